Source: an optimization exercise on an open RTL-to-GDS flow (aim: small area, a short achievable clock period and few clock cycles). Production flows keep margins and buffers that such runs may drop. RTL that was checked went through simulation tests only; none was proved equivalent to the original. The runs stand in the order in which they began. Some may have run side by side, so a run need not build on the results above it, and the first need not be the original design. Some runs may be left out. An edit can pass the tests and still lose a function that they never use. No functional check of the RTL was part of runs 4, 11, 12 and 18. Power figures rest on the tool's default switching activity, not on a simulated workload.

<file path="flow/run.sh">
#!/bin/bash
# synth_recipe.tcl (not shown) runs the flow's synth.tcl, then flattens the netlist and writes it again
# the make line also repeats each setting of config.mk as NAME=value (left out here)
make -C /OpenROAD-flow-scripts/flow DESIGN_CONFIG=/design/flow/config.mk WORK_HOME=/design/flow/orfs CLKGATE_MAP_FILE= SYNTH_SCRIPT=/design/flow/synth_recipe.tcl finish
</file>
<file path="flow/design.v">
module mdfu_ser_rx (
    input  wire       clk,
    input  wire       rst,         
    input  wire       dir_rsp,     
    input  wire       in_valid,
    input  wire [7:0] in_byte,
    output wire       in_ready,
    output wire       res_valid,
    input  wire       res_ready,
    output reg  [3:0] res_kind,    
    output reg  [3:0] res_sub,     
    output reg  [4:0] res_seq,
    output reg        res_flag,    
    output reg  [7:0] res_code,    
    output reg  [5:0] res_len,     
    input  wire [5:0] rd_addr,
    output wire [7:0] rd_data
);
    localparam CAP = 64;           
    localparam [7:0] START = 8'h56;
    localparam [7:0] END   = 8'h9E;
    localparam [7:0] ESC   = 8'hCC;
    localparam [3:0] K_PKT      = 4'h0;
    localparam [3:0] K_CHECKSUM = 4'h1;
    localparam [3:0] K_BADCMD   = 4'h3;
    localparam [3:0] K_BADSTS   = 4'h4;
    localparam [3:0] K_FRAMING  = 4'h6;
    localparam [3:0] K_SHORT    = 4'h7;
    localparam [3:0] FE_BAD_ESCAPE = 4'h3;
    localparam [3:0] FE_TOO_SHORT  = 4'h4;
    localparam [3:0] FE_OVERFLOW   = 4'h6;
    localparam [2:0] S_IDLE   = 3'd0,
                     S_DEC    = 3'd1,
                     S_UNESC  = 3'd2,
                     S_CSUM   = 3'd3,
                     S_DECODE = 3'd4,
                     S_RESULT = 3'd5;
    reg [2:0]  state;
    reg [7:0]  buf_mem [0:CAP-1];
    reg [6:0]  cnt;         
    reg [6:0]  rp;          
    reg [6:0]  wp;          
    reg [15:0] sum;
    assign in_ready  = (state == S_IDLE) || (state == S_DEC);
    assign res_valid = (state == S_RESULT);
    wire [7:0] rd_a = buf_mem[rp[5:0]];
    wire [7:0] rd_b = buf_mem[rp[5:0] + 6'd1];
    assign rd_data = buf_mem[rd_addr + 6'd2];
    wire       esc_ok   = (rd_b == 8'hA9) || (rd_b == 8'h61) || (rd_b == 8'h33);
    wire [6:0] pay_len  = wp - 7'd2;         
    wire [15:0] rx_csum = {rd_b, rd_a};      
    wire [7:0] code_b   = rd_b;              
    wire       code_ok  = (code_b >= 8'h01) && (code_b <= 8'h05);
    task set_error(input [3:0] kind, input [3:0] sub);
        begin
            res_kind <= kind;
            res_sub  <= sub;
            state    <= S_RESULT;
        end
    endtask
    always @(posedge clk) begin
        if (rst) begin
            state    <= S_IDLE;
            cnt      <= 7'd0;
            rp       <= 7'd0;
            wp       <= 7'd0;
            sum      <= 16'd0;
            res_kind <= 4'd0;
            res_sub  <= 4'd0;
            res_seq  <= 5'd0;
            res_flag <= 1'b0;
            res_code <= 8'd0;
            res_len  <= 6'd0;
        end else begin
            case (state)
                S_IDLE: begin
                    if (in_valid && in_byte == START) begin
                        state <= S_DEC;
                        cnt   <= 7'd0;
                    end
                end
                S_DEC: begin
                    if (in_valid) begin
                        if (in_byte == START) begin
                            cnt <= 7'd0;
                        end else if (in_byte == END) begin
                            state <= S_UNESC;
                            rp    <= 7'd0;
                            wp    <= 7'd0;
                        end else if (cnt == CAP) begin
                            set_error(K_FRAMING, FE_OVERFLOW);
                        end else begin
                            buf_mem[cnt[5:0]] <= in_byte;
                            cnt <= cnt + 7'd1;
                        end
                    end
                end
                S_UNESC: begin
                    if (rp == cnt) begin
                        state <= S_CSUM;
                        rp    <= 7'd0;
                        sum   <= 16'd0;
                    end else if (rd_a == ESC) begin
                        if (rp + 7'd1 == cnt || !esc_ok) begin
                            set_error(K_FRAMING, FE_BAD_ESCAPE);
                        end else begin
                            buf_mem[wp[5:0]] <= ~rd_b;
                            wp <= wp + 7'd1;
                            rp <= rp + 7'd2;
                        end
                    end else if (rd_a == START || rd_a == END) begin
                        set_error(K_FRAMING, FE_BAD_ESCAPE);
                    end else begin
                        buf_mem[wp[5:0]] <= rd_a;
                        wp <= wp + 7'd1;
                        rp <= rp + 7'd1;
                    end
                end
                S_CSUM: begin
                    if (wp < 7'd2) begin
                        set_error(K_FRAMING, FE_TOO_SHORT);
                    end else if (rp == pay_len) begin
                        if (~sum != rx_csum) begin
                            set_error(K_CHECKSUM, 4'd0);
                        end else begin
                            state <= S_DECODE;
                            rp    <= 7'd0;
                        end
                    end else begin
                        if (rp[0])
                            sum <= sum + {rd_a, 8'h00};
                        else
                            sum <= sum + {8'h00, rd_a};
                        rp <= rp + 7'd1;
                    end
                end
                S_DECODE: begin
                    if (pay_len < 7'd2) begin
                        set_error(K_SHORT, 4'd0);
                    end else if (!code_ok) begin
                        set_error(dir_rsp ? K_BADSTS : K_BADCMD, 4'd0);
                    end else begin
                        res_kind <= K_PKT;
                        res_sub  <= 4'd0;
                        res_seq  <= rd_a[4:0];
                        res_flag <= dir_rsp ? rd_a[6] : rd_a[7];
                        res_code <= code_b;
                        res_len  <= pay_len[5:0] - 6'd2;
                        state    <= S_RESULT;
                    end
                end
                S_RESULT: begin
                    if (res_ready)
                        state <= S_IDLE;
                end
                default: state <= S_IDLE;
            endcase
        end
    end
endmodule
</file>
<file path="flow/constraint.sdc">
create_clock -name core_clock -period 10.0 [get_ports {clk}]
set_input_delay 2.0000 -clock core_clock [delete_from_list [all_inputs] [get_ports {clk}]]
set_output_delay 2.0000 -clock core_clock [all_outputs]
set_load 0.01 [all_outputs]
</file>
<file path="flow/config.mk">
export PLATFORM = sky130hd
export DESIGN_NAME = mdfu_ser_rx
export DESIGN_NICKNAME = mdfu_ser_rx
export VERILOG_FILES = /design/flow/design.v
export SDC_FILE = /design/flow/constraint.sdc
export NUM_CORES = 4
export LEC_CHECK = 0
export CAP_MARGIN = 20
export CORE_MARGIN = 2
export CORE_UTILIZATION = 40
export SLEW_MARGIN = 20
</file>
==> metrics.md, run 1 <==
| Metric | Value |
|---|---|
| Relative slew slack | 18.9% |
| Yosys cell types | 93 |
| Initial core utilization | 40.3% |
| Sequential element share of the synthesized area | 49.1% |
| Min Tclk post-route | 7.82 ns |
| Post-Synthesis Cells | 2317 |
| DRT iter0 DRCs | 3356 |
| Setup crit start | rd_addr[1] |
| Post-CTS Resized | 0 |
| Buffers on Ports | 54 |
| TritonCTS buffer count | 66 |
| Vias per inst | 6.72 |
| FFs w/ async S/R, synth | 0% |
| Most frequent CP cell | mux4_2 |
| Share of layout cells above drive strength 1 | 27.4% |
| Via count | 23751 |
| Adder-cell share of the synthesized area | 1.10% |
| Clock Pin Slew Worst Setup and Hold Paths | 0.06 ns |
| Worst Tran Pin Value | 1.21 ns |
| Area contributors post-synth | edfxtp_1, mux4_2, dfxtp_1 |
| # IOs | 57 |
| Top Layer Used | met5 |
| # fillers | 7394 |
| Detailed Place HPWL | 79200 um |
| Min-delay worst type | register to register |
| Compound-cell area share of the yosys netlist | 6.68% |
| Remaining Overflow, GRT | 0 |
| Multiplexer share of the synthesized area | 29.9% |
| Post-synth EDFFs | 512 |
| RSZ-0062 raised after global routing | false |
| VDD IR max | 146 uV |
| Row count | 107 |
| Initial antenna violation count | 6 |
| Synth Register Bits | 584 |
| Critical path's largest stage delay | 0.74 ns |
| Worst slack at placement | 2.20 ns |
| Total core area | 85000 sq um |
| CTS max path bufs | 3 |
| GRT Overall Usage | 27.1% |
| Metal3 WL | 15100 um |
| Max Clk Rate | 0.128 GHz |
| Yosys top cell area share | 44.9% |
| Layout net count | 2379 |
| Final Hold Fails | 0 |
| Post-synth top flop | edfxtp_1 |
| Setup violations, final | 0 |
| Root Buffer | clkbuf_16 |
| Clk sinks | 584 |
| Die height | 297 um |
| Synthesis-to-layout area growth | 11.4% |
| CP max-delay cell | mux4_2 |
| Largest net degree at the start of global routing | 91 |
| Hold_buf cts | 0 |
| Final setup TNS | 0 ns |
| Outcome | timing/DRC/antenna clean |
| Mapped Area | 34300 sq um |
| RR Endpoint | buf_mem[7][7] |
| GP Congestion | 0.996 |
| CTS H-tree depth | 3 |
| Simple-Gate Fraction of Synth Area | 8.48% |
| TritonRoute pass-1 iters | 8 |
| Leakage | 11.7 nW |
| TritonCTS clock tree | built |
| WL final | 118000 um |
| Syn Area/Cell | 14.8 sq um |
| Worst r2r path cells | 12 |
| Setup WS post-layout | 2.18 ns |
| Clock Latency Late Sink | 0.63 ns |
| End point of the critical path | rd_data[3] |
| Largest area contributor in the netlist | edfxtp_1 |
| Main combinational cell family by area after synthesis | multiplexers |
| CP max FO | 83 |
| Max_cap viols | 0 |
| Xor/xnor cell area share of the yosys netlist | 1.40% |
| Part of the cycle the worst path needs | 78.2% |
| Mean routed wirelength per cell | 33.5 um |
| M1 wire length | 42400 um |
| Required time worst endpoint | 8.00 ns |
| Detail Route Antenna Nets | 0 |
| Die width | 297 um |
| Register-to-register path setup slack | 2.64 ns |
| Yosys warns | 1 |
| First-pass GRT wire length | 169000 um |
| Worst path cell trace | buf_6 -> ha_1 -> xor2_4 -> buf_4 -> mux4_2 -> mux4_2 -> clkdlybuf4s50_1 |
| Post-CTS Setup Bufs | 0 |
| Post-placement cell count | 3406 |
| Final Max Slew Viols | 0 |
| Die footprint | 88000 sq um |
| Crit. End Element | primary output |
| PwrDens | 142 nW/um^2 |
| Routed wl met2 | 54300 um |
| Setup CP Type | primary input to primary output |
| Finished Layout Cells | 3532 |
| Worst path arrival time | 5.82 ns |
| Setup Skew | 0.0363 ns |
| Number of global-route vias before repair | 23183 |
| DRC errors left | 0 |
| R2R Path Start | rp[2] |
| Crit path launch type | primary input |
final cells by class:
class,instances,area [sq um],share of cell area (%)
Sequential cell,584,16800,44.1
Multi-Input combinational cell,1517,16400,43.0
Clock buffer,81,1780,4.66
Tap cell,1144,1430,3.75
Timing Repair Buffer,128,1150,3.02
Clock inverter,37,408,1.07
Inverter,34,128,0.334
Antenna cell,7,17.5,0.0459
metal layers:
metal / up-vias / track usage (%)
met5: - / 0
met4: 8 / 13.1
met3: 330 / 8.00
met2: 1711 / 41.8
met1: 12124 / 35.1
li1: 9578 / -
cells in the final DEF (no fill, tap or decap), drive strengths merged, types with 11 or more instances in the layout:
cell type and n:
edfxtp 512, xnor2 28, or3 17, clkbuf 82, or2 15, a21oi 60
buf 76, mux2i 80, clkdlybuf4s50 51, dfxtp 72, o32a 13, a31oi 11
and3 13, nand4 34, ha 27, inv 35, a211oi 17, nand3 76
o21ai 71, a22oi 15, xor2 25, nor2 185, nand2 165, mux2 17
a32oi 11, o22ai 34, nor3 24, nor2b 16, nand2b 11, nor4 12
mux4 407, clkinv 24
power breakdown:
part           internal [mW]  total, mW  switching (mW)
Clock                   1.45       2.49            1.03
Combinational          0.123      0.296           0.173
Sequential              2.65       2.65         0.00330
Total                   4.22       5.44            1.21
registers in the layout (all words and copies together), names as in the netlist, 5 cells and up, named ones only:
signal    flops
wp            7
res_seq       5
buf_mem     512
rp            7
sum          16
res_len       6
cnt           7
res_code      8
synth_stat cells, drive strengths merged (34+ instances only):
cell type    n
edfxtp     512
mux4       407
nor2       185
nand2      165
buf        114
mux2i       80
nand3       76
dfxtp       72
o21ai       71
clkbuf      69
a21oi       60
nand4       34
o22ai       34
critical path, delay by kind of cell:
family / cells / cell delay [ns]
adder cells (fa/ha/maj): 1 / 0.41
multiplexers: 2 / 1.30
buffers and inverters: 3 / 1.87
XOR/XNOR: 1 / 0.14
kinds of logic after synthesis:
family | after synthesis
compound gates | 319
other cells | 1
simple gates | 610
buf+inv | 217
fa+ha+maj | 29
xor+xnor | 53
flops | 584
mux | 504
through the flow:
| stage | power (mW) | util (%) | area (sq um) | hold slack, ns |
|---|---|---|---|---|
| finish | 5.44 | 44.9 | 38200 | 0.459 |
| global placement | 2.99 | 42.3 | 35900 | 0.446 |
| global route | 5.56 | 44.9 | 38200 | 0.481 |
| detailed placement | 2.99 | 42.3 | 35900 | 0.454 |
| CTS | 5.45 | 44.8 | 38100 | 0.463 |
| floorplan | 2.88 | - | 34300 | 0.480 |
worst min path at each step:
stage / startpoint / end / cells after the start
3_3_place_gp: res_seq[1] / res_seq[1] / 2
5_1_grt: res_len[1] / res_len[1] / 2
2_1_floorplan: res_kind[1] / res_kind[1] / 2
4_1_cts: res_len[1] / res_len[1] / 2
3_5_place_dp: res_len[1] / res_len[1] / 2
6_report: res_len[1] / res_len[1] / 2
Testbench counts, summed over its fixed seeds: cycles 90,149.
==> run 2: changes to the inputs <==
==> flow/design.v (replaced) <==
module mdfu_ser_rx (
    input  wire       clk,
    input  wire       rst,         
    input  wire       dir_rsp,     
    input  wire       in_valid,
    input  wire [7:0] in_byte,
    output wire       in_ready,
    output reg        res_valid,
    input  wire       res_ready,
    output reg  [3:0] res_kind,    
    output reg  [3:0] res_sub,     
    output wire [4:0] res_seq,
    output wire       res_flag,    
    output wire [7:0] res_code,    
    output wire [5:0] res_len,     
    input  wire [5:0] rd_addr,
    output wire [7:0] rd_data
);
    localparam CAP  = 64;          
    localparam DCAP = 60;          
    localparam [7:0] START = 8'h56;
    localparam [7:0] END   = 8'h9E;
    localparam [7:0] ESC   = 8'hCC;
    localparam [3:0] K_PKT      = 4'h0;
    localparam [3:0] K_CHECKSUM = 4'h1;
    localparam [3:0] K_BADCMD   = 4'h3;
    localparam [3:0] K_BADSTS   = 4'h4;
    localparam [3:0] K_FRAMING  = 4'h6;
    localparam [3:0] K_SHORT    = 4'h7;
    localparam [3:0] FE_BAD_ESCAPE = 4'h3;
    localparam [3:0] FE_TOO_SHORT  = 4'h4;
    localparam [3:0] FE_OVERFLOW   = 4'h6;
    reg        in_frame;
    reg        esc;         
    reg        bad;         
    reg  [6:0] rcnt;        
    reg  [2:0] hs;          
    reg  [5:0] dp;          
    reg  [7:0] b0, b1;      
    reg [15:0] sum;         
    reg  [4:0] seq;
    reg        flag;
    reg  [7:0] code;
    reg  [7:0] dbuf [0:DCAP-1];
    assign in_ready = !res_valid || res_ready;
    assign res_seq  = seq;
    assign res_flag = flag;
    assign res_code = code;
    assign res_len  = dp;
    assign rd_data  = dbuf[rd_addr];
    wire take     = in_valid && in_ready;
    wire is_start = (in_byte == START);
    wire is_end   = (in_byte == END);
    wire is_esc   = (in_byte == ESC);
    wire pair_ok  = (in_byte == 8'hA9) || (in_byte == 8'h61) || (in_byte == 8'h33);
    wire body     = take && in_frame && !is_start && !is_end && (rcnt != CAP);
    wire overflow = take && in_frame && !is_start && !is_end && (rcnt == CAP);
    wire ubyte    = body && (esc ? pair_ok : !is_esc);
    wire [7:0] u  = esc ? ~in_byte : in_byte;
    wire        full = hs[2];                        
    wire        par  = full ? dp[0] : hs[0];         
    wire [15:0] sum_add = par ? {b1, 8'h00} : {8'h00, b1};
    wire csum_ok = (~sum == {b0, b1});
    wire code_ok = (code >= 8'h01) && (code <= 8'h05);
    always @(posedge clk) begin
        if (ubyte && full)
            dbuf[dp] <= b1;
    end
    always @(posedge clk) begin
        if (rst) begin
            in_frame  <= 1'b0;
            esc       <= 1'b0;
            bad       <= 1'b0;
            rcnt      <= 7'd0;
            hs        <= 3'd0;
            dp        <= 6'd0;
            sum       <= 16'd0;
            res_valid <= 1'b0;
            res_kind  <= 4'd0;
            res_sub   <= 4'd0;
        end else begin
            if (res_valid && res_ready)
                res_valid <= 1'b0;
            if (take && is_start) begin
                in_frame <= 1'b1;
                esc      <= 1'b0;
                bad      <= 1'b0;
                rcnt     <= 7'd0;
                hs       <= 3'd0;
                dp       <= 6'd0;
                sum      <= 16'd0;
            end else if (take && in_frame && is_end) begin
                in_frame  <= 1'b0;
                res_valid <= 1'b1;
                if (bad || esc) begin
                    res_kind <= K_FRAMING;
                    res_sub  <= FE_BAD_ESCAPE;
                end else if (hs < 3'd2) begin
                    res_kind <= K_FRAMING;
                    res_sub  <= FE_TOO_SHORT;
                end else if (!csum_ok) begin
                    res_kind <= K_CHECKSUM;
                    res_sub  <= 4'd0;
                end else if (!full) begin
                    res_kind <= K_SHORT;
                    res_sub  <= 4'd0;
                end else if (!code_ok) begin
                    res_kind <= dir_rsp ? K_BADSTS : K_BADCMD;
                    res_sub  <= 4'd0;
                end else begin
                    res_kind <= K_PKT;
                    res_sub  <= 4'd0;
                end
            end else if (overflow) begin
                in_frame  <= 1'b0;
                res_valid <= 1'b1;
                res_kind  <= K_FRAMING;
                res_sub   <= FE_OVERFLOW;
            end else if (body) begin
                rcnt <= rcnt + 7'd1;
                if (esc) begin
                    esc <= 1'b0;
                    if (!pair_ok)
                        bad <= 1'b1;
                end else if (is_esc) begin
                    esc <= 1'b1;
                end
                if (ubyte) begin
                    if (!full)
                        hs <= hs + 3'd1;
                    else
                        dp <= dp + 6'd1;
                    if (hs >= 3'd2)
                        sum <= sum + sum_add;
                end
            end
        end
    end
    always @(posedge clk) begin
        if (ubyte) begin
            b0 <= u;
            b1 <= b0;
            if (hs == 3'd2) begin
                seq  <= b1[4:0];
                flag <= dir_rsp ? b1[6] : b1[7];
            end
            if (hs == 3'd3)
                code <= b1;
        end
    end
endmodule
==> run 2 against run 1 <==
Via count is 52% lower. Sequential share of layout area is 18 points higher. Design area is 32% lower. Setup slack better by 0.60 ns. Core utilization is 1.9 points higher. Routed wire length is 57% lower. Cell count is 41% lower. Total power is 8.8% lower. Non-clock buffer count is 58 lower. Sequential cell count is 32 lower. Hold slack better by 0.011 ns. Critical path type unchanged. Critical endpoint is now rd_data[1].
==> metrics.md, run 2 <==
| Metric | Value |
|---|---|
| Clk sinks | 552 (-5.5%) |
| CP max-delay cell | clkbuf_8 |
| Min-delay worst type | register to register |
| Root Buffer | clkbuf_16 |
| PwrDens | 191 nW/um^2 (+34%) |
| Worst r2r path cells | 10 (-2) |
| Xor/xnor cell area share of the yosys netlist | 1.60% (+0.20 points) |
| Largest area contributor in the netlist | edfxtp_1 |
| Largest net degree at the start of global routing | 121 (+33%) |
| Mapped Area | 22500 sq um (-34%) |
| TritonCTS buffer count | 57 (-14%) |
| Yosys warns | 1 (unchanged) |
| Hold WS | 0.471 ns (+0.0114 ns) |
| Outcome | timing/DRC/antenna clean |
| Remaining Overflow, GRT | 0 (unchanged) |
| Worst path cell trace | clkbuf_8 -> buf_4 -> mux4_2 -> mux4_2 -> a22oi_1 -> o211ai_1 -> clkdlybuf4s50_1 |
| CP top delay family | buffers and inverters |
| Initial core utilization | 40.7% (+0.39 points) |
| Worst path arrival time | 5.22 ns (-0.60 ns) |
| RR Endpoint | dbuf[24][7] |
| Post-CTS Resized | 0 (unchanged) |
| Compound-cell area share of the yosys netlist | 3.68% (-3.0 points) |
| FFs w/ async S/R, synth | 0% (unchanged) |
| Max_cap viols | 0 (unchanged) |
| Adder-cell share of the synthesized area | 1.20% (+0.098 points) |
| Die height | 241 um (-19%) |
| Final Max Slew Viols | 0 (unchanged) |
| Commonest non-fill, non-tap cell in the layout | edfxtp_1 |
| DRC errors left | 0 (unchanged) |
| Yosys cell types | 68 (-27%) |
| Finished Layout Cells | 2089 (-41%) |
| Hold_buf cts | 0 (unchanged) |
| Simple-Gate Fraction of Synth Area | 5.13% (-3.4 points) |
| Crit path buf inv count | 3 (unchanged) |
| Area contributors post-synth | edfxtp_1, mux4_2, dfxtp_1 |
| Pwr Total | 4.96 mW (-8.8%) |
| Multi-input gate area | 6020 sq um (-63%) |
| Critical path's largest stage delay | 0.61 ns (-0.13 ns) |
| VDD IR max | 127 uV (-13%) |
| Register area | 16200 sq um (-4.0%) |
| Initial antenna violation count | 2 (-4) |
| Sequential element share of the synthesized area | 71.8% (+23 points) |
| Setup Skew | 0.0327 ns (-0.00353 ns) |
| Final Hold Fails | 0 (unchanged) |
| Register-to-register path setup slack | 5.35 ns (+2.71 ns) |
| Buffers on Ports | 54 (unchanged) |
| Min-delay src | b0[4] |
| Setup violations, final | 0 (unchanged) |
| Min-Delay Path Depth | 0 (-2) |
| TritonCTS clock tree | built |
| Most frequent CP cell | mux4_2 |
| Detail Route Antenna Nets | 0 (unchanged) |
| Number of global-route vias before repair | 11682 (-50%) |
| Vias per inst | 5.49 (-18%) |
| Crit. End Element | primary output |
| Total core area | 55300 sq um (-35%) |
| Post-placement cell count | 1982 (-42%) |
| CP max FO | 68 (-18%) |
| Setup CP Type | primary input to primary output |
| Worst Tran Pin Value | 1.11 ns (-0.101 ns) |
| CTS max path bufs | 3 (unchanged) |
| GP Congestion | 0.800 (-20%) |
| Most common cell in the netlist | edfxtp_1 |
| ANT cells | 0 (-7) |
| WL final | 50800 um (-57%) |
| Crit path launch type | primary input |
| Row count | 86 (-20%) |
| R2R Path Start | rcnt[0] |
| Syn Area/Cell | 18.4 sq um (+24%) |
| Clock Pin Slew Worst Setup and Hold Paths | 0.06 ns (about the same) |
| Max reg flops | 480 (-6.3%) |
| Post-CTS Setup Bufs | 0 (unchanged) |
| # IOs | 57 (unchanged) |
| RSZ-0062 raised after global routing | false |
| Max Clk Rate | 0.138 GHz (+8.4%) |
| TritonRoute pass-1 iters | 5 (-3) |
| Multiplexer share of the synthesized area | 15.1% (-15 points) |
| Min Tclk post-route | 7.22 ns (-0.604 ns) |
| CTS H-tree depth | 2 (-1) |
| Post-Synthesis Cells | 1224 (-47%) |
| Die width | 241 um (-19%) |
| Relative slew slack | 25.6% (+6.7 points) |
| Die footprint | 58200 sq um (-34%) |
| Yosys top cell area share | 68.1% (+23 points) |
| WHS Endpoint | b1[4] |
| Commonest non-fill, non-tap cells in the layout | edfxtp_1, mux4_2, nor2_1 |
| DRT iter0 DRCs | 1009 (-70%) |
| # fillers | 4705 (-36%) |
| Synth Register Bits | 552 (-5.5%) |
| Mean routed wirelength per cell | 24.3 um (-28%) |
| Post-synth top flop | edfxtp_1 |
| Clock Latency Late Sink | 0.62 ns (about the same) |
| Via count | 11466 (-52%) |
| Leakage | 8.18 nW (-30%) |
| Required time worst endpoint | 8.00 ns (about the same) |
| Synthesis-to-layout area growth | 15.1% |
| Ranking of synthesized cells by instance count | edfxtp_1, mux4_2, nor2_1 |
| Final setup TNS | 0 ns (unchanged) |
| Layout net count | 1333 (-44%) |
| Share of layout cells above drive strength 1 | 20.7% (-6.7 points) |
| Main combinational cell family by area after synthesis | multiplexers |
| Detailed Place HPWL | 31000 um (-61%) |
| First-pass GRT wire length | 75800 um (-55%) |
| Part of the cycle the worst path needs | 72.2% (-6.0 points) |
| WP depth | 7 (unchanged) |
| Post-synth EDFFs | 510 (-0.39%) |
| GRT Overall Usage | 17.9% (-9.2 points) |
run 2: cell type report:
| type | instances | share of cell area, % |
|---|---|---|
| Clock inverter | 43 | 2.18 |
| Timing Repair Buffer | 70 | 2.56 |
| Tap cell | 748 | 3.61 |
| Inverter | 16 | 0.232 |
| Clock buffer | 64 | 5.81 |
| Multi-Input combinational cell | 596 | 23.2 |
| Sequential cell | 552 | 62.4 |
run 2: cells by family after synthesis:
family                     count (synthesis)
xor gates and xnor gates                  41
muxes                                    159
other                                      1
adders and majority gates                 21
and+or+nand+nor                          237
DFF                                      552
buffers and inverters                     77
AOI/OAI and AO/OA                        136
run 2: per-layer routing:
| metal | wire length, um | vias up | global-route usage, % |
|---|---|---|---|
| met5 | 25 | - | 0 |
| met4 | 1130 | 4 | 5.29 |
| met3 | 3270 | 76 | 3.49 |
| met2 | 24700 | 346 | 29.2 |
| met1 | 21600 | 5949 | 24.4 |
| li1 | - | 5091 | - |
run 2: worst max path at each step:
stage,from,end,slack (ns)
global placement,rd_addr[0],rd_data[5],2.76
floorplan,rd_addr[0],rd_data[1],4.21
CTS,rd_addr[0],rd_data[6],2.75
finish,rd_addr[0],rd_data[1],2.78
detailed placement,rd_addr[0],rd_data[6],2.75
global route,rd_addr[0],rd_data[6],2.57
run 2: metrics by stage:
step	utilization [%]	cell area, sq um	setup slack (ns)
after floorplan	-	22500	4.21
after global placement	43.1	23800	2.76
after detailed placement	43.1	23800	2.75
after CTS	46.8	25900	2.75
after global routing	46.8	25900	2.57
final	46.8	25900	2.78
run 2: power by group:
part           leakage [nW]  switching (mW)  internal (mW)
Clock                  1.00           0.912           1.40
Sequential             4.92       0.0000409           2.48
Combinational          2.25          0.0835         0.0811
Total                  8.18           0.995           3.96
Testbench counts for the RTL of run 2, summed over its fixed seeds: cycles 31,403.
==> run 3: changes to the inputs <==
--- a/flow/config.mk
+++ b/flow/config.mk
@@ -8,4 +8,5 @@
 export CAP_MARGIN = 20
 export CORE_MARGIN = 2
 export CORE_UTILIZATION = 40
+export SETUP_SLACK_MARGIN = 4.5
 export SLEW_MARGIN = 20
==> run 3 against run 2 <==
Via count is 4.1% higher. Cell count is 1.2% higher. Synthesized cell count unchanged. Synthesized area stayed put. First-iteration DRC count is 1.1% lower. Hold slack better by 0.00084 ns. Highest routed layer is now met4. Critical endpoint is now rd_data[5]. Total power is 4.7% lower. Clock skew decreased by 0.0045 ns. Critical path type unchanged. Routed wire length rose by 6.9%.
==> metrics.md, run 3 <==
| Metric | Value |
|---|---|
| Die width | 241 um (unchanged) |
| Largest area contributor in the netlist | edfxtp_1 |
| Mapped Area | 22500 sq um (unchanged) |
| Synth Register Bits | 552 (unchanged) |
| Via count | 11936 (+4.1%) |
| Initial core utilization | 40.7% (unchanged) |
| M1 wire length | 23200 um (+7.1%) |
| Relative slew slack | 25.1% (-0.54 points) |
| TritonCTS buffer count | 56 (-1.8%) |
| Yosys cell types | 68 (unchanged) |
| Leakage | 8.35 nW (+2.1%) |
| TritonCTS clock tree | built |
| Required time worst endpoint | 8.00 ns (about the same) |
| Syn Area/Cell | 18.4 sq um (unchanged) |
| Clock Pin Slew Worst Setup and Hold Paths | 0.06 ns (about the same) |
| # fillers | 4684 (-0.45%) |
| Hold WS | 0.472 ns (+0.000843 ns) |
| Placed instance area | 23800 sq um (about the same) |
| Max_cap viols | 0 (unchanged) |
| Crit. End Element | primary output |
| Area contributors post-synth | edfxtp_1, mux4_2, dfxtp_1 |
| # IOs | 57 (unchanged) |
| Setup violations, final | 0 (unchanged) |
| Final Hold Fails | 0 (unchanged) |
| CTS H-tree depth | 2 (unchanged) |
| Pwr Total | 4.72 mW (-4.7%) |
| Clock Latency Late Sink | 0.61 ns (about the same) |
| TritonRoute pass-1 iters | 5 (unchanged) |
| Post-Synthesis Cells | 1224 (unchanged) |
| VDD IR max | 120 uV (-5.3%) |
| Initial antenna violation count | 0 (-2) |
| Post-synth EDFFs | 510 (unchanged) |
| Worst Tran Pin Value | 1.12 ns (+0.00813 ns) |
| Detail Route Antenna Nets | 0 (unchanged) |
| DRC errors left | 0 (unchanged) |
| FFs w/ async S/R, synth | 0% (unchanged) |
| RSZ-0062 raised after global routing | true |
| Min Tclk post-route | 6.00 ns (-1.22 ns) |
| WL final | 54300 um (+6.9%) |
| Setup WS post-layout | 4.00 ns (+1.22 ns) |
| Commonest non-fill, non-tap cells in the layout | edfxtp_1, mux4_2, clkbuf_16 |
| Buffers on Ports | 54 (unchanged) |
| PwrDens | 179 nW/um^2 (-6.6%) |
| Largest net degree at the start of global routing | 66 (-45%) |
| Clk sinks | 552 (unchanged) |
| Row count | 86 (unchanged) |
| Most common cell in the netlist | edfxtp_1 |
| DRT iter0 DRCs | 998 (-1.1%) |
| Register area | 16200 sq um (unchanged) |
| Yosys warns | 1 (unchanged) |
| Routed wl met2 | 27000 um (+9.2%) |
| Metal3 WL | 3350 um (+2.5%) |
| Root Buffer | clkbuf_16 |
| ANT cells | 0 (unchanged) |
| Final Max Slew Viols | 0 (unchanged) |
| Die height | 241 um (unchanged) |
| Top Layer Used | met4 |
| Setup CP Type | primary input to primary output |
| Detailed Place HPWL | 30800 um (-0.68%) |
| Mean routed wirelength per cell | 25.7 um (+5.6%) |
| CTS max path bufs | 3 (unchanged) |
| Remaining Overflow, GRT | 0 (unchanged) |
| Synthesis-to-layout area growth | 17.6% |
| Post-synth top flop | edfxtp_1 |
| Vias per inst | 5.65 (+2.9%) |
| Multi-input gate area | 6270 sq um (+4.2%) |
| Max Clk Rate | 0.167 GHz (+20%) |
| Sequential element share of the synthesized area | 71.8% (unchanged) |
| Commonest non-fill, non-tap cell in the layout | edfxtp_1 |
| Layout net count | 1362 (+2.2%) |
| Ranking of synthesized cells by instance count | edfxtp_1, mux4_2, nor2_1 |
| Hold_buf cts | 0 (unchanged) |
| Total core area | 55300 sq um (unchanged) |
| Yosys top cell area share | 68.1% (unchanged) |
| Crit path launch type | primary input |
| Non-Filler Cell Area, Final | 26400 sq um (+2.1%) |
| Worst slack at placement | 2.74 ns (-0.00451 ns) |
| GP Congestion | 0.845 (+5.7%) |
| Final setup TNS | 0 ns (unchanged) |
| Part of the cycle the worst path needs | 60.0% (-12 points) |
| Share of layout cells above drive strength 1 | 25.8% (+5.0 points) |
| Min-delay worst type | register to register |
| CP max FO | 7 (-90%) |
| Max reg flops | 480 (unchanged) |
| GRT Overall Usage | 19.1% (+1.2 points) |
| First-pass GRT wire length | 80500 um (+6.2%) |
| Worst path arrival time | 4.00 ns (-1.22 ns) |
| Outcome | timing/DRC/antenna clean |
| Number of global-route vias before repair | 12147 (+4.0%) |
| Die footprint | 58200 sq um (unchanged) |
| Setup Skew | 0.0282 ns (-0.00453 ns) |
## run 3: cell count changes in the layout (fill, tap and decap cells not counted), sizes merged
cell           before  now
bufbuf              0    2
clkinv             23   24
clkbuf             65   74
buf                19   50
clkdlybuf4s15       0    1
clkinvlp            6    3
bufinv             12    5
inv                18   17
clkdlybuf4s50      50   42
## run 3: worst paths after layout
kind / startpoint / end / slack [ns] / depth (start not counted)
worst min-delay path: res_kind[0] / res_kind[0] / 0.47 / 2
worst max-delay path: rd_addr[0] / rd_data[5] / 4.00 / 8
worst min register to register: res_kind[0] / res_kind[0] / 0.47 / 2
worst max register to register: rcnt[0] / dbuf[9][5] / 6.11 / 9
## run 3: per-stage QoR
stage | instances | util, %
CTS | 2111 | 47.6
global placement | 1980 | 43.1
floorplan | 1225 | -
finish | 2114 | 47.8
global route | 2114 | 47.8
detailed placement | 1981 | 43.1
## run 3: timing repair
| item | in CTS | in global routing |
|---|---|---|
| pin swaps | 11 | 8 |
| endpoints found under the setup margin | 376 | 136 |
| endpoints found under the hold margin | 0 | 0 |
| resized for setup | 118 | 14 |
| setup buffers | 17 | 2 |
| cloned | 11 | 1 |
## run 3: cell type report
| class | count | share of cell area, % |
|---|---|---|
| tap | 748 | 3.54 |
| sequential | 552 | 61.1 |
| timing repair buffer | 100 | 4.69 |
| clock buffer | 69 | 5.60 |
| clock inverter | 33 | 1.13 |
| multi-input combinational | 596 | 23.7 |
| inverter | 16 | 0.246 |
## run 3: cells by family (layout without fill, tap and decap cells)
family / count (synthesis) / after routing / share of synthesized area [%]
flops: 552 / 552 / 71.8
simple gates: 237 / 237 / 5.13
mux: 159 / 159 / 15.1
compound gates: 136 / 136 / 3.68
buf+inv: 77 / 218 / 1.46
xor+xnor: 41 / 41 / 1.60
fa+ha+maj: 21 / 21 / 1.20
other cells: 1 / 2 / 0.0167
## run 3: critical path, stage by stage
cell       delay [ns]
clkbuf_16        0.15
buf_12           0.13
buf_12           0.12
mux4_2           0.51
mux4_2           0.53
a22oi_1          0.19
o211ai_1         0.18
buf_2            0.19
## run 3: report_power, final
part           switching, mW  internal, mW
Clock                  0.871          1.18
Sequential         0.0000587          2.48
Combinational         0.0910         0.100
## run 3: routing by layer
layer | track usage (%) | vias to the layer above
li1 | - | 5146
met1 | 26.3 | 6332
met2 | 32.1 | 396
met3 | 3.47 | 62
met4 | 3.52 | 0
met5 | 0 | -
==> run 4: changes to the inputs <==
--- a/flow/design.v
+++ b/flow/design.v
@@ -47,7 +47,17 @@
     assign res_flag = flag;
     assign res_code = code;
     assign res_len  = dp;
-    assign rd_data  = dbuf[rd_addr];
+    wire [DCAP-1:0] rsel;
+    wire [7:0] rterm [0:DCAP];
+    assign rterm[0] = 8'h00;
+    genvar gi;
+    generate
+        for (gi = 0; gi < DCAP; gi = gi + 1) begin : g_rd
+            assign rsel[gi] = (rd_addr == gi);
+            assign rterm[gi+1] = rterm[gi] | (dbuf[gi] & {8{rsel[gi]}});
+        end
+    endgenerate
+    assign rd_data = rterm[DCAP];
     wire take     = in_valid && in_ready;
     wire is_start = (in_byte == START);
     wire is_end   = (in_byte == END);
--- a/flow/config.mk
+++ b/flow/config.mk
@@ -8,5 +8,8 @@
 export CAP_MARGIN = 20
 export CORE_MARGIN = 2
 export CORE_UTILIZATION = 40
-export SETUP_SLACK_MARGIN = 4.5
+export CTS_BUF_LIST = sky130_fd_sc_hd__clkbuf_16
+export CTS_CLUSTER_DIAMETER = 80
+export CTS_CLUSTER_SIZE = 25
+export SETUP_SLACK_MARGIN = 5
 export SLEW_MARGIN = 20
==> run 4 against run 3 <==
Still clean. Hold slack got worse by 0.0036 ns. Design area up 0.87%. Via count increased by 24%. Sequential power about the same. Global-route usage increased by 8.9 points. Routed wire length up 46%. Non-clock buffer count up 117. Critical path type unchanged.
==> metrics.md, run 4 <==
| Metric | Value |
|---|---|
| Outcome | timing/DRC/antenna clean |
| Die footprint | 55200 sq um (-5.1%) |
| Remaining Overflow, GRT | 0 (unchanged) |
| Max_cap viols | 0 (unchanged) |
| Worst Tran Pin Value | 1.08 ns (-0.0417 ns) |
| Row count | 84 (-2.3%) |
| Buffers on Ports | 54 (unchanged) |
| Min-delay src | res_sub[0] |
| Part of the cycle the worst path needs | 61.4% (+1.4 points) |
| CTS max path bufs | 3 (unchanged) |
| Final setup TNS | 0 ns (unchanged) |
| Initial core utilization | 40.5% (-0.18 points) |
| Setup WS post-layout | 3.86 ns (-0.143 ns) |
| Yosys top cell area share | 71.8% (+3.8 points) |
| Mapped Area | 21300 sq um (-5.2%) |
| Syn Area/Cell | 15.5 sq um (-16%) |
| First-pass GRT wire length | 109000 um (+36%) |
| Worst slack at placement | 2.07 ns (-0.676 ns) |
| Most common cell in the netlist | edfxtp_1 |
| Largest net degree at the start of global routing | 66 (unchanged) |
| Final Max Slew Viols | 0 (unchanged) |
| Total core area | 52700 sq um (-4.8%) |
| Die height | 235 um (-2.6%) |
| # IOs | 57 (unchanged) |
| FFs w/ async S/R, synth | 0% (unchanged) |
| Vias per inst | 6.43 (+14%) |
| CTS H-tree depth | 1 (-1) |
| R2R Path Start | rcnt[0] |
| Setup CP Type | primary input to primary output |
| Post-synth top flop | edfxtp_1 |
| Via count | 14787 (+24%) |
| Number of global-route vias before repair | 14176 (+17%) |
| Mean routed wirelength per cell | 34.4 um (+34%) |
| TritonCTS clock tree | built |
| CP max FO | 7 (unchanged) |
| Clock Latency Late Sink | 0.62 ns (about the same) |
| Share of layout cells above drive strength 1 | 27.9% (+2.1 points) |
| Crit path launch type | primary input |
| Synth Register Bits | 552 (unchanged) |
| Commonest non-fill, non-tap cell in the layout | edfxtp_1 |
| VDD IR max | 140 uV (+17%) |
| Ranking of synthesized cells by instance count | edfxtp_1, nor2_1, a22oi_1 |
| Final Hold Fails | 0 (unchanged) |
| Commonest non-fill, non-tap cells in the layout | edfxtp_1, a22oi_1, buf_4 |
| ANT cells | 0 (unchanged) |
| Post-placement cell count | 2132 (+7.6%) |
| Non-Filler Cell Area, Final | 26700 sq um (+0.87%) |
| Yosys warns | 1 (unchanged) |
| Setup Skew | 0.0424 ns (+0.0142 ns) |
| Hold_buf cts | 0 (unchanged) |
| Max Clk Rate | 0.163 GHz (-2.3%) |
| Post-Synthesis Cells | 1376 (+12%) |
| Area contributors post-synth | edfxtp_1, a22oi_1, dfxtp_1 |
| Detailed Place HPWL | 50700 um (+65%) |
| GRT Overall Usage | 28.0% (+8.9 points) |
| DRT iter0 DRCs | 2310 (+130%) |
| Yosys cell types | 55 (-19%) |
| Largest area contributor in the netlist | edfxtp_1 |
| Die width | 235 um (-2.6%) |
| Synthesis-to-layout area growth | 25.1% |
| Root Buffer | clkbuf_16 |
| DRC errors left | 0 (unchanged) |
| Setup crit start | rd_addr[5] |
| Sequential element share of the synthesized area | 75.8% (+4.0 points) |
| Clock Pin Slew Worst Setup and Hold Paths | 0.09 ns (+0.03 ns) |
| Worst path arrival time | 4.14 ns (+0.14 ns) |
| Pwr Total | 3.95 mW (-16%) |
| Relative slew slack | 27.9% (+2.8 points) |
| Initial antenna violation count | 1 (+1) |
| Crit. End Element | primary output |
| Min Tclk post-route | 6.14 ns (+0.143 ns) |
| Final Core Density | 50.7% (+2.8 points) |
| Min-delay worst type | register to register |
| Setup violations, final | 0 (unchanged) |
| PwrDens | 148 nW/um^2 (-17%) |
| Placed instance area | 23200 sq um (-2.6%) |
| TritonCTS buffer count | 29 (-48%) |
| Leakage | 8.60 nW (+3.0%) |
| Clk sinks | 552 (unchanged) |
| Hold WS | 0.468 ns (-0.00361 ns) |
| Layout net count | 1637 (+20%) |
| Required time worst endpoint | 8.00 ns (about the same) |
| GP Congestion | 1.05 (+24%) |
| Max reg flops | 480 (unchanged) |
| Post-synth EDFFs | 510 (unchanged) |
| WL final | 79000 um (+46%) |
| Finished Layout Cells | 2300 (+8.8%) |
| Detail Route Antenna Nets | 0 (unchanged) |
| RSZ-0062 raised after global routing | true |
| TritonRoute pass-1 iters | 7 (+2) |
## run 4: cell count changes after synthesis, moves of 13 or more
cell      change
a21oi_1      -27
a221oi_1     +44
a22o_1       +44
a22oi_1     +145
buf_2        -13
clkbuf_1     -13
mux4_2      -144
nand2_1      +27
nand4_1      +42
nor2_1       +70
nor3_1       +23
o21ai_0      -16
## run 4: critical path, cell delays in order
cell and delay [ns]:
buf_12 0.08, nand2b_4 0.21, buf_12 0.15, nor2_4 0.06, a22o_1 0.24, a221oi_4 0.39, nand4_1 0.24, or4_4 0.60
buf_6 0.15
## run 4: cell type report
| cell class | instances | area (sq um) |
|---|---|---|
| tap | 688 | 861 |
| sequential | 552 | 16200 |
| timing repair buffer | 217 | 2210 |
| multi-input combinational | 786 | 6540 |
| clock inverter | 17 | 145 |
| fill | 4318 | 26000 |
| clock buffer | 29 | 726 |
| inverter | 11 | 41.3 |
## run 4: layer usage
layer | vias to the layer above | track usage [%] | wire length (um)
met5 | - | 0 | 0
met1 | 7406 | 37.8 | 29800
li1 | 5949 | - | -
met2 | 1192 | 40.6 | 32900
met3 | 240 | 9.42 | 11500
met4 | 0 | 13.3 | 4820
## run 4: kinds of logic (layout without fill, tap and decap cells)
kind of cell	Yosys count	after routing	synth area share, %
flip-flops	552	552	75.8
AND/OR/NAND/NOR	411	412	9.27
AO/OA/AOI/OAI	302	302	10.8
XOR/XNOR	43	43	1.77
buffers and inverters	40	274	0.833
adder cells (fa/ha/maj)	21	21	1.27
multiplexers	6	6	0.288
other	1	2	0.0176
## run 4: repair_timing
| action | 4_1_cts | 5_1_grt |
|---|---|---|
| resized for setup | 338 | 39 |
| pin swaps | 95 | 30 |
| setup buffers | 109 | 12 |
| gates cloned | 1 | 0 |
| setup endpoints to repair | 331 | 319 |
## run 4: worst paths after layout
check                                    to  slack [ns]  cells past startpoint
worst max-delay path             rd_data[3]        3.86                      9
worst min-delay path             res_sub[0]        0.47                      2
worst max register to register  dbuf[23][7]        6.58                      9
worst min register to register   res_sub[0]        0.47                      2
## run 4: report_power, final
part           total, mW  switching, mW  internal [mW]
sequential          2.48      0.0000489           2.48
clock               1.32          0.775          0.549
combinational      0.151         0.0887         0.0620
==> run 5: changes to the inputs <==
--- a/flow/design.v
+++ b/flow/design.v
@@ -47,17 +47,7 @@
     assign res_flag = flag;
     assign res_code = code;
     assign res_len  = dp;
-    wire [DCAP-1:0] rsel;
-    wire [7:0] rterm [0:DCAP];
-    assign rterm[0] = 8'h00;
-    genvar gi;
-    generate
-        for (gi = 0; gi < DCAP; gi = gi + 1) begin : g_rd
-            assign rsel[gi] = (rd_addr == gi);
-            assign rterm[gi+1] = rterm[gi] | (dbuf[gi] & {8{rsel[gi]}});
-        end
-    endgenerate
-    assign rd_data = rterm[DCAP];
+    assign rd_data  = dbuf[rd_addr];
     wire take     = in_valid && in_ready;
     wire is_start = (in_byte == START);
     wire is_end   = (in_byte == END);
==> run 5 against run 4 <==
Routed wire length down 33%. Global-route usage decreased by 9.5 points. Maximum frequency is 3.2% higher. Synthesized cell count is 11% lower. Still clean. Core utilization down 4.2 points. Clock power increased by 8%. Largest power group unchanged. Clock skew shrank 0.011 ns. Highest routed layer unchanged.
==> metrics.md, run 5 <==
| Metric | Value |
|---|---|
| Worst r2r path cells | 8 (-1) |
| Multi-input gate area | 6270 sq um (-4.1%) |
| Die footprint | 58200 sq um (+5.4%) |
| Largest area contributor in the netlist | edfxtp_1 |
| Compound-cell area share of the yosys netlist | 3.68% (-7.1 points) |
| Commonest non-fill, non-tap cells in the layout | edfxtp_1, mux4_2, a21oi_1 |
| Part of the cycle the worst path needs | 59.5% (-1.9 points) |
| Vias per inst | 5.58 (-13%) |
| Setup WS post-layout | 4.05 ns (+0.188 ns) |
| Final Hold Fails | 0 (unchanged) |
| Yosys top cell area share | 68.1% (-3.8 points) |
| Mapped Area | 22500 sq um (+5.5%) |
| RSZ-0062 raised after global routing | true |
| Min-delay worst type | register to register |
| Min-Delay Path Depth | 0 (-2) |
| Simple-Gate Fraction of Synth Area | 5.13% (-4.1 points) |
| Synth Register Bits | 552 (unchanged) |
| ANT cells | 0 (unchanged) |
| Yosys cell types | 68 (+24%) |
| # fillers | 4737 (+9.7%) |
| Share of layout cells above drive strength 1 | 25.0% (-2.8 points) |
| Initial antenna violation count | 0 (-1) |
| Clock Latency Late Sink | 0.63 ns (about the same) |
| Post-placement cell count | 1979 (-7.2%) |
| Sequential element share of the synthesized area | 71.8% (-4.0 points) |
| TritonCTS buffer count | 30 (+3.4%) |
| Commonest non-fill, non-tap cell in the layout | edfxtp_1 |
| Worst slack at placement | 2.73 ns (+0.665 ns) |
| Max Clk Rate | 0.168 GHz (+3.2%) |
| Largest net degree at the start of global routing | 66 (unchanged) |
| Leakage | 7.99 nW (-7.1%) |
| Adder-cell share of the synthesized area | 1.20% (-0.066 points) |
| Syn Area/Cell | 18.4 sq um (+19%) |
| Synthesis-to-layout area growth | 14.2% |
| Remaining Overflow, GRT | 0 (unchanged) |
| CTS H-tree depth | 1 (unchanged) |
| Ranking of synthesized cells by instance count | edfxtp_1, mux4_2, nor2_1 |
| DRC errors left | 0 (unchanged) |
| Max_cap viols | 0 (unchanged) |
| Pwr Total | 4.10 mW (+3.6%) |
| Crit path launch type | primary input |
| Detailed Place HPWL | 30000 um (-41%) |
| GRT Overall Usage | 18.5% (-9.5 points) |
| First-pass GRT wire length | 78500 um (-28%) |
| Required time worst endpoint | 8.00 ns (about the same) |
| WL final | 52700 um (-33%) |
| Worst path arrival time | 3.95 ns (-0.19 ns) |
| Die width | 241 um (+2.7%) |
| Initial core utilization | 40.7% (+0.18 points) |
| Xor/xnor cell area share of the yosys netlist | 1.60% (-0.17 points) |
| Layout net count | 1340 (-18%) |
| Number of global-route vias before repair | 11834 (-17%) |
| Clk sinks | 552 (unchanged) |
| Finished Layout Cells | 2067 (-10%) |
| DRT iter0 DRCs | 929 (-60%) |
| Crit. End Element | primary output |
| Row count | 86 (+2.4%) |
| CP max FO | 7 (unchanged) |
| Buffers on Ports | 54 (unchanged) |
| Outcome | timing/DRC/antenna clean |
| TritonCTS clock tree | built |
| Post-synth top flop | edfxtp_1 |
| Setup Skew | 0.0317 ns (-0.0108 ns) |
| Min Tclk post-route | 5.95 ns (-0.188 ns) |
| Post-Synthesis Cells | 1224 (-11%) |
| Max reg flops | 480 (unchanged) |
| VDD IR max | 132 uV (-6.1%) |
| Main combinational cell family by area after synthesis | multiplexers |
| Root Buffer | clkbuf_16 |
| Detail Route Antenna Nets | 0 (unchanged) |
| Via count | 11537 (-22%) |
| # IOs | 57 (unchanged) |
| Worst Tran Pin Value | 1.14 ns (+0.0635 ns) |
| Total core area | 55300 sq um (+5.0%) |
| Relative slew slack | 23.6% (-4.2 points) |
| Post-synth EDFFs | 510 (unchanged) |
| Clock Pin Slew Worst Setup and Hold Paths | 0.08 ns (about the same) |
| TritonRoute pass-1 iters | 5 (-2) |
| Multiplexer share of the synthesized area | 15.1% (+15 points) |
| PwrDens | 159 nW/um^2 (+7.5%) |
| Area contributors post-synth | edfxtp_1, mux4_2, dfxtp_1 |
| Mean routed wirelength per cell | 25.5 um (-26%) |
| Most common cell in the netlist | edfxtp_1 |
| Yosys warns | 1 (unchanged) |
| GP Congestion | 0.824 (-21%) |
| Setup CP Type | primary input to primary output |
| Die height | 241 um (+2.7%) |
| Final Max Slew Viols | 0 (unchanged) |
| Setup violations, final | 0 (unchanged) |
| FFs w/ async S/R, synth | 0% (unchanged) |
| CTS max path bufs | 3 (unchanged) |
| Final setup TNS | 0 ns (unchanged) |
| Register area | 16200 sq um (unchanged) |
==> run 5: cell count changes after synthesis, moves of 16 or more <==
cell      before  now
a21oi_1       26   53
a221oi_1      44    0
a22o_1        44    0
a22oi_1      153    8
mux4_2         0  144
nand2_1       72   45
nand4_1       53   11
nor2_1       161   91
nor3_1        27    4
o21ai_0       12   28
==> run 5: critical path, cell delays in order <==
cell       delay [ns]
clkbuf_16        0.17
buf_12           0.13
clkbuf_16        0.16
mux4_2           0.51
mux4_2           0.53
nand2_1          0.10
o211ai_1         0.15
buf_2            0.18
==> run 5: path summary, 6_finish.rpt <==
path	slack, ns	end	start
setup / recovery	4.05	rd_data[5]	rd_addr[0]
hold / removal	0.47	b1[6]	b0[6]
setup reg to reg	6.55	dbuf[38][2]	rcnt[0]
hold reg to reg	0.47	b1[6]	b0[6]
==> run 5: cell families (layout without fill, tap and decap cells) <==
| family | count (synthesis) | in the layout |
|---|---|---|
| and+or+nand+nor | 237 | 237 |
| AOI/OAI and AO/OA | 136 | 136 |
| adders and majority gates | 21 | 21 |
| muxes | 159 | 159 |
| xor gates and xnor gates | 41 | 41 |
| buffers and inverters | 77 | 171 |
| other | 1 | 2 |
| DFF | 552 | 552 |
==> run 5: per-layer routing <==
layer / wire [um] / vias to the layer above / global-route usage [%] / share of wire (%)
met1: 22800 / 6050 / 25.9 / 43
met5: 0 / - / 0 / 0
met2: 25400 / 332 / 30.3 / 48
met3: 2980 / 78 / 3.00 / 5.7
met4: 1490 / 0 / 4.64 / 2.8
li1: - / 5077 / - / -
==> run 5: area by class of cell <==
cell class | instances | share of cell area, %
inverters | 16 | 0.253
repair buffers | 104 | 4.90
clock buffers | 30 | 2.92
well taps | 748 | 3.64
flip-flops and latches | 552 | 62.9
clock inverters | 21 | 1.01
multi-input cells | 596 | 24.4
==> run 5: report_power, final <==
part	internal, mW	total [mW]	leakage [nW]	switching, mW
logic	0.101	0.196	2.57	0.0944
clock network	0.649	1.42	0.503	0.773
registers	2.48	2.48	4.92	0.0000448
total	3.23	4.10	7.99	0.867
==> run 5: per-stage QoR <==
stage	area, sq um	utilization (%)	hold slack, ns
after floorplan	22600	-	0.447
after global placement	23800	43.1	0.455
after detailed placement	23800	43.1	0.457
after CTS	25700	46.4	0.475
after global routing	25700	46.5	0.487
final	25700	46.5	0.471
==> run 5: repair_timing <==
item | 4_1_cts | 5_1_grt
setup buffers | 23 | 0
setup endpoints to repair | 433 | 360
gates cloned | 13 | 1
pin swaps | 10 | 6
resized for setup | 135 | 5
hold buffers | 0 | 0
Testbench counts for the RTL of run 5, summed over its fixed seeds: cycles 31,403.
==> run 6: changes to the inputs <==
--- a/flow/config.mk
+++ b/flow/config.mk
@@ -7,7 +7,7 @@
 export LEC_CHECK = 0
 export CAP_MARGIN = 20
 export CORE_MARGIN = 2
-export CORE_UTILIZATION = 40
+export CORE_UTILIZATION = 65
 export CTS_BUF_LIST = sky130_fd_sc_hd__clkbuf_16
 export CTS_CLUSTER_DIAMETER = 80
 export CTS_CLUSTER_SIZE = 25
==> run 6 against run 5 <==
Sequential share of layout area up 1.1 points. Maximum frequency down 1.1%. Sequential power about the same. Routed wire length down 4.0%. Still clean on timing, DRC and antenna.
==> metrics.md, run 6 <==
| Metric | Value |
|---|---|
| # IOs | 57 (unchanged) |
| GP Congestion | 0.842 (+2.2%) |
| Clock network fraction of total power | 30.7% (-4.0 points) |
| Sw Share | 20.1% (-1.1 points) |
| Setup CP Type | primary input to primary output |
| Row count | 68 (-21%) |
| Yosys cell types | 68 (unchanged) |
| GRT met1 Usage | 43.5% (+18 points) |
| Sequential element share of the synthesized area | 71.8% (unchanged) |
| Required time worst endpoint | 8.00 ns (about the same) |
| Total core area | 34300 sq um (-38%) |
| GRT Overall Usage | 28.7% (+10 points) |
| Die height | 190 um (-21%) |
| Min-delay worst type | register to register |
| Worst Tran Pin Value | 1.06 ns (-0.0783 ns) |
| Detailed Place HPWL | 29000 um (-3.5%) |
| Mean routed wirelength per cell | 28.6 um (+12%) |
| PwrDens | 152 nW/um^2 (-4.4%) |
| Detail Route Antenna Nets | 0 (unchanged) |
| TritonCTS buffer count | 26 (-13%) |
| Max Clk Rate | 0.166 GHz (-1.1%) |
| CTS max path bufs | 3 (unchanged) |
| Final Core Density | 73.6% (+27 points) |
| Sequential share of power | 64.5% (+4.0 points) |
| Crit. End Element | primary output |
| Yosys warns | 1 (unchanged) |
| VDD IR max | 171 uV (+29%) |
| Outcome | timing/DRC/antenna clean |
| DRC errors left | 0 (unchanged) |
| Buffers on Ports | 54 (unchanged) |
| Setup Skew | 0.0216 ns (-0.0101 ns) |
| ANT cells | 0 (unchanged) |
| CTS H-tree depth | 1 (unchanged) |
| Clk sinks | 552 (unchanged) |
| Largest net degree at the start of global routing | 65 (-1.5%) |
| CP max FO | 8 (+1) |
| Die width | 190 um (-21%) |
| Commonest non-fill, non-tap cell in the layout | edfxtp_1 |
| Final Hold Fails | 0 (unchanged) |
| Area contributors post-synth | edfxtp_1, mux4_2, dfxtp_1 |
| Pwr Total | 3.85 mW (-6.1%) |
| FFs w/ async S/R, synth | 0% (unchanged) |
| Met3 Track Usage GR | 3.71% (+0.71 points) |
| Die footprint | 36100 sq um (-38%) |
| Initial core utilization | 65.6% (+25 points) |
| Post-Synthesis Cells | 1224 (unchanged) |
| Clock Pin Slew Worst Setup and Hold Paths | 0.10 ns (+0.02 ns) |
| Worst path arrival time | 4.02 ns (+0.07 ns) |
| # fillers | 1989 (-58%) |
| Non-Filler Cell Area, Final | 25200 sq um (-1.8%) |
| Root Buffer | clkbuf_16 |
| Hold WS | 0.479 ns (+0.00727 ns) |
| Synthesis-to-layout area growth | 12.2% |
| Layout net count | 1330 (-0.75%) |
| Post-synth EDFFs | 510 (unchanged) |
| Final Max Slew Viols | 0 (unchanged) |
| M2 GR Usage | 45.6% (+15 points) |
| Min Tclk post-route | 6.02 ns (+0.0636 ns) |
| WL final | 50600 um (-4.0%) |
| Remaining Overflow, GRT | 0 (unchanged) |
| Ranking of synthesized cells by instance count | edfxtp_1, mux4_2, nor2_1 |
| Crit path launch type | primary input |
| Register-to-register path setup slack | 6.57 ns (+0.02 ns) |
| Final setup TNS | 0 ns (unchanged) |
| DRT iter0 DRCs | 1416 (+52%) |
| Number of global-route vias before repair | 11509 (-2.7%) |
| Yosys top cell area share | 68.1% (unchanged) |
| Hold_buf cts | 0 (unchanged) |
| Commonest non-fill, non-tap cells in the layout | edfxtp_1, mux4_2, a21oi_1, nor2_4, nand2_1 |
| Vias per inst | 6.68 (+20%) |
| Max_cap viols | 0 (unchanged) |
| Multi-input gate area | 6500 sq um (+3.7%) |
| Initial antenna violation count | 0 (unchanged) |
| Register area | 16200 sq um (unchanged) |
| Setup violations, final | 0 (unchanged) |
| RSZ-0062 raised after global routing | true |
| Syn Area/Cell | 18.4 sq um (unchanged) |
| Clock Latency Late Sink | 0.58 ns (-0.05 ns) |
| Top Usage Layer GRT | met2 |
| Relative slew slack | 29.1% (+5.5 points) |
| Max reg flops | 480 (unchanged) |
| NetSw | 0.773 mW (-11%) |
| Placed instance area | 23500 sq um (-1.5%) |
| Via count | 11788 (+2.2%) |
| Part of the cycle the worst path needs | 60.2% (+0.64 points) |
| Leakage | 7.91 nW (-1.0%) |
| Share of layout cells above drive strength 1 | 23.8% (-1.2 points) |
| Total internal power | 3.07 mW (-4.8%) |
| Synth Register Bits | 552 (unchanged) |
| First-pass GRT wire length | 75100 um (-4.3%) |
| TritonRoute pass-1 iters | 5 (unchanged) |
| Mapped Area | 22500 sq um (unchanged) |
| Largest area contributor in the netlist | edfxtp_1 |
| Most common cell in the netlist | edfxtp_1 |
| Power share of the combinational group | 4.8% (about the same) |
| TritonCTS clock tree | built |
| Post-synth top flop | edfxtp_1 |
-- run 6: cell counts after synthesis --
Identical to the previous run, type by type.
-- run 6: per-stage QoR --
| stage | setup WS (ns) | instances |
|---|---|---|
| after global routing | 3.97 | 1765 |
| final | 3.98 | 1765 |
| after detailed placement | 2.69 | 1688 |
| after global placement | 2.68 | 1687 |
| after CTS | 3.95 | 1759 |
| after floorplan | 4.47 | 1225 |
-- run 6: kinds of logic (layout without fill, tap and decap cells) --
group	count (synthesis)	in the layout	share of synthesized area (%)
other	1	2	0.0167
AOI/OAI and AO/OA	136	136	3.68
and+or+nand+nor	237	237	5.13
muxes	159	159	15.1
buffers and inverters	77	162	1.46
DFF	552	552	71.8
xor gates and xnor gates	41	41	1.60
adders and majority gates	21	21	1.20
-- run 6: path summary, 6_finish.rpt --
path                                  from           to  depth (start not counted)
worst max-delay path            rd_addr[0]   rd_data[5]                          7
worst min-delay path                 b0[1]        b1[1]                          0
worst max register to register     rcnt[0]  dbuf[22][4]                          8
worst min register to register       b0[1]        b1[1]                          0
-- run 6: area by class of cell --
cell class	count	share of cell area, %
clock buffer	27	2.68
clock inverter	21	0.372
inverter	16	0.292
multi-input combinational	596	25.8
sequential	552	64.0
tap	455	2.26
timing repair buffer	98	4.65
-- run 6: routing by layer --
layer / wire length, um / share of wire, %
met4: 1330 / 2.6
met1: 20900 / 41
met5: 0 / 0
met3: 3820 / 7.6
met2: 24500 / 48
-- run 6: critical path, stage by stage --
cell       delay, ns
clkbuf_16       0.15
buf_12          0.14
mux4_2          0.52
mux4_2          0.57
a22oi_2         0.27
o211ai_1        0.18
buf_2           0.18
-- run 6: power groups by stage --
stage,sequential [mW],combinational [mW],clock [mW]
after floorplan,2.53,0.116,0
after global placement,2.53,0.161,0
after detailed placement,2.53,0.161,0
after CTS,2.48,0.180,1.20
after global routing,2.48,0.196,1.27
final,2.48,0.186,1.18
-- run 6: repair_timing --
item	CTS	global route
endpoints found under the hold margin	0	0
setup endpoints to repair	433	397
setup buffers	15	4
pin swaps	13	10
gates resized for setup	140	49
cloned	8	2
==> run 7: changes to the inputs <==
--- a/flow/config.mk
+++ b/flow/config.mk
@@ -7,9 +7,9 @@
 export LEC_CHECK = 0
 export CAP_MARGIN = 20
 export CORE_MARGIN = 2
-export CORE_UTILIZATION = 65
+export CORE_UTILIZATION = 40
 export CTS_BUF_LIST = sky130_fd_sc_hd__clkbuf_16
 export CTS_CLUSTER_DIAMETER = 80
 export CTS_CLUSTER_SIZE = 25
-export SETUP_SLACK_MARGIN = 5
+export SETUP_SLACK_MARGIN = 4.0
 export SLEW_MARGIN = 20
==> run 7 against run 6 <==
Still clean on timing, DRC and antenna. Clock skew increased by 0.019 ns. Non-clock buffer count is 8 higher. Sequential share of layout area down 0.45 points. Design area up 0.71%. Global-route usage shrank 10 points. Synthesized area unchanged. Sequential power is essentially flat. Clock power up 9%. Maximum frequency is 0.10% lower. Count of clock-buffer cells in the layout increased by 2. Die area up 61%. Setup slack got worse by 0.0061 ns.
==> metrics.md, run 7 <==
| Metric | Value |
|---|---|
| Outcome | timing/DRC/antenna clean |
| Simple-Gate Fraction of Synth Area | 5.13% (unchanged) |
| Clk sinks | 552 (unchanged) |
| Clock Pin Slew Worst Setup and Hold Paths | 0.10 ns (about the same) |
| R2R Path Start | rcnt[0] |
| Largest net degree at the start of global routing | 66 (+1.5%) |
| Mapped Area | 22500 sq um (unchanged) |
| Max Clk Rate | 0.166 GHz (-0.10%) |
| Setup Skew | 0.0406 ns (+0.0190 ns) |
| Crit path launch type | primary input |
| TritonRoute pass-1 iters | 7 (+2) |
| Largest area contributor in the netlist | edfxtp_1 |
| Yosys cell types | 68 (unchanged) |
| Commonest non-fill, non-tap cells in the layout | edfxtp_1, mux4_2, nor2_1 |
| Part of the cycle the worst path needs | 60.2% (+0.061 points) |
| Post-synth top flop | edfxtp_1 |
| Yosys top cell area share | 68.1% (unchanged) |
| CTS max path bufs | 3 (unchanged) |
| TritonCTS clock tree | built |
| Xor/xnor cell area share of the yosys netlist | 1.60% (unchanged) |
| Final Hold Fails | 0 (unchanged) |
| Adder-cell share of the synthesized area | 1.20% (unchanged) |
| PwrDens | 156 nW/um^2 (+2.5%) |
| Multiplexer share of the synthesized area | 15.1% (unchanged) |
| Layout net count | 1341 (+0.83%) |
| Non-Filler Cell Area, Final | 25400 sq um (+0.71%) |
| Required time worst endpoint | 8.00 ns (about the same) |
| Relative slew slack | 27.9% (-1.2 points) |
| Sequential element share of the synthesized area | 71.8% (unchanged) |
| DRC errors left | 0 (unchanged) |
| Root Buffer | clkbuf_16 |
| Register-to-register path setup slack | 5.38 ns (-1.19 ns) |
| Pwr Total | 3.97 mW (+3.2%) |
| First-pass GRT wire length | 78000 um (+3.8%) |
| TritonCTS buffer count | 29 (+12%) |
| Min Tclk post-route | 6.02 ns (+0.00610 ns) |
| Setup violations, final | 0 (unchanged) |
| CP max FO | 7 (-1) |
| GP Congestion | 0.800 (-5.0%) |
| Setup crit start | rd_addr[0] |
| # IOs | 57 (unchanged) |
| ANT cells | 0 (unchanged) |
| Post-Synthesis Cells | 1224 (unchanged) |
| Multi-input gate area | 6140 sq um (-5.6%) |
| CTS H-tree depth | 1 (unchanged) |
| Initial antenna violation count | 0 (unchanged) |
| WL final | 53200 um (+5.2%) |
| Most common cell in the netlist | edfxtp_1 |
| Ranking of synthesized cells by instance count | edfxtp_1, mux4_2, nor2_1 |
| Area contributors post-synth | edfxtp_1, mux4_2, dfxtp_1 |
| Vias per inst | 5.61 (-16%) |
| Compound-cell area share of the yosys netlist | 3.68% (unchanged) |
| Initial core utilization | 40.7% (-25 points) |
| VDD IR max | 113 uV (-34%) |
| Die width | 241 um (+27%) |
| Min-delay worst type | register to register |
| FFs w/ async S/R, synth | 0% (unchanged) |
| Detail Route Antenna Nets | 0 (unchanged) |
| Row count | 86 (+26%) |
| Register area | 16200 sq um (unchanged) |
| Detailed Place HPWL | 31000 um (+6.9%) |
| Total core area | 55300 sq um (+61%) |
| Leakage | 7.94 nW (+0.38%) |
| End point of the critical path | rd_data[1] |
| GRT Overall Usage | 18.4% (-10 points) |
| Placed instance area | 23800 sq um (+1.6%) |
| Post-synth EDFFs | 510 (unchanged) |
| Worst Tran Pin Value | 1.08 ns (+0.0148 ns) |
| Buffers on Ports | 54 (unchanged) |
| Setup CP Type | primary input to primary output |
| Max_cap viols | 0 (unchanged) |
| Mean routed wirelength per cell | 25.7 um (-10%) |
| Worst r2r path cells | 10 (+2) |
| Clock Latency Late Sink | 0.60 ns (+0.02 ns) |
| Syn Area/Cell | 18.4 sq um (unchanged) |
| Main combinational cell family by area after synthesis | multiplexers |
| Via count | 11626 (-1.4%) |
| Max reg flops | 480 (unchanged) |
| Final setup TNS | 0 ns (unchanged) |
| # fillers | 4722 (+140%) |
| Number of global-route vias before repair | 11485 (-0.21%) |
| Worst path arrival time | 4.02 ns (about the same) |
| Synth Register Bits | 552 (unchanged) |
| Yosys warns | 1 (unchanged) |
| Synthesis-to-layout area growth | 13.0% |
| DRT iter0 DRCs | 1105 (-22%) |
| Die height | 241 um (+27%) |
| Die footprint | 58200 sq um (+61%) |
| Share of layout cells above drive strength 1 | 23.2% (-0.61 points) |
| Crit. End Element | primary output |
| Hold_buf cts | 0 (unchanged) |
| Remaining Overflow, GRT | 0 (unchanged) |
| RSZ-0062 raised after global routing | true |
| Commonest non-fill, non-tap cell in the layout | edfxtp_1 |
| Final Max Slew Viols | 0 (unchanged) |
| RR Endpoint | dbuf[4][1] |
==> run 7: cell counts after synthesis <==
No cell type changed its count.
==> run 7: through the flow <==
stage / utilization (%) / cells / hold slack (ns) / setup WS (ns)
after floorplan: - / 1225 / 0.447 / 4.21
after global placement: 43.1 / 1982 / 0.460 / 2.76
after detailed placement: 43.1 / 1982 / 0.459 / 2.75
after CTS: 45.5 / 2060 / 0.484 / 3.93
after global routing: 46.0 / 2071 / 0.499 / 3.83
final: 46.0 / 2071 / 0.480 / 3.98
==> run 7: worst min path at each step <==
stage | startpoint | endpoint | slack [ns] | cells after the start
6_report | b0[3] | b1[3] | 0.48 | 0
5_1_grt | b0[5] | b1[5] | 0.50 | 0
2_1_floorplan | b0[0] | b1[0] | 0.45 | 0
3_5_place_dp | b0[4] | b1[4] | 0.46 | 0
3_3_place_gp | b0[3] | b1[3] | 0.46 | 0
4_1_cts | b0[4] | b1[4] | 0.48 | 0
==> run 7: where the power goes <==
part	internal [mW]	switching (mW)	total (mW)
Clock	0.550	0.744	1.29
Sequential	2.48	0.0000408	2.48
Combinational	0.101	0.0972	0.198
==> run 7: area by class of cell <==
| type | count | area share [%] |
|---|---|---|
| sequential | 552 | 63.5 |
| multi-input combinational | 596 | 24.1 |
| clock buffer | 29 | 2.85 |
| tap | 748 | 3.68 |
| inverter | 16 | 0.236 |
| timing repair buffer | 106 | 4.87 |
| clock inverter | 24 | 0.674 |
==> run 7: critical path, cell delays in order <==
cell	delay (ns)
clkbuf_16	0.17
clkbuf_16	0.17
buf_4	0.11
mux4_2	0.51
mux4_2	0.52
a22oi_2	0.15
o211ai_1	0.19
buf_2	0.19
==> run 7: layer usage <==
layer	track usage [%]	share of wire, %	vias to the layer above	routed length [um]
met5	0	0	-	0
met4	3.31	1.7	0	886
met3	2.62	6.0	53	3170
met2	31.2	50	370	26500
met1	25.8	43	6120	22700
li1	-	-	5083	-
==> run 7: what timing repair did <==
action	4_1_cts	5_1_grt
endpoints found under the setup margin	8	337
gates cloned	9	3
pin swaps	6	6
setup buffers	16	8
resized for setup	56	48
==> run 7: cells by family after synthesis <==
family / Yosys count
flip-flops: 552
AND/OR/NAND/NOR: 237
multiplexers: 159
AO/OA/AOI/OAI: 136
buffers and inverters: 77
XOR/XNOR: 41
adder cells (fa/ha/maj): 21
other: 1
==> run 8: changes to the inputs <==
--- a/flow/config.mk
+++ b/flow/config.mk
@@ -11,5 +11,5 @@
 export CTS_BUF_LIST = sky130_fd_sc_hd__clkbuf_16
 export CTS_CLUSTER_DIAMETER = 80
 export CTS_CLUSTER_SIZE = 25
-export SETUP_SLACK_MARGIN = 4.0
+export SETUP_SLACK_MARGIN = 4.3
 export SLEW_MARGIN = 20
==> run 8 against run 7 <==
Still clean. Combinational power hardly changed. Die area unchanged. Core utilization rose by 0.29 points. Routed wire length is 2.3% higher. Hold slack improved by 0.0048 ns. Cell count down 0.43%. Clock power hardly changed. Count of clock-buffer cells in the layout fell by 1. Design area rose by 0.63%. Clock skew decreased by 0.0053 ns. Sequential share of layout area down 0.40 points. Largest power group unchanged.
==> metrics.md, run 8 <==
| Metric | Value |
|---|---|
| Multi-input gate area | 6210 sq um (+1.2%) |
| Clk sinks | 552 (unchanged) |
| Outcome | timing/DRC/antenna clean |
| Worst r2r path cells | 9 (-1) |
| Setup Skew | 0.0353 ns (-0.00531 ns) |
| Initial antenna violation count | 1 (+1) |
| Die height | 241 um (unchanged) |
| Yosys cell types | 68 (unchanged) |
| GRT Overall Usage | 18.9% (+0.49 points) |
| Crit path launch type | primary input |
| VDD IR max | 152 uV (+35%) |
| Vias per inst | 5.65 (+0.71%) |
| DRT iter0 DRCs | 1400 (+27%) |
| Min Tclk post-route | 5.88 ns (-0.143 ns) |
| Clock Latency Late Sink | 0.61 ns (about the same) |
| Layout net count | 1341 (unchanged) |
| Max Clk Rate | 0.170 GHz (+2.4%) |
| Root Buffer | clkbuf_16 |
| Commonest non-fill, non-tap cells in the layout | edfxtp_1, mux4_2, a21oi_1 |
| WL final | 54400 um (+2.3%) |
| Via count | 11658 (+0.28%) |
| Power share of the combinational group | 5.0% (about the same) |
| Worst path cell trace | clkbuf_16 -> buf_8 -> mux4_2 -> mux4_2 -> a22oi_2 -> o211ai_1 -> buf_2 |
| First-pass GRT wire length | 79700 um (+2.2%) |
| Leakage | 7.97 nW (+0.34%) |
| Mapped Area | 22500 sq um (unchanged) |
| Final Hold Fails | 0 (unchanged) |
| End point of the critical path | rd_data[4] |
| FFs w/ async S/R, synth | 0% (unchanged) |
| Synthesis-to-layout area growth | 13.7% |
| Min-delay src | b0[0] |
| Initial core utilization | 40.7% (unchanged) |
| Most frequent CP cell | mux4_2 |
| Commonest non-fill, non-tap cell in the layout | edfxtp_1 |
| Sw Share | 21.0% (-0.15 points) |
| Yosys warns | 1 (unchanged) |
| Register-to-register path setup slack | 5.86 ns (+0.48 ns) |
| Total core area | 55300 sq um (unchanged) |
| Largest net degree at the start of global routing | 66 (unchanged) |
| Detail Route Antenna Nets | 0 (unchanged) |
| # IOs | 57 (unchanged) |
| TritonRoute pass-1 iters | 5 (-2) |
| Ranking of synthesized cells by instance count | edfxtp_1, mux4_2, nor2_1 |
| Register area | 16200 sq um (unchanged) |
| Final Max Slew Viols | 0 (unchanged) |
| Max reg flops | 480 (unchanged) |
| Number of global-route vias before repair | 11786 (+2.6%) |
| Clock Pin Slew Worst Setup and Hold Paths | 0.09 ns (about the same) |
| Part of the cycle the worst path needs | 58.8% (-1.4 points) |
| Final setup TNS | 0 ns (unchanged) |
| Crit path buf inv count | 3 (-1) |
| CTS H-tree depth | 1 (unchanged) |
| ANT cells | 0 (unchanged) |
| # fillers | 4706 (-0.34%) |
| Sequential share of power | 62.5% (about the same) |
| Sequential element share of the synthesized area | 71.8% (unchanged) |
| Buffers on Ports | 54 (unchanged) |
| Detailed Place HPWL | 31600 um (+2.1%) |
| Min-delay worst type | register to register |
| Worst Tran Pin Value | 1.14 ns (+0.0652 ns) |
| Setup violations, final | 0 (unchanged) |
| PwrDens | 155 nW/um^2 (-0.68%) |
| Total internal power | 3.13 mW (+0.14%) |
| CP top delay family | multiplexers |
| NetSw | 0.835 mW (-0.79%) |
| TritonCTS buffer count | 28 (-3.4%) |
| Remaining Overflow, GRT | 0 (unchanged) |
| Pwr Total | 3.97 mW (about the same) |
| Post-Synthesis Cells | 1224 (unchanged) |
| Clock network fraction of total power | 32.6% (about the same) |
| Largest area contributor in the netlist | edfxtp_1 |
| Setup crit start | rd_addr[0] |
| TritonCTS clock tree | built |
| Share of layout cells above drive strength 1 | 24.4% (+1.2 points) |
| Die footprint | 58200 sq um (unchanged) |
| CP max-delay cell | mux4_2 |
| CTS max path bufs | 3 (unchanged) |
| Setup CP Type | primary input to primary output |
| Area contributors post-synth | edfxtp_1, mux4_2, dfxtp_1 |
| WP depth | 7 (-1) |
| Synth Register Bits | 552 (unchanged) |
| Syn Area/Cell | 18.4 sq um (unchanged) |
| Post-synth EDFFs | 510 (unchanged) |
| Relative slew slack | 23.5% (-4.4 points) |
| Most common cell in the netlist | edfxtp_1 |
| Required time worst endpoint | 8.00 ns (about the same) |
| CP max FO | 8 (+1) |
| Die width | 241 um (unchanged) |
| Hold WS | 0.485 ns (+0.00483 ns) |
| DRC errors left | 0 (unchanged) |
| Worst path arrival time | 3.88 ns (-0.14 ns) |
| R2R Path Start | rcnt[0] |
| Crit. End Element | primary output |
| GP Congestion | 0.784 (-1.9%) |
| Critical path's largest stage delay | 0.53 ns (about the same) |
| RR Endpoint | dbuf[26][6] |
| RSZ-0062 raised after global routing | true |
| Max_cap viols | 0 (unchanged) |
| Post-synth top flop | edfxtp_1 |
| Row count | 86 (unchanged) |
| Mean routed wirelength per cell | 26.4 um (+2.7%) |
| Yosys top cell area share | 68.1% (unchanged) |
[run 8: changes by cell type in the layout (fill, tap and decap cells not counted), sizes merged]
cell           before  now
inv                30   21
bufbuf              0    3
buf                55   53
bufinv              0    1
clkdlybuf4s15       2    1
clkinvlp            3    2
[run 8: what timing repair did]
item / in CTS / in global routing
setup buffers: 16 / 3
gates resized for setup: 108 / 33
hold buffers: 0 / 0
gates cloned: 14 / 1
pin swaps: 10 / 4
endpoints found under the setup margin: 376 / 264
[run 8: per-layer routing]
layer  share of wire, %  wire length (um)  vias up  track usage, %
li1                   -                 -     5076               -
met1                 42             23000     6122            26.3
met2                 49             26800      392            31.6
met3                6.5              3520       66            3.43
met4                2.0              1070        2            3.44
met5              0.022                12        -               0
[run 8: cell type report]
class	count	share of cell area (%)
flip-flops and latches	552	63.1
multi-input cells	596	24.3
repair buffers	107	5.32
well taps	748	3.66
clock buffers	28	2.74
clock inverters	15	0.611
inverters	16	0.240
[run 8: per-stage QoR]
| step | worst slack (ns) | std cells | cell area, sq um | utilization (%) |
|---|---|---|---|---|
| final | 4.12 | 2062 | 25600 | 46.3 |
| after global routing | 4.06 | 2062 | 25600 | 46.3 |
| after CTS | 3.95 | 2056 | 25400 | 45.9 |
| after detailed placement | 2.58 | 1983 | 23800 | 43.1 |
| after global placement | 2.59 | 1981 | 23800 | 43.1 |
| after floorplan | 4.30 | 1225 | 22500 | - |
[run 8: power groups by stage]
stage / Sequential (mW) / Clock [mW] / Combinational (mW)
floorplan: 2.53 / 0 / 0.112
global placement: 2.53 / 0 / 0.164
detailed placement: 2.53 / 0 / 0.166
CTS: 2.48 / 1.33 / 0.195
global route: 2.48 / 1.40 / 0.208
finish: 2.48 / 1.29 / 0.197
[run 8: worst min-delay path by stage]
stage | cells past startpoint | end | slack [ns]
after floorplan | 0 | b1[0] | 0.45
after global placement | 0 | b1[4] | 0.46
after detailed placement | 0 | b1[6] | 0.46
after CTS | 0 | b1[6] | 0.49
after global routing | 0 | b1[0] | 0.49
final | 0 | b1[0] | 0.48
[run 8: logic make-up (layout without fill, tap and decap cells)]
group | count (synthesis) | in the layout | synth area share [%]
compound gates | 136 | 136 | 3.68
simple gates | 237 | 237 | 5.13
mux | 159 | 159 | 15.1
other cells | 1 | 2 | 0.0167
fa+ha+maj | 21 | 21 | 1.20
xor+xnor | 41 | 41 | 1.60
flops | 552 | 552 | 71.8
buf+inv | 77 | 166 | 1.46
==> run 9: changes to the inputs <==
--- a/flow/design.v
+++ b/flow/design.v
@@ -47,7 +47,25 @@
     assign res_flag = flag;
     assign res_code = code;
     assign res_len  = dp;
-    assign rd_data  = dbuf[rd_addr];
+    wire [3:0] s1, s2, s3;
+    rx_dec2 u_s1 (.a(rd_addr[1:0]), .y(s1));
+    rx_dec2 u_s2 (.a(rd_addr[3:2]), .y(s2));
+    rx_dec2 u_s3 (.a(rd_addr[5:4]), .y(s3));
+    wire [7:0] lv1 [0:15];
+    wire [7:0] lv2 [0:3];
+    genvar gi;
+    generate
+        for (gi = 0; gi < 15; gi = gi + 1) begin : g_l1
+            rx_sel4 u_l1 (.s(s1), .d0(dbuf[4*gi]), .d1(dbuf[4*gi+1]),
+                          .d2(dbuf[4*gi+2]), .d3(dbuf[4*gi+3]), .y(lv1[gi]));
+        end
+        for (gi = 0; gi < 3; gi = gi + 1) begin : g_l2
+            rx_sel4 u_l2 (.s(s2), .d0(lv1[4*gi]), .d1(lv1[4*gi+1]),
+                          .d2(lv1[4*gi+2]), .d3(lv1[4*gi+3]), .y(lv2[gi]));
+        end
+    endgenerate
+    rx_sel3 u_l2x (.s(s2[2:0]), .d0(lv1[12]), .d1(lv1[13]), .d2(lv1[14]), .y(lv2[3]));
+    rx_sel4 u_l3 (.s(s3), .d0(lv2[0]), .d1(lv2[1]), .d2(lv2[2]), .d3(lv2[3]), .y(rd_data));
     wire take     = in_valid && in_ready;
     wire is_start = (in_byte == START);
     wire is_end   = (in_byte == END);
@@ -149,3 +167,23 @@
         end
     end
 endmodule
+module rx_dec2 (
+    input  wire [1:0] a,
+    output wire [3:0] y
+);
+    assign y = 4'd1 << a;
+endmodule
+module rx_sel4 (
+    input  wire [3:0] s,
+    input  wire [7:0] d0, d1, d2, d3,
+    output wire [7:0] y
+);
+    assign y = (d0 & {8{s[0]}}) | (d1 & {8{s[1]}}) | (d2 & {8{s[2]}}) | (d3 & {8{s[3]}});
+endmodule
+module rx_sel3 (
+    input  wire [2:0] s,
+    input  wire [7:0] d0, d1, d2,
+    output wire [7:0] y
+);
+    assign y = (d0 & {8{s[0]}}) | (d1 & {8{s[1]}}) | (d2 & {8{s[2]}});
+endmodule
--- a/flow/config.mk
+++ b/flow/config.mk
@@ -13,3 +13,5 @@
 export CTS_CLUSTER_SIZE = 25
 export SETUP_SLACK_MARGIN = 4.3
 export SLEW_MARGIN = 20
+export SYNTH_HIERARCHICAL = 1
+export SYNTH_MINIMUM_KEEP_SIZE = 0
==> run 9 against run 8 <==
Global-route usage rose by 0.83 points. Setup slack got worse by 0.095 ns. Count of clock-buffer cells in the layout rose by 1. Synthesized cell count rose by 25%. Design area fell by 2.2%. Largest power group unchanged. Core utilization fell by 0.64 points. Sequential power barely moved.
==> metrics.md, run 9 <==
| Metric | Value |
|---|---|
| Outcome | timing/DRC/antenna clean |
| Synthesis-to-layout area growth | 13.4% |
| Commonest non-fill, non-tap cells in the layout | edfxtp_1, a22oi_1, nand2_1 |
| Power share of the combinational group | 5.8% (+0.8 points) |
| Clk sinks | 552 (unchanged) |
| Relative slew slack | 28.8% (+5.3 points) |
| Clock network fraction of total power | 32.2% (-0.4 points) |
| WL final | 57100 um (+5.0%) |
| Required time worst endpoint | 8.00 ns (about the same) |
| Ranking of synthesized cells by instance count | edfxtp_1, a22oi_1, nand2_1 |
| Post-placement cell count | 2207 (+11%) |
| Detailed Place HPWL | 31400 um (-0.84%) |
| Most common cell in the netlist | edfxtp_1 |
| # IOs | 57 (unchanged) |
| Clock Pin Slew Worst Setup and Hold Paths | 0.08 ns (about the same) |
| # fillers | 4769 (+1.3%) |
| Min Tclk post-route | 5.98 ns (+0.0948 ns) |
| Max Clk Rate | 0.167 GHz (-1.6%) |
| Part of the cycle the worst path needs | 59.8% (+0.95 points) |
| CP max FO | 6 (-2) |
| Number of global-route vias before repair | 13004 (+10%) |
| Final Core Density | 45.6% (-0.64 points) |
| Yosys cell types | 62 (-8.8%) |
| DRC errors left | 0 (unchanged) |
| PwrDens | 160 nW/um^2 (+3.0%) |
| TritonRoute pass-1 iters | 9 (+4) |
| Buffers on Ports | 54 (unchanged) |
| Crit path launch type | primary input |
| Min-delay src | b0[3] |
| TritonCTS buffer count | 29 (+3.6%) |
| ANT cells | 0 (unchanged) |
| GRT Overall Usage | 19.8% (+0.83 points) |
| Worst path cell trace | buf_12 -> and2b_4 -> buf_12 -> buf_16 -> a22oi_2 -> nand2_1 -> a222oi_1 -> inv_1 -> a22oi_1 -> nand2_1 -> buf_2 |
| Final setup TNS | 0 ns (unchanged) |
| R2R Path Start | rcnt[0] |
| Commonest non-fill, non-tap cell in the layout | edfxtp_1 |
| CTS max path bufs | 3 (unchanged) |
| Remaining Overflow, GRT | 0 (unchanged) |
| Clock Latency Late Sink | 0.62 ns (about the same) |
| Max reg flops | 480 (unchanged) |
| Crit. End Element | primary output |
| RSZ-0062 raised after global routing | true |
| Detail Route Antenna Nets | 0 (unchanged) |
| Die width | 239 um (-0.93%) |
| Final Max Slew Viols | 0 (unchanged) |
| VDD IR max | 129 uV (-15%) |
| Worst slack at placement | 2.60 ns (+0.0235 ns) |
| Sequential element share of the synthesized area | 73.2% (+1.4 points) |
| Root Buffer | clkbuf_16 |
| Yosys top cell area share | 69.4% (+1.3 points) |
| Syn Area/Cell | 14.4 sq um (-21%) |
| Max_cap viols | 0 (unchanged) |
| Synth Register Bits | 552 (unchanged) |
| Setup CP Type | primary input to primary output |
| Die footprint | 57100 sq um (-1.8%) |
| Post-Synthesis Cells | 1530 (+25%) |
| First-pass GRT wire length | 84100 um (+5.6%) |
| DRT iter0 DRCs | 1548 (+11%) |
| Mapped Area | 22100 sq um (-1.9%) |
| GP Congestion | 0.831 (+6.0%) |
| Total core area | 54900 sq um (-0.78%) |
| Share of layout cells above drive strength 1 | 12.8% (-12 points) |
| Largest area contributor in the netlist | edfxtp_1 |
| Setup Skew | 0.0360 ns (+0.000737 ns) |
| Crit path buf inv count | 5 (+2) |
| Worst path arrival time | 3.98 ns (+0.10 ns) |
| Post-synth EDFFs | 510 (unchanged) |
| Yosys warns | 7 (+6) |
| CP max-delay cell | a222oi_1 |
| Largest net degree at the start of global routing | 76 (+15%) |
| Post-synth top flop | edfxtp_1 |
| Total internal power | 3.12 mW (-0.56%) |
| Hold_buf cts | 0 (unchanged) |
| Sequential share of power | 62.0% (-0.5 points) |
| Leakage | 8.24 nW (+3.5%) |
| NetSw | 0.883 mW (+5.8%) |
| Sw Share | 22.1% (+1.1 points) |
| Min-delay worst type | register to register |
| Die height | 239 um (-0.93%) |
| Critical path's largest stage delay | 0.49 ns (-0.04 ns) |
| FFs w/ async S/R, synth | 0% (unchanged) |
| Finished Layout Cells | 2285 (+11%) |
| Layout net count | 1609 (+20%) |
| Row count | 86 (unchanged) |
| Via count | 13315 (+14%) |
| Mean routed wirelength per cell | 25.0 um (-5.2%) |
| Initial core utilization | 40.2% (-0.45 points) |
| Vias per inst | 5.83 (+3.1%) |
| CP top delay family | compound AO/OA/AOI/OAI gates |
| Area contributors post-synth | edfxtp_1, a22oi_1, dfxtp_1 |
| Final Hold Fails | 0 (unchanged) |
| TritonCTS clock tree | built |
| Setup WS post-layout | 4.02 ns (-0.0948 ns) |
| Worst Tran Pin Value | 1.06 ns (-0.0784 ns) |
| Setup crit start | rd_addr[0] |
| Setup violations, final | 0 (unchanged) |
| CTS H-tree depth | 1 (unchanged) |
| Initial antenna violation count | 0 (-1) |
## run 9: what timing repair did
action                                  4_1_cts  5_1_grt
resized for setup                           156        9
pin swaps                                    56       23
setup buffers                                14        3
endpoints found under the setup margin        8        8
cloned                                       17        1
## run 9: power by group through the flow
stage / logic (mW) / registers, mW / clock network, mW
2_1_floorplan: 0.112 / 2.53 / 0
3_3_place_gp: 0.175 / 2.53 / 0
3_5_place_dp: 0.176 / 2.53 / 0
4_1_cts: 0.224 / 2.48 / 1.31
5_1_grt: 0.246 / 2.48 / 1.38
6_report: 0.234 / 2.48 / 1.29
## run 9: stage by stage
stage / hold slack [ns] / power [mW] / area, sq um
2_1_floorplan: 0.447 / 2.64 / 22100
3_3_place_gp: 0.459 / 2.71 / 23200
3_5_place_dp: 0.466 / 2.71 / 23200
4_1_cts: 0.487 / 4.01 / 24900
5_1_grt: 0.506 / 4.11 / 25000
6_report: 0.482 / 4.00 / 25000
## run 9: kinds of logic (layout without fill, tap and decap cells)
kind of cell               Yosys count  count (layout)  synth area share (%)
xor gates and xnor gates            46              46                  1.82
muxes                                4               4                 0.187
AOI/OAI and AO/OA                  393             393                  12.9
buffers and inverters              122             165                  2.60
DFF                                552             552                  73.2
adders and majority gates           21              21                  1.22
and+or+nand+nor                    391             398                  8.07
other                                1               2                0.0170
## run 9: final timing paths
kind                            depth (start not counted)           to  slack (ns)
worst min-delay path                                    0        b1[3]        0.48
worst min register to register                          0        b1[3]        0.48
worst max-delay path                                   11   rd_data[5]        4.02
worst max register to register                          9  dbuf[13][6]        5.98
## run 9: final cells by class
class,count,area (sq um),share of cell area [%]
tap,704,881,3.52
timing repair buffer,101,1290,5.16
clock inverter,14,134,0.535
multi-input combinational,864,5770,23.0
inverter,21,78.8,0.315
sequential,552,16200,64.5
clock buffer,29,726,2.90
## run 9: worst register-to-register path, delay by kind of cell (launching register included)
family                     cells  cell delay (ns)
DFF                            1             0.39
and+or+nand+nor                4             2.16
adders and majority gates      1             0.18
AOI/OAI and AO/OA              2             0.53
buffers and inverters          2             0.41
## run 9: layer usage
| metal | vias to the layer above | wire length [um] | track usage (%) |
|---|---|---|---|
| li1 | 5962 | - | - |
| met3 | 96 | 4770 | 4.04 |
| met4 | 0 | 1740 | 5.91 |
| met5 | - | 0 | 0 |
| met1 | 6692 | 24400 | 27.8 |
| met2 | 565 | 26200 | 31.0 |
## run 9: modules after synthesis (local to each module, per instance)
module,flops+latches,copies in the design,area [sq um]
mdfu_ser_rx,552,1,18600
rx_sel4,0,19,170
rx_sel3,0,1,120
rx_dec2,0,3,26.3
Testbench counts for the RTL of run 9, summed over its fixed seeds: cycles 31,403.
==> run 10: changes to the inputs <==
--- a/flow/design.v
+++ b/flow/design.v
@@ -47,25 +47,7 @@
     assign res_flag = flag;
     assign res_code = code;
     assign res_len  = dp;
-    wire [3:0] s1, s2, s3;
-    rx_dec2 u_s1 (.a(rd_addr[1:0]), .y(s1));
-    rx_dec2 u_s2 (.a(rd_addr[3:2]), .y(s2));
-    rx_dec2 u_s3 (.a(rd_addr[5:4]), .y(s3));
-    wire [7:0] lv1 [0:15];
-    wire [7:0] lv2 [0:3];
-    genvar gi;
-    generate
-        for (gi = 0; gi < 15; gi = gi + 1) begin : g_l1
-            rx_sel4 u_l1 (.s(s1), .d0(dbuf[4*gi]), .d1(dbuf[4*gi+1]),
-                          .d2(dbuf[4*gi+2]), .d3(dbuf[4*gi+3]), .y(lv1[gi]));
-        end
-        for (gi = 0; gi < 3; gi = gi + 1) begin : g_l2
-            rx_sel4 u_l2 (.s(s2), .d0(lv1[4*gi]), .d1(lv1[4*gi+1]),
-                          .d2(lv1[4*gi+2]), .d3(lv1[4*gi+3]), .y(lv2[gi]));
-        end
-    endgenerate
-    rx_sel3 u_l2x (.s(s2[2:0]), .d0(lv1[12]), .d1(lv1[13]), .d2(lv1[14]), .y(lv2[3]));
-    rx_sel4 u_l3 (.s(s3), .d0(lv2[0]), .d1(lv2[1]), .d2(lv2[2]), .d3(lv2[3]), .y(rd_data));
+    assign rd_data  = dbuf[rd_addr];
     wire take     = in_valid && in_ready;
     wire is_start = (in_byte == START);
     wire is_end   = (in_byte == END);
@@ -167,23 +149,3 @@
         end
     end
 endmodule
-module rx_dec2 (
-    input  wire [1:0] a,
-    output wire [3:0] y
-);
-    assign y = 4'd1 << a;
-endmodule
-module rx_sel4 (
-    input  wire [3:0] s,
-    input  wire [7:0] d0, d1, d2, d3,
-    output wire [7:0] y
-);
-    assign y = (d0 & {8{s[0]}}) | (d1 & {8{s[1]}}) | (d2 & {8{s[2]}}) | (d3 & {8{s[3]}});
-endmodule
-module rx_sel3 (
-    input  wire [2:0] s,
-    input  wire [7:0] d0, d1, d2,
-    output wire [7:0] y
-);
-    assign y = (d0 & {8{s[0]}}) | (d1 & {8{s[1]}}) | (d2 & {8{s[2]}});
-endmodule
==> flow/flow/run.sh (new file) <==
#!/bin/bash
# Layout flow: the standard ORFS flow, with clock-tree synthesis told
# to build larger sink clusters from clkbuf_16 and not to add dummy loads,
# and port buffers started from the smallest buffer.
set -euo pipefail
export CTS_ARGS="-sink_clustering_enable -repair_clock_nets -sink_clustering_size 25 -sink_clustering_max_diameter 80 -buf_list sky130_fd_sc_hd__clkbuf_16 -dont_use_dummy_load"
export BUFFER_PORTS_ARGS="-buffer_cell sky130_fd_sc_hd__buf_1"
bash standard.sh > orfs_make.log 2>&1
==> flow/standard.sh (new file) <==
#!/bin/bash
# synth_recipe.tcl (not shown) runs the flow's synth.tcl, then flattens the netlist and writes it again
# the make line also repeats each setting of config.mk as NAME=value (left out here)
make -C /OpenROAD-flow-scripts/flow DESIGN_CONFIG=/design/flow/config.mk WORK_HOME=/design/flow/orfs CLKGATE_MAP_FILE= SYNTH_SCRIPT=/design/flow/synth_recipe.tcl "${@:-finish}"
==> flow/config.mk (replaced) <==
export PLATFORM = sky130hd
export DESIGN_NAME = mdfu_ser_rx
export DESIGN_NICKNAME = mdfu_ser_rx
export VERILOG_FILES = /design/flow/design.v
export SDC_FILE = /design/flow/constraint.sdc
export NUM_CORES = 4
export LEC_CHECK = 0
export CAP_MARGIN = 20
export CORE_MARGIN = 2
export CORE_UTILIZATION = 40
export SETUP_SLACK_MARGIN = 4.3
export SLEW_MARGIN = 20
removed: flow/run.sh
==> run 10 against run 9 <==
Largest power group unchanged. Core utilization fell by 0.31 points. Maximum frequency fell by 0.16%. Critical endpoint is now rd_data[4]. Clock power is 7% lower. Still clean. First-iteration DRC count shrank 29%. Design area hardly changed. Largest cell class unchanged. Die area grew 1.9%. Synthesized cell count shrank 20%. Setup slack lost 0.0099 ns. Routed wire length shrank 6.4%.
==> metrics.md, run 10 <==
| Metric | Value |
|---|---|
| CTS H-tree depth | 1 (unchanged) |
| Crit. End Element | primary output |
| GRT Overall Usage | 18.6% (-1.2 points) |
| Worst Tran Pin Value | 1.13 ns (+0.0661 ns) |
| Hold_buf cts | 0 (unchanged) |
| DRT iter0 DRCs | 1105 (-29%) |
| CP max FO | 7 (+1) |
| Die width | 241 um (+0.94%) |
| TritonCTS buffer count | 29 (unchanged) |
| Die height | 241 um (+0.94%) |
| Setup CP Type | primary input to primary output |
| Post-placement cell count | 1983 (-10%) |
| Mean routed wirelength per cell | 26.2 um (+4.7%) |
| Worst path cell trace | clkbuf_16 -> buf_12 -> buf_16 -> mux4_2 -> mux4_2 -> a22oi_1 -> o211ai_1 -> buf_2 |
| Max reg flops | 480 (unchanged) |
| Total internal power | 3.09 mW (-0.77%) |
| TritonRoute pass-1 iters | 7 (-2) |
| CTS max path bufs | 3 (unchanged) |
| FFs w/ async S/R, synth | 0% (unchanged) |
| # fillers | 4773 (+0.084%) |
| Max_cap viols | 0 (unchanged) |
| Number of global-route vias before repair | 11638 (-11%) |
| Placed instance area | 23500 sq um (+1.5%) |
| Multi-input gate area | 6150 sq um (+6.7%) |
| Post-synth top flop | edfxtp_1 |
| Vias per inst | 5.64 (-3.1%) |
| Row count | 86 (unchanged) |
| Register-to-register path setup slack | 5.54 ns (-0.44 ns) |
| NetSw | 0.783 mW (-11%) |
| ANT cells | 0 (unchanged) |
| Relative slew slack | 24.3% (-4.5 points) |
| Part of the cycle the worst path needs | 59.9% (+0.099 points) |
| Remaining Overflow, GRT | 0 (unchanged) |
| Setup violations, final | 0 (unchanged) |
| Initial antenna violation count | 1 (+1) |
| Buffers on Ports | 54 (unchanged) |
| Min-Delay Path Depth | 0 (unchanged) |
| Crit path buf inv count | 4 (-1) |
| GP Congestion | 0.795 (-4.4%) |
| Worst path arrival time | 3.99 ns (about the same) |
| First-pass GRT wire length | 78300 um (-6.9%) |
| Worst r2r path cells | 9 (unchanged) |
| Clock Latency Late Sink | 0.62 ns (about the same) |
| Synth Register Bits | 552 (unchanged) |
| Most frequent CP cell | mux4_2 |
| Die footprint | 58200 sq um (+1.9%) |
| Min-delay worst type | register to register |
| Via count | 11537 (-13%) |
| Clock Pin Slew Worst Setup and Hold Paths | 0.07 ns (about the same) |
| Initial core utilization | 40.7% (+0.45 points) |
| Outcome | timing/DRC/antenna clean |
| # IOs | 57 (unchanged) |
| WP depth | 8 (-3) |
| RSZ-0062 raised after global routing | true |
| Yosys warns | 1 (-6) |
| Detail Route Antenna Nets | 0 (unchanged) |
| Layout net count | 1338 (-17%) |
| WL final | 53500 um (-6.4%) |
| Final Max Slew Viols | 0 (unchanged) |
| Max Clk Rate | 0.167 GHz (-0.16%) |
| Post-synth EDFFs | 510 (unchanged) |
| Clock network fraction of total power | 31.0% (-1.2 points) |
| CP max-delay cell | mux4_2 |
| Total core area | 55300 sq um (+0.78%) |
| Sw Share | 20.2% (-1.9 points) |
| Synthesis-to-layout area growth | 11.4% |
| Syn Area/Cell | 18.4 sq um (+27%) |
| TritonCTS clock tree | built |
| Min Tclk post-route | 5.99 ns (+0.00990 ns) |
| Ranking of synthesized cells by instance count | edfxtp_1, mux4_2, nor2_1 |
| Clk sinks | 552 (unchanged) |
| PwrDens | 155 nW/um^2 (-3.2%) |
| Commonest non-fill, non-tap cells in the layout | edfxtp_1, mux4_2, nor2_1 |
| Leakage | 7.74 nW (-6.1%) |
| Register area | 16200 sq um (unchanged) |
| Non-Filler Cell Area, Final | 25100 sq um (about the same) |
| Largest area contributor in the netlist | edfxtp_1 |
| Largest net degree at the start of global routing | 66 (-13%) |
| Finished Layout Cells | 2044 (-11%) |
| Critical path's largest stage delay | 0.52 ns (+0.03 ns) |
| Crit path launch type | primary input |
| Sequential element share of the synthesized area | 71.8% (-1.4 points) |
| Power share of the combinational group | 5.0% (-0.8 points) |
| Post-Synthesis Cells | 1224 (-20%) |
| Share of layout cells above drive strength 1 | 22.6% (+9.8 points) |
| Yosys cell types | 68 (+9.7%) |
| Sequential share of power | 64.0% (+2.0 points) |
| Area contributors post-synth | edfxtp_1, mux4_2, dfxtp_1 |
| CP top delay family | multiplexers |
| Yosys top cell area share | 68.1% (-1.3 points) |
| Root Buffer | clkbuf_16 |
| Final Hold Fails | 0 (unchanged) |
| Final setup TNS | 0 ns (unchanged) |
| Mapped Area | 22500 sq um (+1.9%) |
| DRC errors left | 0 (unchanged) |
| Most common cell in the netlist | edfxtp_1 |
| Setup Skew | 0.0688 ns (+0.0328 ns) |
| Commonest non-fill, non-tap cell in the layout | edfxtp_1 |
| VDD IR max | 129 uV (+0.25%) |
| Required time worst endpoint | 8.00 ns (about the same) |
| Detailed Place HPWL | 31100 um (-0.75%) |
## run 10: cell families after synthesis
logic type	after synthesis	share of synthesized area, %
flops	552	71.8
simple gates	237	5.13
mux	159	15.1
compound gates	136	3.68
buf+inv	77	1.46
xor+xnor	41	1.60
fa+ha+maj	21	1.20
other cells	1	0.0167
## run 10: per-layer routing
metal	track usage [%]	up-vias	share of wire, %
li1	-	5039	-
met5	0	-	0.022
met4	4.25	2	2.1
met3	3.34	62	6.1
met2	31.3	344	51
met1	25.2	6090	41
## run 10: area by class of cell
class / instances / share of cell area (%)
flip-flops and latches: 552 / 64.5
multi-input cells: 596 / 24.6
repair buffers: 103 / 4.10
well taps: 748 / 3.73
clock buffers: 29 / 2.90
inverters: 16 / 0.240
## run 10: stage by stage
| stage | setup WS [ns] | util (%) | hold slack [ns] | power [mW] |
|---|---|---|---|---|
| floorplan | 4.30 | - | 0.447 | 2.64 |
| global placement | 3.14 | 42.5 | 0.461 | 2.69 |
| detailed placement | 3.14 | 42.5 | 0.459 | 2.69 |
| CTS | 4.04 | 45.0 | 0.478 | 3.90 |
| global route | 4.00 | 45.3 | 0.504 | 3.98 |
| finish | 4.01 | 45.3 | 0.477 | 3.88 |
## run 10: final timing paths
kind,startpoint,to
setup / recovery,rd_addr[0],rd_data[4]
hold / removal,b0[3],b1[3]
setup reg to reg,rcnt[0],dbuf[9][2]
hold reg to reg,b0[3],b1[3]
## run 10: timing repair
action / in CTS / in global routing
setup buffers: 5 / 10
cloned: 14 / 2
resized for setup: 58 / 24
hold endpoints to repair: 0 / 0
pin swaps: 3 / 9
setup endpoints to repair: 153 / 337
## run 10: worst reg2reg max path: stages, from the launching register on
cell and delay, ns:
dfxtp_1 0.38, inv_1 0.08, ha_1 0.19, or4b_1 0.18, nor3b_2 0.06, a211o_2 0.38
a211o_1 0.57, inv_2 0.77, nand3_2 0.60, nor2_1 0.90
## run 10: power by group through the flow
stage | logic [mW] | registers (mW) | clock network (mW)
final | 0.193 | 2.48 | 1.20
after global routing | 0.204 | 2.48 | 1.29
after CTS | 0.190 | 2.48 | 1.23
after detailed placement | 0.158 | 2.53 | 0
after global placement | 0.157 | 2.53 | 0
after floorplan | 0.112 | 2.53 | 0
Testbench counts for the RTL of run 10, summed over its fixed seeds: cycles 31,403.
==> run 11: changes to the inputs <==
--- a/flow/design.v
+++ b/flow/design.v
@@ -47,7 +47,25 @@
     assign res_flag = flag;
     assign res_code = code;
     assign res_len  = dp;
-    assign rd_data  = dbuf[rd_addr];
+    wire [3:0] s1, s2, s3;
+    rx_dec2 u_s1 (.a(rd_addr[1:0]), .y(s1));
+    rx_dec2 u_s2 (.a(rd_addr[3:2]), .y(s2));
+    rx_dec2 u_s3 (.a(rd_addr[5:4]), .y(s3));
+    wire [7:0] lv1 [0:15];
+    wire [7:0] lv2 [0:3];
+    genvar gi;
+    generate
+        for (gi = 0; gi < 15; gi = gi + 1) begin : g_l1
+            rx_sel4 u_l1 (.s(s1), .d0(dbuf[4*gi]), .d1(dbuf[4*gi+1]),
+                          .d2(dbuf[4*gi+2]), .d3(dbuf[4*gi+3]), .y(lv1[gi]));
+        end
+        for (gi = 0; gi < 3; gi = gi + 1) begin : g_l2
+            rx_sel4 u_l2 (.s(s2), .d0(lv1[4*gi]), .d1(lv1[4*gi+1]),
+                          .d2(lv1[4*gi+2]), .d3(lv1[4*gi+3]), .y(lv2[gi]));
+        end
+    endgenerate
+    rx_sel3 u_l2x (.s(s2[2:0]), .d0(lv1[12]), .d1(lv1[13]), .d2(lv1[14]), .y(lv2[3]));
+    rx_sel4 u_l3 (.s(s3), .d0(lv2[0]), .d1(lv2[1]), .d2(lv2[2]), .d3(lv2[3]), .y(rd_data));
     wire take     = in_valid && in_ready;
     wire is_start = (in_byte == START);
     wire is_end   = (in_byte == END);
@@ -149,3 +167,41 @@
         end
     end
 endmodule
+module rx_dec2 (
+    input  wire [1:0] a,
+    output wire [3:0] y
+);
+    assign y = 4'd1 << a;
+endmodule
+module rx_sel4 (
+    input  wire [3:0] s,
+    input  wire [7:0] d0, d1, d2, d3,
+    output wire [7:0] y
+);
+    wire [7:0] n01, n23;
+    rx_aoi22 u_a (.a1(d0), .a2({8{s[0]}}), .b1(d1), .b2({8{s[1]}}), .y(n01));
+    rx_aoi22 u_b (.a1(d2), .a2({8{s[2]}}), .b1(d3), .b2({8{s[3]}}), .y(n23));
+    rx_nand2 u_c (.a(n01), .b(n23), .y(y));
+endmodule
+module rx_sel3 (
+    input  wire [2:0] s,
+    input  wire [7:0] d0, d1, d2,
+    output wire [7:0] y
+);
+    wire [7:0] n01, n2;
+    rx_aoi22 u_a (.a1(d0), .a2({8{s[0]}}), .b1(d1), .b2({8{s[1]}}), .y(n01));
+    rx_nand2 u_b (.a(d2), .b({8{s[2]}}), .y(n2));
+    rx_nand2 u_c (.a(n01), .b(n2), .y(y));
+endmodule
+module rx_aoi22 (
+    input  wire [7:0] a1, a2, b1, b2,
+    output wire [7:0] y
+);
+    assign y = ~((a1 & a2) | (b1 & b2));
+endmodule
+module rx_nand2 (
+    input  wire [7:0] a, b,
+    output wire [7:0] y
+);
+    assign y = ~(a & b);
+endmodule
==> flow/run.sh (new file) <==
#!/bin/bash
# synth_recipe.tcl (not shown) runs the flow's synth.tcl, then flattens the netlist and writes it again
# the make line also repeats each setting of config.mk as NAME=value (left out here)
make -C /OpenROAD-flow-scripts/flow DESIGN_CONFIG=/design/flow/config.mk WORK_HOME=/design/flow/orfs CLKGATE_MAP_FILE= SYNTH_SCRIPT=/design/flow/synth_recipe.tcl finish
--- a/flow/config.mk
+++ b/flow/config.mk
@@ -8,5 +8,10 @@
 export CAP_MARGIN = 20
 export CORE_MARGIN = 2
 export CORE_UTILIZATION = 40
+export CTS_BUF_LIST = sky130_fd_sc_hd__clkbuf_16
+export CTS_CLUSTER_DIAMETER = 80
+export CTS_CLUSTER_SIZE = 25
 export SETUP_SLACK_MARGIN = 4.3
 export SLEW_MARGIN = 20
+export SYNTH_HIERARCHICAL = 1
+export SYNTH_MINIMUM_KEEP_SIZE = 0
removed: flow/flow/run.sh
removed: flow/standard.sh
==> run 11 against run 10 <==
Still clean on timing, DRC and antenna. Largest cell class unchanged. Global-route usage is 1.2 points higher. Clock power rose by 15%. Non-clock buffer count down 5.
==> metrics.md, run 11 <==
| Metric | Value |
|---|---|
| Worst path cell trace | buf_12 -> nor2b_4 -> buf_12 -> buf_16 -> a22oi_2 -> nand2_1 -> a22oi_2 -> nand2_1 -> a22oi_2 -> nand2_1 -> buf_2 |
| Clock network fraction of total power | 33.3% (+2.3 points) |
| Die footprint | 60100 sq um (+3.3%) |
| GP Congestion | 0.808 (+1.7%) |
| Clock Latency Late Sink | 0.63 ns (about the same) |
| Root Buffer | clkbuf_16 |
| CTS H-tree depth | 1 (unchanged) |
| Post-synth top flop | edfxtp_1 |
| Via count | 13203 (+14%) |
| Mapped Area | 23300 sq um (+3.4%) |
| Final setup TNS | 0 ns (unchanged) |
| Most common cell in the netlist | edfxtp_1 |
| Largest net degree at the start of global routing | 66 (unchanged) |
| Die height | 245 um (+1.6%) |
| Total internal power | 3.18 mW (+3.0%) |
| Area contributors post-synth | edfxtp_1, a22oi_2, dfxtp_1 |
| Power share of the combinational group | 6.6% (+1.6 points) |
| Synthesis-to-layout area growth | 14.1% |
| NetSw | 0.942 mW (+20%) |
| VDD IR max | 140 uV (+8.6%) |
| Max_cap viols | 0 (unchanged) |
| Crit path buf inv count | 4 (unchanged) |
| Sw Share | 22.8% (+2.6 points) |
| Final Max Slew Viols | 0 (unchanged) |
| Min Tclk post-route | 5.85 ns (-0.131 ns) |
| Relative slew slack | 30.9% (+6.6 points) |
| Hold_buf cts | 0 (unchanged) |
| Layout net count | 1613 (+21%) |
| Leakage | 8.37 nW (+8.1%) |
| WL final | 59200 um (+11%) |
| WP depth | 11 (+3) |
| Yosys cell types | 60 (-12%) |
| Clk sinks | 552 (unchanged) |
| TritonRoute pass-1 iters | 7 (unchanged) |
| Setup CP Type | primary input to primary output |
| TritonCTS buffer count | 30 (+3.4%) |
| Final Core Density | 46.1% (+0.76 points) |
| Commonest non-fill, non-tap cells in the layout | edfxtp_1, a22oi_2, nand2_1 |
| Commonest non-fill, non-tap cell in the layout | edfxtp_1 |
| Register-to-register path setup slack | 6.10 ns (+0.56 ns) |
| Share of layout cells above drive strength 1 | 29.1% (+6.5 points) |
| Buffers on Ports | 54 (unchanged) |
| Post-synth EDFFs | 510 (unchanged) |
| Critical path's largest stage delay | 0.30 ns (-0.22 ns) |
| Sequential share of power | 60.1% (-3.9 points) |
| RR Endpoint | dbuf[13][2] |
| Sequential element share of the synthesized area | 69.5% (-2.3 points) |
| PwrDens | 156 nW/um^2 (+0.58%) |
| Die width | 245 um (+1.6%) |
| Number of global-route vias before repair | 13134 (+13%) |
| Mean routed wirelength per cell | 25.1 um (-4.1%) |
| Largest area contributor in the netlist | edfxtp_1 |
| Yosys warns | 7 (+6) |
| Outcome | timing/DRC/antenna clean |
| Worst Tran Pin Value | 1.04 ns (-0.0942 ns) |
| RSZ-0062 raised after global routing | true |
| Finished Layout Cells | 2359 (+15%) |
| Min-Delay Path Depth | 2 (+2) |
| Ranking of synthesized cells by instance count | edfxtp_1, a22oi_2, nand2_1 |
| Post-Synthesis Cells | 1460 (+19%) |
| Setup Skew | 0.0296 ns (-0.0392 ns) |
| Vias per inst | 5.60 (-0.84%) |
| Final Hold Fails | 0 (unchanged) |
| DRT iter0 DRCs | 1071 (-3.1%) |
| Worst r2r path cells | 9 (unchanged) |
| Initial antenna violation count | 1 (unchanged) |
| DRC errors left | 0 (unchanged) |
| Setup crit start | rd_addr[1] |
| Min-delay src | res_kind[0] |
| Detailed Place HPWL | 32000 um (+2.8%) |
| Required time worst endpoint | 8.00 ns (about the same) |
| GRT Overall Usage | 19.7% (+1.2 points) |
| Synth Register Bits | 552 (unchanged) |
| Detail Route Antenna Nets | 0 (unchanged) |
| Initial core utilization | 40.4% (-0.29 points) |
| Remaining Overflow, GRT | 0 (unchanged) |
| Max Clk Rate | 0.171 GHz (+2.2%) |
| Crit. End Element | primary output |
| Crit path launch type | primary input |
| End point of the critical path | rd_data[4] |
| R2R Path Start | rcnt[0] |
| Setup violations, final | 0 (unchanged) |
| Total core area | 57600 sq um (+4.1%) |
| Post-placement cell count | 2276 (+15%) |
| CTS max path bufs | 3 (unchanged) |
| First-pass GRT wire length | 88400 um (+13%) |
| # IOs | 57 (unchanged) |
| CP max FO | 8 (+1) |
| CP top delay family | compound AO/OA/AOI/OAI gates |
| Yosys top cell area share | 65.8% (-2.2 points) |
| Part of the cycle the worst path needs | 58.5% (-1.3 points) |
| Clock Pin Slew Worst Setup and Hold Paths | 0.07 ns (about the same) |
| Syn Area/Cell | 15.9 sq um (-13%) |
| Max reg flops | 480 (unchanged) |
| CP max-delay cell | a22oi_2 |
| Row count | 88 (+2.3%) |
| Min-delay worst type | register to register |
| FFs w/ async S/R, synth | 0% (unchanged) |
| Worst path arrival time | 3.85 ns (-0.14 ns) |
| TritonCTS clock tree | built |
==> run 11: cell type report <==
type / count / area, sq um
well taps: 765 / 957
clock buffers: 30 / 751
inverters: 13 / 48.8
repair buffers: 98 / 1300
flip-flops and latches: 552 / 16200
diodes: 1 / 2.50
fillers: 4990 / 31100
multi-input cells: 878 / 7090
clock inverters: 22 / 220
==> run 11: through the flow <==
step	worst slack [ns]	hold slack [ns]	power (mW)	area, sq um
6_report	4.15	0.483	4.13	26500
5_1_grt	4.12	0.499	4.24	26500
4_1_cts	4.20	0.483	4.15	26500
3_5_place_dp	2.65	0.462	2.76	24900
3_3_place_gp	2.67	0.455	2.76	24900
2_1_floorplan	2.87	0.447	2.69	23300
==> run 11: per-layer routing <==
metal	GRT usage [%]	vias to the layer above	share of wire, %
li1	-	5983	-
met1	27.6	6808	45
met2	32.8	340	48
met3	2.57	72	4.8
met4	4.12	0	2.2
met5	0	-	0
==> run 11: timing repair <==
| action | in CTS | in global routing |
|---|---|---|
| setup endpoints to repair | 8 | 8 |
| pin swaps | 62 | 28 |
| setup buffers | 12 | 1 |
| cloned | 16 | 0 |
| gates resized for setup | 94 | 8 |
==> run 11: worst min path at each step <==
stage,to,slack [ns]
finish,res_kind[0],0.48
global route,b1[2],0.50
CTS,res_sub[0],0.48
detailed placement,b1[4],0.46
global placement,b1[4],0.45
floorplan,b1[0],0.45
==> run 11: logic make-up (layout without fill, tap and decap cells) <==
logic type,count (synthesis),after routing,share of synthesized area [%]
AOI/OAI and AO/OA,393,393,18.9
xor gates and xnor gates,46,46,1.73
adders and majority gates,21,21,1.16
buffers and inverters,36,163,0.662
DFF,552,552,69.5
muxes,4,4,0.178
other,1,3,0.0161
and+or+nand+nor,407,412,7.92
==> run 11: power groups by stage <==
stage                     combinational (mW)  sequential (mW)  clock, mW
after floorplan                        0.159             2.53          0
after global placement                 0.230             2.53          0
after detailed placement               0.231             2.53          0
after CTS                              0.270             2.48       1.40
after global routing                   0.286             2.48       1.48
final                                  0.271             2.48       1.38
==> run 11: modules after synthesis, one instance, submodules excluded, excerpt <==
module / area (sq um) / flops+latches / times used / cells inside
rx_dec2: 26.3 / 0 / 3 / 4
mdfu_ser_rx: 18600 / 552 / 1 / 968
rx_nand2: 30.0 / 0 / 21 / 8
rx_aoi22: 100 / 0 / 39 / 8
==> run 11: worst register-to-register path: cells and delay by family (launching register included) <==
family                   cells  cell delay (ns)
buffers and inverters        2             0.42
adder cells (fa/ha/maj)      1             0.18
AND/OR/NAND/NOR              4             2.00
flip-flops                   1             0.40
AO/OA/AOI/OAI                2             0.53
==> run 12: changes to the inputs <==
--- a/flow/design.v
+++ b/flow/design.v
@@ -80,9 +80,13 @@
     wire [15:0] sum_add = par ? {b1, 8'h00} : {8'h00, b1};
     wire csum_ok = (~sum == {b0, b1});
     wire code_ok = (code >= 8'h01) && (code <= 8'h05);
+    reg       wr_en;
+    reg [7:0] wr_data;
     always @(posedge clk) begin
-        if (ubyte && full)
-            dbuf[dp] <= b1;
+        wr_en   <= ubyte && full && !rst;
+        wr_data <= b1;
+        if (wr_en)
+            dbuf[dp - 6'd1] <= wr_data;
     end
     always @(posedge clk) begin
         if (rst) begin
==> run 12 against run 11 <==
Design area is 1.5% higher. Register-to-register slack better by 0.28 ns. Synthesized area is 1.6% higher. Non-clock buffer count is 3 higher. Cell count is 2.5% higher. Clock power is 6% higher. Sequential cell count is 9 higher.
==> metrics.md, run 12 <==
| Metric | Value |
|---|---|
| Most common cell in the netlist | edfxtp_1 |
| Share of layout cells above drive strength 1 | 28.4% (-0.69 points) |
| Yosys top cell area share | 64.8% (-1.1 points) |
| Post-synth EDFFs | 510 (unchanged) |
| Min-delay worst type | register to register |
| Die width | 247 um (+0.80%) |
| ANT cells | 0 (-1) |
| VDD IR max | 129 uV (-8.3%) |
| Detail Route Antenna Nets | 0 (unchanged) |
| Post-Synthesis Cells | 1509 (+3.4%) |
| Hold WS | 0.477 ns (-0.00623 ns) |
| # fillers | 5058 (+1.4%) |
| RSZ-0062 raised after global routing | true |
| Mapped Area | 23600 sq um (+1.6%) |
| Register area | 16300 sq um (+1.2%) |
| Ranking of synthesized cells by instance count | edfxtp_1, a22oi_2, nand2_1 |
| Vias per inst | 5.73 (+2.4%) |
| Mean routed wirelength per cell | 25.5 um (+1.6%) |
| Relative slew slack | 29.6% (-1.3 points) |
| Sequential element share of the synthesized area | 69.1% (-0.36 points) |
| Max reg flops | 480 (unchanged) |
| Setup Skew | 0.0385 ns (+0.00888 ns) |
| Power share of the combinational group | 6.5% (about the same) |
| Syn Area/Cell | 15.7 sq um (-1.7%) |
| Buffers on Ports | 54 (unchanged) |
| Row count | 89 (+1.1%) |
| Number of global-route vias before repair | 13390 (+1.9%) |
| Min Tclk post-route | 6.06 ns (+0.202 ns) |
| Crit path launch type | primary input |
| Required time worst endpoint | 8.00 ns (about the same) |
| Final setup TNS | 0 ns (unchanged) |
| Commonest non-fill, non-tap cells in the layout | edfxtp_1, a22oi_2, nand2_1 |
| Clock Latency Late Sink | 0.62 ns (about the same) |
| Remaining Overflow, GRT | 0 (unchanged) |
| Clock Pin Slew Worst Setup and Hold Paths | 0.09 ns (+0.02 ns) |
| # IOs | 57 (unchanged) |
| PwrDens | 158 nW/um^2 (+1.4%) |
| Final Core Density | 45.9% (-0.17 points) |
| CTS max path bufs | 3 (unchanged) |
| Part of the cycle the worst path needs | 60.6% (+2.0 points) |
| Commonest non-fill, non-tap cell in the layout | edfxtp_1 |
| TritonRoute pass-1 iters | 5 (-2) |
| Via count | 13857 (+5.0%) |
| Detailed Place HPWL | 33400 um (+4.5%) |
| Pwr Total | 4.25 mW (+2.9%) |
| Total internal power | 3.29 mW (+3.2%) |
| Initial core utilization | 40.3% (-0.11 points) |
| CTS H-tree depth | 1 (unchanged) |
| FFs w/ async S/R, synth | 0% (unchanged) |
| Yosys warns | 7 (unchanged) |
| Worst Tran Pin Value | 1.06 ns (+0.0196 ns) |
| Largest area contributor in the netlist | edfxtp_1 |
| Max Clk Rate | 0.165 GHz (-3.3%) |
| Post-placement cell count | 2332 (+2.5%) |
| Worst slack at placement | 2.64 ns (-0.0150 ns) |
| Root Buffer | clkbuf_16 |
| CP max FO | 15 (+7) |
| Final Max Slew Viols | 0 (unchanged) |
| Synth Register Bits | 561 (+1.6%) |
| GP Congestion | 0.804 (-0.58%) |
| Die footprint | 61100 sq um (+1.6%) |
| TritonCTS buffer count | 30 (unchanged) |
| DRT iter0 DRCs | 1299 (+21%) |
| Placed instance area | 25300 sq um (+1.5%) |
| Area contributors post-synth | edfxtp_1, a22oi_2, dfxtp_1 |
| Non-Filler Cell Area, Final | 26900 sq um (+1.5%) |
| Clock network fraction of total power | 34.3% (+1.0 points) |
| GRT Overall Usage | 20.3% (+0.59 points) |
| Hold_buf cts | 0 (unchanged) |
| Setup WS post-layout | 3.94 ns (-0.202 ns) |
| Leakage | 8.55 nW (+2.1%) |
| Finished Layout Cells | 2419 (+2.5%) |
| DRC errors left | 0 (unchanged) |
| First-pass GRT wire length | 91500 um (+3.4%) |
| Multi-input gate area | 7280 sq um (+2.6%) |
| Die height | 247 um (+0.80%) |
| NetSw | 0.960 mW (+1.9%) |
| TritonCTS clock tree | built |
| Final Hold Fails | 0 (unchanged) |
| Total core area | 58700 sq um (+1.9%) |
| Worst path arrival time | 4.06 ns (+0.21 ns) |
| Sequential share of power | 59.2% (-0.9 points) |
| Layout net count | 1664 (+3.2%) |
| Crit. End Element | primary output |
| Yosys cell types | 61 (+1.7%) |
| Largest net degree at the start of global routing | 61 (-7.6%) |
| Sw Share | 22.6% (-0.22 points) |
| WL final | 61700 um (+4.1%) |
| Max_cap viols | 0 (unchanged) |
| Synthesis-to-layout area growth | 13.9% |
| Outcome | timing/DRC/antenna clean |
| Setup CP Type | primary input to primary output |
| Post-synth top flop | edfxtp_1 |
| Initial antenna violation count | 2 (+1) |
| Setup violations, final | 0 (unchanged) |
| Clk sinks | 561 (+1.6%) |
[run 12: cell count changes after synthesis, sizes merged, moves of 4 or more]
| cell | delta |
|---|---|
| o21ai | +12 |
| dfxtp | +9 |
| nor2 | +7 |
| nor2b | +6 |
| nand2 | +5 |
| xor2 | +5 |
| clkbuf | +4 |
| xnor2 | -4 |
[run 12: critical path, stage by stage]
cell	delay, ns
buf_12	0.11
nor2b_4	0.12
buf_12	0.14
buf_12	0.15
buf_16	0.18
a22oi_2	0.27
nand2_1	0.10
a22oi_2	0.23
nand2_1	0.11
a22oi_2	0.36
nand2_1	0.10
buf_2	0.16
[run 12: layout make-up]
type / instances / share of cell area [%]
Sequential cell: 561 / 60.7
Inverter: 13 / 0.181
Tap cell: 773 / 3.59
Clock buffer: 31 / 2.88
Clock inverter: 24 / 0.924
Multi-Input combinational cell: 916 / 27.0
Timing Repair Buffer: 101 / 4.72
[run 12: what timing repair did]
action	4_1_cts	5_1_grt
pin swaps	65	21
setup buffers	16	3
gates resized for setup	94	2
endpoints found under the hold margin	0	0
cloned	13	0
endpoints found under the setup margin	8	8
[run 12: cell families (layout without fill, tap and decap cells)]
| logic type | count (synthesis) | after routing | share of synthesized area [%] |
|---|---|---|---|
| fa+ha+maj | 22 | 22 | 1.20 |
| flops | 561 | 561 | 69.1 |
| simple gates | 422 | 427 | 7.92 |
| other cells | 1 | 2 | 0.0159 |
| mux | 5 | 5 | 0.222 |
| compound gates | 413 | 413 | 19.1 |
| xor+xnor | 47 | 47 | 1.74 |
| buf+inv | 38 | 169 | 0.699 |
[run 12: worst paths after layout]
check,startpoint,endpoint,slack [ns],depth (start not counted)
min,b0[1],b1[1],0.48,0
min reg2reg,b0[1],b1[1],0.48,0
max reg2reg,dp[0],dbuf[16][0],6.38,5
max,rd_addr[1],rd_data[4],3.94,12
[run 12: Yosys stat by module (local to each module, per instance), excerpt]
module       copies in the design  cell area (sq um)  flip-flops and latches
mdfu_ser_rx                     1              19000                     561
rx_aoi22                       39                100                       0
rx_nand2                       21               30.0                       0
rx_dec2                         3               26.3                       0
[run 12: power by group through the flow]
stage | Clock, mW | Combinational [mW] | Sequential [mW]
after global placement | 0 | 0.230 | 2.57
after CTS | 1.48 | 0.274 | 2.52
final | 1.46 | 0.276 | 2.52
after floorplan | 0 | 0.158 | 2.57
after detailed placement | 0 | 0.232 | 2.57
after global routing | 1.56 | 0.288 | 2.52
[run 12: routing by layer]
metal	track usage, %	routed length [um]	vias to the layer above
met2	31.6	28400	417
met4	4.46	1300	0
li1	-	-	6164
met3	2.52	3650	75
met5	0	0	-
met1	30.4	28300	7201
==> run 13: changes to the inputs <==
--- a/flow/design.v
+++ b/flow/design.v
@@ -80,13 +80,9 @@
     wire [15:0] sum_add = par ? {b1, 8'h00} : {8'h00, b1};
     wire csum_ok = (~sum == {b0, b1});
     wire code_ok = (code >= 8'h01) && (code <= 8'h05);
-    reg       wr_en;
-    reg [7:0] wr_data;
     always @(posedge clk) begin
-        wr_en   <= ubyte && full && !rst;
-        wr_data <= b1;
-        if (wr_en)
-            dbuf[dp - 6'd1] <= wr_data;
+        if (ubyte && full)
+            dbuf[dp] <= b1;
     end
     always @(posedge clk) begin
         if (rst) begin
@@ -182,30 +178,12 @@
     input  wire [7:0] d0, d1, d2, d3,
     output wire [7:0] y
 );
-    wire [7:0] n01, n23;
-    rx_aoi22 u_a (.a1(d0), .a2({8{s[0]}}), .b1(d1), .b2({8{s[1]}}), .y(n01));
-    rx_aoi22 u_b (.a1(d2), .a2({8{s[2]}}), .b1(d3), .b2({8{s[3]}}), .y(n23));
-    rx_nand2 u_c (.a(n01), .b(n23), .y(y));
+    assign y = (d0 & {8{s[0]}}) | (d1 & {8{s[1]}}) | (d2 & {8{s[2]}}) | (d3 & {8{s[3]}});
 endmodule
 module rx_sel3 (
     input  wire [2:0] s,
     input  wire [7:0] d0, d1, d2,
     output wire [7:0] y
 );
-    wire [7:0] n01, n2;
-    rx_aoi22 u_a (.a1(d0), .a2({8{s[0]}}), .b1(d1), .b2({8{s[1]}}), .y(n01));
-    rx_nand2 u_b (.a(d2), .b({8{s[2]}}), .y(n2));
-    rx_nand2 u_c (.a(n01), .b(n2), .y(y));
+    assign y = (d0 & {8{s[0]}}) | (d1 & {8{s[1]}}) | (d2 & {8{s[2]}});
 endmodule
-module rx_aoi22 (
-    input  wire [7:0] a1, a2, b1, b2,
-    output wire [7:0] y
-);
-    assign y = ~((a1 & a2) | (b1 & b2));
-endmodule
-module rx_nand2 (
-    input  wire [7:0] a, b,
-    output wire [7:0] y
-);
-    assign y = ~(a & b);
-endmodule
==> flow/flow/run.sh (new file) <==
#!/bin/bash
# Layout flow: the standard ORFS flow, with clock-tree synthesis told
# to build larger sink clusters from clkbuf_16 and not to add dummy loads,
# and port buffers started from the smallest buffer.
set -euo pipefail
export CTS_ARGS="-sink_clustering_enable -repair_clock_nets -sink_clustering_size 25 -sink_clustering_max_diameter 80 -buf_list sky130_fd_sc_hd__clkbuf_16 -dont_use_dummy_load"
export BUFFER_PORTS_ARGS="-buffer_cell sky130_fd_sc_hd__buf_1"
bash standard.sh > orfs_make.log 2>&1
==> flow/standard.sh (new file) <==
#!/bin/bash
# synth_recipe.tcl (not shown) runs the flow's synth.tcl, then flattens the netlist and writes it again
# the make line also repeats each setting of config.mk as NAME=value (left out here)
make -C /OpenROAD-flow-scripts/flow DESIGN_CONFIG=/design/flow/config.mk WORK_HOME=/design/flow/orfs CLKGATE_MAP_FILE= SYNTH_SCRIPT=/design/flow/synth_recipe.tcl "${@:-finish}"
--- a/flow/config.mk
+++ b/flow/config.mk
@@ -8,9 +8,6 @@
 export CAP_MARGIN = 20
 export CORE_MARGIN = 2
 export CORE_UTILIZATION = 40
-export CTS_BUF_LIST = sky130_fd_sc_hd__clkbuf_16
-export CTS_CLUSTER_DIAMETER = 80
-export CTS_CLUSTER_SIZE = 25
 export SETUP_SLACK_MARGIN = 4.3
 export SLEW_MARGIN = 20
 export SYNTH_HIERARCHICAL = 1
removed: flow/run.sh
==> run 13 against run 12 <==
Routed wire length fell by 4.9%. Critical path type unchanged. Setup slack improved by 0.028 ns. Largest cell class unchanged. Combinational power fell by 13%. Count of clock-buffer cells in the layout fell by 4. Global-route usage rose by 0.076 points. Critical endpoint is now rd_data[7]. Still clean. Highest routed layer is now met5. Cell count fell by 6.3%. Largest power group unchanged.
==> metrics.md, run 13 <==
| Metric | Value |
|---|---|
| Final Core Density | 45.0% (-0.89 points) |
| Final setup TNS | 0 ns (unchanged) |
| Syn Area/Cell | 14.4 sq um (-7.9%) |
| First-pass GRT wire length | 85700 um (-6.2%) |
| M2 GR Usage | 31.7% (+0.092 points) |
| Mapped Area | 22100 sq um (-6.6%) |
| Setup WS post-layout | 3.97 ns (+0.0282 ns) |
| Min-Delay Path Depth | 2 (+2) |
| WL final | 58600 um (-4.9%) |
| Max Clk Rate | 0.166 GHz (+0.47%) |
| Final Max Slew Viols | 0 (unchanged) |
| Max reg flops | 480 (unchanged) |
| Min-delay worst type | register to register |
| Part of the cycle the worst path needs | 60.3% (-0.28 points) |
| Met3 Track Usage GR | 5.09% (+2.6 points) |
| Detailed Place HPWL | 31500 um (-5.8%) |
| WHS Endpoint | res_kind[0] |
| ANT cells | 0 (unchanged) |
| Mean routed wirelength per cell | 25.9 um (+1.5%) |
| FFs w/ async S/R, synth | 0% (unchanged) |
| Buffers on Ports | 54 (unchanged) |
| CP max FO | 32 (+17) |
| Leakage | 8.09 nW (-5.4%) |
| Commonest non-fill, non-tap cell in the layout | edfxtp_1 |
| Number of global-route vias before repair | 12939 (-3.4%) |
| Initial antenna violation count | 1 (-1) |
| Share of layout cells above drive strength 1 | 12.0% (-16 points) |
| Pwr Total | 3.88 mW (-8.7%) |
| Row count | 86 (-3.4%) |
| Yosys top cell area share | 69.4% (+4.6 points) |
| Die width | 239 um (-3.3%) |
| CTS max path bufs | 3 (unchanged) |
| DRC errors left | 0 (unchanged) |
| Ranking of synthesized cells by instance count | edfxtp_1, a22oi_1, nand2_1 |
| Setup CP Type | primary input to primary output |
| Die footprint | 57100 sq um (-6.5%) |
| Crit path launch type | primary input |
| Post-Synthesis Cells | 1530 (+1.4%) |
| Outcome | timing/DRC/antenna clean |
| TritonCTS buffer count | 27 (-10%) |
| Total core area | 54900 sq um (-6.5%) |
| Min Tclk post-route | 6.03 ns (-0.0282 ns) |
| Initial core utilization | 40.2% (-0.053 points) |
| Max_cap viols | 0 (unchanged) |
| Layout net count | 1605 (-3.5%) |
| Setup violations, final | 0 (unchanged) |
| Clock Latency Late Sink | 0.58 ns (-0.04 ns) |
| Yosys cell types | 62 (+1.6%) |
| DRT iter0 DRCs | 1542 (+19%) |
| Sequential element share of the synthesized area | 73.2% (+4.1 points) |
| Min-delay src | res_kind[0] |
| Relative slew slack | 35.2% (+5.6 points) |
| Synth Register Bits | 552 (-1.6%) |
| Clock Pin Slew Worst Setup and Hold Paths | 0.09 ns (about the same) |
| Detail Route Antenna Nets | 0 (unchanged) |
| Worst slack at placement | 3.17 ns (+0.532 ns) |
| Hold_buf cts | 0 (unchanged) |
| Commonest non-fill, non-tap cells in the layout | edfxtp_1, a22oi_1, nand2_1 |
| Synthesis-to-layout area growth | 11.9% |
| Via count | 13334 (-3.8%) |
| Root Buffer | clkbuf_16 |
| Largest area contributor in the netlist | edfxtp_1 |
| Remaining Overflow, GRT | 0 (unchanged) |
| Yosys warns | 7 (unchanged) |
| Top Usage Layer GRT | met2 |
| CTS H-tree depth | 1 (unchanged) |
| Setup Skew | 0.0428 ns (+0.00430 ns) |
| GRT Overall Usage | 20.4% (+0.076 points) |
| RSZ-0062 raised after global routing | true |
| Required time worst endpoint | 8.00 ns (about the same) |
| PwrDens | 157 nW/um^2 (-0.41%) |
| GRT met1 Usage | 28.4% (-2.0 points) |
| TritonRoute pass-1 iters | 5 (unchanged) |
| Multiplexer share of the synthesized area | 0.187% (-0.035 points) |
| Die height | 239 um (-3.3%) |
| GP Congestion | 0.828 (+3.0%) |
| Simple-Gate Fraction of Synth Area | 8.07% (+0.15 points) |
| # IOs | 57 (unchanged) |
| Worst r2r path cells | 9 (+4) |
| RR Endpoint | dbuf[37][0] |
| Largest net degree at the start of global routing | 66 (+8.2%) |
| VDD IR max | 141 uV (+9.3%) |
| Compound-cell area share of the yosys netlist | 12.9% (-6.2 points) |
| TritonCTS clock tree | built |
| Final Hold Fails | 0 (unchanged) |
| Xor/xnor cell area share of the yosys netlist | 1.82% (+0.084 points) |
| Main combinational cell family by area after synthesis | compound AO/OA/AOI/OAI gates |
| Post-synth EDFFs | 510 (unchanged) |
| Most common cell in the netlist | edfxtp_1 |
| Crit. End Element | primary output |
| Worst path arrival time | 4.03 ns (-0.03 ns) |
| Post-synth top flop | edfxtp_1 |
| Vias per inst | 5.88 (+2.7%) |
| Clk sinks | 552 (-1.6%) |
| Adder-cell share of the synthesized area | 1.22% (+0.028 points) |
| Area contributors post-synth | edfxtp_1, a22oi_1, dfxtp_1 |
| R2R Path Start | rcnt[0] |
| Register-to-register path setup slack | 6.15 ns (-0.23 ns) |
| Worst Tran Pin Value | 0.968 ns (-0.0879 ns) |
## run 13: critical path, cell delays in order
cell and delay [ns]:
buf_1 0.22, and2b_2 0.51, a222oi_1 0.72, inv_1 0.14, a22oi_2 0.14, nand2_1 0.10, buf_2 0.16
## run 13: layout make-up
cell class / count / area (sq um)
fill: 4793 / 30200
sequential: 552 / 16200
multi-input combinational: 861 / 5770
timing repair buffer: 102 / 1140
tap: 704 / 881
clock buffer: 27 / 676
inverter: 21 / 78.8
## run 13: how the worst max path moves through the flow
stage	start	end	cells after the start
CTS	rd_addr[1]	rd_data[7]	11
floorplan	rd_addr[1]	rd_data[0]	8
finish	rd_addr[3]	rd_data[7]	7
global placement	rd_addr[0]	rd_data[5]	10
global route	rd_addr[1]	rd_data[7]	11
detailed placement	rd_addr[0]	rd_data[5]	10
## run 13: layer usage
layer / vias to the layer above / part of all wire (%)
li1: 5940 / -
met1: 6718 / 43
met2: 582 / 45
met3: 92 / 9.0
met4: 2 / 2.9
met5: - / 0.022
## run 13: per-module statistics from Yosys, one instance, submodules excluded
module	copies in the design	cells inside	flops+latches
rx_sel3	1	18	0
rx_sel4	19	28	0
rx_dec2	3	4	0
mdfu_ser_rx	1	968	552
## run 13: logic make-up (layout without fill, tap and decap cells)
| kind of cell | count (synthesis) | count (layout) |
|---|---|---|
| flops | 552 | 552 |
| compound gates | 393 | 393 |
| simple gates | 391 | 395 |
| buf+inv | 122 | 150 |
| xor+xnor | 46 | 46 |
| fa+ha+maj | 21 | 21 |
| mux | 4 | 4 |
| other cells | 1 | 2 |
## run 13: power by group
part,internal (mW),switching [mW]
clock,0.481,0.677
combinational,0.0936,0.147
sequential,2.48,0.0000567
total,3.05,0.824
## run 13: what timing repair did
item / in CTS / in global routing
resized for setup: 95 / 41
setup endpoints to repair: 8 / 8
pin swaps: 37 / 29
cloned: 19 / 0
setup buffers: 13 / 3
## run 13: metrics by stage
step           instance area, sq um  cells  hold WS, ns
6_report                      24700   2267        0.484
3_5_place_dp                  22800   2205        0.462
4_1_cts                       24500   2264        0.486
2_1_floorplan                 22100   1531        0.447
5_1_grt                       24700   2267        0.495
3_3_place_gp                  22800   2205        0.457
Testbench counts for the RTL of run 13, summed over its fixed seeds: cycles 31,403.
==> run 14: changes to the inputs <==
--- a/flow/config.mk
+++ b/flow/config.mk
@@ -8,6 +8,7 @@
 export CAP_MARGIN = 20
 export CORE_MARGIN = 2
 export CORE_UTILIZATION = 40
+export PLACE_DENSITY = 0.75
 export SETUP_SLACK_MARGIN = 4.3
 export SLEW_MARGIN = 20
 export SYNTH_HIERARCHICAL = 1
==> run 14 against run 13 <==
Count of clock-buffer cells in the layout down 1. Combinational power down 5%. Clock skew fell by 0.013 ns. Core utilization decreased by 0.26 points. Total power decreased by 1.1%. Largest cell class unchanged. Maximum frequency rose by 1.9%. First-iteration DRC count increased by 22%. Cell count fell by 0.13%. Sequential power about the same.
==> metrics.md, run 14 <==
| Metric | Value |
|---|---|
| Clk sinks | 552 (unchanged) |
| Outcome | timing/DRC/antenna clean |
| Max_cap viols | 0 (unchanged) |
| CTS max path bufs | 3 (unchanged) |
| Share of layout cells above drive strength 1 | 11.4% (-0.62 points) |
| GRT Overall Usage | 19.0% (-1.3 points) |
| R2R Path Start | rcnt[0] |
| Leakage | 8.02 nW (-0.82%) |
| FFs w/ async S/R, synth | 0% (unchanged) |
| Min-delay worst type | register to register |
| Setup violations, final | 0 (unchanged) |
| Row count | 86 (unchanged) |
| Sequential element share of the synthesized area | 73.2% (unchanged) |
| Final Core Density | 44.7% (-0.26 points) |
| Worst Tran Pin Value | 1.08 ns (+0.109 ns) |
| PwrDens | 156 nW/um^2 (-0.55%) |
| Mean routed wirelength per cell | 24.6 um (-4.7%) |
| Final setup TNS | 0 ns (unchanged) |
| Commonest non-fill, non-tap cell in the layout | edfxtp_1 |
| Clock Pin Slew Worst Setup and Hold Paths | 0.10 ns (about the same) |
| Detailed Place HPWL | 29800 um (-5.5%) |
| Yosys cell types | 62 (unchanged) |
| # IOs | 57 (unchanged) |
| Placed instance area | 22800 sq um (about the same) |
| CTS H-tree depth | 1 (unchanged) |
| Total core area | 54900 sq um (unchanged) |
| Required time worst endpoint | 8.00 ns (about the same) |
| Main combinational cell family by area after synthesis | compound AO/OA/AOI/OAI gates |
| Adder-cell share of the synthesized area | 1.22% (unchanged) |
| WHS Endpoint | b1[3] |
| Post-Synthesis Cells | 1530 (unchanged) |
| Sequential share of power | 64.7% (+0.8 points) |
| Multiplexer share of the synthesized area | 0.187% (unchanged) |
| Simple-Gate Fraction of Synth Area | 8.07% (unchanged) |
| Largest area contributor in the netlist | edfxtp_1 |
| Layout net count | 1602 (-0.19%) |
| # fillers | 4679 (-2.4%) |
| Initial core utilization | 40.2% (unchanged) |
| Total internal power | 3.03 mW (-0.76%) |
| Mapped Area | 22100 sq um (unchanged) |
| Die height | 239 um (unchanged) |
| Detail Route Antenna Nets | 0 (unchanged) |
| Post-synth EDFFs | 510 (unchanged) |
| DRT iter0 DRCs | 1887 (+22%) |
| ANT cells | 0 (unchanged) |
| RR Endpoint | dbuf[33][1] |
| Via count | 13807 (+3.5%) |
| Synth Register Bits | 552 (unchanged) |
| DRC errors left | 0 (unchanged) |
| Buffers on Ports | 54 (unchanged) |
| Register-to-register path setup slack | 6.02 ns (-0.13 ns) |
| TritonCTS buffer count | 26 (-3.7%) |
| Die width | 239 um (unchanged) |
| Min-Delay Path Depth | 0 (-2) |
| Vias per inst | 6.10 (+3.7%) |
| Most common cell in the netlist | edfxtp_1 |
| Relative slew slack | 27.9% (-7.3 points) |
| Clock Latency Late Sink | 0.60 ns (+0.02 ns) |
| Largest net degree at the start of global routing | 76 (+15%) |
| Initial antenna violation count | 2 (+1) |
| Sw Share | 21.0% (-0.30 points) |
| Final Max Slew Viols | 0 (unchanged) |
| Xor/xnor cell area share of the yosys netlist | 1.82% (unchanged) |
| Yosys warns | 7 (unchanged) |
| TritonRoute pass-1 iters | 5 (unchanged) |
| Root Buffer | clkbuf_16 |
| Syn Area/Cell | 14.4 sq um (unchanged) |
| Min-delay src | b0[3] |
| Remaining Overflow, GRT | 0 (unchanged) |
| Power share of the combinational group | 6.0% (-0.2 points) |
| Die footprint | 57100 sq um (unchanged) |
| Min Tclk post-route | 5.91 ns (-0.113 ns) |
| Clock network fraction of total power | 29.4% (-0.5 points) |
| CP max FO | 8 (-75%) |
| WL final | 55800 um (-4.8%) |
| RSZ-0062 raised after global routing | true |
| Crit. End Element | primary output |
| Max reg flops | 480 (unchanged) |
| Synthesis-to-layout area growth | 11.2% |
| TritonCTS clock tree | built |
| Worst path arrival time | 3.91 ns (-0.12 ns) |
| First-pass GRT wire length | 82900 um (-3.3%) |
| Part of the cycle the worst path needs | 59.1% (-1.1 points) |
| Non-Filler Cell Area, Final | 24600 sq um (-0.59%) |
| Compound-cell area share of the yosys netlist | 12.9% (unchanged) |
| Number of global-route vias before repair | 13462 (+4.0%) |
| Post-synth top flop | edfxtp_1 |
| Commonest non-fill, non-tap cells in the layout | edfxtp_1, a22oi_1, nand2_1 |
| Final Hold Fails | 0 (unchanged) |
| VDD IR max | 118 uV (-16%) |
| Worst r2r path cells | 9 (unchanged) |
| Ranking of synthesized cells by instance count | edfxtp_1, a22oi_1, nand2_1 |
| NetSw | 0.804 mW (-2.5%) |
| Setup Skew | 0.0296 ns (-0.0132 ns) |
| Crit path launch type | primary input |
| Yosys top cell area share | 69.4% (unchanged) |
| GP Congestion | 0.832 (+0.43%) |
| Area contributors post-synth | edfxtp_1, a22oi_1, dfxtp_1 |
| Hold_buf cts | 0 (unchanged) |
| Setup CP Type | primary input to primary output |
| Max Clk Rate | 0.169 GHz (+1.9%) |
| Hold WS | 0.483 ns (-0.000249 ns) |
-- run 14: cell counts after synthesis --
Identical to the previous run, type by type.
-- run 14: modules after synthesis (local to each module, per instance) --
| module | times used | cell area (sq um) | cells inside |
|---|---|---|---|
| rx_sel4 | 19 | 170 | 28 |
| mdfu_ser_rx | 1 | 18600 | 968 |
| rx_dec2 | 3 | 26.3 | 4 |
| rx_sel3 | 1 | 120 | 18 |
-- run 14: what timing repair did --
item / CTS / global route
resized for setup: 97 / 25
setup buffers: 12 / 1
cloned: 17 / 2
endpoints found under the setup margin: 8 / 8
pin swaps: 38 / 28
-- run 14: worst max-delay path by stage --
stage / start / cells after the start / end / slack [ns]
floorplan: rd_addr[1] / 8 / rd_data[0] / 4.75
global placement: rd_addr[0] / 10 / rd_data[7] / 3.24
detailed placement: rd_addr[0] / 10 / rd_data[7] / 3.16
CTS: rd_addr[1] / 12 / rd_data[7] / 4.15
global route: rd_addr[1] / 12 / rd_data[7] / 4.03
finish: rd_addr[1] / 12 / rd_data[4] / 4.09
-- run 14: per-layer routing --
metal | vias to the layer above | part of all wire, % | GRT usage, %
li1 | 5936 | - | -
met1 | 6858 | 39 | 26.2
met2 | 883 | 45 | 29.4
met3 | 128 | 13 | 5.25
met4 | 2 | 3.1 | 5.85
met5 | - | 0.023 | 0
-- run 14: worst max-delay path, stage by stage --
cell and delay, ns:
buf_12 0.12, nor2b_4 0.14, buf_12 0.15, buf_12 0.15, buf_16 0.14, a22oi_2 0.14, nand2_1 0.10, a222oi_1 0.32
inv_1 0.17, a22oi_2 0.20, nand2_1 0.11, buf_2 0.16
-- run 14: logic make-up after synthesis --
group	Yosys count
other	1
AO/OA/AOI/OAI	393
flip-flops	552
XOR/XNOR	46
adder cells (fa/ha/maj)	21
AND/OR/NAND/NOR	391
multiplexers	4
buffers and inverters	122
-- run 14: power groups by stage --
stage | logic, mW | registers (mW) | clock network, mW
after detailed placement | 0.160 | 2.53 | 0
after global placement | 0.156 | 2.53 | 0
after CTS | 0.214 | 2.48 | 1.13
after floorplan | 0.112 | 2.53 | 0
final | 0.230 | 2.48 | 1.13
after global routing | 0.241 | 2.48 | 1.20
-- run 14: final cells by class --
class	count	area, sq um	area share (%)
flip-flops and latches	552	16200	65.8
clock buffers	26	651	2.65
multi-input cells	861	5740	23.4
inverters	21	78.8	0.321
repair buffers	100	1040	4.25
well taps	704	881	3.59
-- run 14: per-stage QoR --
step / power (mW) / std cells / setup WS (ns)
finish: 3.83 / 2264 / 4.09
global route: 3.92 / 2264 / 4.03
CTS: 3.82 / 2261 / 4.15
detailed placement: 2.69 / 2206 / 3.16
global placement: 2.69 / 2206 / 3.24
floorplan: 2.64 / 1531 / 4.75
==> run 15: changes to the inputs <==
--- a/flow/config.mk
+++ b/flow/config.mk
@@ -13,3 +13,4 @@
 export SLEW_MARGIN = 20
 export SYNTH_HIERARCHICAL = 1
 export SYNTH_MINIMUM_KEEP_SIZE = 0
+export TNS_END_PERCENT = 5
==> run 15 against run 14 <==
Routed wire length decreased by 1.3%. Synthesized area unchanged. Count of clock-buffer cells in the layout unchanged. Design area fell by 0.57%. Non-clock buffer count shrank 3. Die area unchanged. Sequential share of layout area is 0.38 points higher. Cell count fell by 0.13%. Sequential cell count unchanged. Hold slack hardly changed. Combinational power fell by 3%. Maximum frequency fell by 0.57%. Critical path type unchanged. Largest power group unchanged. Highest routed layer unchanged.
==> metrics.md, run 15 <==
| Metric | Value |
|---|---|
| Largest area contributor in the netlist | edfxtp_1 |
| Min Tclk post-route | 5.95 ns (+0.0340 ns) |
| CP max-delay cell | a22oi_2 |
| Crit path launch type | primary input |
| Simple-Gate Fraction of Synth Area | 8.07% (unchanged) |
| Min-Delay Path Depth | 0 (unchanged) |
| Setup violations, final | 0 (unchanged) |
| Part of the cycle the worst path needs | 59.5% (+0.34 points) |
| Clk sinks | 552 (unchanged) |
| Worst path cell trace | buf_4 -> and2b_4 -> buf_12 -> buf_16 -> a22oi_2 -> nand2_1 -> a22oi_1 -> nand2_1 -> a22oi_2 -> nand2_2 -> buf_6 |
| Min-delay worst type | register to register |
| Number of global-route vias before repair | 13425 (-0.27%) |
| Detail Route Antenna Nets | 0 (unchanged) |
| Commonest non-fill, non-tap cell in the layout | edfxtp_1 |
| Sequential element share of the synthesized area | 73.2% (unchanged) |
| Max reg flops | 480 (unchanged) |
| Clock Pin Slew Worst Setup and Hold Paths | 0.10 ns (about the same) |
| Relative slew slack | 30.2% (+2.3 points) |
| Initial core utilization | 40.2% (unchanged) |
| Final setup TNS | 0 ns (unchanged) |
| Yosys cell types | 62 (unchanged) |
| Setup Skew | 0.0258 ns (-0.00377 ns) |
| TritonCTS clock tree | built |
| # fillers | 4699 (+0.43%) |
| Total core area | 54900 sq um (unchanged) |
| Final Max Slew Viols | 0 (unchanged) |
| TritonRoute pass-1 iters | 6 (+1) |
| Final Hold Fails | 0 (unchanged) |
| CP max FO | 29 (+21) |
| Commonest non-fill, non-tap cells in the layout | edfxtp_1, a22oi_1, nand2_1 |
| Critical path's largest stage delay | 0.30 ns (-0.02 ns) |
| CP top delay family | compound AO/OA/AOI/OAI gates |
| Pwr Total | 3.82 mW (-0.26%) |
| DRC errors left | 0 (unchanged) |
| GP Congestion | 0.832 (unchanged) |
| Min-delay src | b0[3] |
| Post-synth top flop | edfxtp_1 |
| Crit. End Element | primary output |
| Xor/xnor cell area share of the yosys netlist | 1.82% (unchanged) |
| Row count | 86 (unchanged) |
| Area contributors post-synth | edfxtp_1, a22oi_1, dfxtp_1 |
| Largest net degree at the start of global routing | 76 (unchanged) |
| Die footprint | 57100 sq um (unchanged) |
| VDD IR max | 113 uV (-4.5%) |
| WL final | 55100 um (-1.3%) |
| Clock network fraction of total power | 29.4% (about the same) |
| Vias per inst | 6.08 (-0.37%) |
| Root Buffer | clkbuf_16 |
| Leakage | 7.97 nW (-0.65%) |
| Sw Share | 20.9% (-0.077 points) |
| ANT cells | 0 (unchanged) |
| Synth Register Bits | 552 (unchanged) |
| Synthesis-to-layout area growth | 10.6% |
| RSZ-0062 raised after global routing | true |
| Mapped Area | 22100 sq um (unchanged) |
| CTS H-tree depth | 1 (unchanged) |
| Crit path buf inv count | 4 (-2) |
| Register-to-register path setup slack | 6.11 ns (+0.09 ns) |
| R2R Path Start | rcnt[0] |
| Power share of the combinational group | 5.8% (-0.2 points) |
| Max_cap viols | 0 (unchanged) |
| Share of layout cells above drive strength 1 | 10.8% (-0.62 points) |
| Hold_buf cts | 0 (unchanged) |
| Worst path arrival time | 3.95 ns (+0.04 ns) |
| CTS max path bufs | 3 (unchanged) |
| Mean routed wirelength per cell | 24.4 um (-1.1%) |
| Yosys warns | 7 (unchanged) |
| PwrDens | 157 nW/um^2 (+0.31%) |
| Worst r2r path cells | 9 (unchanged) |
| Required time worst endpoint | 8.00 ns (about the same) |
| Layout net count | 1599 (-0.19%) |
| DRT iter0 DRCs | 1930 (+2.3%) |
| Setup crit start | rd_addr[0] |
| Max Clk Rate | 0.168 GHz (-0.57%) |
| Die width | 239 um (unchanged) |
| Most common cell in the netlist | edfxtp_1 |
| Sequential share of power | 64.8% (about the same) |
| Main combinational cell family by area after synthesis | compound AO/OA/AOI/OAI gates |
| Die height | 239 um (unchanged) |
| TritonCTS buffer count | 26 (unchanged) |
| Ranking of synthesized cells by instance count | edfxtp_1, a22oi_1, nand2_1 |
| GRT Overall Usage | 18.9% (-0.17 points) |
| Detailed Place HPWL | 29800 um (unchanged) |
| Total internal power | 3.03 mW (-0.17%) |
| Initial antenna violation count | 2 (unchanged) |
| Buffers on Ports | 54 (unchanged) |
| FFs w/ async S/R, synth | 0% (unchanged) |
| Post-synth EDFFs | 510 (unchanged) |
| First-pass GRT wire length | 82300 um (-0.77%) |
| Setup CP Type | primary input to primary output |
| Remaining Overflow, GRT | 0 (unchanged) |
| Adder-cell share of the synthesized area | 1.22% (unchanged) |
| Clock Latency Late Sink | 0.58 ns (-0.02 ns) |
| Outcome | timing/DRC/antenna clean |
| Worst Tran Pin Value | 1.05 ns (-0.0300 ns) |
| Via count | 13737 (-0.51%) |
| WP depth | 11 (-1) |
| Multiplexer share of the synthesized area | 0.187% (unchanged) |
| Yosys top cell area share | 69.4% (unchanged) |
| Post-Synthesis Cells | 1530 (unchanged) |
| Compound-cell area share of the yosys netlist | 12.9% (unchanged) |
| # IOs | 57 (unchanged) |
| NetSw | 0.798 mW (-0.63%) |
| Syn Area/Cell | 14.4 sq um (unchanged) |
-- run 15: cell counts after synthesis --
No cell type changed its count.
-- run 15: layout make-up --
class	count	area (sq um)	share of cell area (%)
clock buffers	26	651	2.67
inverters	21	78.8	0.323
multi-input cells	861	5700	23.4
flip-flops and latches	552	16200	66.2
well taps	704	881	3.61
repair buffers	97	945	3.87
-- run 15: cells by family (layout without fill, tap and decap cells) --
logic type / count (synthesis) / after routing
buffers and inverters: 122 / 144
muxes: 4 / 4
DFF: 552 / 552
adders and majority gates: 21 / 21
AOI/OAI and AO/OA: 393 / 393
xor gates and xnor gates: 46 / 46
other: 1 / 2
and+or+nand+nor: 391 / 395
-- run 15: modules after synthesis, one instance, submodules excluded --
| module | flops+latches | cell area, sq um |
|---|---|---|
| rx_sel3 | 0 | 120 |
| rx_sel4 | 0 | 170 |
| mdfu_ser_rx | 552 | 18600 |
| rx_dec2 | 0 | 26.3 |
-- run 15: metrics by stage --
step	hold WS (ns)	utilization [%]	cells	cell area, sq um	setup WS (ns)
6_report	0.484	44.5	2261	24400	4.05
5_1_grt	0.502	44.5	2261	24400	3.97
4_1_cts	0.485	44.1	2258	24200	4.15
3_5_place_dp	0.462	41.6	2206	22800	3.16
3_3_place_gp	0.455	41.6	2206	22800	3.24
2_1_floorplan	0.447	-	1531	22100	4.75
-- run 15: repair_timing --
item,CTS,global route
setup buffers,12,1
gates cloned,14,2
pin swaps,30,17
setup endpoints to repair,8,8
gates resized for setup,83,27
-- run 15: power groups by stage --
stage | logic, mW | clock network (mW) | registers [mW]
2_1_floorplan | 0.112 | 0 | 2.53
3_3_place_gp | 0.156 | 0 | 2.53
3_5_place_dp | 0.160 | 0 | 2.53
4_1_cts | 0.206 | 1.13 | 2.48
5_1_grt | 0.234 | 1.20 | 2.48
6_report | 0.222 | 1.12 | 2.48
-- run 15: worst paths after layout --
check / end
max: rd_data[7]
min: b1[3]
max reg2reg: dbuf[33][1]
min reg2reg: b1[3]
-- run 15: metal layers --
metal  share of wire (%)  vias up  wire length (um)  GRT usage (%)
met1                  39     6844             21500           26.0
met4                 3.4        2              1850           5.89
met5               0.024        -                13              0
met3                  12      135              6830           5.37
li1                    -     5929                 -              -
met2                  45      827             24900           29.0
==> run 16: changes to the inputs <==
--- a/flow/config.mk
+++ b/flow/config.mk
@@ -9,7 +9,7 @@
 export CORE_MARGIN = 2
 export CORE_UTILIZATION = 40
 export PLACE_DENSITY = 0.75
-export SETUP_SLACK_MARGIN = 4.3
+export SETUP_SLACK_MARGIN = 5
 export SLEW_MARGIN = 20
 export SYNTH_HIERARCHICAL = 1
 export SYNTH_MINIMUM_KEEP_SIZE = 0
==> run 16 against run 15 <==
First-iteration DRC count down 23%. Still clean on timing, DRC and antenna. Routed wire length down 3.6%. Total power up 0.52%.
==> metrics.md, run 16 <==
| Metric | Value |
|---|---|
| Outcome | timing/DRC/antenna clean |
| Number of global-route vias before repair | 12931 (-3.7%) |
| Total core area | 54900 sq um (unchanged) |
| Setup CP Type | primary input to primary output |
| Share of layout cells above drive strength 1 | 10.3% (-0.53 points) |
| Die footprint | 57100 sq um (unchanged) |
| Yosys warns | 7 (unchanged) |
| Buffers on Ports | 54 (unchanged) |
| Final setup TNS | 0 ns (unchanged) |
| Worst Tran Pin Value | 0.987 ns (-0.0601 ns) |
| Root Buffer | clkbuf_16 |
| Clk sinks | 552 (unchanged) |
| Register area | 16200 sq um (unchanged) |
| Initial core utilization | 40.2% (unchanged) |
| Detailed Place HPWL | 29300 um (-1.4%) |
| Via count | 13343 (-2.9%) |
| # IOs | 57 (unchanged) |
| Largest area contributor in the netlist | edfxtp_1 |
| TritonCTS buffer count | 28 (+7.7%) |
| Relative slew slack | 33.9% (+3.8 points) |
| Max_cap viols | 0 (unchanged) |
| First-pass GRT wire length | 78500 um (-4.6%) |
| Syn Area/Cell | 14.4 sq um (unchanged) |
| DRC errors left | 0 (unchanged) |
| Worst path arrival time | 3.83 ns (-0.12 ns) |
| TritonRoute pass-1 iters | 6 (unchanged) |
| Required time worst endpoint | 8.00 ns (about the same) |
| CTS H-tree depth | 1 (unchanged) |
| GP Congestion | 0.843 (+1.3%) |
| Yosys cell types | 62 (unchanged) |
| CTS max path bufs | 3 (unchanged) |
| Min-delay worst type | register to register |
| Leakage | 7.89 nW (-0.94%) |
| # fillers | 4741 (+0.89%) |
| Clock Latency Late Sink | 0.63 ns (+0.05 ns) |
| Register-to-register path setup slack | 6.19 ns (+0.08 ns) |
| CP max FO | 34 (+17%) |
| Die height | 239 um (unchanged) |
| Yosys top cell area share | 69.4% (unchanged) |
| Layout net count | 1592 (-0.44%) |
| Commonest non-fill, non-tap cell in the layout | edfxtp_1 |
| Post-Synthesis Cells | 1530 (unchanged) |
| Remaining Overflow, GRT | 0 (unchanged) |
| Mean routed wirelength per cell | 23.6 um (-3.3%) |
| Crit. End Element | primary output |
| WL final | 53100 um (-3.6%) |
| Hold_buf cts | 0 (unchanged) |
| PwrDens | 159 nW/um^2 (+1.2%) |
| Synthesis-to-layout area growth | 9.87% |
| Post-synth top flop | edfxtp_1 |
| Sequential element share of the synthesized area | 73.2% (unchanged) |
| Detail Route Antenna Nets | 0 (unchanged) |
| Vias per inst | 5.92 (-2.6%) |
| Post-synth EDFFs | 510 (unchanged) |
| Placed instance area | 22900 sq um (+0.16%) |
| Non-Filler Cell Area, Final | 24300 sq um (-0.65%) |
| Setup violations, final | 0 (unchanged) |
| Largest net degree at the start of global routing | 73 (-3.9%) |
| Max Clk Rate | 0.171 GHz (+2.0%) |
| RSZ-0062 raised after global routing | true |
| Die width | 239 um (unchanged) |
| Pwr Total | 3.84 mW (+0.52%) |
| Crit path launch type | primary input |
| DRT iter0 DRCs | 1488 (-23%) |
| FFs w/ async S/R, synth | 0% (unchanged) |
| Row count | 86 (unchanged) |
| Ranking of synthesized cells by instance count | edfxtp_1, a22oi_1, nand2_1 |
| TritonCTS clock tree | built |
| Setup Skew | 0.110 ns (+0.0842 ns) |
| Commonest non-fill, non-tap cells in the layout | edfxtp_1, a22oi_1, nand2_1 |
| Part of the cycle the worst path needs | 58.3% (-1.2 points) |
| Clock Pin Slew Worst Setup and Hold Paths | 0.08 ns (-0.02 ns) |
| Final Max Slew Viols | 0 (unchanged) |
| VDD IR max | 157 uV (+39%) |
| Synth Register Bits | 552 (unchanged) |
| GRT Overall Usage | 18.1% (-0.77 points) |
| Multi-input gate area | 5730 sq um (+0.50%) |
| Final Hold Fails | 0 (unchanged) |
| Initial antenna violation count | 1 (-1) |
| Most common cell in the netlist | edfxtp_1 |
| Mapped Area | 22100 sq um (unchanged) |
| ANT cells | 0 (unchanged) |
| Min Tclk post-route | 5.83 ns (-0.116 ns) |
| Area contributors post-synth | edfxtp_1, a22oi_1, dfxtp_1 |
| Max reg flops | 480 (unchanged) |
==> run 16: cells by family after synthesis <==
kind of cell	share of synthesized area, %
xor+xnor	1.82
compound gates	12.9
fa+ha+maj	1.22
flops	73.2
other cells	0.0170
mux	0.187
buf+inv	2.60
simple gates	8.07
==> run 16: final cells by class <==
type                    count  area share, %
flip-flops and latches    552           66.6
multi-input cells         863           23.6
well taps                 704           3.63
repair buffers             86           2.92
clock buffers              28           2.89
inverters                  21          0.325
==> run 16: where the power goes <==
part / switching (mW) / internal, mW
sequential: 0.0000530 / 2.48
combinational: 0.131 / 0.0725
clock: 0.664 / 0.497
total: 0.796 / 3.05
==> run 16: timing repair <==
item	4_1_cts	5_1_grt
setup buffers	4	5
gates cloned	9	3
setup endpoints to repair	8	49
pin swaps	3	22
gates resized for setup	33	63
==> run 16: worst paths after layout <==
path	depth (start not counted)	startpoint	endpoint
worst min register to register	0	b0[4]	b1[4]
worst max register to register	9	rcnt[0]	dbuf[29][0]
worst max-delay path	10	rd_addr[1]	rd_data[2]
worst min-delay path	0	b0[4]	b1[4]
==> run 16: per-stage QoR <==
| stage | worst slack [ns] | hold slack [ns] | utilization (%) | instances |
|---|---|---|---|---|
| floorplan | 4.86 | 0.447 | - | 1531 |
| global placement | 3.27 | 0.463 | 41.7 | 2205 |
| detailed placement | 3.22 | 0.460 | 41.7 | 2205 |
| CTS | 4.19 | 0.481 | 43.5 | 2246 |
| global route | 4.14 | 0.491 | 44.2 | 2254 |
| finish | 4.17 | 0.476 | 44.2 | 2254 |
==> run 16: layer usage <==
layer	part of all wire, %	vias to the layer above	global-route usage (%)
met2	47	736	29.1
li1	-	5911	-
met1	39	6584	23.6
met4	3.3	2	6.34
met5	0.024	-	0
met3	11	110	5.09
==> run 16: Yosys stat by module, one instance, submodules excluded <==
| module | cells | cell area, sq um | flops+latches | copies in the design |
|---|---|---|---|---|
| mdfu_ser_rx | 968 | 18600 | 552 | 1 |
| rx_dec2 | 4 | 26.3 | 0 | 3 |
| rx_sel3 | 18 | 120 | 0 | 1 |
| rx_sel4 | 28 | 170 | 0 | 19 |
==> run 16: worst max-delay path: stages <==
cell	delay, ns
buf_12	0.12
nor2b_4	0.17
buf_12	0.17
a22oi_2	0.21
nand2_2	0.09
a222oi_1	0.51
inv_1	0.12
a22oi_2	0.14
nand2_1	0.09
buf_2	0.15
==> run 17: changes to the inputs <==
--- a/flow/config.mk
+++ b/flow/config.mk
@@ -13,4 +13,4 @@
 export SLEW_MARGIN = 20
 export SYNTH_HIERARCHICAL = 1
 export SYNTH_MINIMUM_KEEP_SIZE = 0
-export TNS_END_PERCENT = 5
+export TNS_END_PERCENT = 1
==> run 17 against run 16 <==
Total power barely moved. Design area barely moved. Sequential share of layout area rose by 0.059 points. Clock skew rose by 0.0020 ns. Still clean. Maximum frequency barely moved. Hold slack improved by 0.00065 ns. Setup slack barely moved. Critical path depth did not move. Synthesized area did not move. Via count fell by 0.83%.
==> metrics.md, run 17 <==
| Metric | Value |
|---|---|
| Die width | 239 um (unchanged) |
| Relative slew slack | 33.6% (-0.32 points) |
| First-pass GRT wire length | 78500 um (unchanged) |
| Total core area | 54900 sq um (unchanged) |
| TritonRoute pass-1 iters | 5 (-1) |
| Worst path arrival time | 3.83 ns (about the same) |
| Min Tclk post-route | 5.83 ns (-0.000490 ns) |
| Post-Synthesis Cells | 1530 (unchanged) |
| Post-synth top flop | edfxtp_1 |
| Layout net count | 1592 (unchanged) |
| Ranking of synthesized cells by instance count | edfxtp_1, a22oi_1, nand2_1 |
| CP max-delay cell | a222oi_1 |
| Hold_buf cts | 0 (unchanged) |
| Synthesis-to-layout area growth | 9.78% (about the same) |
| Detailed Place HPWL | 29300 um (unchanged) |
| Clock Latency Late Sink | 0.63 ns (about the same) |
| Part of the cycle the worst path needs | 58.3% (about the same) |
| Sequential element share of the synthesized area | 73.2% (unchanged) |
| Largest net degree at the start of global routing | 73 (unchanged) |
| Final Hold Fails | 0 (unchanged) |
| Initial antenna violation count | 0 (-1) |
| Row count | 86 (unchanged) |
| Final Max Slew Viols | 0 (unchanged) |
| Outcome | timing/DRC/antenna clean |
| Syn Area/Cell | 14.4 sq um (unchanged) |
| Yosys warns | 7 (unchanged) |
| CP max FO | 8 (-76%) |
| Max_cap viols | 0 (unchanged) |
| CP top delay family | compound AO/OA/AOI/OAI gates |
| Required time worst endpoint | 8.00 ns (about the same) |
| Worst path cell trace | buf_12 -> and2b_4 -> buf_16 -> a22oi_2 -> nand2_2 -> a222oi_1 -> inv_1 -> a22oi_2 -> nand2_1 -> buf_2 |
| Buffers on Ports | 54 (unchanged) |
| Largest area contributor in the netlist | edfxtp_1 |
| Critical path's largest stage delay | 0.51 ns (about the same) |
| Pwr Total | 3.84 mW (about the same) |
| Setup violations, final | 0 (unchanged) |
| Crit. End Element | primary output |
| Detail Route Antenna Nets | 0 (unchanged) |
| TritonCTS buffer count | 28 (unchanged) |
| Clk sinks | 552 (unchanged) |
| Setup CP Type | primary input to primary output |
| Leakage | 7.89 nW (about the same) |
| GP Congestion | 0.843 (unchanged) |
| Area contributors post-synth | edfxtp_1, a22oi_1, dfxtp_1 |
| CTS H-tree depth | 1 (unchanged) |
| Final setup TNS | 0 ns (unchanged) |
| Remaining Overflow, GRT | 0 (unchanged) |
| VDD IR max | 157 uV (+0.17%) |
| Most common cell in the netlist | edfxtp_1 |
| Max Clk Rate | 0.171 GHz (about the same) |
| Die footprint | 57100 sq um (unchanged) |
| Synth Register Bits | 552 (unchanged) |
| # IOs | 57 (unchanged) |
| GRT Overall Usage | 18.1% (unchanged) |
| TritonCTS clock tree | built |
| Die height | 239 um (unchanged) |
| Root Buffer | clkbuf_16 |
| CTS max path bufs | 3 (unchanged) |
| ANT cells | 0 (unchanged) |
| Crit path launch type | primary input |
| Placed instance area | 22900 sq um (unchanged) |
| PwrDens | 159 nW/um^2 (about the same) |
| DRC errors left | 0 (unchanged) |
| Number of global-route vias before repair | 12931 (unchanged) |
| WL final | 53000 um (-0.27%) |
| FFs w/ async S/R, synth | 0% (unchanged) |
| Post-synth EDFFs | 510 (unchanged) |
| Clock Pin Slew Worst Setup and Hold Paths | 0.08 ns (about the same) |
| Yosys top cell area share | 69.4% (unchanged) |
| Mapped Area | 22100 sq um (unchanged) |
| Vias per inst | 5.87 (-0.83%) |
| Setup Skew | 0.112 ns (+0.00201 ns) |
| Commonest non-fill, non-tap cells in the layout | edfxtp_1, a22oi_1, nand2_1 |
| DRT iter0 DRCs | 1479 (-0.60%) |
| Crit path buf inv count | 4 (unchanged) |
| Most frequent CP cell | a22oi_2 |
| Initial core utilization | 40.2% (unchanged) |
| Yosys cell types | 62 (unchanged) |
| Worst Tran Pin Value | 0.992 ns (+0.00478 ns) |
| Share of layout cells above drive strength 1 | 10.1% (-0.19 points) |
| Non-Filler Cell Area, Final | 24200 sq um (about the same) |
| Max reg flops | 480 (unchanged) |
| Via count | 13232 (-0.83%) |
| RSZ-0062 raised after global routing | true |
| Min-delay worst type | register to register |
| Commonest non-fill, non-tap cell in the layout | edfxtp_1 |
| Mean routed wirelength per cell | 23.5 um (-0.27%) |
-- run 17: cell count changes in the layout (fill, tap and decap cells not counted) --
cell,delta
a22oi_2,-3
buf_6,-1
clkbuf_2,+1
a22oi_1,+3
-- run 17: kinds of logic after synthesis --
group / count (synthesis) / synth area share (%)
AOI/OAI and AO/OA: 393 / 12.9
other: 1 / 0.0170
xor gates and xnor gates: 46 / 1.82
DFF: 552 / 73.2
adders and majority gates: 21 / 1.22
muxes: 4 / 0.187
and+or+nand+nor: 391 / 8.07
buffers and inverters: 122 / 2.60
-- run 17: modules after synthesis (local to each module, per instance) --
module	cells	area, sq um
mdfu_ser_rx	968	18600
rx_dec2	4	26.3
rx_sel3	18	120
rx_sel4	28	170
-- run 17: worst register-to-register path, stage by stage (launching register included) --
cell and delay [ns]:
dfxtp_1 0.39, inv_1 0.07, ha_1 0.20, or4b_1 0.17, nor3b_2 0.07, a211o_1 0.33
a211oi_4 0.21, buf_4 0.36, nand4_1 0.77, nor2_1 0.85
-- run 17: what timing repair did --
| item | in CTS | in global routing |
|---|---|---|
| endpoints found under the setup margin | 8 | 49 |
| pin swaps | 3 | 17 |
| resized for setup | 33 | 58 |
| setup buffers | 4 | 5 |
| gates cloned | 9 | 3 |
-- run 17: final timing paths --
kind / start / end / slack [ns] / depth (start not counted)
max reg2reg: rcnt[0] / dbuf[29][0] / 6.20 / 9
min reg2reg: b0[4] / b1[4] / 0.48 / 0
min: b0[4] / b1[4] / 0.48 / 0
max: rd_addr[1] / rd_data[2] / 4.17 / 10
-- run 17: area by class of cell --
type | count | area (sq um)
clock buffers | 28 | 701
fillers | 4745 | 30600
inverters | 21 | 78.8
multi-input cells | 863 | 5720
flip-flops and latches | 552 | 16200
well taps | 704 | 881
repair buffers | 86 | 702
-- run 17: stage by stage --
step	worst slack [ns]	hold slack (ns)	utilization (%)	cells
floorplan	4.86	0.447	-	1531
global placement	3.27	0.463	41.7	2205
detailed placement	3.22	0.460	41.7	2205
CTS	4.19	0.481	43.5	2246
global route	4.16	0.491	44.2	2254
finish	4.17	0.477	44.2	2254
-- run 17: per-layer routing --
layer  vias up  part of all wire, %  track usage [%]
met2       742                   47             29.1
met4         0                  3.6             6.34
li1       5908                    -                -
met5         -                    0                0
met3       116                   11             5.09
met1      6466                   38             23.6
-- run 17: where the power goes --
group | switching [mW] | total, mW | internal [mW] | leakage, nW
combinational | 0.131 | 0.203 | 0.0716 | 2.63
sequential | 0.0000525 | 2.48 | 2.48 | 4.92
clock | 0.663 | 1.16 | 0.497 | 0.345
total | 0.794 | 3.84 | 3.05 | 7.89
==> run 18: changes to the inputs <==
--- a/flow/design.v
+++ b/flow/design.v
@@ -185,5 +185,20 @@
     input  wire [7:0] d0, d1, d2,
     output wire [7:0] y
 );
-    assign y = (d0 & {8{s[0]}}) | (d1 & {8{s[1]}}) | (d2 & {8{s[2]}});
-endmodule
+    wire [7:0] n01, n2;
+    rx_aoi22 u_a (.a1(d0), .a2({8{s[0]}}), .b1(d1), .b2({8{s[1]}}), .y(n01));
+    rx_nand2 u_b (.a(d2), .b({8{s[2]}}), .y(n2));
+    rx_nand2 u_c (.a(n01), .b(n2), .y(y));
+endmodule
+module rx_aoi22 (
+    input  wire [7:0] a1, a2, b1, b2,
+    output wire [7:0] y
+);
+    assign y = ~((a1 & a2) | (b1 & b2));
+endmodule
+module rx_nand2 (
+    input  wire [7:0] a, b,
+    output wire [7:0] y
+);
+    assign y = ~(a & b);
+endmodule
--- a/flow/config.mk
+++ b/flow/config.mk
@@ -13,4 +13,4 @@
 export SLEW_MARGIN = 20
 export SYNTH_HIERARCHICAL = 1
 export SYNTH_MINIMUM_KEEP_SIZE = 0
-export TNS_END_PERCENT = 1
+export TNS_END_PERCENT = 5
==> run 18 against run 17 <==
Still clean on timing, DRC and antenna. Clock power is essentially flat. Global-route usage is 0.37 points higher. Core utilization rose by 0.38 points. Die area up 0.18%. Largest cell class unchanged. Largest power group unchanged.
==> metrics.md, run 18 <==
| Metric | Value |
|---|---|
| Outcome | timing/DRC/antenna clean |
| Required time worst endpoint | 8.00 ns (about the same) |
| Max reg flops | 480 (unchanged) |
| Setup CP Type | primary input to primary output |
| Min-delay worst type | register to register |
| Crit path launch type | primary input |
| Clk sinks | 552 (unchanged) |
| Root Buffer | clkbuf_16 |
| Crit. End Element | primary output |
| Final setup TNS | 0 ns (unchanged) |
| Synthesis-to-layout area growth | 10.5% |
| Largest area contributor in the netlist | edfxtp_1 |
| Critical path's largest stage delay | 0.30 ns (-0.21 ns) |
| Worst path arrival time | 3.79 ns (-0.04 ns) |
| Worst Tran Pin Value | 0.926 ns (-0.0664 ns) |
| Post-synth EDFFs | 510 (unchanged) |
| Clock Latency Late Sink | 0.62 ns (about the same) |
| TritonRoute pass-1 iters | 6 (+1) |
| Total core area | 54900 sq um (unchanged) |
| Yosys warns | 7 (unchanged) |
| Clock Pin Slew Worst Setup and Hold Paths | 0.09 ns (about the same) |
| First-pass GRT wire length | 79900 um (+1.8%) |
| DRC errors left | 0 (unchanged) |
| Worst r2r path cells | 9 (unchanged) |
| Yosys top cell area share | 69.2% (-0.13 points) |
| Layout net count | 1596 (+0.25%) |
| GP Congestion | 0.865 (+2.6%) |
| # fillers | 4693 (-1.1%) |
| Setup violations, final | 0 (unchanged) |
| Die width | 239 um (about the same) |
| Remaining Overflow, GRT | 0 (unchanged) |
| CP max FO | 8 (unchanged) |
| FFs w/ async S/R, synth | 0% (unchanged) |
| Post-Synthesis Cells | 1536 (+0.39%) |
| Die height | 239 um (about the same) |
| WHS Endpoint | b1[6] |
| Final Max Slew Viols | 0 (unchanged) |
| Leakage | 7.88 nW (about the same) |
| Yosys cell types | 62 (unchanged) |
| RSZ-0062 raised after global routing | true |
| Final Hold Fails | 0 (unchanged) |
| Initial antenna violation count | 1 (+1) |
| CTS max path bufs | 3 (unchanged) |
| CP max-delay cell | and2b_4 |
| Worst path cell trace | buf_12 -> and2b_4 -> clkbuf_16 -> a22oi_1 -> nand2_1 -> a22oi_1 -> nand2_1 -> a22oi_2 -> nand2_1 -> buf_1 |
| R2R Path Start | rcnt[0] |
| Detailed Place HPWL | 30300 um (+3.4%) |
| Die footprint | 57200 sq um (+0.18%) |
| TritonCTS clock tree | built |
| CTS H-tree depth | 1 (unchanged) |
| Setup Skew | 0.0858 ns (-0.0262 ns) |
| Part of the cycle the worst path needs | 57.9% (-0.41 points) |
| Buffers on Ports | 54 (unchanged) |
| Relative slew slack | 38.1% (+4.4 points) |
| GRT Overall Usage | 18.5% (+0.37 points) |
| Synth Register Bits | 552 (unchanged) |
| TritonCTS buffer count | 27 (-3.6%) |
| Area contributors post-synth | edfxtp_1, a22oi_1, dfxtp_1 |
| Vias per inst | 5.91 (+0.72%) |
| DRT iter0 DRCs | 1626 (+9.9%) |
| Row count | 86 (unchanged) |
| Register-to-register path setup slack | 6.29 ns (+0.09 ns) |
| Min-delay src | b0[6] |
| WL final | 54100 um (+2.1%) |
| Syn Area/Cell | 14.4 sq um (-0.21%) |
| Min-Delay Path Depth | 0 (unchanged) |
| Post-placement cell count | 2215 (+0.45%) |
| Mapped Area | 22100 sq um (+0.18%) |
| PwrDens | 157 nW/um^2 (-0.96%) |
| Share of layout cells above drive strength 1 | 12.4% (+2.3 points) |
| Min Tclk post-route | 5.79 ns (-0.0410 ns) |
| Post-synth top flop | edfxtp_1 |
| Via count | 13357 (+0.94%) |
| Max Clk Rate | 0.173 GHz (+0.71%) |
| Mean routed wirelength per cell | 23.9 um (+1.9%) |
| Initial core utilization | 40.3% (+0.073 points) |
| Commonest non-fill, non-tap cells in the layout | edfxtp_1, a22oi_1, nand2_1 |
| Largest net degree at the start of global routing | 66 (-9.6%) |
| RR Endpoint | dbuf[5][4] |
| Most frequent CP cell | nand2_1 |
| VDD IR max | 134 uV (-15%) |
| Most common cell in the netlist | edfxtp_1 |
| Finished Layout Cells | 2259 (+0.22%) |
| Commonest non-fill, non-tap cell in the layout | edfxtp_1 |
| Max_cap viols | 0 (unchanged) |
| Ranking of synthesized cells by instance count | edfxtp_1, a22oi_1, nand2_1 |
| # IOs | 57 (unchanged) |
| Sequential element share of the synthesized area | 73.0% (-0.13 points) |
| Detail Route Antenna Nets | 0 (unchanged) |
| Number of global-route vias before repair | 12938 (+0.054%) |
## run 18: cell types whose count changed after synthesis
cell,change
inv_1,-8
clkbuf_2,-2
a222oi_1,-8
nand2_1,+16
a22oi_2,+8
## run 18: worst max-delay path by stage
stage | startpoint | end | depth (start not counted)
after detailed placement | rd_addr[0] | rd_data[6] | 10
after global placement | rd_addr[0] | rd_data[1] | 11
after floorplan | rd_addr[1] | rd_data[0] | 8
after CTS | rd_addr[0] | rd_data[7] | 10
after global routing | rd_addr[1] | rd_data[4] | 11
final | rd_addr[1] | rd_data[3] | 10
## run 18: where the power goes
group / internal, mW / switching, mW
logic: 0.0768 / 0.136
registers: 2.48 / 0.0000624
clock network: 0.481 / 0.666
total: 3.04 / 0.801
## run 18: what timing repair did
item / 4_1_cts / 5_1_grt
hold buffers: 0 / 0
pin swaps: 10 / 28
gates cloned: 9 / 3
endpoints found under the setup margin: 8 / 8
setup buffers: 3 / 0
gates resized for setup: 65 / 34
## run 18: metal layers
layer	share of wire [%]	global-route usage, %	wire [um]	vias to the layer above
met5	0	0	0	-
met4	2.9	6.27	1560	0
met3	9.4	3.98	5110	93
met2	48	29.6	25800	694
met1	40	25.0	21600	6664
li1	-	-	-	5906
## run 18: worst max-delay path, delay by kind of cell
family          cells  cell delay [ns]
simple gates        4             0.66
compound gates      3             0.62
buf+inv             3             0.49
## run 18: per-stage QoR
step	utilization (%)	total power, mW	instance area, sq um	hold slack (ns)	setup WS [ns]
floorplan	-	2.66	22400	0.447	4.96
global placement	42.1	2.70	23100	0.456	3.33
detailed placement	42.1	2.70	23100	0.459	3.28
CTS	44.1	3.83	24200	0.476	4.27
global route	44.5	3.93	24400	0.482	4.21
finish	44.5	3.84	24400	0.470	4.21
## run 18: area by class of cell
| type | count | area (sq um) | share of cell area, % |
|---|---|---|---|
| flip-flops and latches | 552 | 16200 | 66.1 |
| multi-input cells | 877 | 5920 | 24.2 |
| well taps | 704 | 881 | 3.60 |
| repair buffers | 85 | 758 | 3.10 |
| clock buffers | 27 | 676 | 2.76 |
| inverters | 13 | 48.8 | 0.200 |
| diodes | 1 | 2.50 | 0.0102 |
## run 18: kinds of logic after synthesis
family	count (synthesis)	synth area share [%]
DFF	552	73.0
and+or+nand+nor	407	8.33
AOI/OAI and AO/OA	393	13.0
buffers and inverters	112	2.42
xor gates and xnor gates	46	1.82
adders and majority gates	21	1.22
muxes	4	0.187
other	1	0.0170
## run 18: Yosys stat by module (local to each module, per instance), excerpt
module | flops+latches | area [sq um] | times used
mdfu_ser_rx | 552 | 18600 | 1
rx_aoi22 | 0 | 100 | 1
rx_sel4 | 0 | 170 | 19
rx_dec2 | 0 | 26.3 | 3
rx_nand2 | 0 | 30.0 | 2
==> run 19: changes to the inputs <==
--- a/flow/design.v
+++ b/flow/design.v
@@ -185,20 +185,5 @@
     input  wire [7:0] d0, d1, d2,
     output wire [7:0] y
 );
-    wire [7:0] n01, n2;
-    rx_aoi22 u_a (.a1(d0), .a2({8{s[0]}}), .b1(d1), .b2({8{s[1]}}), .y(n01));
-    rx_nand2 u_b (.a(d2), .b({8{s[2]}}), .y(n2));
-    rx_nand2 u_c (.a(n01), .b(n2), .y(y));
+    assign y = (d0 & {8{s[0]}}) | (d1 & {8{s[1]}}) | (d2 & {8{s[2]}});
 endmodule
-module rx_aoi22 (
-    input  wire [7:0] a1, a2, b1, b2,
-    output wire [7:0] y
-);
-    assign y = ~((a1 & a2) | (b1 & b2));
-endmodule
-module rx_nand2 (
-    input  wire [7:0] a, b,
-    output wire [7:0] y
-);
-    assign y = ~(a & b);
-endmodule
--- a/flow/config.mk
+++ b/flow/config.mk
@@ -7,7 +7,7 @@
 export LEC_CHECK = 0
 export CAP_MARGIN = 20
 export CORE_MARGIN = 2
-export CORE_UTILIZATION = 40
+export CORE_UTILIZATION = 55
 export PLACE_DENSITY = 0.75
 export SETUP_SLACK_MARGIN = 5
 export SLEW_MARGIN = 20
==> run 19 against run 18 <==
First-iteration DRC count rose by 13%. Sequential power about the same. Critical path type unchanged. Core utilization is 16 points higher. Clock skew down 0.044 ns. Clock power hardly changed.
==> metrics.md, run 19 <==
| Metric | Value |
|---|---|
| Via count | 13557 (+1.5%) |
| VDD IR max | 126 uV (-5.8%) |
| Crit path launch type | primary input |
| Initial core utilization | 55.7% (+15 points) |
| Relative slew slack | 30.6% (-7.5 points) |
| Post-placement cell count | 2027 (-8.5%) |
| Post-synth top flop | edfxtp_1 |
| TritonRoute pass-1 iters | 9 (+3) |
| Worst Tran Pin Value | 1.04 ns (+0.114 ns) |
| Clock Latency Late Sink | 0.59 ns (-0.03 ns) |
| Share of layout cells above drive strength 1 | 7.98% (-4.4 points) |
| Crit. End Element | primary output |
| CP top delay family | compound AO/OA/AOI/OAI gates |
| Part of the cycle the worst path needs | 62.6% (+4.7 points) |
| Setup Skew | 0.0420 ns (-0.0438 ns) |
| Remaining Overflow, GRT | 0 (unchanged) |
| Mapped Area | 22100 sq um (-0.18%) |
| Post-synth EDFFs | 510 (unchanged) |
| Synthesis-to-layout area growth | 8.69% |
| GRT Overall Usage | 26.0% (+7.6 points) |
| Worst path arrival time | 4.26 ns (+0.47 ns) |
| Detail Route Antenna Nets | 0 (unchanged) |
| Syn Area/Cell | 14.4 sq um (+0.21%) |
| WL final | 54500 um (+0.70%) |
| # fillers | 2931 (-38%) |
| Outcome | timing/DRC/antenna clean |
| Die height | 204 um (-15%) |
| Ranking of synthesized cells by instance count | edfxtp_1, a22oi_1, nand2_1 |
| CP max-delay cell | a222oi_1 |
| Yosys warns | 7 (unchanged) |
| Largest net degree at the start of global routing | 66 (unchanged) |
| Final Max Slew Viols | 0 (unchanged) |
| Layout net count | 1596 (unchanged) |
| DRC errors left | 0 (unchanged) |
| Max reg flops | 480 (unchanged) |
| Number of global-route vias before repair | 13116 (+1.4%) |
| Final setup TNS | 0 ns (unchanged) |
| Buffers on Ports | 54 (unchanged) |
| Crit path buf inv count | 6 (+3) |
| First-pass GRT wire length | 81200 um (+1.7%) |
| Initial antenna violation count | 0 (-1) |
| Worst path cell trace | buf_12 -> nor2b_4 -> buf_12 -> buf_4 -> buf_4 -> a22oi_1 -> nand2_1 -> a222oi_1 -> inv_1 -> a22oi_1 -> nand2_1 -> buf_1 |
| Max Clk Rate | 0.160 GHz (-7.5%) |
| Area contributors post-synth | edfxtp_1, a22oi_1, dfxtp_1 |
| Setup CP Type | primary input to primary output |
| Sequential element share of the synthesized area | 73.2% (+0.13 points) |
| DRT iter0 DRCs | 1832 (+13%) |
| Row count | 73 (-15%) |
| Required time worst endpoint | 8.00 ns (about the same) |
| PwrDens | 159 nW/um^2 (+1.3%) |
| Hold WS | 0.482 ns (+0.0118 ns) |
| Clk sinks | 552 (unchanged) |
| Vias per inst | 6.52 (+10%) |
| CTS max path bufs | 3 (unchanged) |
| Most common cell in the netlist | edfxtp_1 |
| TritonCTS clock tree | built |
| Finished Layout Cells | 2080 (-7.9%) |
| Mean routed wirelength per cell | 26.2 um (+9.4%) |
| RSZ-0062 raised after global routing | true |
| Min-delay worst type | register to register |
| Final Hold Fails | 0 (unchanged) |
| CTS H-tree depth | 1 (unchanged) |
| Yosys cell types | 62 (unchanged) |
| Max_cap viols | 0 (unchanged) |
| Setup WS post-layout | 3.74 ns (-0.471 ns) |
| Leakage | 7.95 nW (+0.82%) |
| Total core area | 39600 sq um (-28%) |
| # IOs | 57 (unchanged) |
| Pwr Total | 3.82 mW (-0.58%) |
| CP max FO | 7 (-1) |
| Worst slack at placement | 3.22 ns (-0.0604 ns) |
| Critical path's largest stage delay | 0.52 ns (+0.22 ns) |
| Hold_buf cts | 0 (unchanged) |
| GP Congestion | 0.870 (+0.67%) |
| Commonest non-fill, non-tap cells in the layout | edfxtp_1, a22oi_1, nand2_1 |
| Post-Synthesis Cells | 1530 (-0.39%) |
| Synth Register Bits | 552 (unchanged) |
| Commonest non-fill, non-tap cell in the layout | edfxtp_1 |
| Die footprint | 41800 sq um (-27%) |
| Root Buffer | clkbuf_16 |
| Setup violations, final | 0 (unchanged) |
| Largest area contributor in the netlist | edfxtp_1 |
| Die width | 204 um (-15%) |
| Min Tclk post-route | 6.26 ns (+0.471 ns) |
| FFs w/ async S/R, synth | 0% (unchanged) |
| Clock Pin Slew Worst Setup and Hold Paths | 0.10 ns (about the same) |
| TritonCTS buffer count | 26 (-3.7%) |
| Yosys top cell area share | 69.4% (+0.13 points) |
| Detailed Place HPWL | 30200 um (-0.38%) |
==> run 19: final timing paths <==
check              start          end  slack, ns  cells past startpoint
max reg2reg      rcnt[0]  dbuf[43][3]       6.21                      9
min reg2reg  res_kind[0]  res_kind[0]       0.48                      2
max           rd_addr[1]   rd_data[7]       3.74                     12
min          res_kind[0]  res_kind[0]       0.48                      2
==> run 19: tightest hold or removal path, cell delays in order, from the launching register on <==
cell and delay, ns:
dfxtp_1 0.32, nand2b_1 0.07, a21oi_1 0.05
==> run 19: timing repair <==
| item | in CTS | in global routing |
|---|---|---|
| setup endpoints to repair | 8 | 62 |
| setup buffers | 9 | 3 |
| pin swaps | 10 | 9 |
| cloned | 14 | 0 |
| hold endpoints to repair | 0 | 0 |
| gates resized for setup | 36 | 22 |
==> run 19: cells by family after synthesis <==
kind of cell | count (synthesis) | synth area share (%)
AOI/OAI and AO/OA | 393 | 12.9
other | 1 | 0.0170
buffers and inverters | 122 | 2.60
muxes | 4 | 0.187
adders and majority gates | 21 | 1.22
DFF | 552 | 73.2
xor gates and xnor gates | 46 | 1.82
and+or+nand+nor | 391 | 8.07
==> run 19: power by group <==
group	internal [mW]	switching (mW)	total, mW
sequential	2.48	0.0000848	2.48
combinational	0.0772	0.134	0.211
clock	0.464	0.661	1.13
total	3.02	0.795	3.82
==> run 19: layout make-up <==
type / count / area, sq um / share of cell area [%]
diodes: 1 / 2.50 / 0.0104
clock buffers: 26 / 651 / 2.71
inverters: 21 / 78.8 / 0.329
multi-input cells: 861 / 5540 / 23.1
flip-flops and latches: 552 / 16200 / 67.3
well taps: 525 / 657 / 2.74
repair buffers: 94 / 910 / 3.79
==> run 19: per-stage QoR <==
| stage | util, % | instance area, sq um |
|---|---|---|
| final | 60.5 | 24000 |
| after global routing | 60.5 | 24000 |
| after CTS | 60.3 | 23900 |
| after detailed placement | 57.2 | 22700 |
| after global placement | 57.1 | 22600 |
| after floorplan | - | 22200 |
==> run 19: Yosys stat by module, one instance, submodules excluded <==
module | cell area [sq um] | copies in the design | flops+latches | cells
rx_sel3 | 120 | 1 | 0 | 18
rx_sel4 | 170 | 19 | 0 | 28
mdfu_ser_rx | 18600 | 1 | 552 | 968
rx_dec2 | 26.3 | 3 | 0 | 4
==> run 19: routing by layer <==
layer	GRT usage (%)	vias up	share of wire [%]
li1	-	5913	-
met1	34.9	6668	37
met2	41.6	828	47
met3	5.74	148	11
met4	10.6	0	4.3
met5	0	-	0
Testbench counts for the RTL of run 19, summed over its fixed seeds: cycles 31,403.

==> static timing again, ports no longer ideal <==
How much do the figures lean on ideal ports? The routed layouts below were timed once more, with nothing changed but the port constraints.
Step 1, drivers: a clkbuf_16 drives clk and a buf_2 each remaining input, both assumed.
Step 2 also shifts input and output timing later by t, the mid clock arrival at the registers, as if the neighbouring blocks saw the same clock.
Three values: ideal ports, drivers, drivers and shift; two values: the first two.
| run | t, ns | setup slack, ns | worst hold slack (ns) | slew at the worst register clock pin (ns) | pins driven straight from the clock port |
|---|---|---|---|---|---|
| run 1 | 0.684 | 2.175 / 2.135 / 2.135 | 0.459 / 0.459 / 0.459 | 0.07 / 0.07 | 1 |
| run 2 | 0.659 | 2.779 / 2.741 / 2.741 | 0.471 / 0.471 / 0.471 | 0.07 / 0.07 | 1 |
| run 3 | 0.651 | 4.001 / 3.730 / 3.730 | 0.472 / 0.472 / 0.472 | 0.06 / 0.06 | 1 |
| run 4 | 0.663 | 3.858 / 3.791 / 3.791 | 0.468 / 0.468 / 0.468 | 0.11 / 0.11 | 1 |
| run 5 | 0.664 | 4.046 / 3.738 / 3.738 | 0.471 / 0.471 / 0.471 | 0.10 / 0.10 | 1 |
| run 6 | 0.623 | 3.983 / 3.719 / 3.719 | 0.479 / 0.479 / 0.479 | 0.10 / 0.10 | 1 |
| run 7 | 0.635 | 3.977 / 3.687 / 3.387 | 0.480 / 0.480 / 0.480 | 0.10 / 0.10 | 1 |
| run 8 | 0.643 | 4.120 / 3.671 / 3.671 | 0.485 / 0.485 / 0.485 | 0.10 / 0.10 | 1 |
| run 9 | 0.655 | 4.025 / 3.961 / 3.879 | 0.482 / 0.482 / 0.482 | 0.10 / 0.10 | 1 |
| run 10 | 0.629 | 4.015 / 3.799 / 3.799 | 0.477 / 0.477 / 0.477 | 0.10 / 0.10 | 1 |
| run 11 | 0.663 | 4.146 / 4.092 / 3.998 | 0.483 / 0.483 / 0.483 | 0.10 / 0.10 | 1 |
| run 12 | 0.654 | 3.944 / 3.888 / 3.888 | 0.477 / 0.477 / 0.477 | 0.10 / 0.10 | 1 |
| run 13 | 0.621 | 3.973 / 3.940 / 3.940 | 0.484 / 0.484 / 0.484 | 0.10 / 0.10 | 1 |
| run 14 | 0.623 | 4.085 / 4.033 / 4.033 | 0.483 / 0.483 / 0.483 | 0.10 / 0.10 | 1 |
| run 15 | 0.619 | 4.051 / 4.010 / 4.010 | 0.484 / 0.484 / 0.484 | 0.10 / 0.10 | 1 |
| run 16 | 0.626 | 4.168 / 4.049 / 4.049 | 0.476 / 0.476 / 0.476 | 0.10 / 0.10 | 1 |
| run 17 | 0.625 | 4.168 / 4.042 / 4.042 | 0.477 / 0.477 / 0.477 | 0.10 / 0.10 | 1 |
| run 18 | 0.625 | 4.209 / 4.149 / 4.149 | 0.470 / 0.470 / 0.470 | 0.10 / 0.10 | 1 |
| run 19 | 0.627 | 3.738 / 3.688 / 3.688 | 0.482 / 0.482 / 0.482 | 0.10 / 0.10 | 1 |
After both steps setup and hold are still met in every run listed. The setup slack of run 7, which loses most, moves by -0.290 ns with the drivers and by -0.590 ns with both steps.
